This design comes from an exercise in tuning for small area, a short achievable clock period and few clock cycles per item on the open sky130 flow, not from production work. The RTL was checked by simulation tests, not by an equivalence proof against the original design. Runs are listed by start time; runs that overlapped did not see each other's results, and the first one shown may already differ from the original design. The series may have gaps, and a smaller design here may also do less where the tests do not look. Power figures rest on the tool's default switching activity, not on a simulated workload.

### design/flow/config.mk
export PLATFORM = sky130hd
export DESIGN_NAME = scpp_csc
export DESIGN_NICKNAME = scpp_csc
export VERILOG_FILES = /design/flow/design.v
export SDC_FILE = /design/flow/constraint.sdc
export NUM_CORES = 4
export LEC_CHECK = 0
export CAP_MARGIN = 20
export CORE_MARGIN = 2
export CORE_UTILIZATION = 35
export SLEW_MARGIN = 20
### design/flow/constraint.sdc
create_clock -name core_clock -period 15.0 [get_ports {clk}]
set_input_delay 3.0000 -clock core_clock [delete_from_list [all_inputs] [get_ports {clk}]]
set_output_delay 3.0000 -clock core_clock [all_outputs]
set_load 0.01 [all_outputs]
### design/flow/design.v
module scpp_csc #(
    parameter ECOLS = 32                 
) (
    input  wire        clk,
    input  wire        rst,
    input  wire        cfg_we,
    input  wire [3:0]  cfg_addr,
    input  wire [31:0] cfg_wdata,
    input  wire        in_valid,
    output wire        in_ready,
    input  wire [4:0]  in_x,
    input  wire [12:0] in_y,
    input  wire [63:0] in_pix,
    output reg         out_valid,
    input  wire        out_ready,
    output reg  [63:0] out_pix
);
    reg signed [11:0] m00, m01, m02, m10, m11, m12, m20, m21, m22;
    reg signed [31:0] k0, k1, k2;
    reg        [2:0]  mop;
    reg               widen_en;
    reg               trunc_en;
    reg        [1:0]  dmeth;
    always @(posedge clk) begin
        if (rst) begin
            m00 <= 12'sd0; m01 <= 12'sd0; m02 <= 12'sd0;
            m10 <= 12'sd0; m11 <= 12'sd0; m12 <= 12'sd0;
            m20 <= 12'sd0; m21 <= 12'sd0; m22 <= 12'sd0;
            k0  <= 32'sd0; k1  <= 32'sd0; k2  <= 32'sd0;
            mop <= 3'd0; widen_en <= 1'b0; trunc_en <= 1'b0; dmeth <= 2'd0;
        end else if (cfg_we) begin
            case (cfg_addr)
                4'd0:  m00 <= cfg_wdata[11:0];
                4'd1:  m01 <= cfg_wdata[11:0];
                4'd2:  m02 <= cfg_wdata[11:0];
                4'd3:  k0  <= cfg_wdata;
                4'd4:  m10 <= cfg_wdata[11:0];
                4'd5:  m11 <= cfg_wdata[11:0];
                4'd6:  m12 <= cfg_wdata[11:0];
                4'd7:  k1  <= cfg_wdata;
                4'd8:  m20 <= cfg_wdata[11:0];
                4'd9:  m21 <= cfg_wdata[11:0];
                4'd10: m22 <= cfg_wdata[11:0];
                4'd11: k2  <= cfg_wdata;
                4'd12: begin
                    mop      <= cfg_wdata[2:0];
                    widen_en <= cfg_wdata[3];
                    trunc_en <= cfg_wdata[4];
                    dmeth    <= cfg_wdata[6:5];
                end
                default: ;
            endcase
        end
    end
    wire mat8  = (mop == 3'd1) || (mop == 3'd3);
    wire mat16 = (mop == 3'd2);
    wire do_verterr = trunc_en && (dmeth == 2'd1);
    wire do_ordered = trunc_en && (dmeth == 2'd2);
    wire [15:0] a_in  = in_pix[15:0];
    wire [15:0] c1_in = in_pix[31:16];
    wire [15:0] c2_in = in_pix[47:32];
    wire [15:0] c3_in = in_pix[63:48];
    wire [15:0] a_w  = widen_en ? {a_in[7:0],  a_in[7:0]}  : a_in;
    wire [15:0] c1_w = widen_en ? {c1_in[7:0], c1_in[7:0]} : c1_in;
    wire [15:0] c2_w = widen_en ? {c2_in[7:0], c2_in[7:0]} : c2_in;
    wire [15:0] c3_w = widen_en ? {c3_in[7:0], c3_in[7:0]} : c3_in;
    function [15:0] mat_row;
        input signed [11:0] ma, mb, mc;
        input signed [31:0] kk;
        input        [15:0] x1, x2, x3;
        input               is16;
        reg signed [35:0] acc;
        reg signed [27:0] q;
        begin
            acc = ma * $signed({1'b0, x1})
                + mb * $signed({1'b0, x2})
                + mc * $signed({1'b0, x3})
                + kk + 36'sd128;
            q = acc >>> 8;
            if (q < 0)
                mat_row = 16'd0;
            else if (is16 && q > 28'sd65535)
                mat_row = 16'hFFFF;
            else if (!is16 && q > 28'sd255)
                mat_row = 16'h00FF;
            else
                mat_row = q[15:0];
        end
    endfunction
    wire [15:0] r1 = mat_row(m00, m01, m02, k0, c1_w, c2_w, c3_w, mat16);
    wire [15:0] r2 = mat_row(m10, m11, m12, k1, c1_w, c2_w, c3_w, mat16);
    wire [15:0] r3 = mat_row(m20, m21, m22, k2, c1_w, c2_w, c3_w, mat16);
    wire        do_mat = mat8 || mat16;
    wire [15:0] a_m  = a_w;
    wire [15:0] c1_m = do_mat ? r1 : c1_w;
    wire [15:0] c2_m = do_mat ? r2 : c2_w;
    wire [15:0] c3_m = do_mat ? r3 : c3_w;
    reg [31:0] err [0:ECOLS-1];
    wire        err_clear = do_verterr && (in_x == 5'd0) && (in_y == 13'd0);
    wire [31:0] err_rd    = err_clear ? 32'd0 : err[in_x];
    function [5:0] bayer;
        input [2:0] row, col;
        reg [5:0] t;
        begin
            case ({row, col})
                6'o00: t = 0;  6'o01: t = 32; 6'o02: t = 8;  6'o03: t = 40;
                6'o04: t = 2;  6'o05: t = 34; 6'o06: t = 10; 6'o07: t = 42;
                6'o10: t = 48; 6'o11: t = 16; 6'o12: t = 56; 6'o13: t = 24;
                6'o14: t = 50; 6'o15: t = 18; 6'o16: t = 58; 6'o17: t = 26;
                6'o20: t = 12; 6'o21: t = 44; 6'o22: t = 4;  6'o23: t = 36;
                6'o24: t = 14; 6'o25: t = 46; 6'o26: t = 6;  6'o27: t = 38;
                6'o30: t = 60; 6'o31: t = 28; 6'o32: t = 52; 6'o33: t = 20;
                6'o34: t = 62; 6'o35: t = 30; 6'o36: t = 54; 6'o37: t = 22;
                6'o40: t = 3;  6'o41: t = 35; 6'o42: t = 11; 6'o43: t = 43;
                6'o44: t = 1;  6'o45: t = 33; 6'o46: t = 9;  6'o47: t = 41;
                6'o50: t = 51; 6'o51: t = 19; 6'o52: t = 59; 6'o53: t = 27;
                6'o54: t = 49; 6'o55: t = 17; 6'o56: t = 57; 6'o57: t = 25;
                6'o60: t = 15; 6'o61: t = 47; 6'o62: t = 7;  6'o63: t = 39;
                6'o64: t = 13; 6'o65: t = 45; 6'o66: t = 5;  6'o67: t = 37;
                6'o70: t = 63; 6'o71: t = 31; 6'o72: t = 55; 6'o73: t = 23;
                6'o74: t = 61; 6'o75: t = 29; 6'o76: t = 53; 6'o77: t = 21;
                default: t = 0;
            endcase
            bayer = t;
        end
    endfunction
    wire [7:0] thr = {bayer(in_y[2:0], in_x[2:0]), 2'b00};
    function [15:0] sat_add;
        input [15:0] v;
        input [7:0]  d;
        reg   [16:0] s;
        begin
            s = {1'b0, v} + {9'd0, d};
            sat_add = s[16] ? 16'hFFFF : s[15:0];
        end
    endfunction
    wire [7:0] dadd_a  = do_verterr ? err_rd[7:0]   : do_ordered ? thr : 8'd0;
    wire [7:0] dadd_c1 = do_verterr ? err_rd[15:8]  : do_ordered ? thr : 8'd0;
    wire [7:0] dadd_c2 = do_verterr ? err_rd[23:16] : do_ordered ? thr : 8'd0;
    wire [7:0] dadd_c3 = do_verterr ? err_rd[31:24] : do_ordered ? thr : 8'd0;
    wire [15:0] a_d  = sat_add(a_m,  dadd_a);
    wire [15:0] c1_d = sat_add(c1_m, dadd_c1);
    wire [15:0] c2_d = sat_add(c2_m, dadd_c2);
    wire [15:0] c3_d = sat_add(c3_m, dadd_c3);
    wire [63:0] res = trunc_en ? {8'd0, c3_d[15:8], 8'd0, c2_d[15:8],
                                  8'd0, c1_d[15:8], 8'd0, a_d[15:8]}
                               : {c3_m, c2_m, c1_m, a_m};
    assign in_ready = !out_valid || out_ready;
    wire accept = in_valid && in_ready;
    integer i;
    always @(posedge clk) begin
        if (accept && do_verterr) begin
            if (err_clear)
                for (i = 0; i < ECOLS; i = i + 1)
                    err[i] <= 32'd0;
            err[in_x] <= {c3_d[7:0], c2_d[7:0], c1_d[7:0], a_d[7:0]};
        end
    end
    always @(posedge clk) begin
        if (rst) begin
            out_valid <= 1'b0;
            out_pix   <= 64'd0;
        end else begin
            if (accept) begin
                out_valid <= 1'b1;
                out_pix   <= res;
            end else if (out_ready) begin
                out_valid <= 1'b0;
            end
        end
    end
endmodule
### design/flow/run.sh
#!/bin/bash
# synth_recipe.tcl (not shown) runs the flow's synth.tcl, then flattens the netlist and writes it again
# the make line also repeats each setting of config.mk as NAME=value (left out here)
make -C /OpenROAD-flow-scripts/flow DESIGN_CONFIG=/design/flow/config.mk WORK_HOME=/design/flow/orfs CLKGATE_MAP_FILE= SYNTH_SCRIPT=/design/flow/synth_recipe.tcl finish
==> results of run 1 <==
## sequential cells by signal, summed over array words and instances, names as in the netlist, 32 cells and up
| register | cells |
|---|---|
| k0 | 32 |
| err | 1024 |
| k2 | 32 |
| k1 | 32 |
| out_pix | 64 |
## kinds of logic (layout without fill, tap and decap cells)
group	count (synthesis)	in the layout	synth area share (%)
adders and majority gates	2298	2298	34.5
DFF	1300	1300	30.2
xor gates and xnor gates	93	93	0.679
muxes	398	398	6.02
other	0	9	0
buffers and inverters	2868	3015	9.08
AOI/OAI and AO/OA	957	957	5.25
and+or+nand+nor	3818	3818	14.3
## stage by stage
stage               power, W  hold WS (ns)  cell area (um2)
CTS                  0.00929         0.455           134000
floorplan            0.00473         0.432           120000
finish               0.00926         0.449           134000
global placement     0.00542         0.436           129000
global route         0.00954         0.473           134000
detailed placement   0.00543         0.446           129000
## final cells by class
| type | instances | area, um2 |
|---|---|---|
| Antenna cell | 9 | 22.5 |
| Clock buffer | 200 | 4240 |
| Clock inverter | 80 | 825 |
| Fill cell | 33500 | 209000 |
| Inverter | 2117 | 7950 |
| Multi-Input combinational cell | 7564 | 73000 |
| Sequential cell | 1300 | 36300 |
| Tap cell | 4557 | 5700 |
| Timing Repair Buffer | 618 | 5580 |
## placed cells by master (no fill, tap or decap), types with 26 or more instances in the layout
cell type	n
inv_1	2114
fa_1	1678
nand2_1	1339
nor2_1	1316
edfxtp_1	1024
and2_1	763
ha_1	620
buf_4	382
a21oi_1	306
dfxtp_1	271
mux4_2	256
clkbuf_16	163
clkdlybuf4s50_1	155
o21ai_0	146
mux2i_1	113
a22oi_1	88
nand2b_1	63
xnor2_1	54
nor3_1	53
a21o_1	50
buf_12	48
nand3_1	44
and3_1	44
a22o_1	41
xor2_1	39
o211ai_1	36
a221oi_1	35
clkbuf_1	35
a211oi_1	31
buf_2	30
nor2_2	29
a31oi_1	27
mux2_2	26
o21a_1	26
## worst max-delay path, delay by kind of cell
family / cells / cell delay, ns
buffers and inverters: 9 / 1.72
adder cells (fa/ha/maj): 11 / 5.38
AND/OR/NAND/NOR: 10 / 1.66
multiplexers: 1 / 0.64
AO/OA/AOI/OAI: 12 / 2.28
## routing by layer
layer / routed length, um / up-vias / share of wire, % / track usage (%)
li1: - / 37000 / - / -
met1: 156000 / 44500 / 38 / 30.5
met2: 195000 / 4061 / 47 / 39.3
met3: 37200 / 831 / 9.0 / 4.27
met4: 24700 / 6 / 6.0 / 11.9
met5: 34 / - / 0.0082 / 0
## final timing paths
path	cells after the start	endpoint	startpoint	slack [ns]
worst min register to register	2	k2[0]	k2[0]	0.45
worst min-delay path	2	k2[0]	k2[0]	0.45
worst max register to register	43	err[19][9]	widen_en	2.22
worst max-delay path	43	err[28][30]	in_pix[60]	0.78
## where the power goes
group / switching, W / internal [W] / leakage (nW)
registers: 0.0000421 / 0.00385 / 14.1
logic: 0.000979 / 0.000510 / 44.0
clock network: 0.00167 / 0.00220 / 2.46
total: 0.00269 / 0.00656 / 60.5
==> run notes, run 1 <==
- Status: complete, no violations
- Initial core utilization: 35.1%
- Min Tclk post-route: 14.22 ns
- Vias in the first global route: 89100
- DRC: 0
- Crit. End Element: register
- Worst hold path class: register to register
- Cell accounting for the most synthesized area: fa_1
- Final Hold Viols: 0
- Die area: 348000 um2
- PD cells: 69.3 nW/um2
- Post-synth ARST share: 0%
- Arrival time worst endpoint: 14.76 ns
- Detailed Route Iter0 Violations: 8755
- WP data required: 15.53 ns
- Post-route insts no fill: 16400
- Final GP Congestion: 0.941
- # IOs: 189
- Number of port buffers: 188
- Max_cap viols: 0
- Dpl ws: 0.0585 ns
- Die H: 590 um
- Pleak: 60.5 nW
- Clock-pin transition on the worst setup and hold timing paths: 0.06 ns
- CP max stage cell: fa_1
- DRT Pass-1 Iters: 6
- Max Transition Viols Final: 0
- Worst-skew pair later-pin latency: 0.95 ns
- Total global routing overflow: 0
- Slowest stage delay, CP: 0.73 ns
- Unrepaired setup endpoints after global routing: no
- Total number of H-tree levels: 4
- Rows: 215
- VDD IR max: 0.0925 mV
- Yosys reg bits: 1300
- CTS tree: done
- First-pass GRT wire length: 610 mm
- CP Class: primary input to register
- Vias: 86400
- Post-CTS repair timing setup buffer count: 0
- Mapped cell area: 120000 um2
- Clock tree sinks: 1300
- Total Wirelength: 413 mm
- Post-route ant nets: 0
- Num CTS Buffers: 158
- Crit share post-route: 94.8%
- Final setup fails: 0
- Post-route setup TNS: 0 ns
- Slew of the pin with the lowest slew margin: 1.25 ns
- Max Freq: 70.3 MHz
- Post-route worst setup slack: 0.778 ns
- Largest net degree at the start of global routing: 105
- Netlist cell types: 94
- Post-CTS sizing: 0
- CORE AREA: 342000 um2
- Antenna violations before repair: 28
- Placed insts: 16200
- Critical Path Most Common Cell: fa_1
- CP Launch Type: primary input
- Detail Placement HPWL: 299 mm
- Seq/Total Area, Yosys: 30.2%
- Ys flop type: edfxtp_1
- Largest fanout on the critical path: 32
- Final core utilization: 39.1%
- Layout Skew: 0.163 ns
- Relative slew slack: 16.6%
- WL per Instance: 25.1 um
- Leading cell types by count after synthesis: inv_1, fa_1, nand2_1
- Most common cell in the netlist: inv_1
- Overall die width: 590 um
- Post-Syn Nets: 14200
- Total global-route track usage: 23.9%
- Hold buffer count at CTS: 0
- Dominant cells by area after synthesis: fa_1, edfxtp_1, inv_1
- Syn_area_per_cell: 10.2 um2
- Layout Nets: 14200
- Syn. warnings: 1
- Post-synth EDFFs: 1024
- Longest Clk Path Bufs: 4
- P&R area growth vs syn: 11.4%
- Ratio of cells with drive above 1 in the final layout: 9.15%
- Root Driver: clkbuf_16
- Drt via density: 5.25
- Synth Instances: 11700
- Synth top area share: 28.0%
Testbench counts, summed over its fixed seeds: cycles 27,901, items 25,661.
==> run 2: changes to the inputs <==
==> design/flow/design.v (replaced) <==
module csc_tree (
    input  wire [15:0] c1, c2, c3,
    input  wire [5:0]  one0, two0, neg0,
    input  wire [5:0]  one1, two1, neg1,
    input  wire [5:0]  one2, two2, neg2,
    input  wire [30:0] kk,
    output wire [25:0] hs,
    output wire [25:0] hc,
    output wire        cy
);
    wire pp0_0_0 = ((one0[0] & c1[0]) | (two0[0] & 1'b0)) ^ neg0[0];
    wire pp0_0_1 = ((one0[0] & c1[1]) | (two0[0] & c1[0])) ^ neg0[0];
    wire pp0_0_2 = ((one0[0] & c1[2]) | (two0[0] & c1[1])) ^ neg0[0];
    wire pp0_0_3 = ((one0[0] & c1[3]) | (two0[0] & c1[2])) ^ neg0[0];
    wire pp0_0_4 = ((one0[0] & c1[4]) | (two0[0] & c1[3])) ^ neg0[0];
    wire pp0_0_5 = ((one0[0] & c1[5]) | (two0[0] & c1[4])) ^ neg0[0];
    wire pp0_0_6 = ((one0[0] & c1[6]) | (two0[0] & c1[5])) ^ neg0[0];
    wire pp0_0_7 = ((one0[0] & c1[7]) | (two0[0] & c1[6])) ^ neg0[0];
    wire pp0_0_8 = ((one0[0] & c1[8]) | (two0[0] & c1[7])) ^ neg0[0];
    wire pp0_0_9 = ((one0[0] & c1[9]) | (two0[0] & c1[8])) ^ neg0[0];
    wire pp0_0_10 = ((one0[0] & c1[10]) | (two0[0] & c1[9])) ^ neg0[0];
    wire pp0_0_11 = ((one0[0] & c1[11]) | (two0[0] & c1[10])) ^ neg0[0];
    wire pp0_0_12 = ((one0[0] & c1[12]) | (two0[0] & c1[11])) ^ neg0[0];
    wire pp0_0_13 = ((one0[0] & c1[13]) | (two0[0] & c1[12])) ^ neg0[0];
    wire pp0_0_14 = ((one0[0] & c1[14]) | (two0[0] & c1[13])) ^ neg0[0];
    wire pp0_0_15 = ((one0[0] & c1[15]) | (two0[0] & c1[14])) ^ neg0[0];
    wire pp0_0_16 = ((one0[0] & 1'b0) | (two0[0] & c1[15])) ^ neg0[0];
    wire pp0_1_0 = ((one0[1] & c1[0]) | (two0[1] & 1'b0)) ^ neg0[1];
    wire pp0_1_1 = ((one0[1] & c1[1]) | (two0[1] & c1[0])) ^ neg0[1];
    wire pp0_1_2 = ((one0[1] & c1[2]) | (two0[1] & c1[1])) ^ neg0[1];
    wire pp0_1_3 = ((one0[1] & c1[3]) | (two0[1] & c1[2])) ^ neg0[1];
    wire pp0_1_4 = ((one0[1] & c1[4]) | (two0[1] & c1[3])) ^ neg0[1];
    wire pp0_1_5 = ((one0[1] & c1[5]) | (two0[1] & c1[4])) ^ neg0[1];
    wire pp0_1_6 = ((one0[1] & c1[6]) | (two0[1] & c1[5])) ^ neg0[1];
    wire pp0_1_7 = ((one0[1] & c1[7]) | (two0[1] & c1[6])) ^ neg0[1];
    wire pp0_1_8 = ((one0[1] & c1[8]) | (two0[1] & c1[7])) ^ neg0[1];
    wire pp0_1_9 = ((one0[1] & c1[9]) | (two0[1] & c1[8])) ^ neg0[1];
    wire pp0_1_10 = ((one0[1] & c1[10]) | (two0[1] & c1[9])) ^ neg0[1];
    wire pp0_1_11 = ((one0[1] & c1[11]) | (two0[1] & c1[10])) ^ neg0[1];
    wire pp0_1_12 = ((one0[1] & c1[12]) | (two0[1] & c1[11])) ^ neg0[1];
    wire pp0_1_13 = ((one0[1] & c1[13]) | (two0[1] & c1[12])) ^ neg0[1];
    wire pp0_1_14 = ((one0[1] & c1[14]) | (two0[1] & c1[13])) ^ neg0[1];
    wire pp0_1_15 = ((one0[1] & c1[15]) | (two0[1] & c1[14])) ^ neg0[1];
    wire pp0_1_16 = ((one0[1] & 1'b0) | (two0[1] & c1[15])) ^ neg0[1];
    wire pp0_2_0 = ((one0[2] & c1[0]) | (two0[2] & 1'b0)) ^ neg0[2];
    wire pp0_2_1 = ((one0[2] & c1[1]) | (two0[2] & c1[0])) ^ neg0[2];
    wire pp0_2_2 = ((one0[2] & c1[2]) | (two0[2] & c1[1])) ^ neg0[2];
    wire pp0_2_3 = ((one0[2] & c1[3]) | (two0[2] & c1[2])) ^ neg0[2];
    wire pp0_2_4 = ((one0[2] & c1[4]) | (two0[2] & c1[3])) ^ neg0[2];
    wire pp0_2_5 = ((one0[2] & c1[5]) | (two0[2] & c1[4])) ^ neg0[2];
    wire pp0_2_6 = ((one0[2] & c1[6]) | (two0[2] & c1[5])) ^ neg0[2];
    wire pp0_2_7 = ((one0[2] & c1[7]) | (two0[2] & c1[6])) ^ neg0[2];
    wire pp0_2_8 = ((one0[2] & c1[8]) | (two0[2] & c1[7])) ^ neg0[2];
    wire pp0_2_9 = ((one0[2] & c1[9]) | (two0[2] & c1[8])) ^ neg0[2];
    wire pp0_2_10 = ((one0[2] & c1[10]) | (two0[2] & c1[9])) ^ neg0[2];
    wire pp0_2_11 = ((one0[2] & c1[11]) | (two0[2] & c1[10])) ^ neg0[2];
    wire pp0_2_12 = ((one0[2] & c1[12]) | (two0[2] & c1[11])) ^ neg0[2];
    wire pp0_2_13 = ((one0[2] & c1[13]) | (two0[2] & c1[12])) ^ neg0[2];
    wire pp0_2_14 = ((one0[2] & c1[14]) | (two0[2] & c1[13])) ^ neg0[2];
    wire pp0_2_15 = ((one0[2] & c1[15]) | (two0[2] & c1[14])) ^ neg0[2];
    wire pp0_2_16 = ((one0[2] & 1'b0) | (two0[2] & c1[15])) ^ neg0[2];
    wire pp0_3_0 = ((one0[3] & c1[0]) | (two0[3] & 1'b0)) ^ neg0[3];
    wire pp0_3_1 = ((one0[3] & c1[1]) | (two0[3] & c1[0])) ^ neg0[3];
    wire pp0_3_2 = ((one0[3] & c1[2]) | (two0[3] & c1[1])) ^ neg0[3];
    wire pp0_3_3 = ((one0[3] & c1[3]) | (two0[3] & c1[2])) ^ neg0[3];
    wire pp0_3_4 = ((one0[3] & c1[4]) | (two0[3] & c1[3])) ^ neg0[3];
    wire pp0_3_5 = ((one0[3] & c1[5]) | (two0[3] & c1[4])) ^ neg0[3];
    wire pp0_3_6 = ((one0[3] & c1[6]) | (two0[3] & c1[5])) ^ neg0[3];
    wire pp0_3_7 = ((one0[3] & c1[7]) | (two0[3] & c1[6])) ^ neg0[3];
    wire pp0_3_8 = ((one0[3] & c1[8]) | (two0[3] & c1[7])) ^ neg0[3];
    wire pp0_3_9 = ((one0[3] & c1[9]) | (two0[3] & c1[8])) ^ neg0[3];
    wire pp0_3_10 = ((one0[3] & c1[10]) | (two0[3] & c1[9])) ^ neg0[3];
    wire pp0_3_11 = ((one0[3] & c1[11]) | (two0[3] & c1[10])) ^ neg0[3];
    wire pp0_3_12 = ((one0[3] & c1[12]) | (two0[3] & c1[11])) ^ neg0[3];
    wire pp0_3_13 = ((one0[3] & c1[13]) | (two0[3] & c1[12])) ^ neg0[3];
    wire pp0_3_14 = ((one0[3] & c1[14]) | (two0[3] & c1[13])) ^ neg0[3];
    wire pp0_3_15 = ((one0[3] & c1[15]) | (two0[3] & c1[14])) ^ neg0[3];
    wire pp0_3_16 = ((one0[3] & 1'b0) | (two0[3] & c1[15])) ^ neg0[3];
    wire pp0_4_0 = ((one0[4] & c1[0]) | (two0[4] & 1'b0)) ^ neg0[4];
    wire pp0_4_1 = ((one0[4] & c1[1]) | (two0[4] & c1[0])) ^ neg0[4];
    wire pp0_4_2 = ((one0[4] & c1[2]) | (two0[4] & c1[1])) ^ neg0[4];
    wire pp0_4_3 = ((one0[4] & c1[3]) | (two0[4] & c1[2])) ^ neg0[4];
    wire pp0_4_4 = ((one0[4] & c1[4]) | (two0[4] & c1[3])) ^ neg0[4];
    wire pp0_4_5 = ((one0[4] & c1[5]) | (two0[4] & c1[4])) ^ neg0[4];
    wire pp0_4_6 = ((one0[4] & c1[6]) | (two0[4] & c1[5])) ^ neg0[4];
    wire pp0_4_7 = ((one0[4] & c1[7]) | (two0[4] & c1[6])) ^ neg0[4];
    wire pp0_4_8 = ((one0[4] & c1[8]) | (two0[4] & c1[7])) ^ neg0[4];
    wire pp0_4_9 = ((one0[4] & c1[9]) | (two0[4] & c1[8])) ^ neg0[4];
    wire pp0_4_10 = ((one0[4] & c1[10]) | (two0[4] & c1[9])) ^ neg0[4];
    wire pp0_4_11 = ((one0[4] & c1[11]) | (two0[4] & c1[10])) ^ neg0[4];
    wire pp0_4_12 = ((one0[4] & c1[12]) | (two0[4] & c1[11])) ^ neg0[4];
    wire pp0_4_13 = ((one0[4] & c1[13]) | (two0[4] & c1[12])) ^ neg0[4];
    wire pp0_4_14 = ((one0[4] & c1[14]) | (two0[4] & c1[13])) ^ neg0[4];
    wire pp0_4_15 = ((one0[4] & c1[15]) | (two0[4] & c1[14])) ^ neg0[4];
    wire pp0_4_16 = ((one0[4] & 1'b0) | (two0[4] & c1[15])) ^ neg0[4];
    wire pp0_5_0 = ((one0[5] & c1[0]) | (two0[5] & 1'b0)) ^ neg0[5];
    wire pp0_5_1 = ((one0[5] & c1[1]) | (two0[5] & c1[0])) ^ neg0[5];
    wire pp0_5_2 = ((one0[5] & c1[2]) | (two0[5] & c1[1])) ^ neg0[5];
    wire pp0_5_3 = ((one0[5] & c1[3]) | (two0[5] & c1[2])) ^ neg0[5];
    wire pp0_5_4 = ((one0[5] & c1[4]) | (two0[5] & c1[3])) ^ neg0[5];
    wire pp0_5_5 = ((one0[5] & c1[5]) | (two0[5] & c1[4])) ^ neg0[5];
    wire pp0_5_6 = ((one0[5] & c1[6]) | (two0[5] & c1[5])) ^ neg0[5];
    wire pp0_5_7 = ((one0[5] & c1[7]) | (two0[5] & c1[6])) ^ neg0[5];
    wire pp0_5_8 = ((one0[5] & c1[8]) | (two0[5] & c1[7])) ^ neg0[5];
    wire pp0_5_9 = ((one0[5] & c1[9]) | (two0[5] & c1[8])) ^ neg0[5];
    wire pp0_5_10 = ((one0[5] & c1[10]) | (two0[5] & c1[9])) ^ neg0[5];
    wire pp0_5_11 = ((one0[5] & c1[11]) | (two0[5] & c1[10])) ^ neg0[5];
    wire pp0_5_12 = ((one0[5] & c1[12]) | (two0[5] & c1[11])) ^ neg0[5];
    wire pp0_5_13 = ((one0[5] & c1[13]) | (two0[5] & c1[12])) ^ neg0[5];
    wire pp0_5_14 = ((one0[5] & c1[14]) | (two0[5] & c1[13])) ^ neg0[5];
    wire pp0_5_15 = ((one0[5] & c1[15]) | (two0[5] & c1[14])) ^ neg0[5];
    wire pp0_5_16 = ((one0[5] & 1'b0) | (two0[5] & c1[15])) ^ neg0[5];
    wire pp1_0_0 = ((one1[0] & c2[0]) | (two1[0] & 1'b0)) ^ neg1[0];
    wire pp1_0_1 = ((one1[0] & c2[1]) | (two1[0] & c2[0])) ^ neg1[0];
    wire pp1_0_2 = ((one1[0] & c2[2]) | (two1[0] & c2[1])) ^ neg1[0];
    wire pp1_0_3 = ((one1[0] & c2[3]) | (two1[0] & c2[2])) ^ neg1[0];
    wire pp1_0_4 = ((one1[0] & c2[4]) | (two1[0] & c2[3])) ^ neg1[0];
    wire pp1_0_5 = ((one1[0] & c2[5]) | (two1[0] & c2[4])) ^ neg1[0];
    wire pp1_0_6 = ((one1[0] & c2[6]) | (two1[0] & c2[5])) ^ neg1[0];
    wire pp1_0_7 = ((one1[0] & c2[7]) | (two1[0] & c2[6])) ^ neg1[0];
    wire pp1_0_8 = ((one1[0] & c2[8]) | (two1[0] & c2[7])) ^ neg1[0];
    wire pp1_0_9 = ((one1[0] & c2[9]) | (two1[0] & c2[8])) ^ neg1[0];
    wire pp1_0_10 = ((one1[0] & c2[10]) | (two1[0] & c2[9])) ^ neg1[0];
    wire pp1_0_11 = ((one1[0] & c2[11]) | (two1[0] & c2[10])) ^ neg1[0];
    wire pp1_0_12 = ((one1[0] & c2[12]) | (two1[0] & c2[11])) ^ neg1[0];
    wire pp1_0_13 = ((one1[0] & c2[13]) | (two1[0] & c2[12])) ^ neg1[0];
    wire pp1_0_14 = ((one1[0] & c2[14]) | (two1[0] & c2[13])) ^ neg1[0];
    wire pp1_0_15 = ((one1[0] & c2[15]) | (two1[0] & c2[14])) ^ neg1[0];
    wire pp1_0_16 = ((one1[0] & 1'b0) | (two1[0] & c2[15])) ^ neg1[0];
    wire pp1_1_0 = ((one1[1] & c2[0]) | (two1[1] & 1'b0)) ^ neg1[1];
    wire pp1_1_1 = ((one1[1] & c2[1]) | (two1[1] & c2[0])) ^ neg1[1];
    wire pp1_1_2 = ((one1[1] & c2[2]) | (two1[1] & c2[1])) ^ neg1[1];
    wire pp1_1_3 = ((one1[1] & c2[3]) | (two1[1] & c2[2])) ^ neg1[1];
    wire pp1_1_4 = ((one1[1] & c2[4]) | (two1[1] & c2[3])) ^ neg1[1];
    wire pp1_1_5 = ((one1[1] & c2[5]) | (two1[1] & c2[4])) ^ neg1[1];
    wire pp1_1_6 = ((one1[1] & c2[6]) | (two1[1] & c2[5])) ^ neg1[1];
    wire pp1_1_7 = ((one1[1] & c2[7]) | (two1[1] & c2[6])) ^ neg1[1];
    wire pp1_1_8 = ((one1[1] & c2[8]) | (two1[1] & c2[7])) ^ neg1[1];
    wire pp1_1_9 = ((one1[1] & c2[9]) | (two1[1] & c2[8])) ^ neg1[1];
    wire pp1_1_10 = ((one1[1] & c2[10]) | (two1[1] & c2[9])) ^ neg1[1];
    wire pp1_1_11 = ((one1[1] & c2[11]) | (two1[1] & c2[10])) ^ neg1[1];
    wire pp1_1_12 = ((one1[1] & c2[12]) | (two1[1] & c2[11])) ^ neg1[1];
    wire pp1_1_13 = ((one1[1] & c2[13]) | (two1[1] & c2[12])) ^ neg1[1];
    wire pp1_1_14 = ((one1[1] & c2[14]) | (two1[1] & c2[13])) ^ neg1[1];
    wire pp1_1_15 = ((one1[1] & c2[15]) | (two1[1] & c2[14])) ^ neg1[1];
    wire pp1_1_16 = ((one1[1] & 1'b0) | (two1[1] & c2[15])) ^ neg1[1];
    wire pp1_2_0 = ((one1[2] & c2[0]) | (two1[2] & 1'b0)) ^ neg1[2];
    wire pp1_2_1 = ((one1[2] & c2[1]) | (two1[2] & c2[0])) ^ neg1[2];
    wire pp1_2_2 = ((one1[2] & c2[2]) | (two1[2] & c2[1])) ^ neg1[2];
    wire pp1_2_3 = ((one1[2] & c2[3]) | (two1[2] & c2[2])) ^ neg1[2];
    wire pp1_2_4 = ((one1[2] & c2[4]) | (two1[2] & c2[3])) ^ neg1[2];
    wire pp1_2_5 = ((one1[2] & c2[5]) | (two1[2] & c2[4])) ^ neg1[2];
    wire pp1_2_6 = ((one1[2] & c2[6]) | (two1[2] & c2[5])) ^ neg1[2];
    wire pp1_2_7 = ((one1[2] & c2[7]) | (two1[2] & c2[6])) ^ neg1[2];
    wire pp1_2_8 = ((one1[2] & c2[8]) | (two1[2] & c2[7])) ^ neg1[2];
    wire pp1_2_9 = ((one1[2] & c2[9]) | (two1[2] & c2[8])) ^ neg1[2];
    wire pp1_2_10 = ((one1[2] & c2[10]) | (two1[2] & c2[9])) ^ neg1[2];
    wire pp1_2_11 = ((one1[2] & c2[11]) | (two1[2] & c2[10])) ^ neg1[2];
    wire pp1_2_12 = ((one1[2] & c2[12]) | (two1[2] & c2[11])) ^ neg1[2];
    wire pp1_2_13 = ((one1[2] & c2[13]) | (two1[2] & c2[12])) ^ neg1[2];
    wire pp1_2_14 = ((one1[2] & c2[14]) | (two1[2] & c2[13])) ^ neg1[2];
    wire pp1_2_15 = ((one1[2] & c2[15]) | (two1[2] & c2[14])) ^ neg1[2];
    wire pp1_2_16 = ((one1[2] & 1'b0) | (two1[2] & c2[15])) ^ neg1[2];
    wire pp1_3_0 = ((one1[3] & c2[0]) | (two1[3] & 1'b0)) ^ neg1[3];
    wire pp1_3_1 = ((one1[3] & c2[1]) | (two1[3] & c2[0])) ^ neg1[3];
    wire pp1_3_2 = ((one1[3] & c2[2]) | (two1[3] & c2[1])) ^ neg1[3];
    wire pp1_3_3 = ((one1[3] & c2[3]) | (two1[3] & c2[2])) ^ neg1[3];
    wire pp1_3_4 = ((one1[3] & c2[4]) | (two1[3] & c2[3])) ^ neg1[3];
    wire pp1_3_5 = ((one1[3] & c2[5]) | (two1[3] & c2[4])) ^ neg1[3];
    wire pp1_3_6 = ((one1[3] & c2[6]) | (two1[3] & c2[5])) ^ neg1[3];
    wire pp1_3_7 = ((one1[3] & c2[7]) | (two1[3] & c2[6])) ^ neg1[3];
    wire pp1_3_8 = ((one1[3] & c2[8]) | (two1[3] & c2[7])) ^ neg1[3];
    wire pp1_3_9 = ((one1[3] & c2[9]) | (two1[3] & c2[8])) ^ neg1[3];
    wire pp1_3_10 = ((one1[3] & c2[10]) | (two1[3] & c2[9])) ^ neg1[3];
    wire pp1_3_11 = ((one1[3] & c2[11]) | (two1[3] & c2[10])) ^ neg1[3];
    wire pp1_3_12 = ((one1[3] & c2[12]) | (two1[3] & c2[11])) ^ neg1[3];
    wire pp1_3_13 = ((one1[3] & c2[13]) | (two1[3] & c2[12])) ^ neg1[3];
    wire pp1_3_14 = ((one1[3] & c2[14]) | (two1[3] & c2[13])) ^ neg1[3];
    wire pp1_3_15 = ((one1[3] & c2[15]) | (two1[3] & c2[14])) ^ neg1[3];
    wire pp1_3_16 = ((one1[3] & 1'b0) | (two1[3] & c2[15])) ^ neg1[3];
    wire pp1_4_0 = ((one1[4] & c2[0]) | (two1[4] & 1'b0)) ^ neg1[4];
    wire pp1_4_1 = ((one1[4] & c2[1]) | (two1[4] & c2[0])) ^ neg1[4];
    wire pp1_4_2 = ((one1[4] & c2[2]) | (two1[4] & c2[1])) ^ neg1[4];
    wire pp1_4_3 = ((one1[4] & c2[3]) | (two1[4] & c2[2])) ^ neg1[4];
    wire pp1_4_4 = ((one1[4] & c2[4]) | (two1[4] & c2[3])) ^ neg1[4];
    wire pp1_4_5 = ((one1[4] & c2[5]) | (two1[4] & c2[4])) ^ neg1[4];
    wire pp1_4_6 = ((one1[4] & c2[6]) | (two1[4] & c2[5])) ^ neg1[4];
    wire pp1_4_7 = ((one1[4] & c2[7]) | (two1[4] & c2[6])) ^ neg1[4];
    wire pp1_4_8 = ((one1[4] & c2[8]) | (two1[4] & c2[7])) ^ neg1[4];
    wire pp1_4_9 = ((one1[4] & c2[9]) | (two1[4] & c2[8])) ^ neg1[4];
    wire pp1_4_10 = ((one1[4] & c2[10]) | (two1[4] & c2[9])) ^ neg1[4];
    wire pp1_4_11 = ((one1[4] & c2[11]) | (two1[4] & c2[10])) ^ neg1[4];
    wire pp1_4_12 = ((one1[4] & c2[12]) | (two1[4] & c2[11])) ^ neg1[4];
    wire pp1_4_13 = ((one1[4] & c2[13]) | (two1[4] & c2[12])) ^ neg1[4];
    wire pp1_4_14 = ((one1[4] & c2[14]) | (two1[4] & c2[13])) ^ neg1[4];
    wire pp1_4_15 = ((one1[4] & c2[15]) | (two1[4] & c2[14])) ^ neg1[4];
    wire pp1_4_16 = ((one1[4] & 1'b0) | (two1[4] & c2[15])) ^ neg1[4];
    wire pp1_5_0 = ((one1[5] & c2[0]) | (two1[5] & 1'b0)) ^ neg1[5];
    wire pp1_5_1 = ((one1[5] & c2[1]) | (two1[5] & c2[0])) ^ neg1[5];
    wire pp1_5_2 = ((one1[5] & c2[2]) | (two1[5] & c2[1])) ^ neg1[5];
    wire pp1_5_3 = ((one1[5] & c2[3]) | (two1[5] & c2[2])) ^ neg1[5];
    wire pp1_5_4 = ((one1[5] & c2[4]) | (two1[5] & c2[3])) ^ neg1[5];
    wire pp1_5_5 = ((one1[5] & c2[5]) | (two1[5] & c2[4])) ^ neg1[5];
    wire pp1_5_6 = ((one1[5] & c2[6]) | (two1[5] & c2[5])) ^ neg1[5];
    wire pp1_5_7 = ((one1[5] & c2[7]) | (two1[5] & c2[6])) ^ neg1[5];
    wire pp1_5_8 = ((one1[5] & c2[8]) | (two1[5] & c2[7])) ^ neg1[5];
    wire pp1_5_9 = ((one1[5] & c2[9]) | (two1[5] & c2[8])) ^ neg1[5];
    wire pp1_5_10 = ((one1[5] & c2[10]) | (two1[5] & c2[9])) ^ neg1[5];
    wire pp1_5_11 = ((one1[5] & c2[11]) | (two1[5] & c2[10])) ^ neg1[5];
    wire pp1_5_12 = ((one1[5] & c2[12]) | (two1[5] & c2[11])) ^ neg1[5];
    wire pp1_5_13 = ((one1[5] & c2[13]) | (two1[5] & c2[12])) ^ neg1[5];
    wire pp1_5_14 = ((one1[5] & c2[14]) | (two1[5] & c2[13])) ^ neg1[5];
    wire pp1_5_15 = ((one1[5] & c2[15]) | (two1[5] & c2[14])) ^ neg1[5];
    wire pp1_5_16 = ((one1[5] & 1'b0) | (two1[5] & c2[15])) ^ neg1[5];
    wire pp2_0_0 = ((one2[0] & c3[0]) | (two2[0] & 1'b0)) ^ neg2[0];
    wire pp2_0_1 = ((one2[0] & c3[1]) | (two2[0] & c3[0])) ^ neg2[0];
    wire pp2_0_2 = ((one2[0] & c3[2]) | (two2[0] & c3[1])) ^ neg2[0];
    wire pp2_0_3 = ((one2[0] & c3[3]) | (two2[0] & c3[2])) ^ neg2[0];
    wire pp2_0_4 = ((one2[0] & c3[4]) | (two2[0] & c3[3])) ^ neg2[0];
    wire pp2_0_5 = ((one2[0] & c3[5]) | (two2[0] & c3[4])) ^ neg2[0];
    wire pp2_0_6 = ((one2[0] & c3[6]) | (two2[0] & c3[5])) ^ neg2[0];
    wire pp2_0_7 = ((one2[0] & c3[7]) | (two2[0] & c3[6])) ^ neg2[0];
    wire pp2_0_8 = ((one2[0] & c3[8]) | (two2[0] & c3[7])) ^ neg2[0];
    wire pp2_0_9 = ((one2[0] & c3[9]) | (two2[0] & c3[8])) ^ neg2[0];
    wire pp2_0_10 = ((one2[0] & c3[10]) | (two2[0] & c3[9])) ^ neg2[0];
    wire pp2_0_11 = ((one2[0] & c3[11]) | (two2[0] & c3[10])) ^ neg2[0];
    wire pp2_0_12 = ((one2[0] & c3[12]) | (two2[0] & c3[11])) ^ neg2[0];
    wire pp2_0_13 = ((one2[0] & c3[13]) | (two2[0] & c3[12])) ^ neg2[0];
    wire pp2_0_14 = ((one2[0] & c3[14]) | (two2[0] & c3[13])) ^ neg2[0];
    wire pp2_0_15 = ((one2[0] & c3[15]) | (two2[0] & c3[14])) ^ neg2[0];
    wire pp2_0_16 = ((one2[0] & 1'b0) | (two2[0] & c3[15])) ^ neg2[0];
    wire pp2_1_0 = ((one2[1] & c3[0]) | (two2[1] & 1'b0)) ^ neg2[1];
    wire pp2_1_1 = ((one2[1] & c3[1]) | (two2[1] & c3[0])) ^ neg2[1];
    wire pp2_1_2 = ((one2[1] & c3[2]) | (two2[1] & c3[1])) ^ neg2[1];
    wire pp2_1_3 = ((one2[1] & c3[3]) | (two2[1] & c3[2])) ^ neg2[1];
    wire pp2_1_4 = ((one2[1] & c3[4]) | (two2[1] & c3[3])) ^ neg2[1];
    wire pp2_1_5 = ((one2[1] & c3[5]) | (two2[1] & c3[4])) ^ neg2[1];
    wire pp2_1_6 = ((one2[1] & c3[6]) | (two2[1] & c3[5])) ^ neg2[1];
    wire pp2_1_7 = ((one2[1] & c3[7]) | (two2[1] & c3[6])) ^ neg2[1];
    wire pp2_1_8 = ((one2[1] & c3[8]) | (two2[1] & c3[7])) ^ neg2[1];
    wire pp2_1_9 = ((one2[1] & c3[9]) | (two2[1] & c3[8])) ^ neg2[1];
    wire pp2_1_10 = ((one2[1] & c3[10]) | (two2[1] & c3[9])) ^ neg2[1];
    wire pp2_1_11 = ((one2[1] & c3[11]) | (two2[1] & c3[10])) ^ neg2[1];
    wire pp2_1_12 = ((one2[1] & c3[12]) | (two2[1] & c3[11])) ^ neg2[1];
    wire pp2_1_13 = ((one2[1] & c3[13]) | (two2[1] & c3[12])) ^ neg2[1];
    wire pp2_1_14 = ((one2[1] & c3[14]) | (two2[1] & c3[13])) ^ neg2[1];
    wire pp2_1_15 = ((one2[1] & c3[15]) | (two2[1] & c3[14])) ^ neg2[1];
    wire pp2_1_16 = ((one2[1] & 1'b0) | (two2[1] & c3[15])) ^ neg2[1];
    wire pp2_2_0 = ((one2[2] & c3[0]) | (two2[2] & 1'b0)) ^ neg2[2];
    wire pp2_2_1 = ((one2[2] & c3[1]) | (two2[2] & c3[0])) ^ neg2[2];
    wire pp2_2_2 = ((one2[2] & c3[2]) | (two2[2] & c3[1])) ^ neg2[2];
    wire pp2_2_3 = ((one2[2] & c3[3]) | (two2[2] & c3[2])) ^ neg2[2];
    wire pp2_2_4 = ((one2[2] & c3[4]) | (two2[2] & c3[3])) ^ neg2[2];
    wire pp2_2_5 = ((one2[2] & c3[5]) | (two2[2] & c3[4])) ^ neg2[2];
    wire pp2_2_6 = ((one2[2] & c3[6]) | (two2[2] & c3[5])) ^ neg2[2];
    wire pp2_2_7 = ((one2[2] & c3[7]) | (two2[2] & c3[6])) ^ neg2[2];
    wire pp2_2_8 = ((one2[2] & c3[8]) | (two2[2] & c3[7])) ^ neg2[2];
    wire pp2_2_9 = ((one2[2] & c3[9]) | (two2[2] & c3[8])) ^ neg2[2];
    wire pp2_2_10 = ((one2[2] & c3[10]) | (two2[2] & c3[9])) ^ neg2[2];
    wire pp2_2_11 = ((one2[2] & c3[11]) | (two2[2] & c3[10])) ^ neg2[2];
    wire pp2_2_12 = ((one2[2] & c3[12]) | (two2[2] & c3[11])) ^ neg2[2];
    wire pp2_2_13 = ((one2[2] & c3[13]) | (two2[2] & c3[12])) ^ neg2[2];
    wire pp2_2_14 = ((one2[2] & c3[14]) | (two2[2] & c3[13])) ^ neg2[2];
    wire pp2_2_15 = ((one2[2] & c3[15]) | (two2[2] & c3[14])) ^ neg2[2];
    wire pp2_2_16 = ((one2[2] & 1'b0) | (two2[2] & c3[15])) ^ neg2[2];
    wire pp2_3_0 = ((one2[3] & c3[0]) | (two2[3] & 1'b0)) ^ neg2[3];
    wire pp2_3_1 = ((one2[3] & c3[1]) | (two2[3] & c3[0])) ^ neg2[3];
    wire pp2_3_2 = ((one2[3] & c3[2]) | (two2[3] & c3[1])) ^ neg2[3];
    wire pp2_3_3 = ((one2[3] & c3[3]) | (two2[3] & c3[2])) ^ neg2[3];
    wire pp2_3_4 = ((one2[3] & c3[4]) | (two2[3] & c3[3])) ^ neg2[3];
    wire pp2_3_5 = ((one2[3] & c3[5]) | (two2[3] & c3[4])) ^ neg2[3];
    wire pp2_3_6 = ((one2[3] & c3[6]) | (two2[3] & c3[5])) ^ neg2[3];
    wire pp2_3_7 = ((one2[3] & c3[7]) | (two2[3] & c3[6])) ^ neg2[3];
    wire pp2_3_8 = ((one2[3] & c3[8]) | (two2[3] & c3[7])) ^ neg2[3];
    wire pp2_3_9 = ((one2[3] & c3[9]) | (two2[3] & c3[8])) ^ neg2[3];
    wire pp2_3_10 = ((one2[3] & c3[10]) | (two2[3] & c3[9])) ^ neg2[3];
    wire pp2_3_11 = ((one2[3] & c3[11]) | (two2[3] & c3[10])) ^ neg2[3];
    wire pp2_3_12 = ((one2[3] & c3[12]) | (two2[3] & c3[11])) ^ neg2[3];
    wire pp2_3_13 = ((one2[3] & c3[13]) | (two2[3] & c3[12])) ^ neg2[3];
    wire pp2_3_14 = ((one2[3] & c3[14]) | (two2[3] & c3[13])) ^ neg2[3];
    wire pp2_3_15 = ((one2[3] & c3[15]) | (two2[3] & c3[14])) ^ neg2[3];
    wire pp2_3_16 = ((one2[3] & 1'b0) | (two2[3] & c3[15])) ^ neg2[3];
    wire pp2_4_0 = ((one2[4] & c3[0]) | (two2[4] & 1'b0)) ^ neg2[4];
    wire pp2_4_1 = ((one2[4] & c3[1]) | (two2[4] & c3[0])) ^ neg2[4];
    wire pp2_4_2 = ((one2[4] & c3[2]) | (two2[4] & c3[1])) ^ neg2[4];
    wire pp2_4_3 = ((one2[4] & c3[3]) | (two2[4] & c3[2])) ^ neg2[4];
    wire pp2_4_4 = ((one2[4] & c3[4]) | (two2[4] & c3[3])) ^ neg2[4];
    wire pp2_4_5 = ((one2[4] & c3[5]) | (two2[4] & c3[4])) ^ neg2[4];
    wire pp2_4_6 = ((one2[4] & c3[6]) | (two2[4] & c3[5])) ^ neg2[4];
    wire pp2_4_7 = ((one2[4] & c3[7]) | (two2[4] & c3[6])) ^ neg2[4];
    wire pp2_4_8 = ((one2[4] & c3[8]) | (two2[4] & c3[7])) ^ neg2[4];
    wire pp2_4_9 = ((one2[4] & c3[9]) | (two2[4] & c3[8])) ^ neg2[4];
    wire pp2_4_10 = ((one2[4] & c3[10]) | (two2[4] & c3[9])) ^ neg2[4];
    wire pp2_4_11 = ((one2[4] & c3[11]) | (two2[4] & c3[10])) ^ neg2[4];
    wire pp2_4_12 = ((one2[4] & c3[12]) | (two2[4] & c3[11])) ^ neg2[4];
    wire pp2_4_13 = ((one2[4] & c3[13]) | (two2[4] & c3[12])) ^ neg2[4];
    wire pp2_4_14 = ((one2[4] & c3[14]) | (two2[4] & c3[13])) ^ neg2[4];
    wire pp2_4_15 = ((one2[4] & c3[15]) | (two2[4] & c3[14])) ^ neg2[4];
    wire pp2_4_16 = ((one2[4] & 1'b0) | (two2[4] & c3[15])) ^ neg2[4];
    wire pp2_5_0 = ((one2[5] & c3[0]) | (two2[5] & 1'b0)) ^ neg2[5];
    wire pp2_5_1 = ((one2[5] & c3[1]) | (two2[5] & c3[0])) ^ neg2[5];
    wire pp2_5_2 = ((one2[5] & c3[2]) | (two2[5] & c3[1])) ^ neg2[5];
    wire pp2_5_3 = ((one2[5] & c3[3]) | (two2[5] & c3[2])) ^ neg2[5];
    wire pp2_5_4 = ((one2[5] & c3[4]) | (two2[5] & c3[3])) ^ neg2[5];
    wire pp2_5_5 = ((one2[5] & c3[5]) | (two2[5] & c3[4])) ^ neg2[5];
    wire pp2_5_6 = ((one2[5] & c3[6]) | (two2[5] & c3[5])) ^ neg2[5];
    wire pp2_5_7 = ((one2[5] & c3[7]) | (two2[5] & c3[6])) ^ neg2[5];
    wire pp2_5_8 = ((one2[5] & c3[8]) | (two2[5] & c3[7])) ^ neg2[5];
    wire pp2_5_9 = ((one2[5] & c3[9]) | (two2[5] & c3[8])) ^ neg2[5];
    wire pp2_5_10 = ((one2[5] & c3[10]) | (two2[5] & c3[9])) ^ neg2[5];
    wire pp2_5_11 = ((one2[5] & c3[11]) | (two2[5] & c3[10])) ^ neg2[5];
    wire pp2_5_12 = ((one2[5] & c3[12]) | (two2[5] & c3[11])) ^ neg2[5];
    wire pp2_5_13 = ((one2[5] & c3[13]) | (two2[5] & c3[12])) ^ neg2[5];
    wire pp2_5_14 = ((one2[5] & c3[14]) | (two2[5] & c3[13])) ^ neg2[5];
    wire pp2_5_15 = ((one2[5] & c3[15]) | (two2[5] & c3[14])) ^ neg2[5];
    wire pp2_5_16 = ((one2[5] & 1'b0) | (two2[5] & c3[15])) ^ neg2[5];
    wire t1, t2;
    assign {t2, t1} = {1'b0, neg0[3]} + {1'b0, neg1[3]} + {1'b0, neg2[3]};
    wire t3, t4;
    assign {t4, t3} = {1'b0, kk[6]} + {1'b0, pp0_0_6};
    wire t5, t6;
    assign {t6, t5} = {1'b0, 1'b1} + {1'b0, kk[7]} + {1'b0, pp0_0_7};
    wire t7, t8;
    assign {t8, t7} = {1'b0, pp0_1_5} + {1'b0, pp0_2_3};
    wire t9, t10;
    assign {t10, t9} = {1'b0, neg0[4]} + {1'b0, neg1[4]} + {1'b0, neg2[4]};
    wire t11, t12;
    assign {t12, t11} = {1'b0, kk[8]} + {1'b0, pp0_0_8} + {1'b0, pp0_1_6};
    wire t13, t14;
    assign {t14, t13} = {1'b0, pp0_2_4} + {1'b0, pp0_3_2} + {1'b0, pp0_4_0};
    wire t15, t16;
    assign {t16, t15} = {1'b0, pp1_0_8} + {1'b0, pp1_1_6} + {1'b0, pp1_2_4};
    wire t17, t18;
    assign {t18, t17} = {1'b0, kk[9]} + {1'b0, pp0_0_9} + {1'b0, pp0_1_7};
    wire t19, t20;
    assign {t20, t19} = {1'b0, pp0_2_5} + {1'b0, pp0_3_3} + {1'b0, pp0_4_1};
    wire t21, t22;
    assign {t22, t21} = {1'b0, pp1_0_9} + {1'b0, pp1_1_7} + {1'b0, pp1_2_5};
    wire t23, t24;
    assign {t24, t23} = {1'b0, pp1_3_3} + {1'b0, pp1_4_1};
    wire t25, t26;
    assign {t26, t25} = {1'b0, kk[10]} + {1'b0, pp0_0_10} + {1'b0, pp0_1_8};
    wire t27, t28;
    assign {t28, t27} = {1'b0, pp0_2_6} + {1'b0, pp0_3_4} + {1'b0, pp0_4_2};
    wire t29, t30;
    assign {t30, t29} = {1'b0, pp0_5_0} + {1'b0, pp1_0_10} + {1'b0, pp1_1_8};
    wire t31, t32;
    assign {t32, t31} = {1'b0, pp1_2_6} + {1'b0, pp1_3_4} + {1'b0, pp1_4_2};
    wire t33, t34;
    assign {t34, t33} = {1'b0, pp1_5_0} + {1'b0, pp2_0_10} + {1'b0, pp2_1_8};
    wire t35, t36;
    assign {t36, t35} = {1'b0, kk[11]} + {1'b0, pp0_0_11} + {1'b0, pp0_1_9};
    wire t37, t38;
    assign {t38, t37} = {1'b0, pp0_2_7} + {1'b0, pp0_3_5} + {1'b0, pp0_4_3};
    wire t39, t40;
    assign {t40, t39} = {1'b0, pp0_5_1} + {1'b0, pp1_0_11} + {1'b0, pp1_1_9};
    wire t41, t42;
    assign {t42, t41} = {1'b0, pp1_2_7} + {1'b0, pp1_3_5} + {1'b0, pp1_4_3};
    wire t43, t44;
    assign {t44, t43} = {1'b0, pp1_5_1} + {1'b0, pp2_0_11} + {1'b0, pp2_1_9};
    wire t45, t46;
    assign {t46, t45} = {1'b0, pp2_2_7} + {1'b0, pp2_3_5};
    wire t47, t48;
    assign {t48, t47} = {1'b0, kk[12]} + {1'b0, pp0_0_12} + {1'b0, pp0_1_10};
    wire t49, t50;
    assign {t50, t49} = {1'b0, pp0_2_8} + {1'b0, pp0_3_6} + {1'b0, pp0_4_4};
    wire t51, t52;
    assign {t52, t51} = {1'b0, pp0_5_2} + {1'b0, pp1_0_12} + {1'b0, pp1_1_10};
    wire t53, t54;
    assign {t54, t53} = {1'b0, pp1_2_8} + {1'b0, pp1_3_6} + {1'b0, pp1_4_4};
    wire t55, t56;
    assign {t56, t55} = {1'b0, pp1_5_2} + {1'b0, pp2_0_12} + {1'b0, pp2_1_10};
    wire t57, t58;
    assign {t58, t57} = {1'b0, pp2_2_8} + {1'b0, pp2_3_6} + {1'b0, pp2_4_4};
    wire t59, t60;
    assign {t60, t59} = {1'b0, kk[13]} + {1'b0, pp0_0_13} + {1'b0, pp0_1_11};
    wire t61, t62;
    assign {t62, t61} = {1'b0, pp0_2_9} + {1'b0, pp0_3_7} + {1'b0, pp0_4_5};
    wire t63, t64;
    assign {t64, t63} = {1'b0, pp0_5_3} + {1'b0, pp1_0_13} + {1'b0, pp1_1_11};
    wire t65, t66;
    assign {t66, t65} = {1'b0, pp1_2_9} + {1'b0, pp1_3_7} + {1'b0, pp1_4_5};
    wire t67, t68;
    assign {t68, t67} = {1'b0, pp1_5_3} + {1'b0, pp2_0_13} + {1'b0, pp2_1_11};
    wire t69, t70;
    assign {t70, t69} = {1'b0, pp2_2_9} + {1'b0, pp2_3_7} + {1'b0, pp2_4_5};
    wire t71, t72;
    assign {t72, t71} = {1'b0, kk[14]} + {1'b0, pp0_0_14} + {1'b0, pp0_1_12};
    wire t73, t74;
    assign {t74, t73} = {1'b0, pp0_2_10} + {1'b0, pp0_3_8} + {1'b0, pp0_4_6};
    wire t75, t76;
    assign {t76, t75} = {1'b0, pp0_5_4} + {1'b0, pp1_0_14} + {1'b0, pp1_1_12};
    wire t77, t78;
    assign {t78, t77} = {1'b0, pp1_2_10} + {1'b0, pp1_3_8} + {1'b0, pp1_4_6};
    wire t79, t80;
    assign {t80, t79} = {1'b0, pp1_5_4} + {1'b0, pp2_0_14} + {1'b0, pp2_1_12};
    wire t81, t82;
    assign {t82, t81} = {1'b0, pp2_2_10} + {1'b0, pp2_3_8} + {1'b0, pp2_4_6};
    wire t83, t84;
    assign {t84, t83} = {1'b0, kk[15]} + {1'b0, pp0_0_15} + {1'b0, pp0_1_13};
    wire t85, t86;
    assign {t86, t85} = {1'b0, pp0_2_11} + {1'b0, pp0_3_9} + {1'b0, pp0_4_7};
    wire t87, t88;
    assign {t88, t87} = {1'b0, pp0_5_5} + {1'b0, pp1_0_15} + {1'b0, pp1_1_13};
    wire t89, t90;
    assign {t90, t89} = {1'b0, pp1_2_11} + {1'b0, pp1_3_9} + {1'b0, pp1_4_7};
    wire t91, t92;
    assign {t92, t91} = {1'b0, pp1_5_5} + {1'b0, pp2_0_15} + {1'b0, pp2_1_13};
    wire t93, t94;
    assign {t94, t93} = {1'b0, pp2_2_11} + {1'b0, pp2_3_9} + {1'b0, pp2_4_7};
    wire t95, t96;
    assign {t96, t95} = {1'b0, kk[16]} + {1'b0, pp0_0_16} + {1'b0, pp0_1_14};
    wire t97, t98;
    assign {t98, t97} = {1'b0, pp0_2_12} + {1'b0, pp0_3_10} + {1'b0, pp0_4_8};
    wire t99, t100;
    assign {t100, t99} = {1'b0, pp0_5_6} + {1'b0, pp1_0_16} + {1'b0, pp1_1_14};
    wire t101, t102;
    assign {t102, t101} = {1'b0, pp1_2_12} + {1'b0, pp1_3_10} + {1'b0, pp1_4_8};
    wire t103, t104;
    assign {t104, t103} = {1'b0, pp1_5_6} + {1'b0, pp2_0_16} + {1'b0, pp2_1_14};
    wire t105, t106;
    assign {t106, t105} = {1'b0, pp2_2_12} + {1'b0, pp2_3_10} + {1'b0, pp2_4_8};
    wire t107, t108;
    assign {t108, t107} = {1'b0, neg0[0]} + {1'b0, ~neg1[0]} + {1'b0, ~neg2[0]};
    wire t109, t110;
    assign {t110, t109} = {1'b0, kk[17]} + {1'b0, pp0_1_15} + {1'b0, pp0_2_13};
    wire t111, t112;
    assign {t112, t111} = {1'b0, pp0_3_11} + {1'b0, pp0_4_9} + {1'b0, pp0_5_7};
    wire t113, t114;
    assign {t114, t113} = {1'b0, pp1_1_15} + {1'b0, pp1_2_13} + {1'b0, pp1_3_11};
    wire t115, t116;
    assign {t116, t115} = {1'b0, pp1_4_9} + {1'b0, pp1_5_7} + {1'b0, pp2_1_15};
    wire t117, t118;
    assign {t118, t117} = {1'b0, pp2_2_13} + {1'b0, pp2_3_11} + {1'b0, pp2_4_9};
    wire t119, t120;
    assign {t120, t119} = {1'b0, ~neg0[0]} + {1'b0, kk[18]} + {1'b0, pp0_1_16};
    wire t121, t122;
    assign {t122, t121} = {1'b0, pp0_2_14} + {1'b0, pp0_3_12} + {1'b0, pp0_4_10};
    wire t123, t124;
    assign {t124, t123} = {1'b0, pp0_5_8} + {1'b0, pp1_1_16} + {1'b0, pp1_2_14};
    wire t125, t126;
    assign {t126, t125} = {1'b0, pp1_3_12} + {1'b0, pp1_4_10} + {1'b0, pp1_5_8};
    wire t127, t128;
    assign {t128, t127} = {1'b0, pp2_1_16} + {1'b0, pp2_2_14} + {1'b0, pp2_3_12};
    wire t129, t130;
    assign {t130, t129} = {1'b0, ~neg0[1]} + {1'b0, ~neg1[1]} + {1'b0, ~neg2[1]};
    wire t131, t132;
    assign {t132, t131} = {1'b0, kk[19]} + {1'b0, pp0_2_15} + {1'b0, pp0_3_13};
    wire t133, t134;
    assign {t134, t133} = {1'b0, pp0_4_11} + {1'b0, pp0_5_9} + {1'b0, pp1_2_15};
    wire t135, t136;
    assign {t136, t135} = {1'b0, pp1_3_13} + {1'b0, pp1_4_11} + {1'b0, pp1_5_9};
    wire t137, t138;
    assign {t138, t137} = {1'b0, kk[20]} + {1'b0, pp0_2_16} + {1'b0, pp0_3_14};
    wire t139, t140;
    assign {t140, t139} = {1'b0, pp0_4_12} + {1'b0, pp0_5_10} + {1'b0, pp1_2_16};
    wire t141, t142;
    assign {t142, t141} = {1'b0, ~neg0[2]} + {1'b0, ~neg1[2]} + {1'b0, ~neg2[2]};
    wire t143, t144;
    assign {t144, t143} = {1'b0, neg0[1]} + {1'b0, neg1[1]};
    wire t145, t146;
    assign {t146, t145} = {1'b0, neg0[2]} + {1'b0, neg1[2]} + {1'b0, neg2[2]};
    wire t147, t148;
    assign {t148, t147} = {1'b0, kk[4]} + {1'b0, pp0_0_4} + {1'b0, pp0_1_2};
    wire t149, t150;
    assign {t150, t149} = {1'b0, kk[5]} + {1'b0, pp0_0_5} + {1'b0, pp0_1_3};
    wire t151, t152;
    assign {t152, t151} = {1'b0, pp0_2_1} + {1'b0, pp1_0_5};
    wire t153, t154;
    assign {t154, t153} = {1'b0, t1} + {1'b0, pp0_1_4} + {1'b0, pp0_2_2};
    wire t155, t156;
    assign {t156, t155} = {1'b0, pp0_3_0} + {1'b0, pp1_0_6} + {1'b0, pp1_1_4};
    wire t157, t158;
    assign {t158, t157} = {1'b0, pp1_2_2} + {1'b0, pp1_3_0} + {1'b0, pp2_0_6};
    wire t159, t160;
    assign {t160, t159} = {1'b0, t2} + {1'b0, pp0_3_1} + {1'b0, pp1_0_7};
    wire t161, t162;
    assign {t162, t161} = {1'b0, pp1_1_5} + {1'b0, pp1_2_3} + {1'b0, pp1_3_1};
    wire t163, t164;
    assign {t164, t163} = {1'b0, pp2_0_7} + {1'b0, pp2_1_5} + {1'b0, pp2_2_3};
    wire t165, t166;
    assign {t166, t165} = {1'b0, pp2_3_1} + {1'b0, t4};
    wire t167, t168;
    assign {t168, t167} = {1'b0, t9} + {1'b0, pp1_3_2} + {1'b0, pp1_4_0};
    wire t169, t170;
    assign {t170, t169} = {1'b0, pp2_0_8} + {1'b0, pp2_1_6} + {1'b0, pp2_2_4};
    wire t171, t172;
    assign {t172, t171} = {1'b0, pp2_3_2} + {1'b0, pp2_4_0} + {1'b0, t8};
    wire t173, t174;
    assign {t174, t173} = {1'b0, t6} + {1'b0, t11} + {1'b0, t13};
    wire t175, t176;
    assign {t176, t175} = {1'b0, t10} + {1'b0, pp2_0_9} + {1'b0, pp2_1_7};
    wire t177, t178;
    assign {t178, t177} = {1'b0, pp2_2_5} + {1'b0, pp2_3_3} + {1'b0, pp2_4_1};
    wire t179, t180;
    assign {t180, t179} = {1'b0, t23} + {1'b0, t12} + {1'b0, t14};
    wire t181, t182;
    assign {t182, t181} = {1'b0, t16} + {1'b0, t17} + {1'b0, t19};
    wire t183, t184;
    assign {t184, t183} = {1'b0, pp2_2_6} + {1'b0, pp2_3_4} + {1'b0, pp2_4_2};
    wire t185, t186;
    assign {t186, t185} = {1'b0, pp2_5_0} + {1'b0, t24} + {1'b0, t18};
    wire t187, t188;
    assign {t188, t187} = {1'b0, t20} + {1'b0, t22} + {1'b0, t25};
    wire t189, t190;
    assign {t190, t189} = {1'b0, t27} + {1'b0, t29} + {1'b0, t31};
    wire t191, t192;
    assign {t192, t191} = {1'b0, pp2_4_3} + {1'b0, pp2_5_1} + {1'b0, t45};
    wire t193, t194;
    assign {t194, t193} = {1'b0, t26} + {1'b0, t28} + {1'b0, t30};
    wire t195, t196;
    assign {t196, t195} = {1'b0, t32} + {1'b0, t34} + {1'b0, t35};
    wire t197, t198;
    assign {t198, t197} = {1'b0, t37} + {1'b0, t39} + {1'b0, t41};
    wire t199, t200;
    assign {t200, t199} = {1'b0, pp2_5_2} + {1'b0, t46} + {1'b0, t36};
    wire t201, t202;
    assign {t202, t201} = {1'b0, t38} + {1'b0, t40} + {1'b0, t42};
    wire t203, t204;
    assign {t204, t203} = {1'b0, t44} + {1'b0, t47} + {1'b0, t49};
    wire t205, t206;
    assign {t206, t205} = {1'b0, t51} + {1'b0, t53} + {1'b0, t55};
    wire t207, t208;
    assign {t208, t207} = {1'b0, pp2_5_3} + {1'b0, t48} + {1'b0, t50};
    wire t209, t210;
    assign {t210, t209} = {1'b0, t52} + {1'b0, t54} + {1'b0, t56};
    wire t211, t212;
    assign {t212, t211} = {1'b0, t58} + {1'b0, t59} + {1'b0, t61};
    wire t213, t214;
    assign {t214, t213} = {1'b0, t63} + {1'b0, t65} + {1'b0, t67};
    wire t215, t216;
    assign {t216, t215} = {1'b0, pp2_5_4} + {1'b0, t60} + {1'b0, t62};
    wire t217, t218;
    assign {t218, t217} = {1'b0, t64} + {1'b0, t66} + {1'b0, t68};
    wire t219, t220;
    assign {t220, t219} = {1'b0, t70} + {1'b0, t71} + {1'b0, t73};
    wire t221, t222;
    assign {t222, t221} = {1'b0, t75} + {1'b0, t77} + {1'b0, t79};
    wire t223, t224;
    assign {t224, t223} = {1'b0, pp2_5_5} + {1'b0, t72} + {1'b0, t74};
    wire t225, t226;
    assign {t226, t225} = {1'b0, t76} + {1'b0, t78} + {1'b0, t80};
    wire t227, t228;
    assign {t228, t227} = {1'b0, t82} + {1'b0, t83} + {1'b0, t85};
    wire t229, t230;
    assign {t230, t229} = {1'b0, t87} + {1'b0, t89} + {1'b0, t91};
    wire t231, t232;
    assign {t232, t231} = {1'b0, pp2_5_6} + {1'b0, t84} + {1'b0, t86};
    wire t233, t234;
    assign {t234, t233} = {1'b0, t88} + {1'b0, t90} + {1'b0, t92};
    wire t235, t236;
    assign {t236, t235} = {1'b0, t94} + {1'b0, t95} + {1'b0, t97};
    wire t237, t238;
    assign {t238, t237} = {1'b0, t99} + {1'b0, t101} + {1'b0, t103};
    wire t239, t240;
    assign {t240, t239} = {1'b0, t107} + {1'b0, pp2_5_7} + {1'b0, t96};
    wire t241, t242;
    assign {t242, t241} = {1'b0, t98} + {1'b0, t100} + {1'b0, t102};
    wire t243, t244;
    assign {t244, t243} = {1'b0, t104} + {1'b0, t106} + {1'b0, t109};
    wire t245, t246;
    assign {t246, t245} = {1'b0, t111} + {1'b0, t113} + {1'b0, t115};
    wire t247, t248;
    assign {t248, t247} = {1'b0, t108} + {1'b0, pp2_4_10} + {1'b0, pp2_5_8};
    wire t249, t250;
    assign {t250, t249} = {1'b0, t110} + {1'b0, t112} + {1'b0, t114};
    wire t251, t252;
    assign {t252, t251} = {1'b0, t116} + {1'b0, t118} + {1'b0, t119};
    wire t253, t254;
    assign {t254, t253} = {1'b0, t121} + {1'b0, t123} + {1'b0, t125};
    wire t255, t256;
    assign {t256, t255} = {1'b0, t129} + {1'b0, pp2_2_15} + {1'b0, pp2_3_13};
    wire t257, t258;
    assign {t258, t257} = {1'b0, pp2_4_11} + {1'b0, pp2_5_9} + {1'b0, t120};
    wire t259, t260;
    assign {t260, t259} = {1'b0, t122} + {1'b0, t124} + {1'b0, t126};
    wire t261, t262;
    assign {t262, t261} = {1'b0, t128} + {1'b0, t131} + {1'b0, t133};
    wire t263, t264;
    assign {t264, t263} = {1'b0, t130} + {1'b0, pp1_3_14} + {1'b0, pp1_4_12};
    wire t265, t266;
    assign {t266, t265} = {1'b0, pp1_5_10} + {1'b0, pp2_2_16} + {1'b0, pp2_3_14};
    wire t267, t268;
    assign {t268, t267} = {1'b0, pp2_4_12} + {1'b0, pp2_5_10} + {1'b0, t132};
    wire t269, t270;
    assign {t270, t269} = {1'b0, t134} + {1'b0, t136} + {1'b0, t137};
    wire t271, t272;
    assign {t272, t271} = {1'b0, kk[21]} + {1'b0, t141} + {1'b0, pp0_3_15};
    wire t273, t274;
    assign {t274, t273} = {1'b0, pp0_4_13} + {1'b0, pp0_5_11} + {1'b0, pp1_3_15};
    wire t275, t276;
    assign {t276, t275} = {1'b0, pp1_4_13} + {1'b0, pp1_5_11} + {1'b0, pp2_3_15};
    wire t277, t278;
    assign {t278, t277} = {1'b0, pp2_4_13} + {1'b0, pp2_5_11} + {1'b0, t138};
    wire t279, t280;
    assign {t280, t279} = {1'b0, kk[22]} + {1'b0, t142} + {1'b0, pp0_3_16};
    wire t281, t282;
    assign {t282, t281} = {1'b0, pp0_4_14} + {1'b0, pp0_5_12} + {1'b0, pp1_3_16};
    wire t283, t284;
    assign {t284, t283} = {1'b0, pp1_4_14} + {1'b0, pp1_5_12} + {1'b0, pp2_3_16};
    wire t285, t286;
    assign {t286, t285} = {1'b0, ~neg0[3]} + {1'b0, ~neg1[3]} + {1'b0, ~neg2[3]};
    wire t287, t288;
    assign {t288, t287} = {1'b0, kk[23]} + {1'b0, pp0_4_15} + {1'b0, pp0_5_13};
    wire t289, t290;
    assign {t290, t289} = {1'b0, neg0[0]} + {1'b0, neg1[0]};
    wire t291, t292;
    assign {t292, t291} = {1'b0, neg2[1]} + {1'b0, t143} + {1'b0, kk[2]};
    wire t293, t294;
    assign {t294, t293} = {1'b0, pp0_0_2} + {1'b0, pp0_1_0};
    wire t295, t296;
    assign {t296, t295} = {1'b0, t144} + {1'b0, kk[3]} + {1'b0, pp0_0_3};
    wire t297, t298;
    assign {t298, t297} = {1'b0, pp0_1_1} + {1'b0, pp1_0_3} + {1'b0, pp1_1_1};
    wire t299, t300;
    assign {t300, t299} = {1'b0, t145} + {1'b0, pp0_2_0} + {1'b0, pp1_0_4};
    wire t301, t302;
    assign {t302, t301} = {1'b0, pp1_1_2} + {1'b0, pp1_2_0} + {1'b0, pp2_0_4};
    wire t303, t304;
    assign {t304, t303} = {1'b0, pp2_1_2} + {1'b0, pp2_2_0};
    wire t305, t306;
    assign {t306, t305} = {1'b0, t146} + {1'b0, pp1_1_3} + {1'b0, pp1_2_1};
    wire t307, t308;
    assign {t308, t307} = {1'b0, pp2_0_5} + {1'b0, pp2_1_3} + {1'b0, pp2_2_1};
    wire t309, t310;
    assign {t310, t309} = {1'b0, t151} + {1'b0, t148} + {1'b0, t149};
    wire t311, t312;
    assign {t312, t311} = {1'b0, pp2_1_4} + {1'b0, pp2_2_2} + {1'b0, pp2_3_0};
    wire t313, t314;
    assign {t314, t313} = {1'b0, t152} + {1'b0, t3} + {1'b0, t150};
    wire t315, t316;
    assign {t316, t315} = {1'b0, t153} + {1'b0, t155} + {1'b0, t157};
    wire t317, t318;
    assign {t318, t317} = {1'b0, t7} + {1'b0, t154} + {1'b0, t156};
    wire t319, t320;
    assign {t320, t319} = {1'b0, t158} + {1'b0, t159} + {1'b0, t161};
    wire t321, t322;
    assign {t322, t321} = {1'b0, t163} + {1'b0, t165} + {1'b0, t5};
    wire t323, t324;
    assign {t324, t323} = {1'b0, t166} + {1'b0, t160} + {1'b0, t162};
    wire t325, t326;
    assign {t326, t325} = {1'b0, t164} + {1'b0, t167} + {1'b0, t169};
    wire t327, t328;
    assign {t328, t327} = {1'b0, t15} + {1'b0, t171} + {1'b0, t173};
    wire t329, t330;
    assign {t330, t329} = {1'b0, t168} + {1'b0, t170} + {1'b0, t175};
    wire t331, t332;
    assign {t332, t331} = {1'b0, t177} + {1'b0, t21} + {1'b0, t172};
    wire t333, t334;
    assign {t334, t333} = {1'b0, t179} + {1'b0, t174} + {1'b0, t181};
    wire t335, t336;
    assign {t336, t335} = {1'b0, t176} + {1'b0, t178} + {1'b0, t183};
    wire t337, t338;
    assign {t338, t337} = {1'b0, t33} + {1'b0, t180} + {1'b0, t185};
    wire t339, t340;
    assign {t340, t339} = {1'b0, t182} + {1'b0, t187} + {1'b0, t189};
    wire t341, t342;
    assign {t342, t341} = {1'b0, t184} + {1'b0, t43} + {1'b0, t191};
    wire t343, t344;
    assign {t344, t343} = {1'b0, t186} + {1'b0, t193} + {1'b0, t188};
    wire t345, t346;
    assign {t346, t345} = {1'b0, t190} + {1'b0, t195} + {1'b0, t197};
    wire t347, t348;
    assign {t348, t347} = {1'b0, t57} + {1'b0, t192} + {1'b0, t194};
    wire t349, t350;
    assign {t350, t349} = {1'b0, t199} + {1'b0, t201} + {1'b0, t196};
    wire t351, t352;
    assign {t352, t351} = {1'b0, t198} + {1'b0, t203} + {1'b0, t205};
    wire t353, t354;
    assign {t354, t353} = {1'b0, t69} + {1'b0, t200} + {1'b0, t202};
    wire t355, t356;
    assign {t356, t355} = {1'b0, t207} + {1'b0, t209} + {1'b0, t204};
    wire t357, t358;
    assign {t358, t357} = {1'b0, t206} + {1'b0, t211} + {1'b0, t213};
    wire t359, t360;
    assign {t360, t359} = {1'b0, t81} + {1'b0, t208} + {1'b0, t210};
    wire t361, t362;
    assign {t362, t361} = {1'b0, t215} + {1'b0, t217} + {1'b0, t212};
    wire t363, t364;
    assign {t364, t363} = {1'b0, t214} + {1'b0, t219} + {1'b0, t221};
    wire t365, t366;
    assign {t366, t365} = {1'b0, t93} + {1'b0, t216} + {1'b0, t218};
    wire t367, t368;
    assign {t368, t367} = {1'b0, t223} + {1'b0, t225} + {1'b0, t220};
    wire t369, t370;
    assign {t370, t369} = {1'b0, t222} + {1'b0, t227} + {1'b0, t229};
    wire t371, t372;
    assign {t372, t371} = {1'b0, t105} + {1'b0, t224} + {1'b0, t226};
    wire t373, t374;
    assign {t374, t373} = {1'b0, t231} + {1'b0, t233} + {1'b0, t228};
    wire t375, t376;
    assign {t376, t375} = {1'b0, t230} + {1'b0, t235} + {1'b0, t237};
    wire t377, t378;
    assign {t378, t377} = {1'b0, t117} + {1'b0, t232} + {1'b0, t234};
    wire t379, t380;
    assign {t380, t379} = {1'b0, t239} + {1'b0, t241} + {1'b0, t236};
    wire t381, t382;
    assign {t382, t381} = {1'b0, t238} + {1'b0, t243} + {1'b0, t245};
    wire t383, t384;
    assign {t384, t383} = {1'b0, t247} + {1'b0, t127} + {1'b0, t240};
    wire t385, t386;
    assign {t386, t385} = {1'b0, t242} + {1'b0, t249} + {1'b0, t244};
    wire t387, t388;
    assign {t388, t387} = {1'b0, t246} + {1'b0, t251} + {1'b0, t253};
    wire t389, t390;
    assign {t390, t389} = {1'b0, t248} + {1'b0, t255} + {1'b0, t135};
    wire t391, t392;
    assign {t392, t391} = {1'b0, t250} + {1'b0, t257} + {1'b0, t259};
    wire t393, t394;
    assign {t394, t393} = {1'b0, t252} + {1'b0, t254} + {1'b0, t261};
    wire t395, t396;
    assign {t396, t395} = {1'b0, t256} + {1'b0, t263} + {1'b0, t265};
    wire t397, t398;
    assign {t398, t397} = {1'b0, t139} + {1'b0, t258} + {1'b0, t260};
    wire t399, t400;
    assign {t400, t399} = {1'b0, t267} + {1'b0, t262} + {1'b0, t269};
    wire t401, t402;
    assign {t402, t401} = {1'b0, t140} + {1'b0, t264} + {1'b0, t266};
    wire t403, t404;
    assign {t404, t403} = {1'b0, t271} + {1'b0, t273} + {1'b0, t275};
    wire t405, t406;
    assign {t406, t405} = {1'b0, t268} + {1'b0, t277} + {1'b0, t270};
    wire t407, t408;
    assign {t408, t407} = {1'b0, pp2_4_14} + {1'b0, pp2_5_12} + {1'b0, t272};
    wire t409, t410;
    assign {t410, t409} = {1'b0, t274} + {1'b0, t276} + {1'b0, t279};
    wire t411, t412;
    assign {t412, t411} = {1'b0, t281} + {1'b0, t283} + {1'b0, t278};
    wire t413, t414;
    assign {t414, t413} = {1'b0, t285} + {1'b0, pp1_4_15} + {1'b0, pp1_5_13};
    wire t415, t416;
    assign {t416, t415} = {1'b0, pp2_4_15} + {1'b0, pp2_5_13} + {1'b0, t280};
    wire t417, t418;
    assign {t418, t417} = {1'b0, t282} + {1'b0, t284} + {1'b0, t287};
    wire t419, t420;
    assign {t420, t419} = {1'b0, kk[24]} + {1'b0, t286} + {1'b0, pp0_4_16};
    wire t421, t422;
    assign {t422, t421} = {1'b0, pp0_5_14} + {1'b0, pp1_4_16} + {1'b0, pp1_5_14};
    wire t423, t424;
    assign {t424, t423} = {1'b0, pp2_4_16} + {1'b0, pp2_5_14} + {1'b0, t288};
    wire t425, t426;
    assign {t426, t425} = {1'b0, ~neg0[4]} + {1'b0, ~neg1[4]} + {1'b0, ~neg2[4]};
    wire t427, t428;
    assign {t428, t427} = {1'b0, kk[25]} + {1'b0, pp0_5_15} + {1'b0, pp1_5_15};
    wire t429, t430;
    assign {t430, t429} = {1'b0, neg2[0]} + {1'b0, t289} + {1'b0, kk[0]};
    wire t431, t432;
    assign {t432, t431} = {1'b0, t290} + {1'b0, kk[1]} + {1'b0, pp0_0_1};
    wire t433, t434;
    assign {t434, t433} = {1'b0, pp1_0_2} + {1'b0, pp1_1_0} + {1'b0, pp2_0_2};
    wire t435, t436;
    assign {t436, t435} = {1'b0, pp2_1_0} + {1'b0, t291};
    wire t437, t438;
    assign {t438, t437} = {1'b0, pp2_0_3} + {1'b0, pp2_1_1} + {1'b0, t292};
    wire t439, t440;
    assign {t440, t439} = {1'b0, t294} + {1'b0, t295} + {1'b0, t297};
    wire t441, t442;
    assign {t442, t441} = {1'b0, t303} + {1'b0, t296} + {1'b0, t298};
    wire t443, t444;
    assign {t444, t443} = {1'b0, t299} + {1'b0, t301} + {1'b0, t147};
    wire t445, t446;
    assign {t446, t445} = {1'b0, t304} + {1'b0, t300} + {1'b0, t302};
    wire t447, t448;
    assign {t448, t447} = {1'b0, t305} + {1'b0, t307} + {1'b0, t309};
    wire t449, t450;
    assign {t450, t449} = {1'b0, t306} + {1'b0, t308} + {1'b0, t311};
    wire t451, t452;
    assign {t452, t451} = {1'b0, t313} + {1'b0, t310} + {1'b0, t315};
    wire t453, t454;
    assign {t454, t453} = {1'b0, t312} + {1'b0, t314} + {1'b0, t317};
    wire t455, t456;
    assign {t456, t455} = {1'b0, t316} + {1'b0, t319} + {1'b0, t321};
    wire t457, t458;
    assign {t458, t457} = {1'b0, t318} + {1'b0, t323} + {1'b0, t320};
    wire t459, t460;
    assign {t460, t459} = {1'b0, t322} + {1'b0, t325} + {1'b0, t327};
    wire t461, t462;
    assign {t462, t461} = {1'b0, t324} + {1'b0, t326} + {1'b0, t329};
    wire t463, t464;
    assign {t464, t463} = {1'b0, t331} + {1'b0, t328} + {1'b0, t333};
    wire t465, t466;
    assign {t466, t465} = {1'b0, t330} + {1'b0, t335} + {1'b0, t332};
    wire t467, t468;
    assign {t468, t467} = {1'b0, t334} + {1'b0, t337} + {1'b0, t339};
    wire t469, t470;
    assign {t470, t469} = {1'b0, t336} + {1'b0, t341} + {1'b0, t338};
    wire t471, t472;
    assign {t472, t471} = {1'b0, t340} + {1'b0, t343} + {1'b0, t345};
    wire t473, t474;
    assign {t474, t473} = {1'b0, t342} + {1'b0, t347} + {1'b0, t344};
    wire t475, t476;
    assign {t476, t475} = {1'b0, t346} + {1'b0, t349} + {1'b0, t351};
    wire t477, t478;
    assign {t478, t477} = {1'b0, t348} + {1'b0, t353} + {1'b0, t350};
    wire t479, t480;
    assign {t480, t479} = {1'b0, t352} + {1'b0, t355} + {1'b0, t357};
    wire t481, t482;
    assign {t482, t481} = {1'b0, t354} + {1'b0, t359} + {1'b0, t356};
    wire t483, t484;
    assign {t484, t483} = {1'b0, t358} + {1'b0, t361} + {1'b0, t363};
    wire t485, t486;
    assign {t486, t485} = {1'b0, t360} + {1'b0, t365} + {1'b0, t362};
    wire t487, t488;
    assign {t488, t487} = {1'b0, t364} + {1'b0, t367} + {1'b0, t369};
    wire t489, t490;
    assign {t490, t489} = {1'b0, t366} + {1'b0, t371} + {1'b0, t368};
    wire t491, t492;
    assign {t492, t491} = {1'b0, t370} + {1'b0, t373} + {1'b0, t375};
    wire t493, t494;
    assign {t494, t493} = {1'b0, t372} + {1'b0, t377} + {1'b0, t374};
    wire t495, t496;
    assign {t496, t495} = {1'b0, t376} + {1'b0, t379} + {1'b0, t381};
    wire t497, t498;
    assign {t498, t497} = {1'b0, t378} + {1'b0, t383} + {1'b0, t380};
    wire t499, t500;
    assign {t500, t499} = {1'b0, t382} + {1'b0, t385} + {1'b0, t387};
    wire t501, t502;
    assign {t502, t501} = {1'b0, t389} + {1'b0, t384} + {1'b0, t386};
    wire t503, t504;
    assign {t504, t503} = {1'b0, t388} + {1'b0, t391} + {1'b0, t393};
    wire t505, t506;
    assign {t506, t505} = {1'b0, t390} + {1'b0, t395} + {1'b0, t397};
    wire t507, t508;
    assign {t508, t507} = {1'b0, t392} + {1'b0, t394} + {1'b0, t399};
    wire t509, t510;
    assign {t510, t509} = {1'b0, t401} + {1'b0, t396} + {1'b0, t403};
    wire t511, t512;
    assign {t512, t511} = {1'b0, t398} + {1'b0, t400} + {1'b0, t405};
    wire t513, t514;
    assign {t514, t513} = {1'b0, t402} + {1'b0, t407} + {1'b0, t404};
    wire t515, t516;
    assign {t516, t515} = {1'b0, t409} + {1'b0, t411} + {1'b0, t406};
    wire t517, t518;
    assign {t518, t517} = {1'b0, t413} + {1'b0, t408} + {1'b0, t415};
    wire t519, t520;
    assign {t520, t519} = {1'b0, t410} + {1'b0, t417} + {1'b0, t412};
    wire t521, t522;
    assign {t522, t521} = {1'b0, t414} + {1'b0, t419} + {1'b0, t421};
    wire t523, t524;
    assign {t524, t523} = {1'b0, t416} + {1'b0, t423} + {1'b0, t418};
    wire t525, t526;
    assign {t526, t525} = {1'b0, t425} + {1'b0, pp2_5_15} + {1'b0, t420};
    wire t527, t528;
    assign {t528, t527} = {1'b0, t422} + {1'b0, t427} + {1'b0, t424};
    wire t529, t530;
    assign {t530, t529} = {1'b0, kk[26]} + {1'b0, t426} + {1'b0, pp0_5_16};
    wire t531, t532;
    assign {t532, t531} = {1'b0, pp1_5_16} + {1'b0, pp2_5_16} + {1'b0, t428};
    wire t533, t534;
    assign {t534, t533} = {1'b0, ~neg0[5]} + {1'b0, ~neg1[5]} + {1'b0, ~neg2[5]};
    wire t535, t536;
    assign {t536, t535} = {1'b0, pp0_0_0} + {1'b0, pp1_0_0};
    wire t537, t538;
    assign {t538, t537} = {1'b0, pp1_0_1} + {1'b0, pp2_0_1} + {1'b0, t430};
    wire t539, t540;
    assign {t540, t539} = {1'b0, t293} + {1'b0, t432} + {1'b0, t433};
    wire t541, t542;
    assign {t542, t541} = {1'b0, t434} + {1'b0, t436} + {1'b0, t437};
    wire t543, t544;
    assign {t544, t543} = {1'b0, t438} + {1'b0, t441} + {1'b0, t440};
    wire t545, t546;
    assign {t546, t545} = {1'b0, t442} + {1'b0, t445} + {1'b0, t444};
    wire t547, t548;
    assign {t548, t547} = {1'b0, t446} + {1'b0, t449} + {1'b0, t448};
    wire t549, t550;
    assign {t550, t549} = {1'b0, t450} + {1'b0, t452} + {1'b0, t453};
    wire t551, t552;
    assign {t552, t551} = {1'b0, t454} + {1'b0, t456} + {1'b0, t457};
    wire t553, t554;
    assign {t554, t553} = {1'b0, t458} + {1'b0, t461} + {1'b0, t460};
    wire t555, t556;
    assign {t556, t555} = {1'b0, t462} + {1'b0, t465} + {1'b0, t464};
    wire t557, t558;
    assign {t558, t557} = {1'b0, t466} + {1'b0, t469} + {1'b0, t468};
    wire t559, t560;
    assign {t560, t559} = {1'b0, t470} + {1'b0, t473} + {1'b0, t472};
    wire t561, t562;
    assign {t562, t561} = {1'b0, t474} + {1'b0, t477} + {1'b0, t476};
    wire t563, t564;
    assign {t564, t563} = {1'b0, t478} + {1'b0, t481} + {1'b0, t480};
    wire t565, t566;
    assign {t566, t565} = {1'b0, t482} + {1'b0, t485} + {1'b0, t484};
    wire t567, t568;
    assign {t568, t567} = {1'b0, t486} + {1'b0, t489} + {1'b0, t488};
    wire t569, t570;
    assign {t570, t569} = {1'b0, t490} + {1'b0, t493} + {1'b0, t492};
    wire t571, t572;
    assign {t572, t571} = {1'b0, t494} + {1'b0, t497} + {1'b0, t496};
    wire t573, t574;
    assign {t574, t573} = {1'b0, t498} + {1'b0, t501} + {1'b0, t500};
    wire t575, t576;
    assign {t576, t575} = {1'b0, t502} + {1'b0, t505} + {1'b0, t504};
    wire t577, t578;
    assign {t578, t577} = {1'b0, t509} + {1'b0, t506} + {1'b0, t511};
    wire t579, t580;
    assign {t580, t579} = {1'b0, t510} + {1'b0, t513} + {1'b0, t515};
    wire t581, t582;
    assign {t582, t581} = {1'b0, t514} + {1'b0, t517} + {1'b0, t516};
    wire t583, t584;
    assign {t584, t583} = {1'b0, t521} + {1'b0, t518} + {1'b0, t523};
    wire t585, t586;
    assign {t586, t585} = {1'b0, t525} + {1'b0, t522} + {1'b0, t527};
    wire t587, t588;
    assign {t588, t587} = {1'b0, t529} + {1'b0, t526} + {1'b0, t531};
    wire t589, t590;
    assign {t590, t589} = {1'b0, kk[27]} + {1'b0, t533} + {1'b0, t530};
    wire t591, t592;
    assign {t592, t591} = {1'b0, pp2_0_0} + {1'b0, t535};
    wire t593, t594;
    assign {t594, t593} = {1'b0, t536} + {1'b0, t431} + {1'b0, t537};
    wire t595, t596;
    assign {t596, t595} = {1'b0, t435} + {1'b0, t538} + {1'b0, t539};
    wire t597, t598;
    assign {t598, t597} = {1'b0, t540} + {1'b0, t439} + {1'b0, t541};
    wire t599, t600;
    assign {t600, t599} = {1'b0, t443} + {1'b0, t542} + {1'b0, t543};
    wire t601, t602;
    assign {t602, t601} = {1'b0, t544} + {1'b0, t545} + {1'b0, t447};
    wire t603, t604;
    assign {t604, t603} = {1'b0, t546} + {1'b0, t451} + {1'b0, t547};
    wire t605, t606;
    assign {t606, t605} = {1'b0, t455} + {1'b0, t548} + {1'b0, t549};
    wire t607, t608;
    assign {t608, t607} = {1'b0, t550} + {1'b0, t551} + {1'b0, t459};
    wire t609, t610;
    assign {t610, t609} = {1'b0, t552} + {1'b0, t463} + {1'b0, t553};
    wire t611, t612;
    assign {t612, t611} = {1'b0, t467} + {1'b0, t554} + {1'b0, t555};
    wire t613, t614;
    assign {t614, t613} = {1'b0, t471} + {1'b0, t556} + {1'b0, t557};
    wire t615, t616;
    assign {t616, t615} = {1'b0, t475} + {1'b0, t558} + {1'b0, t559};
    wire t617, t618;
    assign {t618, t617} = {1'b0, t479} + {1'b0, t560} + {1'b0, t561};
    wire t619, t620;
    assign {t620, t619} = {1'b0, t483} + {1'b0, t562} + {1'b0, t563};
    wire t621, t622;
    assign {t622, t621} = {1'b0, t487} + {1'b0, t564} + {1'b0, t565};
    wire t623, t624;
    assign {t624, t623} = {1'b0, t491} + {1'b0, t566} + {1'b0, t567};
    wire t625, t626;
    assign {t626, t625} = {1'b0, t495} + {1'b0, t568} + {1'b0, t569};
    wire t627, t628;
    assign {t628, t627} = {1'b0, t499} + {1'b0, t570} + {1'b0, t571};
    wire t629, t630;
    assign {t630, t629} = {1'b0, t503} + {1'b0, t572} + {1'b0, t573};
    wire t631, t632;
    assign {t632, t631} = {1'b0, t507} + {1'b0, t574} + {1'b0, t575};
    wire t633, t634;
    assign {t634, t633} = {1'b0, t508} + {1'b0, t576} + {1'b0, t577};
    wire t635, t636;
    assign {t636, t635} = {1'b0, t512} + {1'b0, t578} + {1'b0, t579};
    wire t637, t638;
    assign {t638, t637} = {1'b0, t519} + {1'b0, t581} + {1'b0, t580};
    wire t639, t640;
    assign {t640, t639} = {1'b0, t520} + {1'b0, t583} + {1'b0, t582};
    wire t641, t642;
    assign {t642, t641} = {1'b0, t524} + {1'b0, t585} + {1'b0, t584};
    wire t643, t644;
    assign {t644, t643} = {1'b0, t528} + {1'b0, t587} + {1'b0, t586};
    wire t645, t646;
    assign {t646, t645} = {1'b0, t532} + {1'b0, t589} + {1'b0, t588};
    wire t647, t648;
    assign {t648, t647} = {1'b0, kk[28]} + {1'b0, t534} + {1'b0, t590};
    wire t649, t650;
    assign {t650, t649} = {1'b0, 1'b1} + {1'b0, kk[29]};
    wire t651, t652;
    assign {t652, t651} = {1'b0, 1'b1} + {1'b0, kk[30]};
    wire [30:0] rs = {t651, t649, t647, t645, t643, t641, t639, t637, t635, t633, t631, t629, t627, t625, t623, t621, t619, t617, t615, t613, t611, t609, t607, t605, t603, t601, t599, t597, t595, t593, t591};
    wire [30:0] rc = {t650, t648, t646, t644, t642, t640, t638, t636, t634, t632, t630, t628, t626, t624, t622, t620, t618, t616, t614, t612, t610, t608, t606, t604, t602, t600, t598, t596, t594, t592, t429};
    wire [5:0] lo = {1'b0, rs[4:0]} + {1'b0, rc[4:0]};
    assign hs = rs[30:5];
    assign hc = rc[30:5];
    assign cy = lo[5];
endmodule
module scpp_csc (
    input  wire        clk,
    input  wire        rst,
    input  wire        cfg_we,
    input  wire [3:0]  cfg_addr,
    input  wire [31:0] cfg_wdata,
    input  wire        in_valid,
    output wire        in_ready,
    input  wire [4:0]  in_x,
    input  wire [12:0] in_y,
    input  wire [63:0] in_pix,
    output reg         out_valid,
    input  wire        out_ready,
    output reg  [63:0] out_pix
);
    function [17:0] brec;
        input [11:0] m;
        integer k;
        reg b2, b1, b0;
        reg [5:0] one, two, neg;
        begin
            for (k = 0; k < 6; k = k + 1) begin
                b2 = m[2*k+1];
                b1 = m[2*k];
                b0 = (k == 0) ? 1'b0 : m[2*k-1];
                one[k] = b1 ^ b0;
                two[k] = (b2 & ~b1 & ~b0) | (~b2 & b1 & b0);
                neg[k] = b2;
            end
            brec = {neg, two, one};
        end
    endfunction
    reg [17:0] bm00, bm01, bm02, bm10, bm11, bm12, bm20, bm21, bm22;
    reg [2:0]  mop;
    reg        widen_en, trunc_en;
    reg [1:0]  dmeth;
    wire [17:0] wrec = brec(cfg_wdata[11:0]);
    always @(posedge clk) begin
        if (rst) begin
            bm00 <= 0; bm01 <= 0; bm02 <= 0; bm10 <= 0; bm11 <= 0; bm12 <= 0;
            bm20 <= 0; bm21 <= 0; bm22 <= 0;
            mop <= 0; widen_en <= 0; trunc_en <= 0; dmeth <= 0;
        end else if (cfg_we) begin
            case (cfg_addr)
                4'd0:  bm00 <= wrec;
                4'd1:  bm01 <= wrec;
                4'd2:  bm02 <= wrec;
                4'd4:  bm10 <= wrec;
                4'd5:  bm11 <= wrec;
                4'd6:  bm12 <= wrec;
                4'd8:  bm20 <= wrec;
                4'd9:  bm21 <= wrec;
                4'd10: bm22 <= wrec;
                4'd12: begin
                    mop <= cfg_wdata[2:0]; widen_en <= cfg_wdata[3];
                    trunc_en <= cfg_wdata[4]; dmeth <= cfg_wdata[6:5];
                end
                default: ;
            endcase
        end
    end
    wire mat8  = (mop == 3'd1) || (mop == 3'd3);
    wire mat16 = (mop == 3'd2);
    wire do_mat = mat8 || mat16;
    wire is16 = !mat8;
    wire do_verterr = trunc_en && (dmeth == 2'd1);
    wire do_ordered = trunc_en && (dmeth == 2'd2);
    reg  [30:0] kn0, kn1, kn2;
    reg         old_s;
    always @* begin
        case (cfg_addr)
            4'd0: old_s = bm00[17];  4'd1: old_s = bm01[17];  4'd2: old_s = bm02[17];
            4'd4: old_s = bm10[17];  4'd5: old_s = bm11[17];  4'd6: old_s = bm12[17];
            4'd8: old_s = bm20[17];  4'd9: old_s = bm21[17];  4'd10: old_s = bm22[17];
            default: old_s = 1'b0;
        endcase
    end
    reg         kq_we;
    reg  [3:0]  kq_addr;
    reg  [31:0] kq_wdata;
    reg         kq_olds;          
    always @(posedge clk) begin
        kq_we    <= cfg_we && !rst && (cfg_addr < 4'd12);
        kq_addr  <= cfg_addr;
        kq_wdata <= cfg_wdata;
        kq_olds  <= old_s;
    end
    wire [1:0]  cfg_row = kq_addr[3:2];
    wire        cfg_isk = (kq_addr[1:0] == 2'd3);
    wire [1:0]  cnt0 = {1'b0, bm00[17]} + {1'b0, bm01[17]} + {1'b0, bm02[17]};
    wire [1:0]  cnt1 = {1'b0, bm10[17]} + {1'b0, bm11[17]} + {1'b0, bm12[17]};
    wire [1:0]  cnt2 = {1'b0, bm20[17]} + {1'b0, bm21[17]} + {1'b0, bm22[17]};
    wire [1:0]  cnt_sel = (cfg_row == 2'd0) ? cnt0 : (cfg_row == 2'd1) ? cnt1 : cnt2;
    wire        k_fits  = (kq_wdata[31:29] == 3'b000) || (kq_wdata[31:29] == 3'b111);
    wire [29:0] k_sat   = k_fits ? kq_wdata[29:0] : {kq_wdata[31], {29{!kq_wdata[31]}}};
    wire [30:0] kn_sel  = (cfg_row == 2'd0) ? kn0  : (cfg_row == 2'd1) ? kn1  : kn2;
    wire [30:0] kn_base = cfg_isk ? {k_sat[29], k_sat} : kn_sel;
    wire [30-10:0] kn_dlt = cfg_isk ? {{(30-11){1'b0}}, cnt_sel}
                        : (kq_wdata[11] & !kq_olds) ? {{(30-10){1'b0}}, 1'b1}
                        : (!kq_wdata[11] & kq_olds) ? {(30-9){1'b1}} : {(30-9){1'b0}};
    wire [30:0] kn_new  = kn_base + {kn_dlt, 10'd0};
    always @(posedge clk) begin
        if (rst) begin
            kn0 <= 0; kn1 <= 0; kn2 <= 0;
        end else if (kq_we) begin
            case (cfg_row)
                2'd0: kn0 <= kn_new;
                2'd1: kn1 <= kn_new;
                default: kn2 <= kn_new;
            endcase
        end
    end
    reg        skid_v;
    reg        rdy_q;
    reg  [4:0] ph;            
    reg        v1;
    reg  [4:0] x1;
    wire [4:0] pos1  = ph - x1;               
    wire       stall = v1 && do_verterr && (pos1[2:0] != 3'd7);
    wire       en    = !skid_v && !stall;
    assign in_ready = rdy_q;
    reg        v0;
    reg [63:0] p0;
    reg [4:0]  x0;
    reg [2:0]  y0;
    reg        yz0;
    wire [63:0] pw = widen_en ? {in_pix[55:48], in_pix[55:48], in_pix[39:32], in_pix[39:32],
                                 in_pix[23:16], in_pix[23:16], in_pix[7:0], in_pix[7:0]}
                              : in_pix;
    always @(posedge clk) begin
        if (rst) v0 <= 1'b0;
        else if (en) v0 <= in_valid;
        if (en) begin
            p0 <= pw; x0 <= in_x; y0 <= in_y[2:0]; yz0 <= (in_y == 13'd0);
        end
    end
    wire [25:0] hs0, hc0, hs1, hc1, hs2, hc2;
    wire cy0, cy1, cy2;
    csc_tree t0 (.c1(p0[31:16]), .c2(p0[47:32]), .c3(p0[63:48]),
        .one0(bm00[5:0]), .two0(bm00[11:6]), .neg0(bm00[17:12]),
        .one1(bm01[5:0]), .two1(bm01[11:6]), .neg1(bm01[17:12]),
        .one2(bm02[5:0]), .two2(bm02[11:6]), .neg2(bm02[17:12]),
        .kk(kn0), .hs(hs0), .hc(hc0), .cy(cy0));
    csc_tree t1 (.c1(p0[31:16]), .c2(p0[47:32]), .c3(p0[63:48]),
        .one0(bm10[5:0]), .two0(bm10[11:6]), .neg0(bm10[17:12]),
        .one1(bm11[5:0]), .two1(bm11[11:6]), .neg1(bm11[17:12]),
        .one2(bm12[5:0]), .two2(bm12[11:6]), .neg2(bm12[17:12]),
        .kk(kn1), .hs(hs1), .hc(hc1), .cy(cy1));
    csc_tree t2 (.c1(p0[31:16]), .c2(p0[47:32]), .c3(p0[63:48]),
        .one0(bm20[5:0]), .two0(bm20[11:6]), .neg0(bm20[17:12]),
        .one1(bm21[5:0]), .two1(bm21[11:6]), .neg1(bm21[17:12]),
        .one2(bm22[5:0]), .two2(bm22[11:6]), .neg2(bm22[17:12]),
        .kk(kn2), .hs(hs2), .hc(hc2), .cy(cy2));
    wire [2:0]  bd   = y0 ^ x0[2:0];
    wire [7:0]  thr  = {bd[0], y0[0], bd[1], y0[1], bd[2], y0[2], 2'b00};
    reg [25:0] s1_0, c1_0, s1_1, c1_1, s1_2, c1_2;
    reg        cy1_0, cy1_1, cy1_2;
    reg [15:0] a1;
    reg [47:0] cp1;         
    reg [7:0]  d1;          
    reg        yz1;
    always @(posedge clk) begin
        if (rst) v1 <= 1'b0;
        else if (en) v1 <= v0;
        if (en) begin
            s1_0 <= hs0; c1_0 <= hc0; cy1_0 <= cy0;
            s1_1 <= hs1; c1_1 <= hc1; cy1_1 <= cy1;
            s1_2 <= hs2; c1_2 <= hc2; cy1_2 <= cy2;
            a1 <= p0[15:0]; cp1 <= p0[63:16]; d1 <= thr;
            x1 <= x0; yz1 <= yz0;
        end
    end
    wire [25+1:0] qq0 = {s1_0, 1'b1} + {c1_0, cy1_0};
    wire [22:0] q0 = qq0[25+1:3+1];
    wire [25+1:0] qq1 = {s1_1, 1'b1} + {c1_1, cy1_1};
    wire [22:0] q1 = qq1[25+1:3+1];
    wire [25+1:0] qq2 = {s1_2, 1'b1} + {c1_2, cy1_2};
    wire [22:0] q2 = qq2[25+1:3+1];
    reg  [31:0] ring [0:31];
    reg  [31:0] fl;
    wire [1:0]  port  = pos1[4:3];
    wire [31:0] e_rd  = ring[{port, 3'd7}];
    wire        f_rd  = fl[{port, 3'd7}];
    wire        err_clear = do_verterr && (x1 == 5'd0) && yz1;
    wire [31:0] e_use = (err_clear || !f_rd) ? 32'd0 : e_rd;
    wire [31:0] dadd  = do_verterr ? e_use : do_ordered ? {4{d1}} : 32'd0;
    wire [7:0] dadd_a  = dadd[7:0];
    wire [7:0] dadd_c1 = dadd[15:8];
    wire [7:0] dadd_c2 = dadd[23:16];
    wire [7:0] dadd_c3 = dadd[31:24];
    function [15:0] sat_add;
        input [15:0] v;
        input [7:0]  d;
        reg   [16:0] s;
        begin
            s = {1'b0, v} + {9'd0, d};
            sat_add = s[16] ? 16'hFFFF : s[15:0];
        end
    endfunction
    function [31:0] clamp_dith;      
        input [22:0] q;
        input          w16;
        input          dm;
        input [15:0]   cp;
        input [7:0]    d;
        reg neg, ov;
        reg [15:0] b, r, vn, v8, v;
        begin
            neg = dm & q[22];
            ov  = dm & (w16 ? (|q[22-1:16]) : (|q[22-1:8]));
            b   = dm ? q[15:0] : cp;
            vn  = sat_add(b, d);
            v8  = 16'h00FF + {8'd0, d};
            if (neg) begin
                r = 16'd0; v = {8'd0, d};
            end else if (ov) begin
                r = w16 ? 16'hFFFF : 16'h00FF;
                v = w16 ? 16'hFFFF : v8;
            end else begin
                r = b; v = vn;
            end
            clamp_dith = {v, r};
        end
    endfunction
    wire [31:0] cd1 = clamp_dith(q0, is16, do_mat, cp1[15:0],  dadd_c1);
    wire [31:0] cd2 = clamp_dith(q1, is16, do_mat, cp1[31:16], dadd_c2);
    wire [31:0] cd3 = clamp_dith(q2, is16, do_mat, cp1[47:32], dadd_c3);
    wire [15:0] r1 = cd1[15:0], r2 = cd2[15:0], r3 = cd3[15:0];
    wire [15:0] c1_d = cd1[31:16], c2_d = cd2[31:16], c3_d = cd3[31:16];
    wire [15:0] a_d  = sat_add(a1, dadd_a);
    wire [63:0] res = trunc_en ? {8'd0, c3_d[15:8], 8'd0, c2_d[15:8],
                                  8'd0, c1_d[15:8], 8'd0, a_d[15:8]}
                               : {r3, r2, r1, a1};
    wire arr = v1 && en;
    wire ewr = arr && do_verterr;
    wire [31:0] e_new = {c3_d[7:0], c2_d[7:0], c1_d[7:0], a_d[7:0]};
    integer i;
    always @(posedge clk) begin
        for (i = 0; i < 32; i = i + 1) begin
            if ((i % 8 == 0) && ewr && (port == ((i / 8 + 3) % 4))) begin
                ring[i] <= e_new;
                fl[i]   <= 1'b1;
            end else begin
                ring[i] <= ring[(i + 31) % 32];
                fl[i]   <= fl[(i + 31) % 32] && !(ewr && err_clear);
            end
        end
        if (rst) ph <= 5'd0;
        else     ph <= ph + 5'd1;
    end
    reg [63:0] skid_pix;
    wire out_free = !out_valid || out_ready;
    wire       skid_n  = !rst && !out_free && (skid_v || arr);
    wire       v1_n    = !rst && (en ? v0 : v1);
    wire [4:0] x1_n    = en ? x0 : x1;
    wire [4:0] ph_n    = rst ? 5'd0 : ph + 5'd1;
    wire [4:0] pos1_n  = ph_n - x1_n;
    wire       stall_n = v1_n && do_verterr && (pos1_n[2:0] != 3'd7);
    always @(posedge clk) begin
        rdy_q <= !skid_n && !stall_n;
        if (rst) begin
            out_valid <= 1'b0;
            skid_v    <= 1'b0;
        end else if (out_free) begin
            out_valid <= skid_v || arr;
            skid_v    <= 1'b0;
        end else if (arr) begin
            skid_v    <= 1'b1;
        end
        if (out_free) begin
            if (skid_v) out_pix <= skid_pix;
            else        out_pix <= res;
        end else if (arr) begin
            skid_pix <= res;
        end
    end
endmodule
==> design/flow/flow/run.sh (new file) <==
#!/bin/bash
set -euo pipefail
cd "$(dirname "$0")/.."
bash standard.sh SETUP_SLACK_MARGIN=10.8 TNS_END_PERCENT=30 \
  "BUFFER_PORTS_ARGS=-buffer_cell sky130_fd_sc_hd__buf_4" finish > flow_make.log 2>&1
==> design/flow/standard.sh (new file) <==
#!/bin/bash
# synth_recipe.tcl (not shown) runs the flow's synth.tcl, then flattens the netlist and writes it again
# the make line also repeats each setting of config.mk as NAME=value (left out here)
make -C /OpenROAD-flow-scripts/flow DESIGN_CONFIG=/design/flow/config.mk WORK_HOME=/design/flow/orfs CLKGATE_MAP_FILE= SYNTH_SCRIPT=/design/flow/synth_recipe.tcl "${@:-finish}"
--- a/design/flow/config.mk
+++ b/design/flow/config.mk
@@ -7,5 +7,8 @@
 export LEC_CHECK = 0
-export CAP_MARGIN = 20
+export ABC_CLOCK_PERIOD_IN_PS = 4000
+export CAP_MARGIN = 40
 export CORE_MARGIN = 2
-export CORE_UTILIZATION = 35
-export SLEW_MARGIN = 20
+export CORE_UTILIZATION = 50
+export CTS_CLUSTER_DIAMETER = 100
+export CTS_CLUSTER_SIZE = 25
+export SLEW_MARGIN = 60
removed: design/flow/run.sh
==> run 2 against run 1 <==
Still clean on timing, DRC and antenna. Final cell count is 31% lower. Wire length is 16% lower. Sequential power is 38% higher. Largest cell class unchanged. Largest power group unchanged. Highest routed layer unchanged.
==> run notes, run 2 <==
- Max FFs per register: 1024 (unchanged)
- Worst-skew pair later-pin latency: 0.81 ns (-0.14 ns)
- Synth top area share: 28.3% (+0.29 points)
- Slew of the pin with the lowest slew margin: 0.636 ns (-0.616 ns)
- Die H: 444 um (-25%)
- Drt via density: 6.18 (+18%)
- Post-synth ARST share: 0% (unchanged)
- Ratio of cells with drive above 1 in the final layout: 19.2% (+10 points)
- Crit. End Element: register
- Yosys reg bits: 1802 (+39%)
- Vias in the first global route: 68600 (-23%)
- Relative slew slack: 57.5% (+41 points)
- Post-synth EDFFs: 433 (-58%)
- Num CTS Buffers: 88 (-44%)
- Largest net degree at the start of global routing: 89 (-15%)
- Final GP Congestion: 0.967 (+2.7%)
- Clock-pin transition on the worst setup and hold timing paths: 0.09 ns (+0.03 ns)
- Syn. warnings: 2 (+1)
- Power share of the clock group: 24.7% (-17 points)
- WL per Instance: 30.4 um (+21%)
- Max_cap viols: 0 (unchanged)
- Critical path launch point: ph[0]
- Arrival time worst endpoint: 5.55 ns (-9.21 ns)
- Switch Pwr: 0.00363 W (+35%)
- Syn_area_per_cell: 11.2 um2 (+9.3%)
- Worst hold path class: register to register
- Post-route insts no fill: 11300 (-31%)
- Fillers: 16000 (-52%)
- Post-Syn Nets: 9909 (-30%)
- Internal: 0.00761 W (+16%)
- Cell accounting for the most synthesized area: dfxtp_1
- Post-route setup TNS: 0 ns (unchanged)
- Hold buffer count at CTS: 0 (unchanged)
- Total Wirelength: 345 mm (-16%)
- Initial core utilization: 50.3% (+15 points)
- First-pass GRT wire length: 469 mm (-23%)
- Number of port buffers: 188 (unchanged)
- Largest Register: ring
- FF-to-FF setup slack: 9.99 ns (+7.77 ns)
- R2r startpoint: ph[0]
- Final Hold Viols: 0 (unchanged)
- Rows: 161 (-25%)
- Most common cell in the netlist: dfxtp_1
- CORE AREA: 193000 um2 (-44%)
- Worst flop-to-flop path endpoint: out_pix[1]
- Seq/Total Area, Yosys: 41.7% (+11 points)
- CTS tree: done
- Unrepaired setup endpoints after global routing: yes
- Total global-route track usage: 32.4% (+8.5 points)
- Worst Reg-to-Reg Cells: 25 (-42%)
- Most common cell after layout, fill and taps aside: dfxtp_1
- Crit share post-route: 33.4% (-61 points)
- Mapped cell area: 96900 um2 (-19%)
- Crit path to: out_pix[1]
- Detail Placement HPWL: 226 mm (-24%)
- Max Transition Viols Final: 0 (unchanged)
- Sw frac: 32.3% (+3.2 points)
- Total global routing overflow: 0 (unchanged)
- Root Driver: clkbuf_16
- VDD IR max: 0.0917 mV (-0.90%)
- Min Tclk post-route: 5.01 ns (-9.21 ns)
- Overall die width: 444 um (-25%)
- Final core utilization: 57.8% (+19 points)
- Status: complete, no violations
- Layout Skew: 0.0903 ns (-0.0723 ns)
- DRT Pass-1 Iters: 11 (+5)
- Synth Instances: 8664 (-26%)
- Die area: 197000 um2 (-43%)
- Dominant cells by area after synthesis: dfxtp_1, fa_1, edfxtp_1
- CP Launch Type: register
- Sequential power share: 47.9% (+5.8 points)
- Leading cell types by count after synthesis: dfxtp_1, xnor2_1, fa_1
- PD cells: 101 nW/um2 (+46%)
- Max Freq: 200 MHz (+180%)
- Placed insts: 10900 (-33%)
- Detailed Route Iter0 Violations: 8723 (-0.37%)
- Commonest cells after routing, fill and taps aside: dfxtp_1, xnor2_1, fa_1
- Total power draw: 0.0112 W (+21%)
- Layout Nets: 10000 (-29%)
- Vias: 70100 (-19%)
- Ys flop type: dfxtp_1
- Post-route ant nets: 0 (unchanged)
- Largest fanout on the critical path: 6 (-81%)
- WP data required: 15.54 ns (about the same)
- Final setup fails: 0 (unchanged)
- Comb pwr share: 27.4% (+11 points)
- Longest Clk Path Bufs: 3 (-1)
- P&R area growth vs syn: 14.9%
- Clock tree sinks: 1802 (+39%)
- DRC: 0 (unchanged)
- Netlist cell types: 101 (+7.4%)
- Total number of H-tree levels: 3 (-1)
- Pleak: 38.5 nW (-36%)
- Post-route worst setup slack: 9.99 ns (+9.21 ns)
- # IOs: 189 (unchanged)
- Antenna violations before repair: 16 (-43%)
- Dpl ws: 9.27 ns (+9.21 ns)
- CP Class: register to register
run 2: power groups by stage:
stage	Combinational (W)	Sequential, W	Clock [W]
after floorplan	0.00180	0.00542	0
after global placement	0.00261	0.00549	0
after detailed placement	0.00270	0.00549	0
after CTS	0.00278	0.00538	0.00284
after global routing	0.00332	0.00540	0.00301
final	0.00307	0.00538	0.00278
run 2: worst min path at each step:
stage	depth (start not counted)	endpoint	start	slack (ns)
floorplan	0	ring[10][0]	ring[9][0]	0.31
detailed placement	0	ring[15][13]	ring[14][13]	0.31
global placement	0	ring[29][21]	ring[28][21]	0.31
global route	0	ring[17][11]	ring[16][11]	0.29
finish	0	ring[1][15]	ring[0][15]	0.28
CTS	0	ring[14][22]	ring[13][22]	0.27
run 2: cells by family after synthesis:
group	after synthesis	share of synthesized area, %
muxes	215	2.77
and+or+nand+nor	1400	6.45
buffers and inverters	1251	4.89
DFF	1802	41.7
adders and majority gates	1122	21.7
xor gates and xnor gates	1037	9.38
AOI/OAI and AO/OA	1837	13.1
run 2: cell type report:
cell class              count  area (um2)  area share, %
multi-input cells        5613       55300           49.6
repair buffers            698        7280           6.53
repair inverters            1        16.3         0.0146
inverters                 557        2280           2.04
well taps                2526        3160           2.84
diodes                      6        15.0         0.0135
clock inverters            21         365          0.328
clock buffers             122        2390           2.15
flip-flops and latches   1802       40600           36.5
run 2: repair_timing:
item                                    CTS  global route
cloned                                    2            31
pin swaps                               110           238
setup buffers                           109           159
gates resized for setup                 269           577
endpoints found under the setup margin  463           459
run 2: metal layers:
layer | vias up | wire [um] | global-route usage, %
met5 | - | 140 | 0
met4 | 16 | 26000 | 16.8
met1 | 34800 | 131000 | 43.1
met2 | 4504 | 146000 | 48.6
li1 | 29600 | - | -
met3 | 1177 | 42400 | 8.68
run 2: critical path, cell delays in order (launching register included):
cell and delay [ns]:
dfxtp_2 0.35, inv_2 0.05, ha_4 0.16, fa_2 0.34
nand2b_4 0.17, a21oi_4 0.19, buf_6 0.14, xor2_4 0.15
buf_8 0.13, buf_8 0.12, buf_8 0.11, buf_12 0.09
buf_12 0.10, mux4_2 0.51, a21o_1 0.22, ha_4 0.23
a21oi_2 0.17, o21bai_1 0.10, a21oi_2 0.15, o21bai_1 0.09
a21oi_2 0.16, and3b_2 0.24, and3_4 0.19, nor2_4 0.21
a21oi_1 0.12, mux2_2 0.27
run 2: stage by stage:
stage,instance area (um2),hold WS (ns)
after floorplan,97500,0.310
after global placement,101000,0.310
after detailed placement,102000,0.312
after CTS,107000,0.273
after global routing,111000,0.287
final,111000,0.280
Testbench counts for the RTL of run 2, summed over its fixed seeds: cycles 28,689, items 25,661.
==> run 3: changes to the inputs <==
==> design/flow/run.sh (new file) <==
#!/bin/bash
# synth_recipe.tcl (not shown) runs the flow's synth.tcl, then flattens the netlist and writes it again
# the make line also repeats each setting of config.mk as NAME=value (left out here)
make -C /OpenROAD-flow-scripts/flow DESIGN_CONFIG=/design/flow/config.mk WORK_HOME=/design/flow/orfs CLKGATE_MAP_FILE= SYNTH_SCRIPT=/design/flow/synth_recipe.tcl finish
--- a/design/flow/config.mk
+++ b/design/flow/config.mk
@@ -13,2 +13,4 @@
 export CTS_CLUSTER_SIZE = 25
+export SETUP_SLACK_MARGIN = 5
 export SLEW_MARGIN = 60
+export TNS_END_PERCENT = 30
removed: design/flow/flow/run.sh
removed: design/flow/standard.sh
==> run 3 against run 2 <==
Final cell count down 2.6%. First-iteration DRC count down 12%. Maximum frequency down 20%. Design area down 5.8%. Largest cell class unchanged. Critical endpoint is now out_pix[7]. Wire length down 7.4%. Still clean on timing, DRC and antenna. Global-route usage down 0.24 points. Total power down 2.6%. Highest routed layer unchanged. Die area unchanged. Non-clock buffer count down 290. Sequential share of layout area up 2.1 points. Hold slack better by 0.022 ns. Register-to-register slack worse by 1.3 ns.
==> run notes, run 3 <==
- Leading cell types by count after synthesis: dfxtp_1, xnor2_1, fa_1
- Post-synthesis simple-gate area fraction: 6.45% (unchanged)
- Post-CTS sizing: 0 (-100%)
- XOR/XNOR Fraction of Synth Area: 9.38% (unchanged)
- First-pass GRT wire length: 465 mm (-0.96%)
- Mapped cell area: 96900 um2 (unchanged)
- VDD IR max: 0.0870 mV (-5.1%)
- Ratio of cells with drive above 1 in the final layout: 8.74% (-10 points)
- Worst flop-to-flop path endpoint: out_pix[7]
- Largest net degree at the start of global routing: 91 (+2.2%)
- Largest fanout on the critical path: 18 (+12)
- # IOs: 189 (unchanged)
- Fillers: 16600 (+3.7%)
- Final GP Congestion: 0.944 (-2.4%)
- Post-synthesis mux area share: 2.77% (unchanged)
- Num CTS Buffers: 89 (+1.1%)
- Adder-Cell Fraction of Synth Area: 21.7% (unchanged)
- Register area: 40500 um2 (-0.21%)
- Root Driver: clkbuf_16
- Drt via density: 6.10 (-1.3%)
- Multi-input logic area: 52300 um2 (-5.3%)
- Post-synth ARST share: 0% (unchanged)
- Clock tree sinks: 1802 (unchanged)
- Yosys reg bits: 1802 (unchanged)
- Unrepaired setup endpoints after global routing: no
- Most common cell after layout, fill and taps aside: dfxtp_1
- Overall die width: 444 um (unchanged)
- Final setup fails: 0 (unchanged)
- Slew of the pin with the lowest slew margin: 0.644 ns (+0.00790 ns)
- Post-route cell area: 105000 um2 (-5.8%)
- Hold Crit Start: ring[29][9]
- Layout Nets: 9714 (-2.9%)
- Largest family of logic cells by synthesized area: adder cells
- Post-Syn Nets: 9909 (unchanged)
- Initial core utilization: 50.3% (unchanged)
- Hold path endpoint: ring[30][9]
- Detail Placement HPWL: 228 mm (+0.76%)
- Post-route setup TNS: 0 ns (unchanged)
- Seq/Total Area, Yosys: 41.7% (unchanged)
- Syn. warnings: 2 (unchanged)
- DRT Pass-1 Iters: 9 (-2)
- CP Class: register to register
- Most common cell in the netlist: dfxtp_1
- Area post-placement: 102000 um2 (about the same)
- Total power draw: 0.0109 W (-2.6%)
- M2 GR Usage: 48.3% (-0.29 points)
- PD cells: 104 nW/um2 (+3.3%)
- Worst Reg-to-Reg Cells: 23 (-8.0%)
- Max FFs per register: 1024 (unchanged)
- Ys flop type: dfxtp_1
- CP Launch Type: register
- Max_cap viols: 0 (unchanged)
- Vias: 67400 (-3.8%)
- WP data required: 15.54 ns (about the same)
- Compound-gate portion of the synthesized area: 13.1% (unchanged)
- FF-to-FF setup slack: 8.71 ns (-1.28 ns)
- Met3 Track Usage GR: 7.88% (-0.80 points)
- Worst hold path depth: 0 (unchanged)
- Synth top area share: 28.3% (unchanged)
- Die H: 444 um (unchanged)
- WL per Instance: 28.9 um (-5.0%)
- Die area: 197000 um2 (unchanged)
- Arrival time worst endpoint: 6.83 ns (+1.28 ns)
- Post-synth EDFFs: 433 (unchanged)
- Max Transition Viols Final: 0 (unchanged)
- Cell accounting for the most synthesized area: dfxtp_1
- Busiest layer in global routing: met2
- Dominant cells by area after synthesis: dfxtp_1, fa_1, edfxtp_1
- Status: complete, no violations
- Total global routing overflow: 0 (unchanged)
- CORE AREA: 193000 um2 (unchanged)
- Max Freq: 159 MHz (-20%)
- Final core utilization: 54.5% (-3.3 points)
- Detailed Route Iter0 Violations: 7697 (-12%)
- Layout Skew: 0.0704 ns (-0.0199 ns)
- Vias in the first global route: 68000 (-0.92%)
- Hold buffer count at CTS: 0 (unchanged)
- Total Wirelength: 320 mm (-7.4%)
- Antenna violations before repair: 5 (-11)
- Crit share post-route: 41.9% (+8.6 points)
- Worst-skew pair later-pin latency: 0.81 ns (about the same)
- Rows: 161 (unchanged)
- Syn_area_per_cell: 11.2 um2 (unchanged)
- P&R area growth vs syn: 8.32%
- M1 GR Usage: 42.9% (-0.19 points)
- Synth Instances: 8664 (unchanged)
- Final Hold Viols: 0 (unchanged)
- Netlist cell types: 101 (unchanged)
- Post-route ant nets: 0 (unchanged)
- Total global-route track usage: 32.2% (-0.24 points)
- Longest Clk Path Bufs: 3 (unchanged)
- DRC: 0 (unchanged)
- Total number of H-tree levels: 3 (unchanged)
- Largest Register: ring
- Worst hold path class: register to register
- Pleak: 35.8 nW (-7.1%)
- Commonest cells after routing, fill and taps aside: dfxtp_1, xnor2_1, fa_1
- Min Tclk post-route: 6.29 ns (+1.28 ns)
- Relative slew slack: 57.1% (-0.43 points)
- Clock-pin transition on the worst setup and hold timing paths: 0.10 ns (about the same)
- R2r startpoint: ph[0]
- CTS tree: done
- Number of port buffers: 188 (unchanged)
- Post-CTS repair timing setup buffer count: 0 (-100%)
- Post-route worst setup slack: 8.71 ns (-1.28 ns)
- Crit. End Element: register
- Dpl ws: 8.71 ns (-0.554 ns)
## run 3: cell counts after synthesis
No cell type changed its count.
## run 3: layout make-up
class / instances / area share (%)
Inverter: 557 / 2.07
Timing Repair Buffer: 408 / 3.81
Sequential cell: 1802 / 38.6
Clock buffer: 125 / 2.27
Tap cell: 2526 / 3.01
Antenna cell: 2 / 0.00477
Clock inverter: 22 / 0.373
Multi-Input combinational cell: 5611 / 49.9
## run 3: where the power goes
part           internal (W)  switching (W)
clock network       0.00117        0.00162
registers           0.00524       0.000133
logic               0.00105        0.00173
## run 3: routing by layer
| layer | part of all wire [%] | vias up | wire length (um) |
|---|---|---|---|
| li1 | - | 29000 | - |
| met1 | 40 | 33500 | 128000 |
| met2 | 43 | 3989 | 139000 |
| met3 | 11 | 962 | 33700 |
| met4 | 6.0 | 6 | 19300 |
| met5 | 0.013 | - | 41 |
## run 3: through the flow
stage	std cells	hold WS (ns)
after CTS	11000	0.306
after global placement	10800	0.310
final	11100	0.302
after floorplan	8664	0.310
after global routing	11100	0.307
after detailed placement	10900	0.312
## run 3: critical path: stages (launching register included)
cell and delay, ns:
dfxtp_1 0.39, inv_1 0.06, ha_1 0.24, fa_1 0.38, nand2b_1 0.17, a21oi_1 0.35
xor2_2 0.16, buf_4 0.36, mux2i_2 0.26, buf_4 0.30, and2_2 0.45, a21o_1 0.17
ha_1 0.26, a21o_1 0.19, a21oi_1 0.21, o21bai_1 0.09, a21oi_1 0.23, o21bai_1 0.10
a21oi_1 0.28, and3b_1 0.27, and3_1 0.32, nor2_1 0.34, a31oi_1 0.16, mux2_2 0.29
## run 3: how the worst max path moves through the flow
stage,start,end,slack [ns],cells after the start
after global placement,ph[0],ring[8][31],8.53,22
final,ph[0],out_pix[7],8.71,23
after detailed placement,ph[0],ring[0][24],8.71,22
after global routing,ph[0],ring[0][11],8.30,22
after floorplan,ph[0],skid_pix[0],6.18,9
after CTS,ph[0],ring[24][26],8.68,22
## run 3: cell families (layout without fill, tap and decap cells)
group / count (synthesis) / count (layout)
fa+ha+maj: 1122 / 1122
simple gates: 1400 / 1400
compound gates: 1837 / 1837
flops: 1802 / 1802
other cells: 0 / 2
mux: 215 / 215
buf+inv: 1251 / 1112
xor+xnor: 1037 / 1037
==> run 4: changes to the inputs <==
--- a/design/flow/design.v
+++ b/design/flow/design.v
@@ -1092,4 +1092,3 @@
     reg  [4:0] x1;
-    wire [4:0] pos1  = ph - x1;               
-    wire       stall = v1 && do_verterr && (pos1[2:0] != 3'd7);
+    reg        stall;         
     wire       en    = !skid_v && !stall;
@@ -1155,5 +1154,5 @@
     reg  [31:0] fl;
-    wire [1:0]  port  = pos1[4:3];
-    wire [31:0] e_rd  = ring[{port, 3'd7}];
-    wire        f_rd  = fl[{port, 3'd7}];
+    reg  [1:0]  port;
+    reg  [31:0] e_rd;
+    reg         f_rd;
     wire        err_clear = do_verterr && (x1 == 5'd0) && yz1;
@@ -1235,2 +1234,6 @@
         rdy_q <= !skid_n && !stall_n;
+        stall <= stall_n;
+        port  <= pos1_n[4:3];
+        e_rd  <= ring[{pos1_n[4:3], 3'd6}];
+        f_rd  <= fl[{pos1_n[4:3], 3'd6}] && !(ewr && err_clear);
         if (rst) begin
==> design/flow/flow/run.sh (new file) <==
#!/bin/bash
set -euo pipefail
cd "$(dirname "$0")/.."
bash standard.sh SETUP_SLACK_MARGIN=10.8 TNS_END_PERCENT=30 \
  "BUFFER_PORTS_ARGS=-buffer_cell sky130_fd_sc_hd__buf_4" finish > flow_make.log 2>&1
==> design/flow/standard.sh (new file) <==
#!/bin/bash
# synth_recipe.tcl (not shown) runs the flow's synth.tcl, then flattens the netlist and writes it again
# the make line also repeats each setting of config.mk as NAME=value (left out here)
make -C /OpenROAD-flow-scripts/flow DESIGN_CONFIG=/design/flow/config.mk WORK_HOME=/design/flow/orfs CLKGATE_MAP_FILE= SYNTH_SCRIPT=/design/flow/synth_recipe.tcl "${@:-finish}"
--- a/design/flow/config.mk
+++ b/design/flow/config.mk
@@ -13,4 +13,2 @@
 export CTS_CLUSTER_SIZE = 25
-export SETUP_SLACK_MARGIN = 5
 export SLEW_MARGIN = 60
-export TNS_END_PERCENT = 30
removed: design/flow/run.sh
==> run 4 against run 3 <==
First-iteration DRC count up 16%. Final cell count is 3.3% higher. Core utilization up 3.5 points. Still clean. Register-to-register slack better by 1.6 ns. Clock skew is 0.0011 ns lower. Total power up 6.6%. Wire length up 12%. Clock power rose by 3%. Critical path depth shrank 10. Sequential share of layout area shrank 2.0 points.
==> run notes, run 4 <==
- Clock-pin transition on the worst setup and hold timing paths: 0.10 ns (about the same)
- Post-route setup TNS: 0 ns (unchanged)
- Rows: 162 (+0.62%)
- Mapped cell area: 97400 um2 (+0.55%)
- Hold buffer count at CTS: 0 (unchanged)
- Final GP Congestion: 0.963 (+1.9%)
- WL per Instance: 31.3 um (+8.3%)
- Worst hold path class: register to register
- Commonest cells after routing, fill and taps aside: dfxtp_1, xnor2_1, fa_1
- Ratio of cells with drive above 1 in the final layout: 21.9% (+13 points)
- Cell accounting for the most synthesized area: dfxtp_1
- Max Transition Viols Final: 0 (unchanged)
- Drt via density: 6.20 (+1.5%)
- WP data required: 15.64 ns (+0.10 ns)
- Post-route cell area: 113000 um2 (+7.4%)
- Syn. warnings: 2 (unchanged)
- Detailed Route Iter0 Violations: 8904 (+16%)
- Largest family of logic cells by synthesized area: adder cells
- Post-synth ARST share: 0% (unchanged)
- Synth Instances: 8727 (+0.73%)
- Arrival time worst endpoint: 5.42 ns (-1.41 ns)
- Worst-skew pair later-pin latency: 0.82 ns (about the same)
- CP Class: primary input to register
- Die area: 198000 um2 (+0.54%)
- Vias in the first global route: 68700 (+1.0%)
- Largest fanout on the critical path: 7 (-11)
- Compound-gate portion of the synthesized area: 12.9% (-0.25 points)
- CTS tree: done
- Number of port buffers: 188 (unchanged)
- Crit share post-route: 31.9% (-10 points)
- Total global-route track usage: 33.4% (+1.3 points)
- Relative slew slack: 53.3% (-3.8 points)
- Final Hold Viols: 0 (unchanged)
- Dominant cells by area after synthesis: dfxtp_1, fa_1, edfxtp_1
- Post-synth EDFFs: 431 (-0.46%)
- First-pass GRT wire length: 481 mm (+3.4%)
- Netlist cell types: 87 (-14%)
- Synth top area share: 28.9% (+0.63 points)
- Post-Syn Nets: 9974 (+0.66%)
- Post-route ant nets: 0 (unchanged)
- P&R area growth vs syn: 15.7%
- Longest Clk Path Bufs: 3 (unchanged)
- Vias: 70800 (+4.9%)
- Status: complete, no violations
- Min Tclk post-route: 4.78 ns (-1.51 ns)
- Dpl ws: 8.62 ns (-0.0897 ns)
- Unrepaired setup endpoints after global routing: yes
- Layout Nets: 10100 (+3.5%)
- Slew of the pin with the lowest slew margin: 0.682 ns (+0.0378 ns)
- Seq/Total Area, Yosys: 42.2% (+0.49 points)
- Yosys reg bits: 1838 (+2.0%)
- Antenna violations before repair: 30 (+25)
- Ys flop type: dfxtp_1
- Adder-Cell Fraction of Synth Area: 21.6% (-0.069 points)
- CORE AREA: 194000 um2 (+0.83%)
- Largest Register: ring
- Detail Placement HPWL: 232 mm (+1.6%)
- Num CTS Buffers: 91 (+2.2%)
- XOR/XNOR Fraction of Synth Area: 9.36% (-0.023 points)
- Placed insts: 11000 (+0.61%)
- Root Driver: clkbuf_16
- Total Wirelength: 358 mm (+12%)
- Final setup fails: 0 (unchanged)
- Post-synthesis mux area share: 2.66% (-0.10 points)
- Area post-placement: 102000 um2 (+0.10%)
- # IOs: 189 (unchanged)
- Post-synthesis simple-gate area fraction: 6.14% (-0.31 points)
- Overall die width: 445 um (+0.27%)
- Layout Skew: 0.0693 ns (-0.00106 ns)
- DRC: 0 (unchanged)
- DRT Pass-1 Iters: 9 (unchanged)
- Pleak: 40.0 nW (+12%)
- Syn_area_per_cell: 11.2 um2 (-0.18%)
- Post-route insts no fill: 11400 (+3.3%)
- Die H: 445 um (+0.27%)
- Initial core utilization: 50.2% (-0.14 points)
- PD cells: 103 nW/um2 (-0.69%)
- Max_cap viols: 0 (unchanged)
- Total global routing overflow: 0 (unchanged)
- Total power draw: 0.0117 W (+6.6%)
- Max Freq: 209 MHz (+32%)
- Post-route worst setup slack: 10.22 ns (+1.51 ns)
- Total number of H-tree levels: 3 (unchanged)
- Most common cell after layout, fill and taps aside: dfxtp_1
- CP Launch Type: primary input
- VDD IR max: 0.0987 mV (+13%)
- Leading cell types by count after synthesis: dfxtp_1, xnor2_1, fa_1
- Largest net degree at the start of global routing: 90 (-1.1%)
- Most common cell in the netlist: dfxtp_1
- Crit. End Element: register
- Clock tree sinks: 1838 (+2.0%)
- Max FFs per register: 1024 (unchanged)
-- run 4: timing repair --
action,in CTS,in global routing
resized for setup,430,752
pin swaps,122,384
setup buffers,102,146
endpoints found under the setup margin,508,481
gates cloned,7,37
-- run 4: report_power, final --
group | internal [W] | switching, W
Clock | 0.00120 | 0.00167
Sequential | 0.00534 | 0.000154
Combinational | 0.00129 | 0.00201
Total | 0.00782 | 0.00384
-- run 4: final timing paths --
kind | start | slack [ns] | to | cells after the start
max reg2reg | p0[24] | 10.29 | s1_2[5] | 11
min reg2reg | ring[12][16] | 0.29 | ring[13][16] | 0
max | rst | 10.22 | e_rd[22] | 13
min | ring[12][16] | 0.29 | ring[13][16] | 0
-- run 4: kinds of logic after synthesis --
kind of cell | after synthesis
adders and majority gates | 1124
AOI/OAI and AO/OA | 1813
DFF | 1838
muxes | 204
xor gates and xnor gates | 1041
buffers and inverters | 1332
and+or+nand+nor | 1375
-- run 4: per-stage QoR --
stage	hold WS, ns	utilization, %
2_1_floorplan	0.310	-
3_3_place_gp	0.310	52.0
6_report	0.286	58.0
3_5_place_dp	0.312	52.5
5_1_grt	0.310	58.0
4_1_cts	0.304	55.5
-- run 4: worst max-delay path, stage by stage --
cell and delay (ns):
clkbuf_16 0.11, or2_4 0.12, ha_4 0.12, inv_2 0.04, fa_2 0.34, a21o_1 0.18
a21oi_2 0.16, xnor2_2 0.17, xor2_4 0.19, buf_12 0.15, buf_12 0.14, buf_16 0.16
mux4_2 0.52
-- run 4: cell type report --
cell class,instances,area (um2)
Multi-Input combinational cell,5560,55600
Fill cell,16200,81500
Clock inverter,22,364
Inverter,646,2610
Timing Repair Buffer,673,7200
Sequential cell,1838,41300
Antenna cell,10,25.0
Clock buffer,128,2460
Tap cell,2542,3180
-- run 4: metal layers --
layer | track usage (%) | vias up | wire [um]
met1 | 44.3 | 35400 | 135000
met2 | 50.2 | 4583 | 152000
met3 | 9.04 | 1200 | 44000
li1 | - | 29600 | -
met4 | 17.5 | 24 | 27300
met5 | 0.293 | - | 157
Testbench counts for the RTL of run 4, summed over its fixed seeds: cycles 28,689, items 25,661.
==> run 5: changes to the inputs <==
==> design/flow/run.sh (new file) <==
#!/bin/bash
# synth_recipe.tcl (not shown) runs the flow's synth.tcl, then flattens the netlist and writes it again
# the make line also repeats each setting of config.mk as NAME=value (left out here)
make -C /OpenROAD-flow-scripts/flow DESIGN_CONFIG=/design/flow/config.mk WORK_HOME=/design/flow/orfs CLKGATE_MAP_FILE= SYNTH_SCRIPT=/design/flow/synth_recipe.tcl finish
--- a/design/flow/config.mk
+++ b/design/flow/config.mk
@@ -13,2 +13,4 @@
 export CTS_CLUSTER_SIZE = 25
+export SETUP_SLACK_MARGIN = 5
 export SLEW_MARGIN = 60
+export TNS_END_PERCENT = 30
removed: design/flow/flow/run.sh
removed: design/flow/standard.sh
==> run 5 against run 4 <==
Still clean. Clock power up 2%. Hold slack worse by 0.0035 ns. Wire length down 8.6%. Worst setup slack worse by 0.98 ns. Count of clock-buffer cells in the layout down 6. Largest cell class unchanged.
==> run notes, run 5 <==
- Arrival time worst endpoint: 6.28 ns (+0.86 ns)
- Fillers: 16700 (+3.3%)
- Root Driver: clkbuf_16
- Overall die width: 445 um (unchanged)
- Synth top area share: 28.9% (unchanged)
- DRT Pass-1 Iters: 8 (-1)
- Post-synthesis simple-gate area fraction: 6.14% (unchanged)
- Cell accounting for the most synthesized area: dfxtp_1
- Slew of the pin with the lowest slew margin: 0.658 ns (-0.0241 ns)
- Most common cell in the netlist: dfxtp_1
- Largest family of logic cells by synthesized area: adder cells
- XOR/XNOR Fraction of Synth Area: 9.36% (unchanged)
- Syn_area_per_cell: 11.2 um2 (unchanged)
- Yosys reg bits: 1838 (unchanged)
- Crit share post-route: 38.4% (+6.5 points)
- Total global routing overflow: 0 (unchanged)
- WP data required: 15.53 ns (-0.11 ns)
- Total global-route track usage: 32.8% (-0.69 points)
- Max Transition Viols Final: 0 (unchanged)
- Drt via density: 6.08 (-1.9%)
- Total number of H-tree levels: 3 (unchanged)
- Ys flop type: dfxtp_1
- Max_cap viols: 0 (unchanged)
- CORE AREA: 194000 um2 (unchanged)
- Die area: 198000 um2 (unchanged)
- Post-CTS repair timing setup buffer count: 0 (-100%)
- Layout Skew: 0.0646 ns (-0.00472 ns)
- CP Class: register to register
- # IOs: 189 (unchanged)
- Detailed Route Iter0 Violations: 7158 (-20%)
- Compound-gate portion of the synthesized area: 12.9% (unchanged)
- Most common cell after layout, fill and taps aside: dfxtp_1
- Pleak: 36.8 nW (-7.8%)
- Layout Nets: 9750 (-3.1%)
- Rows: 162 (unchanged)
- Initial core utilization: 50.2% (unchanged)
- Post-CTS sizing: 0 (-100%)
- DRC: 0 (unchanged)
- Largest fanout on the critical path: 9 (+2)
- Post-Syn Nets: 9974 (unchanged)
- Mapped cell area: 97400 um2 (unchanged)
- CP Launch Type: register
- VDD IR max: 0.0933 mV (-5.5%)
- Dominant cells by area after synthesis: dfxtp_1, fa_1, edfxtp_1
- Clock-pin transition on the worst setup and hold timing paths: 0.10 ns (about the same)
- Hold Worst Slack: 0.283 ns (-0.00355 ns)
- Final core utilization: 54.3% (-3.7 points)
- Worst hold path class: register to register
- Post-synth EDFFs: 431 (unchanged)
- Commonest cells after routing, fill and taps aside: dfxtp_1, xnor2_1, fa_1
- Post-route setup TNS: 0 ns (unchanged)
- Seq/Total Area, Yosys: 42.2% (unchanged)
- Crit. End Element: register
- Post-route ant nets: 0 (unchanged)
- Largest Register: ring
- Leading cell types by count after synthesis: dfxtp_1, xnor2_1, fa_1
- Die H: 445 um (unchanged)
- Status: complete, no violations
- Total Wirelength: 327 mm (-8.6%)
- Final setup fails: 0 (unchanged)
- Post-synthesis mux area share: 2.66% (unchanged)
- Vias: 67500 (-4.6%)
- Post-synth ARST share: 0% (unchanged)
- CP max stage cell: xnor2_1
- Max Freq: 174 MHz (-17%)
- Netlist cell types: 87 (unchanged)
- Relative slew slack: 56.2% (+2.9 points)
- WL per Instance: 29.4 um (-6.0%)
- Hold buffer count at CTS: 0 (unchanged)
- CTS tree: done
- Num CTS Buffers: 93 (+2.2%)
- Worst-skew pair later-pin latency: 0.81 ns (about the same)
- First-pass GRT wire length: 473 mm (-1.6%)
- Number of port buffers: 188 (unchanged)
- Clock tree sinks: 1838 (unchanged)
- Unrepaired setup endpoints after global routing: no
- PD cells: 107 nW/um2 (+3.2%)
- Syn. warnings: 2 (unchanged)
- Min Tclk post-route: 5.76 ns (+0.975 ns)
- Adder-Cell Fraction of Synth Area: 21.6% (unchanged)
- Critical Path Most Common Cell: a21oi_1
- Largest net degree at the start of global routing: 96 (+6.7%)
- Vias in the first global route: 68900 (+0.22%)
- Slowest stage delay, CP: 0.53 ns (about the same)
- Max FFs per register: 1024 (unchanged)
- Final Hold Viols: 0 (unchanged)
- Detail Placement HPWL: 228 mm (-1.4%)
- Synth Instances: 8727 (unchanged)
- P&R area growth vs syn: 8.23%
- Final GP Congestion: 0.976 (+1.4%)
- Antenna violations before repair: 13 (-57%)
- Longest Clk Path Bufs: 3 (unchanged)
- Cell Chain, Critical Path: ha_1 > a21oi_1 > o221ai_1 > xnor2_1 > nor2_1 > a21oi_1 > inv_1 > fa_1 > a21o_1 > a21oi_1 > o21bai_1 > a21oi_1 > o21ai_0 > o2111ai_1 > nor4_1 > buf_4 > a211oi_4 > and3_1 > nor3_1 > mux2_2
- Ratio of cells with drive above 1 in the final layout: 8.17% (-14 points)
## run 5: cell count changes in the layout (fill, tap and decap cells not counted), sizes merged, moves of 2 or more
cell           before  now
buf               643  181
clkbuf            158  127
clkdlybuf4s50       0  181
clkinv             11   18
clkinvlp            3    1
diode              10    5
## run 5: path summary, 6_finish.rpt
path / endpoint / start / slack, ns / depth (start not counted)
setup / recovery: out_pix[20] / s1_0[0] / 9.24 / 20
hold / removal: ring[3][4] / ring[2][4] / 0.28 / 0
setup reg to reg: out_pix[20] / s1_0[0] / 9.24 / 20
hold reg to reg: ring[3][4] / ring[2][4] / 0.28 / 0
## run 5: layer usage
metal	vias up	wire length [um]	GRT usage (%)
met5	-	39	0
met4	6	23700	20.1
met3	1101	34800	8.53
met2	3928	140000	48.8
met1	33500	128000	42.8
li1	28900	-	-
## run 5: kinds of logic (layout without fill, tap and decap cells)
kind of cell             Yosys count  after routing
adder cells (fa/ha/maj)         1124           1124
flip-flops                      1838           1838
AO/OA/AOI/OAI                   1813           1813
AND/OR/NAND/NOR                 1375           1375
multiplexers                     204            204
buffers and inverters           1332           1162
other                              0              5
XOR/XNOR                        1041           1041
## run 5: layout make-up
type | count | area [um2] | area share (%)
multi-input cells | 5557 | 51800 | 49.2
flip-flops and latches | 1838 | 41200 | 39.1
repair buffers | 367 | 3730 | 3.54
well taps | 2542 | 3180 | 3.02
inverters | 646 | 2510 | 2.38
clock buffers | 122 | 2460 | 2.33
clock inverters | 27 | 478 | 0.453
diodes | 5 | 12.5 | 0.0119
## run 5: power by group
part / total (W) / internal [W] / switching, W
Combinational: 0.00285 / 0.00105 / 0.00180
Sequential: 0.00548 / 0.00534 / 0.000142
Clock: 0.00293 / 0.00123 / 0.00169
## run 5: per-stage QoR
| stage | instances | setup slack [ns] | area [um2] | power, W |
|---|---|---|---|---|
| after floorplan | 8727 | 6.52 | 97400 | 0.00730 |
| after global placement | 10900 | 8.25 | 101000 | 0.00827 |
| after detailed placement | 10900 | 8.82 | 102000 | 0.00836 |
| after CTS | 11100 | 9.18 | 105000 | 0.0113 |
| after global routing | 11100 | 8.97 | 105000 | 0.0118 |
| final | 11100 | 9.24 | 105000 | 0.0113 |
## run 5: critical path: cells and delay by family (launching register included)
kind,cells,cell delay [ns]
buffers and inverters,2,0.37
flip-flops,1,0.38
multiplexers,1,0.29
adder cells (fa/ha/maj),2,0.78
AO/OA/AOI/OAI,10,2.64
XOR/XNOR,1,0.53
AND/OR/NAND/NOR,4,0.49
==> run 6: changes to the inputs <==
==> design/flow/flow/run.sh (new file) <==
#!/bin/bash
set -euo pipefail
cd "$(dirname "$0")/.."
bash standard.sh SETUP_SLACK_MARGIN=10.5 TNS_END_PERCENT=10 \
  "BUFFER_PORTS_ARGS=-buffer_cell sky130_fd_sc_hd__buf_4" finish > flow_make.log 2>&1
==> design/flow/standard.sh (new file) <==
#!/bin/bash
# synth_recipe.tcl (not shown) runs the flow's synth.tcl, then flattens the netlist and writes it again
# the make line also repeats each setting of config.mk as NAME=value (left out here)
make -C /OpenROAD-flow-scripts/flow DESIGN_CONFIG=/design/flow/config.mk WORK_HOME=/design/flow/orfs CLKGATE_MAP_FILE= SYNTH_SCRIPT=/design/flow/synth_recipe.tcl "${@:-finish}"
--- a/design/flow/config.mk
+++ b/design/flow/config.mk
@@ -13,4 +13,2 @@
 export CTS_CLUSTER_SIZE = 25
-export SETUP_SLACK_MARGIN = 5
 export SLEW_MARGIN = 60
-export TNS_END_PERCENT = 30
removed: design/flow/run.sh
==> run 6 against run 5 <==
Still clean on timing, DRC and antenna. Design area up 2.3%. First-iteration DRC count grew 14%. Critical path depth decreased by 7. Total power is 1.6% higher. Clock power hardly changed.
==> run notes, run 6 <==
- Dominant cells by area after synthesis: dfxtp_1, fa_1, edfxtp_1
- Mapped cell area: 97400 um2 (unchanged)
- Drt via density: 6.13 (+0.86%)
- Total global-route track usage: 33.5% (+0.75 points)
- Post-synth EDFFs: 431 (unchanged)
- Initial core utilization: 50.2% (unchanged)
- Root Driver: clkbuf_16
- Total Wirelength: 340 mm (+4.2%)
- P&R area growth vs syn: 10.7%
- Placed insts: 10900 (unchanged)
- CORE AREA: 194000 um2 (unchanged)
- Number of port buffers: 188 (unchanged)
- Seq/Total Area, Yosys: 42.2% (unchanged)
- Post-route setup TNS: 0 ns (unchanged)
- Detailed Route Iter0 Violations: 8132 (+14%)
- Layout Nets: 9857 (+1.1%)
- Arrival time worst endpoint: 5.47 ns (-0.81 ns)
- # IOs: 189 (unchanged)
- Die area: 198000 um2 (unchanged)
- Vias in the first global route: 68600 (-0.34%)
- Crit. End Element: register
- Cell Chain, Critical Path: clkbuf_16 > or2_4 > ha_4 > inv_2 > fa_2 > a21o_1 > a21oi_2 > xnor2_2 > xor2_4 > buf_12 > buf_6 > buf_16 > mux4_2
- First-pass GRT wire length: 482 mm (+1.9%)
- Total global routing overflow: 0 (unchanged)
- Unrepaired setup endpoints after global routing: yes
- CP Launch Type: primary input
- Multi-input logic area: 53300 um2 (+2.9%)
- Commonest cells after routing, fill and taps aside: dfxtp_1, xnor2_1, fa_1
- Worst hold path class: register to register
- VDD IR max: 0.100 mV (+7.7%)
- Relative slew slack: 48.3% (-7.9 points)
- Register area: 41200 um2 (about the same)
- Pleak: 38.1 nW (+3.5%)
- Antenna violations before repair: 23 (+10)
- Post-route worst setup slack: 10.15 ns (+0.910 ns)
- R2r startpoint: p0[22]
- Overall die width: 445 um (unchanged)
- CTS tree: done
- CP Class: primary input to register
- Max_cap viols: 0 (unchanged)
- Syn. warnings: 2 (unchanged)
- Final GP Congestion: 0.962 (-1.5%)
- Final Hold Viols: 0 (unchanged)
- Post-route ant nets: 0 (unchanged)
- Busiest layer in global routing: met2
- Post-Syn Nets: 9974 (unchanged)
- PD cells: 106 nW/um2 (-0.64%)
- Longest Clk Path Bufs: 3 (unchanged)
- CP max stage cell: mux4_2
- WL per Instance: 30.4 um (+3.1%)
- Largest Register: ring
- Slowest stage delay, CP: 0.51 ns (-0.02 ns)
- Post-synth ARST share: 0% (unchanged)
- Fillers: 16500 (-1.1%)
- Post-route cell area: 108000 um2 (+2.3%)
- Met3 Track Usage GR: 9.52% (+0.99 points)
- Clock-pin transition on the worst setup and hold timing paths: 0.09 ns (about the same)
- Hold buffer count at CTS: 0 (unchanged)
- Layout Skew: 0.0598 ns (-0.00478 ns)
- Vias: 68700 (+1.9%)
- Largest fanout on the critical path: 6 (-3)
- Clock tree sinks: 1838 (unchanged)
- Post-route insts no fill: 11200 (+1.0%)
- Critical path launch point: rst
- Die H: 445 um (unchanged)
- Most common cell in the netlist: dfxtp_1
- Netlist cell types: 87 (unchanged)
- Max Transition Viols Final: 0 (unchanged)
- Rows: 162 (unchanged)
- Synth top area share: 28.9% (unchanged)
- M2 GR Usage: 49.8% (+1.0 points)
- Syn_area_per_cell: 11.2 um2 (unchanged)
- Detail Placement HPWL: 232 mm (+1.5%)
- Hold Crit Start: ring[11][18]
- Dpl ws: 8.59 ns (-0.224 ns)
- Ratio of cells with drive above 1 in the final layout: 13.9% (+5.8 points)
- Most common cell after layout, fill and taps aside: dfxtp_1
- Hold Worst Slack: 0.295 ns (+0.0125 ns)
- Ys flop type: dfxtp_1
- Final setup fails: 0 (unchanged)
- Synth Instances: 8727 (unchanged)
- Worst-skew pair later-pin latency: 0.80 ns (about the same)
- Slew of the pin with the lowest slew margin: 0.775 ns (+0.118 ns)
- WP data required: 15.63 ns (+0.10 ns)
- Leading cell types by count after synthesis: dfxtp_1, xnor2_1, fa_1
- DRT Pass-1 Iters: 6 (-2)
- Min Tclk post-route: 4.85 ns (-0.910 ns)
- DRC: 0 (unchanged)
- Num CTS Buffers: 92 (-1.1%)
- Cell accounting for the most synthesized area: dfxtp_1
- Area post-placement: 102000 um2 (-0.51%)
- Max Freq: 206 MHz (+19%)
- Crit share post-route: 32.3% (-6.1 points)
- Total number of H-tree levels: 3 (unchanged)
- M1 GR Usage: 43.8% (+1.1 points)
- Max FFs per register: 1024 (unchanged)
- Yosys reg bits: 1838 (unchanged)
- Largest net degree at the start of global routing: 95 (-1.0%)
- Status: complete, no violations
[run 6: cell count changes in the layout (fill, tap and decap cells not counted), sizes merged]
| cell | previous run | this run |
|---|---|---|
| buf | 181 | 454 |
| clkdlybuf4s50 | 181 | 0 |
| clkbuf | 127 | 146 |
| inv | 653 | 651 |
| a21o | 52 | 53 |
| a31o | 7 | 8 |
| bufinv | 1 | 0 |
| clkinv | 18 | 19 |
| clkinvlp | 1 | 0 |
| o31a | 6 | 7 |
| or2 | 12 | 13 |
[run 6: worst paths after layout]
path | to | slack [ns] | depth (start not counted)
worst max-delay path | e_rd[5] | 10.15 | 13
worst min-delay path | ring[12][18] | 0.30 | 0
worst max register to register | s1_2[4] | 10.17 | 11
worst min register to register | ring[12][18] | 0.30 | 0
[run 6: routing by layer]
| layer | vias up | part of all wire [%] |
|---|---|---|
| li1 | 29100 | - |
| met1 | 34200 | 39 |
| met2 | 4252 | 42 |
| met3 | 1159 | 12 |
| met4 | 20 | 7.0 |
| met5 | - | 0.063 |
[run 6: area by class of cell]
class / count / share of cell area [%]
tap: 2542 / 2.95
clock inverter: 24 / 0.422
antenna: 5 / 0.0116
multi-input combinational: 5561 / 49.5
clock buffer: 129 / 2.27
inverter: 646 / 2.39
sequential: 1838 / 38.2
timing repair buffer: 471 / 4.26
[run 6: what timing repair did]
item                                    4_1_cts  5_1_grt
pin swaps                                    32       63
cloned                                        6        9
endpoints found under the setup margin      408      388
setup buffers                                43       50
resized for setup                           184      265
[run 6: critical path, delay by kind of cell]
| family | cells | cell delay (ns) |
|---|---|---|
| buf+inv | 5 | 0.63 |
| mux | 1 | 0.51 |
| xor+xnor | 2 | 0.50 |
| fa+ha+maj | 2 | 0.34 |
| simple gates | 1 | 0.25 |
| compound gates | 2 | 0.21 |
[run 6: metrics by stage]
step / util [%] / total power [W]
floorplan: - / 0.00730
global placement: 51.9 / 0.00827
detailed placement: 52.4 / 0.00836
CTS: 54.5 / 0.0113
global route: 55.5 / 0.0119
finish: 55.5 / 0.0114
[run 6: power by group]
part / switching (W) / internal, W / leakage (nW)
sequential: 0.000168 / 0.00534 / 16.0
clock: 0.00169 / 0.00120 / 1.37
combinational: 0.00189 / 0.00115 / 20.8
[run 6: kinds of logic (layout without fill, tap and decap cells)]
| kind of cell | after synthesis | after routing | share of synthesized area (%) |
|---|---|---|---|
| AO/OA/AOI/OAI | 1813 | 1816 | 12.9 |
| XOR/XNOR | 1041 | 1041 | 9.36 |
| adder cells (fa/ha/maj) | 1124 | 1124 | 21.6 |
| buffers and inverters | 1332 | 1270 | 5.15 |
| flip-flops | 1838 | 1838 | 42.2 |
| multiplexers | 204 | 204 | 2.66 |
| other | 0 | 5 | 0 |
| AND/OR/NAND/NOR | 1375 | 1376 | 6.14 |
==> run 7: changes to the inputs <==
==> design/flow/flow/run.sh (replaced) <==
#!/bin/bash
set -euo pipefail
cd "$(dirname "$0")/.."
bash standard.sh SETUP_SLACK_MARGIN=10.4 TNS_END_PERCENT=5 \
  "BUFFER_PORTS_ARGS=-buffer_cell sky130_fd_sc_hd__buf_4" finish > flow_make.log 2>&1
==> run 7 against run 6 <==
Still clean. Count of clock-buffer cells in the layout is 4 lower. Worst setup slack better by 0.018 ns. Sequential share of layout area is 0.19 points higher. Maximum frequency is 0.38% higher. Via count is 0.22% lower. Flip-flop and latch count stayed put. Core utilization is 0.27 points lower. Critical endpoint is now s1_2[7]. Largest power group unchanged.
==> run notes, run 7 <==
- Clock-pin transition on the worst setup and hold timing paths: 0.10 ns (about the same)
- First-pass GRT wire length: 484 mm (+0.29%)
- Clock tree sinks: 1838 (unchanged)
- Post-Syn Nets: 9974 (unchanged)
- Synth top area share: 28.9% (unchanged)
- Unrepaired setup endpoints after global routing: yes
- Synth Instances: 8727 (unchanged)
- Largest Register: ring
- Initial core utilization: 50.2% (unchanged)
- Longest Clk Path Bufs: 3 (unchanged)
- Worst hold path class: register to register
- Crit share post-route: 32.2% (-0.12 points)
- Die H: 445 um (unchanged)
- Status: complete, no violations
- Worst-skew pair later-pin latency: 0.81 ns (about the same)
- Number of port buffers: 188 (unchanged)
- WP data required: 15.48 ns (-0.15 ns)
- Cell accounting for the most synthesized area: dfxtp_1
- Hold Worst Slack: 0.317 ns (+0.0220 ns)
- Total Wirelength: 336 mm (-1.2%)
- Final GP Congestion: 0.953 (-0.95%)
- Commonest cells after routing, fill and taps aside: dfxtp_1, xnor2_1, fa_1
- Max Transition Viols Final: 0 (unchanged)
- CTS tree: done
- Post-synth ARST share: 0% (unchanged)
- DRC: 0 (unchanged)
- Most common cell in the netlist: dfxtp_1
- Detail Placement HPWL: 233 mm (+0.52%)
- Netlist cell types: 87 (unchanged)
- Ys flop type: dfxtp_1
- Total global-route track usage: 33.7% (+0.17 points)
- Leading cell types by count after synthesis: dfxtp_1, xnor2_1, fa_1
- Syn_area_per_cell: 11.2 um2 (unchanged)
- Crit. End Element: register
- Vias in the first global route: 68800 (+0.21%)
- # IOs: 189 (unchanged)
- Post-route cell area: 107000 um2 (-0.49%)
- Largest fanout on the critical path: 12 (+6)
- Relative slew slack: 54.1% (+5.8 points)
- Slew of the pin with the lowest slew margin: 0.689 ns (-0.0865 ns)
- Placed insts: 11000 (+0.12%)
- Ratio of cells with drive above 1 in the final layout: 13.1% (-0.83 points)
- Seq/Total Area, Yosys: 42.2% (unchanged)
- WL per Instance: 30.0 um (-1.1%)
- Mapped cell area: 97400 um2 (unchanged)
- Rows: 162 (unchanged)
- Overall die width: 445 um (unchanged)
- CP Class: register to register
- Largest net degree at the start of global routing: 88 (-7.4%)
- CP Launch Type: register
- Area post-placement: 102000 um2 (about the same)
- Max Freq: 207 MHz (+0.38%)
- Total number of H-tree levels: 3 (unchanged)
- Dominant cells by area after synthesis: dfxtp_1, fa_1, edfxtp_1
- Yosys reg bits: 1838 (unchanged)
- Post-synth EDFFs: 431 (unchanged)
- Final setup fails: 0 (unchanged)
- Layout Nets: 9852 (-0.051%)
- VDD IR max: 0.0931 mV (-7.4%)
- Detailed Route Iter0 Violations: 7834 (-3.7%)
- Min Tclk post-route: 4.83 ns (-0.0184 ns)
- Most common cell after layout, fill and taps aside: dfxtp_1
- Antenna violations before repair: 24 (+4.3%)
- Vias: 68600 (-0.22%)
- Arrival time worst endpoint: 5.30 ns (-0.17 ns)
- Layout Skew: 0.0692 ns (+0.00941 ns)
- Num CTS Buffers: 93 (+1.1%)
- Die area: 198000 um2 (unchanged)
- Max FFs per register: 1024 (unchanged)
- Syn. warnings: 2 (unchanged)
- Root Driver: clkbuf_16
- DRT Pass-1 Iters: 9 (+3)
- Max_cap viols: 0 (unchanged)
- CORE AREA: 194000 um2 (unchanged)
- PD cells: 106 nW/um2 (about the same)
- Final Hold Viols: 0 (unchanged)
- Pleak: 38.0 nW (-0.34%)
- P&R area growth vs syn: 10.2%
- Drt via density: 6.12 (-0.15%)
- Post-route insts no fill: 11200 (-0.062%)
- Total global routing overflow: 0 (unchanged)
- Post-route ant nets: 0 (unchanged)
- Post-route setup TNS: 0 ns (unchanged)
run 7: cell types whose count changed in the layout (fill, tap and decap cells not counted), moves of 7 or more:
| cell | delta |
|---|---|
| nor3_2 | -9 |
| o21ai_1 | +8 |
| fa_1 | +7 |
| a22oi_2 | -13 |
| buf_12 | -13 |
| buf_6 | +8 |
| a22oi_1 | +13 |
| buf_4 | +7 |
| fa_2 | -7 |
| buf_8 | +7 |
run 7: final timing paths:
| kind | from | endpoint | slack [ns] | cells after the start |
|---|---|---|---|---|
| max | bm22[9] | s1_2[7] | 10.17 | 11 |
| min reg2reg | ring[20][8] | ring[21][8] | 0.32 | 0 |
| min | ring[20][8] | ring[21][8] | 0.32 | 0 |
| max reg2reg | bm22[9] | s1_2[7] | 10.17 | 11 |
run 7: cell families (layout without fill, tap and decap cells):
family          after synthesis  after routing  synth area share (%)
xor+xnor                   1041           1041                  9.36
other cells                   0              5                     0
mux                         204            204                  2.66
fa+ha+maj                  1124           1124                  21.6
flops                      1838           1838                  42.2
compound gates             1813           1813                  12.9
buf+inv                    1332           1267                  5.15
simple gates               1375           1375                  6.14
run 7: what timing repair did:
action | 4_1_cts | 5_1_grt
setup buffers | 38 | 37
hold buffers | 0 | 0
setup endpoints to repair | 385 | 349
cloned | 9 | 0
pin swaps | 31 | 45
gates resized for setup | 202 | 124
run 7: metal layers:
layer	routed length [um]	track usage, %	up-vias
met4	22000	18.6	30
met1	130000	43.7	34300
met2	145000	50.0	4068
li1	-	-	29100
met5	220	0	-
met3	39600	10.6	1087
run 7: where the power goes:
group / internal [W] / switching [W]
registers: 0.00534 / 0.000182
clock network: 0.00124 / 0.00169
logic: 0.00109 / 0.00183
total: 0.00767 / 0.00370
run 7: area by class of cell:
| cell class | count | area (um2) |
|---|---|---|
| Antenna cell | 5 | 12.5 |
| Clock buffer | 125 | 2470 |
| Clock inverter | 27 | 479 |
| Fill cell | 16700 | 86900 |
| Inverter | 646 | 2600 |
| Multi-Input combinational cell | 5557 | 52900 |
| Sequential cell | 1838 | 41200 |
| Tap cell | 2542 | 3180 |
| Timing Repair Buffer | 469 | 4410 |
run 7: critical path, cell delays in order (launching register included):
cell and delay, ns:
dfxtp_1 0.71, buf_4 0.33, a22oi_1 0.11, xnor2_1 0.37, ha_1 0.33, inv_1 0.13
fa_1 0.45, fa_1 0.46, fa_1 0.52, inv_1 0.05, fa_1 0.46, fa_1 0.59
run 7: metrics by stage:
| step | util [%] | worst slack [ns] | total power [W] |
|---|---|---|---|
| global placement | 51.9 | 8.55 | 0.00826 |
| floorplan | - | 9.35 | 0.00730 |
| global route | 55.3 | 10.09 | 0.0119 |
| CTS | 54.6 | 10.27 | 0.0113 |
| finish | 55.3 | 10.17 | 0.0114 |
| detailed placement | 52.4 | 8.85 | 0.00835 |

-- port drivers added, routing unchanged --
In the flow no input, the clock included, has a driving cell. The finished layouts below were timed again as built, in two steps.
Step 1 assumes that a clkbuf_16 drives the clock port and a buf_2 every other input.
Step 2 also shifts input and output timing later by t, the mid clock arrival at the registers, as if the neighbouring blocks saw the same clock.
Three values: no drivers, after step 1, after step 2; two values: the first two.
| run | t (ns) | setup WS [ns] | hold slack, ns | worst slew at a driven data input, ns |
|---|---|---|---|---|
| run 1 | 0.974 | 0.778 / 0.785 / -0.188 | 0.449 / 0.449 / 0.449 | 0.17 |
| run 2 | 0.869 | 9.992 / 9.992 / 9.992 | 0.280 / 0.280 / 0.280 | 0.06 |
| run 3 | 0.871 | 8.708 / 8.708 / 8.708 | 0.302 / 0.302 / 0.302 | 0.07 |
| run 4 | 0.875 | 10.220 / 9.920 / 9.045 | 0.286 / 0.286 / 0.286 | 0.40 |
| run 5 | 0.861 | 9.245 / 9.245 / 8.822 | 0.283 / 0.283 / 0.283 | 0.18 |
| run 6 | 0.854 | 10.155 / 9.880 / 9.026 | 0.295 / 0.295 / 0.295 | 0.38 |
| run 7 | 0.875 | 10.173 / 10.016 / 9.140 | 0.317 / 0.317 / 0.317 | 0.30 |
With both steps, setup timing fails in run 1, where it was met with ideal ports. For run 4, which loses most, drivers alone change the setup slack by -0.300 ns; drivers and shift together by -1.175 ns.
